Context: an optimization exercise on an open-source flow, tuned for small area, a short achievable clock period and few clock cycles per item. The choices shown serve that exercise and are no tape-out recipe. The RTL was checked by simulation tests, not by an equivalence proof against the original design. The runs stand in the order in which they began. Some may have run side by side, so a run need not build on the results above it, and the first need not be the original design. Not every run is shown, and edits may drop behaviour that the tests do not exercise.

--- flow/run.sh ---
#!/bin/bash
# synth_recipe.tcl (not shown) runs the flow's synth.tcl, then flattens the netlist and writes it again
# the make line also repeats each setting of config.mk as NAME=value (left out here)
make -C /OpenROAD-flow-scripts/flow DESIGN_CONFIG=/design/flow/config.mk WORK_HOME=/design/flow/orfs CLKGATE_MAP_FILE= SYNTH_SCRIPT=/design/flow/synth_recipe.tcl finish
--- flow/config.mk ---
export PLATFORM = sky130hd
export DESIGN_NAME = sbcore
export DESIGN_NICKNAME = sbcore
export VERILOG_FILES = /design/flow/design.v
export SDC_FILE = /design/flow/constraint.sdc
export NUM_CORES = 8
export LEC_CHECK = 0
export CAP_MARGIN = 20
export CORE_MARGIN = 2
export CORE_UTILIZATION = 30
export SLEW_MARGIN = 20
--- flow/constraint.sdc ---
create_clock -name core_clock -period 15.0 [get_ports {clk}]
set_input_delay 3.0000 -clock core_clock [delete_from_list [all_inputs] [get_ports {clk}]]
set_output_delay 3.0000 -clock core_clock [all_outputs]
set_load 0.01 [all_outputs]
--- flow/design.v ---
module sbcore (
    input  wire         clk,
    input  wire         rst,           
    input  wire         req_valid,
    output wire         req_ready,
    input  wire [31:0]  req_cmd,
    input  wire [127:0] req_a,
    input  wire [127:0] req_b,
    output wire         resp_valid,
    input  wire         resp_ready,
    output wire [7:0]   resp_status,
    output wire [127:0] resp_r
);
    localparam [31:0] K_HASH_IN  = 32'h79C68E4A;
    localparam [31:0] K_SHUFFLE  = 32'h5A7E3F1B;
    localparam [31:0] K_SEED_MUL = 32'h9C8F2D3B;
    localparam [127:0] K_LANE    = {32'hB40CC1B8, 32'h691E72CA, 32'h174F18AB, 32'h912F69BA};
    localparam [31:0] OWEN_M1    = 32'h3D20ADEA;
    localparam [31:0] OWEN_M2    = 32'h05526C56;
    localparam [31:0] OWEN_M3    = 32'h53A22864;
    localparam [31:0] HASH_C1    = 32'h7FEB352D;
    localparam [31:0] HASH_C2    = 32'h846CA68B;
    localparam [31:0] NUM_DIMENSIONS        = 32'd8;
    localparam [31:0] NUM_DIMENSION_SETS_4D = 32'd2;
    localparam [2047:0] DV = {
        16'h925D, 16'h457F, 16'h28BE, 16'h144D, 16'h0826, 16'h0410, 16'h0279, 16'h016E,
        16'h00B4, 16'h0048, 16'h0024, 16'h0011, 16'h000A, 16'h0005, 16'h0002, 16'h0001,
        16'hE621, 16'h621E, 16'h21E6, 16'h1E62, 16'h08CF, 16'h0478, 16'h03C4, 16'h017D,
        16'h00C7, 16'h007C, 16'h0029, 16'h001A, 16'h000B, 16'h0005, 16'h0003, 16'h0001,
        16'hDDD1, 16'h6B6D, 16'h24FB, 16'h1379, 16'h0C28, 16'h0615, 16'h020E, 16'h0107,
        16'h00DF, 16'h006A, 16'h0024, 16'h0013, 16'h000C, 16'h0006, 16'h0002, 16'h0001,
        16'hDD02, 16'h4681, 16'h23F6, 16'h115B, 16'h0D0F, 16'h0685, 16'h03F4, 16'h015A,
        16'h00B9, 16'h005E, 16'h003B, 16'h001F, 16'h000D, 16'h0004, 16'h0002, 16'h0001,
        16'hA0C3, 16'h4041, 16'h302D, 16'h101E, 16'h0B67, 16'h079A, 16'h02A4, 16'h011B,
        16'h00C9, 16'h0045, 16'h002E, 16'h001F, 16'h000A, 16'h0004, 16'h0003, 16'h0001,
        16'hAA09, 16'h7706, 16'h3903, 16'h1601, 16'h09AA, 16'h0677, 16'h0339, 16'h0116,
        16'h00A3, 16'h0071, 16'h003A, 16'h0017, 16'h0009, 16'h0006, 16'h0003, 16'h0001,
        16'hFFFF, 16'h5555, 16'h3333, 16'h1111, 16'h0F0F, 16'h0505, 16'h0303, 16'h0101,
        16'h00FF, 16'h0055, 16'h0033, 16'h0011, 16'h000F, 16'h0005, 16'h0003, 16'h0001,
        16'h8000, 16'h4000, 16'h2000, 16'h1000, 16'h0800, 16'h0400, 16'h0200, 16'h0100,
        16'h0080, 16'h0040, 16'h0020, 16'h0010, 16'h0008, 16'h0004, 16'h0002, 16'h0001
    };
    localparam [7:0] ST_OK        = 8'h00;
    localparam [7:0] ST_ILLEGAL   = 8'h01;
    localparam [7:0] ST_DIM_RANGE = 8'h02;
    localparam [7:0] ST_SET_RANGE = 8'h03;
    localparam [7:0] ST_IDX_RANGE = 8'h04;
    localparam [7:0] OP_RDCONST  = 8'h01;
    localparam [7:0] OP_REV32    = 8'h10;
    localparam [7:0] OP_HASH     = 8'h11;
    localparam [7:0] OP_OWEN     = 8'h12;
    localparam [7:0] OP_SOBOL    = 8'h13;
    localparam [7:0] OP_TONORM   = 8'h14;
    localparam [7:0] OP_SAMPLE   = 8'h15;
    localparam [7:0] OP_I4ADD    = 8'h20;
    localparam [7:0] OP_I4SUB    = 8'h21;
    localparam [7:0] OP_I4MUL    = 8'h22;
    localparam [7:0] OP_I4AND    = 8'h23;
    localparam [7:0] OP_I4OR     = 8'h24;
    localparam [7:0] OP_I4XOR    = 8'h25;
    localparam [7:0] OP_I4SHL    = 8'h26;
    localparam [7:0] OP_I4SHR    = 8'h27;
    localparam [7:0] OP_I4REV    = 8'h28;
    localparam [7:0] OP_I4TONORM = 8'h29;
    localparam [7:0] OP_HASH4    = 8'h31;
    localparam [7:0] OP_OWEN4    = 8'h32;
    localparam [7:0] OP_SOBOL4   = 8'h33;
    localparam [7:0] OP_SAMPLE4D = 8'h35;
    localparam [3:0] U_ADD    = 4'd0;
    localparam [3:0] U_SUB    = 4'd1;
    localparam [3:0] U_MUL    = 4'd2;
    localparam [3:0] U_AND    = 4'd3;
    localparam [3:0] U_OR     = 4'd4;
    localparam [3:0] U_XOR    = 4'd5;
    localparam [3:0] U_SHL    = 4'd6;
    localparam [3:0] U_SHR    = 4'd7;
    localparam [3:0] U_REV    = 4'd8;
    localparam [3:0] U_TONORM = 4'd9;
    localparam [3:0] U_XSHR   = 4'd10;    
    localparam [3:0] U_XMUL   = 4'd11;    
    localparam [3:0] U_MULHI  = 4'd12;    
    localparam [3:0] U_FOLD   = 4'd13;    
    localparam [3:0] U_PASSX  = 4'd14;
    localparam [3:0] U_PASSY  = 4'd15;
    localparam [2:0] X_A     = 3'd0;
    localparam [2:0] X_V     = 3'd1;
    localparam [2:0] X_S     = 3'd2;
    localparam [2:0] X_SEED  = 3'd3;      
    localparam [2:0] X_INDEX = 3'd4;      
    localparam [2:0] Y_B     = 3'd0;
    localparam [2:0] Y_S     = 3'd1;
    localparam [2:0] Y_CONST = 3'd2;      
    localparam [2:0] Y_LANE  = 3'd3;      
    localparam [2:0] Y_GROUP = 3'd4;      
    localparam [3:0] C_HASH_IN  = 4'd0;
    localparam [3:0] C_C1       = 4'd1;
    localparam [3:0] C_C2       = 4'd2;
    localparam [3:0] C_M1       = 4'd3;
    localparam [3:0] C_M2       = 4'd4;
    localparam [3:0] C_M3       = 4'd5;
    localparam [3:0] C_SHUFFLE  = 4'd6;
    localparam [3:0] C_SEED_MUL = 4'd7;
    localparam [3:0] C_NDIM     = 4'd8;
    localparam [3:0] C_NSETS    = 4'd9;
    localparam [6:0] UP_HASH    = 7'd0;
    localparam [6:0] UP_OWEN    = 7'd8;
    localparam [6:0] UP_SAMPLE  = 7'd16;
    localparam [6:0] UP_SINGLE  = 7'd64;
    localparam [1:0] S_IDLE = 2'd0;
    localparam [1:0] S_RUN  = 2'd1;
    localparam [1:0] S_RESP = 2'd2;
    reg [1:0]   state;
    reg [6:0]   upc;
    reg [31:0]  cmd_r;
    reg [127:0] a_r;
    reg [127:0] b_r;
    reg [7:0]   status_r;
    reg [127:0] v_r;          
    reg [127:0] s_r;          
    assign req_ready  = (state == S_IDLE);
    assign resp_valid = (state == S_RESP);
    wire [7:0]  in_op   = req_cmd[7:0];
    wire [31:0] in_a0   = req_a[31:0];
    wire [31:0] in_b0   = req_b[31:0];
    reg        in_legal;
    reg [7:0]  in_status;
    reg [6:0]  in_entry;
    always @* begin
        case (in_op)
            OP_RDCONST:              in_legal = (req_cmd[31:9] == 23'd0);
            OP_I4SHL, OP_I4SHR:      in_legal = (req_cmd[31:13] == 19'd0);
            OP_REV32, OP_HASH, OP_OWEN, OP_SOBOL, OP_TONORM, OP_SAMPLE,
            OP_I4ADD, OP_I4SUB, OP_I4MUL, OP_I4AND, OP_I4OR, OP_I4XOR,
            OP_I4REV, OP_I4TONORM, OP_HASH4, OP_OWEN4, OP_SOBOL4, OP_SAMPLE4D:
                                     in_legal = (req_cmd[31:8] == 24'd0);
            default:                 in_legal = 1'b0;
        endcase
        if (!in_legal)
            in_status = ST_ILLEGAL;
        else if ((in_op == OP_SOBOL || in_op == OP_SAMPLE) && in_b0 >= NUM_DIMENSIONS)
            in_status = ST_DIM_RANGE;
        else if ((in_op == OP_SOBOL4 || in_op == OP_SAMPLE4D) && in_b0 >= NUM_DIMENSION_SETS_4D)
            in_status = ST_SET_RANGE;
        else if ((in_op == OP_SAMPLE || in_op == OP_SAMPLE4D) && in_a0 >= 32'h00010000)
            in_status = ST_IDX_RANGE;
        else
            in_status = ST_OK;
        case (in_op)
            OP_HASH, OP_HASH4:       in_entry = UP_HASH;
            OP_OWEN, OP_OWEN4:       in_entry = UP_OWEN;
            OP_SAMPLE, OP_SAMPLE4D:  in_entry = UP_SAMPLE;
            default:                 in_entry = UP_SINGLE;
        endcase
    end
    wire [7:0]  op       = cmd_r[7:0];
    wire [4:0]  cmd_sh   = cmd_r[12:8];
    wire        scalar_d = (op == OP_SOBOL) || (op == OP_SAMPLE);
    wire [31:0] group    = scalar_d ? {2'b00, b_r[31:2]} : b_r[31:0];
    wire [1:0]  lane_sel = b_r[1:0];
    wire [31:0] seed     = b_r[63:32];
    wire [31:0] index    = a_r[31:0];
    reg        u_last;
    reg        u_dst_s;       
    reg [2:0]  u_xsel;
    reg [2:0]  u_ysel;
    reg [3:0]  u_csel;
    reg [3:0]  u_op;
    reg [4:0]  u_sh;
    always @* begin
        u_last  = 1'b0;
        u_dst_s = 1'b0;
        u_xsel  = X_V;
        u_ysel  = Y_CONST;
        u_csel  = C_HASH_IN;
        u_op    = U_PASSX;
        u_sh    = 5'd0;
        case (upc)
            7'd0:  begin u_xsel = X_A; u_op = U_XOR; u_csel = C_HASH_IN; end
            7'd1:  begin u_op = U_XSHR; u_sh = 5'd16; end
            7'd2:  begin u_op = U_MUL;  u_csel = C_C1; end
            7'd3:  begin u_op = U_XSHR; u_sh = 5'd15; end
            7'd4:  begin u_op = U_MUL;  u_csel = C_C2; end
            7'd5:  begin u_op = U_XSHR; u_sh = 5'd16; u_last = 1'b1; end
            7'd8:  begin u_dst_s = 1'b1; u_op = U_PASSY; u_ysel = Y_B; end
            7'd9:  begin u_xsel = X_A; u_op = U_XMUL; u_csel = C_M1; end
            7'd10: begin u_op = U_ADD;   u_ysel = Y_S; end
            7'd11: begin u_op = U_MULHI; u_ysel = Y_S; end
            7'd12: begin u_op = U_XMUL;  u_csel = C_M2; end
            7'd13: begin u_op = U_XMUL;  u_csel = C_M3; u_last = 1'b1; end
            7'd16: begin u_xsel = X_SEED; u_op = U_XOR; u_csel = C_SHUFFLE; end
            7'd17: begin u_op = U_XOR;  u_csel = C_HASH_IN; end
            7'd18: begin u_op = U_XSHR; u_sh = 5'd16; end
            7'd19: begin u_op = U_MUL;  u_csel = C_C1; end
            7'd20: begin u_op = U_XSHR; u_sh = 5'd15; end
            7'd21: begin u_op = U_MUL;  u_csel = C_C2; end
            7'd22: begin u_op = U_XSHR; u_sh = 5'd16; end
            7'd23: begin u_dst_s = 1'b1; u_op = U_PASSX; end
            7'd24: begin u_xsel = X_INDEX; u_op = U_REV; end
            7'd25: begin u_op = U_XMUL;  u_csel = C_M1; end
            7'd26: begin u_op = U_ADD;   u_ysel = Y_S; end
            7'd27: begin u_op = U_MULHI; u_ysel = Y_S; end
            7'd28: begin u_op = U_XMUL;  u_csel = C_M2; end
            7'd29: begin u_op = U_XMUL;  u_csel = C_M3; end
            7'd30: begin u_op = U_FOLD; end
            7'd31: begin u_dst_s = 1'b1; u_xsel = X_SEED; u_op = U_MUL; u_csel = C_SEED_MUL; end
            7'd32: begin u_dst_s = 1'b1; u_xsel = X_S; u_op = U_XOR; u_ysel = Y_GROUP; end
            7'd33: begin u_dst_s = 1'b1; u_xsel = X_S; u_op = U_XOR; u_ysel = Y_LANE; end
            7'd34: begin u_dst_s = 1'b1; u_xsel = X_S; u_op = U_XOR;  u_csel = C_HASH_IN; end
            7'd35: begin u_dst_s = 1'b1; u_xsel = X_S; u_op = U_XSHR; u_sh = 5'd16; end
            7'd36: begin u_dst_s = 1'b1; u_xsel = X_S; u_op = U_MUL;  u_csel = C_C1; end
            7'd37: begin u_dst_s = 1'b1; u_xsel = X_S; u_op = U_XSHR; u_sh = 5'd15; end
            7'd38: begin u_dst_s = 1'b1; u_xsel = X_S; u_op = U_MUL;  u_csel = C_C2; end
            7'd39: begin u_dst_s = 1'b1; u_xsel = X_S; u_op = U_XSHR; u_sh = 5'd16; end
            7'd40: begin u_op = U_XMUL;  u_csel = C_M1; end
            7'd41: begin u_op = U_ADD;   u_ysel = Y_S; end
            7'd42: begin u_op = U_MULHI; u_ysel = Y_S; end
            7'd43: begin u_op = U_XMUL;  u_csel = C_M2; end
            7'd44: begin u_op = U_XMUL;  u_csel = C_M3; end
            7'd45: begin u_op = U_REV; end
            7'd46: begin u_op = U_TONORM; u_last = 1'b1; end
            7'd64: begin
                u_last = 1'b1;
                u_xsel = X_A;
                u_ysel = Y_B;
                u_sh   = cmd_sh;
                case (op)
                    OP_RDCONST:  begin u_op = U_PASSY; u_ysel = Y_CONST;
                                       u_csel = cmd_sh[0] ? C_NSETS : C_NDIM; end
                    OP_REV32,
                    OP_I4REV:    u_op = U_REV;
                    OP_SOBOL,
                    OP_SOBOL4:   u_op = U_FOLD;
                    OP_TONORM,
                    OP_I4TONORM: u_op = U_TONORM;
                    OP_I4ADD:    u_op = U_ADD;
                    OP_I4SUB:    u_op = U_SUB;
                    OP_I4MUL:    u_op = U_MUL;
                    OP_I4AND:    u_op = U_AND;
                    OP_I4OR:     u_op = U_OR;
                    OP_I4XOR:    u_op = U_XOR;
                    OP_I4SHL:    u_op = U_SHL;
                    OP_I4SHR:    u_op = U_SHR;
                    default:     u_op = U_PASSX;
                endcase
            end
            default: u_last = 1'b1;
        endcase
    end
    reg [31:0]  konst;
    reg [127:0] x_in;
    reg [127:0] y_in;
    always @* begin
        case (u_csel)
            C_HASH_IN:  konst = K_HASH_IN;
            C_C1:       konst = HASH_C1;
            C_C2:       konst = HASH_C2;
            C_M1:       konst = OWEN_M1;
            C_M2:       konst = OWEN_M2;
            C_M3:       konst = OWEN_M3;
            C_SHUFFLE:  konst = K_SHUFFLE;
            C_SEED_MUL: konst = K_SEED_MUL;
            C_NDIM:     konst = NUM_DIMENSIONS;
            C_NSETS:    konst = NUM_DIMENSION_SETS_4D;
            default:    konst = 32'd0;
        endcase
        case (u_xsel)
            X_A:     x_in = a_r;
            X_V:     x_in = v_r;
            X_S:     x_in = s_r;
            X_SEED:  x_in = {4{seed}};
            X_INDEX: x_in = {4{index}};
            default: x_in = v_r;
        endcase
        case (u_ysel)
            Y_B:     y_in = b_r;
            Y_S:     y_in = s_r;
            Y_CONST: y_in = {4{konst}};
            Y_LANE:  y_in = K_LANE;
            Y_GROUP: y_in = {4{group}};
            default: y_in = {4{konst}};
        endcase
    end
    wire [127:0] alu_out;
    wire [31:0]  fold_index = x_in[31:0];
    wire         fold_group = group[0];
    genvar k;
    generate
        for (k = 0; k < 4; k = k + 1) begin : g_lane
            wire [31:0] x = x_in[32*k +: 32];
            wire [31:0] y = y_in[32*k +: 32];
            wire [31:0] mul_b = (u_op == U_MULHI) ? ((y >> 16) | 32'd1) : y;
            wire [31:0] prod  = x * mul_b;
            reg [31:0] rev;
            integer i;
            always @* begin
                for (i = 0; i < 32; i = i + 1)
                    rev[i] = x[31 - i];
            end
            wire [22:0] tn_k = x[31:9];
            reg  [4:0]  tn_p;
            reg  [45:0] tn_shifted;
            reg  [31:0] tonorm;
            integer j;
            always @* begin
                tn_p = 5'd0;
                for (j = 0; j < 23; j = j + 1)
                    if (tn_k[j]) tn_p = j[4:0];
                tn_shifted = {23'd0, tn_k} << (5'd23 - tn_p);
                if (tn_k == 23'd0)
                    tonorm = 32'd0;
                else
                    tonorm = {1'b0, 8'd104 + {3'b000, tn_p}, tn_shifted[22:0]};
            end
            reg [15:0] fold;
            integer l;
            always @* begin
                fold = 16'd0;
                for (l = 0; l < 16; l = l + 1)
                    if (fold_index[31 - l])
                        fold = fold ^ DV[(((fold_group ? 4 : 0) + k) * 16 + l) * 16 +: 16];
            end
            reg [31:0] res;
            always @* begin
                case (u_op)
                    U_ADD:    res = x + y;
                    U_SUB:    res = x - y;
                    U_MUL:    res = prod;
                    U_AND:    res = x & y;
                    U_OR:     res = x | y;
                    U_XOR:    res = x ^ y;
                    U_SHL:    res = x << u_sh;
                    U_SHR:    res = x >> u_sh;
                    U_REV:    res = rev;
                    U_TONORM: res = tonorm;
                    U_XSHR:   res = x ^ (x >> u_sh);
                    U_XMUL:   res = x ^ prod;
                    U_MULHI:  res = prod;
                    U_FOLD:   res = {16'd0, fold};
                    U_PASSX:  res = x;
                    default:  res = y;
                endcase
            end
            assign alu_out[32*k +: 32] = res;
        end
    endgenerate
    always @(posedge clk) begin
        if (rst) begin
            state <= S_IDLE;
        end else begin
            case (state)
                S_IDLE: if (req_valid) begin
                    cmd_r    <= req_cmd;
                    a_r      <= req_a;
                    b_r      <= req_b;
                    status_r <= in_status;
                    upc      <= in_entry;
                    state    <= (in_status == ST_OK) ? S_RUN : S_RESP;
                end
                S_RUN: begin
                    if (u_dst_s)
                        s_r <= alu_out;
                    else
                        v_r <= alu_out;
                    upc <= upc + 7'd1;
                    if (u_last)
                        state <= S_RESP;
                end
                S_RESP: if (resp_ready)
                    state <= S_IDLE;
                default: state <= S_IDLE;
            endcase
        end
    end
    wire scalar_op = (op[7:4] == 4'h0) || (op[7:4] == 4'h1);
    reg [31:0] scalar_val;
    always @* begin
        if (scalar_d)
            scalar_val = v_r[32*lane_sel +: 32];
        else
            scalar_val = v_r[31:0];
    end
    assign resp_status = status_r;
    assign resp_r      = scalar_op ? {96'd0, scalar_val} : v_r;
endmodule
==> out/metrics.yaml, run 1 <==
global_route:
  antenna_found_initial: 106
  grt_pass1_wl_mm: 1070
  grt_max_degree: 168
  track_usage: 0.365
  grt_pass1_vias: 128000
  grt_overflow: 0
die:
  start_util: 0.302
  core_um2: 414000
  die-area_um2: 422000
  rows: 236
  die_y_um: 649
  chipWidth_um: 649
  io-pin-count: 430
synthesis:
  synth.area.top_cells: "fa_1, edfxtp_1, nor2_1"
  ys_seq_elements: 537
  synth-edff-count: 535
  ys.flop_type: "edfxtp_1"
  synth_cell_types: 137
  synth_top_cell_area_share: 0.262
  synthesis.area_um2: 125000
  async_reset_ff_frac: 0
  synth_top_cell_by_area: "fa_1"
  syn_area_per_cell_um2: 8.03
  synth-seq-area-share: 0.129
  syn_inst: 15600
  yosysWarnings: 1
place:
  dpl.hpwl_mm: 608
  gp_congestion: 1.16
  port_buffers: 424
  dp_slack_ns: 1.71
sta:
  period_needed_ns: 14.33
  hold_viol_final: 0
  max_freq_mhz: 69.8
  finalSetupTns_ns: 0
  relSlewSlack: 0.0360
  fin_crit_sh: 0.955
  setup_ws_ns: 0.668
  rsz0062_at_grt: "no"
  fin_skew_ns: 0.0804
  setup_viol: 0
  drv_slew: 0
  worstMarginPinSlew_ns: 1.45
finish:
  regArea_um2: 16100
  fill_cells: 44000
  drive_gt1_frac: 0.0759
  mostFrequentLayoutCell: "nor2_1"
  multi_input_area_um2: 98900
  final_cell_mix: "nor2_1, nand2_1, inv_1"
  finalNetCount: 18200
  area_growth_pct: 12.1
  finish.utilization: 0.338
clocking:
  htree_num_levels: 3
  cts.clk_slew.worst_paths_ns: 0.07
  cts_buffers: 66
  postCtsHoldBufs: 0
  clock_sinks: 537
  clock_latency_ns: 0.75
  cts_tree: "done"
  cts_resized: 0
  clock_path_buffers: 3
  cts_root_buffer: "clkbuf_16"
  post-cts-setup-buffers: 0
setup_path:
  start_kind: "register"
  cpPeakStageDelay_ns: 1.01
  endpoint_kind: "register"
  crit_family: "compound AO/OA/AOI/OAI gates"
  rrSetupSlack_ns: 0.67
  crit_buf_inv: 7
  cp_max_fo: 17
  cp.required_ns: 15.37
  critPathSlowestCell: "xor2_1"
  crit_arrival_ns: 14.71
  path_class: "register to register"
detailed_routing:
  routed_wirelength_mm: 797
  vias: 135000
  vias_per_cell: 6.35
  drc: 0
  routedWlPerCell_um: 37.6
  dr.pass1.iters: 15
  drt_iter0_drc: 23000
  postRouteAntennaNets: 0
run:
  max_cap_viol_count: 0
min_path:
  holdCritPathClass: "register to register"
status:
  status: "complete, no violations"
## routing by layer
layer | track usage | wire length [µm]
met1 | 0.408 | 272000
met2 | 0.507 | 313000
met3 | 0.182 | 120000
met4 | 0.322 | 90500
met5 | 0.0314 | 1690
## flip-flops by register name, indices dropped and copies added (netlist names)
register / count
v_r: 128
state: 2
s_r: 128
b_r: 128
cmd_r: 13
status_r: 3
a_r: 128
upc: 7
## worst paths after layout
| path | start | depth (start not counted) | to |
|---|---|---|---|
| max | upc[0] | 34 | s_r[15] |
| max reg2reg | upc[0] | 34 | s_r[15] |
| min reg2reg | upc[0] | 1 | upc[0] |
| min | upc[0] | 1 | upc[0] |
## per-stage QoR
step                      std cells  hold WS [ns]  instance area [µm²]
after detailed placement      21000         0.681               137000
final                         21200         0.709               140000
after CTS                     21100         0.694               140000
after floorplan               15600         0.550               125000
after global routing          21100         0.727               140000
after global placement        21000         0.679               137000
## final cells by class
cell class / count / share of cell area
clock buffers: 75 / 0.0120
inverters: 1743 / 0.0467
multi-input cells: 12200 / 0.706
diodes: 99 / 0.00177
repair buffers: 1055 / 0.0655
clock inverters: 45 / 0.00451
well taps: 5474 / 0.0489
flip-flops and latches: 537 / 0.115
## synth_stat cells (33+ instances only)
cell type and instances:
nor2_1 2268, a221oi_1 191, o22ai_1 93, inv_1 1698
a211oi_1 154, edfxtp_1 535, a31oi_1 157, nand2b_1 165
and2_1 62, o21a_1 85, o211ai_1 80, a21boi_0 44
a21oi_1 1104, buf_1 137, nand4_1 33, a22o_1 43
o21bai_1 52, fa_1 1636, mux2i_1 323, a21o_1 105
xor2_1 168, o22a_1 44, o221ai_1 149, nand2_1 1712
buf_4 41, o31ai_1 42, a31o_2 47, ha_1 647
o21ai_0 746, or2_2 43, a22oi_1 117, xnor2_1 688
buf_2 137, nor4_1 43, mux2_2 46, nand3_1 183
nor2b_1 143, clkbuf_1 768, nor3_1 99, and3_1 64
o21ai_1 62
## cell families (layout without fill, tap and decap cells)
group,after synthesis,count (layout),share of synthesized area
mux,389,389,0.0326
other cells,1,104,0.0000300
flops,537,537,0.129
buf+inv,2858,2918,0.0904
xor+xnor,862,862,0.0609
simple gates,4950,4950,0.168
fa+ha+maj,2283,2283,0.327
compound gates,3686,3686,0.193
Testbench counts, summed over its fixed seeds: cycles 57,635, items 2,400.
Power of run 1 is left out: the tool's default activity adds up to more than one toggle a clock period on the data nets, which glitch-free logic cannot reach.
## Run 2: large edit since run 1, in outline
flow/design.v: 384 -> 4928 lines; modules unchanged: 0
  sbcore: edited, 384 -> 418 lines, not shown
  sb_cm_c1: new, 404 lines, not shown
  sb_cm_c2: new, 368 lines, not shown
  sb_cm_m1: new, 288 lines, not shown
  sb_cm_m2: new, 342 lines, not shown
  sb_cm_m3: new, 232 lines, not shown
  sb_cm_ksm: new, 330 lines, not shown
  sb_cm23_m1: new, 136 lines
  sb_cm23_m2: new, 170 lines
  sb_cm23_m3: new, 100 lines
  sb_gmul: new, 1462 lines, shown in part
  sb_lmul: new, 658 lines, not shown
  sb_fold0: new, 5 lines
  sb_fold1: new, 5 lines
  sb_fold2: new, 5 lines
  sb_fold3: new, 5 lines
==> module sb_cm23_m1 as of run 2 <==
module sb_cm23_m1 (input wire [15:0] x, output wire [22:0] p);
wire n1 = x[13] ^ x[11];
wire n2 = x[13] & x[11];
wire n3 = x[14] ^ x[12];
wire n4 = x[14] & x[12];
wire n5 = x[15] ^ x[13] ^ ~x[11];
wire n6 = (x[15] & x[13]) | (x[15] & ~x[11]) | (x[13] & ~x[11]);
wire n7 = x[14] ^ ~x[12];
wire n8 = x[14] & ~x[12];
wire n9 = x[15] ^ ~x[13];
wire n10 = x[15] & ~x[13];
wire n11 = x[8] ^ x[6];
wire n12 = x[8] & x[6];
wire n13 = x[9] ^ x[7];
wire n14 = x[9] & x[7];
wire n15 = x[10] ^ x[8];
wire n16 = x[10] & x[8];
wire n17 = x[11] ^ x[9] ^ ~x[7];
wire n18 = (x[11] & x[9]) | (x[11] & ~x[7]) | (x[9] & ~x[7]);
wire n19 = ~x[3] ^ ~x[0];
wire n20 = ~x[3] & ~x[0];
wire n21 = x[12] ^ x[10] ^ ~x[8];
wire n22 = (x[12] & x[10]) | (x[12] & ~x[8]) | (x[10] & ~x[8]);
wire n23 = ~x[4] ^ ~x[1];
wire n24 = ~x[4] & ~x[1];
wire n25 = n1 ^ ~x[9] ^ ~x[5];
wire n26 = (n1 & ~x[9]) | (n1 & ~x[5]) | (~x[9] & ~x[5]);
wire n27 = ~x[2] ^ ~x[0] ^ 1'b1;
wire n28 = (~x[2] & ~x[0]) | (~x[2] & 1'b1) | (~x[0] & 1'b1);
wire n29 = n2 ^ n3 ^ ~x[10];
wire n30 = (n2 & n3) | (n2 & ~x[10]) | (n3 & ~x[10]);
wire n31 = ~x[6] ^ ~x[3] ^ ~x[1];
wire n32 = (~x[6] & ~x[3]) | (~x[6] & ~x[1]) | (~x[3] & ~x[1]);
wire n33 = n4 ^ n5 ^ ~x[7];
wire n34 = (n4 & n5) | (n4 & ~x[7]) | (n5 & ~x[7]);
wire n35 = ~x[4] ^ ~x[2] ^ x[0];
wire n36 = (~x[4] & ~x[2]) | (~x[4] & x[0]) | (~x[2] & x[0]);
wire n37 = n6 ^ n7 ^ ~x[8];
wire n38 = (n6 & n7) | (n6 & ~x[8]) | (n7 & ~x[8]);
wire n39 = ~x[5] ^ ~x[3] ^ x[1];
wire n40 = (~x[5] & ~x[3]) | (~x[5] & x[1]) | (~x[3] & x[1]);
wire n41 = n8 ^ n9 ^ ~x[9];
wire n42 = (n8 & n9) | (n8 & ~x[9]) | (n9 & ~x[9]);
wire n43 = ~x[6] ^ ~x[4] ^ x[2];
wire n44 = (~x[6] & ~x[4]) | (~x[6] & x[2]) | (~x[4] & x[2]);
wire n45 = n10 ^ ~x[14] ^ ~x[10];
wire n46 = (n10 & ~x[14]) | (n10 & ~x[10]) | (~x[14] & ~x[10]);
wire n47 = ~x[7] ^ ~x[5] ^ x[3];
wire n48 = (~x[7] & ~x[5]) | (~x[7] & x[3]) | (~x[5] & x[3]);
wire n49 = ~x[15] ^ ~x[11] ^ ~x[8];
wire n50 = (~x[15] & ~x[11]) | (~x[15] & ~x[8]) | (~x[11] & ~x[8]);
wire n51 = ~x[6] ^ x[4];
wire n52 = ~x[6] & x[4];
wire n53 = ~x[12] ^ ~x[9] ^ ~x[7];
wire n54 = (~x[12] & ~x[9]) | (~x[12] & ~x[7]) | (~x[9] & ~x[7]);
wire n55 = x[5] ^ x[0] ^ 1'b1;
wire n56 = (x[5] & x[0]) | (x[5] & 1'b1) | (x[0] & 1'b1);
wire n57 = ~x[13] ^ ~x[10] ^ ~x[8];
wire n58 = (~x[13] & ~x[10]) | (~x[13] & ~x[8]) | (~x[10] & ~x[8]);
wire n59 = x[6] ^ x[1] ^ 1'b1;
wire n60 = (x[6] & x[1]) | (x[6] & 1'b1) | (x[1] & 1'b1);
wire n61 = x[4] ^ x[2];
wire n62 = x[4] & x[2];
wire n63 = x[5] ^ x[3];
wire n64 = x[5] & x[3];
wire n65 = x[6] ^ x[4];
wire n66 = x[6] & x[4];
wire n67 = x[7] ^ x[5];
wire n68 = x[7] & x[5];
wire n69 = n11 ^ ~x[4] ^ ~x[0];
wire n70 = (n11 & ~x[4]) | (n11 & ~x[0]) | (~x[4] & ~x[0]);
wire n71 = n12 ^ n13 ^ ~x[5];
wire n72 = (n12 & n13) | (n12 & ~x[5]) | (n13 & ~x[5]);
wire n73 = n14 ^ n15 ^ ~x[6];
wire n74 = (n14 & n15) | (n14 & ~x[6]) | (n15 & ~x[6]);
wire n75 = n16 ^ n17 ^ n19;
wire n76 = (n16 & n17) | (n16 & n19) | (n17 & n19);
wire n77 = n18 ^ n20 ^ n21;
wire n78 = (n18 & n20) | (n18 & n21) | (n20 & n21);
wire n79 = n22 ^ n24 ^ n25;
wire n80 = (n22 & n24) | (n22 & n25) | (n24 & n25);
wire n81 = n26 ^ n28 ^ n29;
wire n82 = (n26 & n28) | (n26 & n29) | (n28 & n29);
wire n83 = n30 ^ n32 ^ n33;
wire n84 = (n30 & n32) | (n30 & n33) | (n32 & n33);
wire n85 = n34 ^ n36 ^ n37;
wire n86 = (n34 & n36) | (n34 & n37) | (n36 & n37);
wire n87 = n38 ^ n40 ^ n41;
wire n88 = (n38 & n40) | (n38 & n41) | (n40 & n41);
wire n89 = n42 ^ n44 ^ n45;
wire n90 = (n42 & n44) | (n42 & n45) | (n44 & n45);
wire n91 = n46 ^ n48 ^ n49;
wire n92 = (n46 & n48) | (n46 & n49) | (n48 & n49);
wire n93 = n50 ^ n52 ^ n53;
wire n94 = (n50 & n52) | (n50 & n53) | (n52 & n53);
wire n95 = n54 ^ n56 ^ n57;
wire n96 = (n54 & n56) | (n54 & n57) | (n56 & n57);
wire n97 = n61 ^ ~x[0];
wire n98 = n61 & ~x[0];
wire n99 = n62 ^ n63 ^ ~x[1];
wire n100 = (n62 & n63) | (n62 & ~x[1]) | (n63 & ~x[1]);
wire n101 = n64 ^ n65 ^ ~x[2];
wire n102 = (n64 & n65) | (n64 & ~x[2]) | (n65 & ~x[2]);
wire n103 = n66 ^ n67 ^ ~x[3];
wire n104 = (n66 & n67) | (n66 & ~x[3]) | (n67 & ~x[3]);
wire n105 = n68 ^ n69 ^ 1'b1;
wire n106 = (n68 & n69) | (n68 & 1'b1) | (n69 & 1'b1);
wire n107 = n70 ^ n71 ^ ~x[1];
wire n108 = (n70 & n71) | (n70 & ~x[1]) | (n71 & ~x[1]);
wire n109 = n72 ^ n73 ^ ~x[2];
wire n110 = (n72 & n73) | (n72 & ~x[2]) | (n73 & ~x[2]);
wire n111 = n74 ^ n75 ^ 1'b1;
wire n112 = (n74 & n75) | (n74 & 1'b1) | (n75 & 1'b1);
wire n113 = n76 ^ n77 ^ n23;
wire n114 = (n76 & n77) | (n76 & n23) | (n77 & n23);
wire n115 = n78 ^ n79 ^ n27;
wire n116 = (n78 & n79) | (n78 & n27) | (n79 & n27);
wire n117 = n80 ^ n81 ^ n31;
wire n118 = (n80 & n81) | (n80 & n31) | (n81 & n31);
wire n119 = n82 ^ n83 ^ n35;
wire n120 = (n82 & n83) | (n82 & n35) | (n83 & n35);
wire n121 = n84 ^ n85 ^ n39;
wire n122 = (n84 & n85) | (n84 & n39) | (n85 & n39);
wire n123 = n86 ^ n87 ^ n43;
wire n124 = (n86 & n87) | (n86 & n43) | (n87 & n43);
wire n125 = n88 ^ n89 ^ n47;
wire n126 = (n88 & n89) | (n88 & n47) | (n89 & n47);
wire n127 = n90 ^ n91 ^ n51;
wire n128 = (n90 & n91) | (n90 & n51) | (n91 & n51);
wire n129 = n92 ^ n93 ^ n55;
wire n130 = (n92 & n93) | (n92 & n55) | (n93 & n55);
wire n131 = n94 ^ n95 ^ n59;
wire n132 = (n94 & n95) | (n94 & n59) | (n95 & n59);
wire [22:0] n133 = {n130, n128, n126, n124, n122, n120, n118, n116, n114, n112, n110, n108, n106, n104, n102, n100, n98, n97, x[3], x[2], x[1], x[0], 1'b0} + {n131, n129, n127, n125, n123, n121, n119, n117, n115, n113, n111, n109, n107, n105, n103, n101, n99, 1'b1, x[1], x[0], 1'b0, 1'b0, 1'b0};
assign p = n133;
endmodule
==> module sb_cm23_m2 as of run 2 <==
module sb_cm23_m2 (input wire [22:0] x, output wire [22:0] p);
wire n1 = ~x[21] ^ ~x[19];
wire n2 = ~x[21] & ~x[19];
wire n3 = ~x[11] ^ ~x[9];
wire n4 = ~x[11] & ~x[9];
wire n5 = ~x[12] ^ ~x[10];
wire n6 = ~x[12] & ~x[10];
wire n7 = ~x[13] ^ ~x[11];
wire n8 = ~x[13] & ~x[11];
wire n9 = ~x[14] ^ ~x[12] ^ ~x[10];
wire n10 = (~x[14] & ~x[12]) | (~x[14] & ~x[10]) | (~x[12] & ~x[10]);
wire n11 = ~x[15] ^ ~x[13] ^ ~x[11];
wire n12 = (~x[15] & ~x[13]) | (~x[15] & ~x[11]) | (~x[13] & ~x[11]);
wire n13 = ~x[16] ^ ~x[14] ^ ~x[12];
wire n14 = (~x[16] & ~x[14]) | (~x[16] & ~x[12]) | (~x[14] & ~x[12]);
wire n15 = x[10] ^ ~x[7];
wire n16 = x[10] & ~x[7];
wire n17 = ~x[17] ^ ~x[15] ^ ~x[13];
wire n18 = (~x[17] & ~x[15]) | (~x[17] & ~x[13]) | (~x[15] & ~x[13]);
wire n19 = x[11] ^ ~x[8] ^ ~x[6];
wire n20 = (x[11] & ~x[8]) | (x[11] & ~x[6]) | (~x[8] & ~x[6]);
wire n21 = ~x[18] ^ ~x[16] ^ ~x[14];
wire n22 = (~x[18] & ~x[16]) | (~x[18] & ~x[14]) | (~x[16] & ~x[14]);
wire n23 = x[12] ^ ~x[9] ^ ~x[7];
wire n24 = (x[12] & ~x[9]) | (x[12] & ~x[7]) | (~x[9] & ~x[7]);
wire n25 = ~x[19] ^ ~x[17] ^ ~x[15];
wire n26 = (~x[19] & ~x[17]) | (~x[19] & ~x[15]) | (~x[17] & ~x[15]);
wire n27 = x[13] ^ ~x[10] ^ ~x[8];
wire n28 = (x[13] & ~x[10]) | (x[13] & ~x[8]) | (~x[10] & ~x[8]);
wire n29 = x[5] ^ x[3];
wire n30 = x[5] & x[3];
wire n31 = ~x[20] ^ ~x[18] ^ ~x[16];
wire n32 = (~x[20] & ~x[18]) | (~x[20] & ~x[16]) | (~x[18] & ~x[16]);
wire n33 = x[14] ^ ~x[11] ^ ~x[9];
wire n34 = (x[14] & ~x[11]) | (x[14] & ~x[9]) | (~x[11] & ~x[9]);
wire n35 = x[6] ^ x[4] ^ x[1];
wire n36 = (x[6] & x[4]) | (x[6] & x[1]) | (x[4] & x[1]);
wire n37 = n1 ^ ~x[17] ^ x[15];
wire n38 = (n1 & ~x[17]) | (n1 & x[15]) | (~x[17] & x[15]);
wire n39 = ~x[12] ^ ~x[10] ^ x[7];
wire n40 = (~x[12] & ~x[10]) | (~x[12] & x[7]) | (~x[10] & x[7]);
wire n41 = x[5] ^ x[2] ^ x[0];
wire n42 = (x[5] & x[2]) | (x[5] & x[0]) | (x[2] & x[0]);
wire n43 = ~x[9] ^ ~x[7] ^ ~x[5];
wire n44 = (~x[9] & ~x[7]) | (~x[9] & ~x[5]) | (~x[7] & ~x[5]);
wire n45 = ~x[10] ^ ~x[8] ^ ~x[6];
wire n46 = (~x[10] & ~x[8]) | (~x[10] & ~x[6]) | (~x[8] & ~x[6]);
wire n47 = n3 ^ ~x[7] ^ x[5];
wire n48 = (n3 & ~x[7]) | (n3 & x[5]) | (~x[7] & x[5]);
wire n49 = ~x[2] ^ ~x[0];
wire n50 = ~x[2] & ~x[0];
wire n51 = n4 ^ n5 ^ ~x[8];
wire n52 = (n4 & n5) | (n4 & ~x[8]) | (n5 & ~x[8]);
wire n53 = x[6] ^ ~x[3] ^ ~x[1];
wire n54 = (x[6] & ~x[3]) | (x[6] & ~x[1]) | (~x[3] & ~x[1]);
wire n55 = n6 ^ n7 ^ ~x[9];
wire n56 = (n6 & n7) | (n6 & ~x[9]) | (n7 & ~x[9]);
wire n57 = x[7] ^ ~x[4] ^ ~x[2];
wire n58 = (x[7] & ~x[4]) | (x[7] & ~x[2]) | (~x[4] & ~x[2]);
wire n59 = n8 ^ n9 ^ x[8];
wire n60 = (n8 & n9) | (n8 & x[8]) | (n9 & x[8]);
wire n61 = ~x[5] ^ ~x[3] ^ x[0];
wire n62 = (~x[5] & ~x[3]) | (~x[5] & x[0]) | (~x[3] & x[0]);
wire n63 = n10 ^ n11 ^ x[9];
wire n64 = (n10 & n11) | (n10 & x[9]) | (n11 & x[9]);
wire n65 = ~x[6] ^ ~x[4] ^ x[1];
wire n66 = (~x[6] & ~x[4]) | (~x[6] & x[1]) | (~x[4] & x[1]);
wire n67 = n12 ^ n13 ^ n15;
wire n68 = (n12 & n13) | (n12 & n15) | (n13 & n15);
wire n69 = ~x[5] ^ x[2] ^ x[0];
wire n70 = (~x[5] & x[2]) | (~x[5] & x[0]) | (x[2] & x[0]);
wire n71 = n14 ^ n16 ^ n17;
wire n72 = (n14 & n16) | (n14 & n17) | (n16 & n17);
wire n73 = n19 ^ x[3] ^ x[1];
wire n74 = (n19 & x[3]) | (n19 & x[1]) | (x[3] & x[1]);
wire n75 = n18 ^ n20 ^ n21;
wire n76 = (n18 & n20) | (n18 & n21) | (n20 & n21);
wire n77 = n23 ^ x[4] ^ x[2];
wire n78 = (n23 & x[4]) | (n23 & x[2]) | (x[4] & x[2]);
wire n79 = n22 ^ n24 ^ n25;
wire n80 = (n22 & n24) | (n22 & n25) | (n24 & n25);
wire n81 = n27 ^ n29 ^ x[0];
wire n82 = (n27 & n29) | (n27 & x[0]) | (n29 & x[0]);
wire n83 = n26 ^ n28 ^ n30;
wire n84 = (n26 & n28) | (n26 & n30) | (n28 & n30);
wire n85 = n31 ^ n33 ^ n35;
wire n86 = (n31 & n33) | (n31 & n35) | (n33 & n35);
wire n87 = n32 ^ n34 ^ n36;
wire n88 = (n32 & n34) | (n32 & n36) | (n34 & n36);
wire n89 = n37 ^ n39 ^ n41;
wire n90 = (n37 & n39) | (n37 & n41) | (n39 & n41);
wire n91 = ~x[4] ^ ~x[2];
wire n92 = ~x[4] & ~x[2];
wire n93 = ~x[5] ^ ~x[3];
wire n94 = ~x[5] & ~x[3];
wire n95 = ~x[6] ^ ~x[4] ^ ~x[2];
wire n96 = (~x[6] & ~x[4]) | (~x[6] & ~x[2]) | (~x[4] & ~x[2]);
wire n97 = ~x[7] ^ ~x[5] ^ ~x[3];
wire n98 = (~x[7] & ~x[5]) | (~x[7] & ~x[3]) | (~x[5] & ~x[3]);
wire n99 = ~x[8] ^ ~x[6] ^ ~x[4];
wire n100 = (~x[8] & ~x[6]) | (~x[8] & ~x[4]) | (~x[6] & ~x[4]);
wire n101 = n43 ^ x[3] ^ ~x[0];
wire n102 = (n43 & x[3]) | (n43 & ~x[0]) | (x[3] & ~x[0]);
wire n103 = n44 ^ n45 ^ x[4];
wire n104 = (n44 & n45) | (n44 & x[4]) | (n45 & x[4]);
wire n105 = n46 ^ n47 ^ n49;
wire n106 = (n46 & n47) | (n46 & n49) | (n47 & n49);
wire n107 = n48 ^ n50 ^ n51;
wire n108 = (n48 & n50) | (n48 & n51) | (n50 & n51);
wire n109 = n52 ^ n54 ^ n55;
wire n110 = (n52 & n54) | (n52 & n55) | (n54 & n55);
wire n111 = n56 ^ n58 ^ n59;
wire n112 = (n56 & n58) | (n56 & n59) | (n58 & n59);
wire n113 = n60 ^ n62 ^ n63;
wire n114 = (n60 & n62) | (n60 & n63) | (n62 & n63);
wire n115 = n64 ^ n66 ^ n67;
wire n116 = (n64 & n66) | (n64 & n67) | (n66 & n67);
wire n117 = n68 ^ n70 ^ n71;
wire n118 = (n68 & n70) | (n68 & n71) | (n70 & n71);
wire n119 = n72 ^ n74 ^ n75;
wire n120 = (n72 & n74) | (n72 & n75) | (n74 & n75);
wire n121 = n76 ^ n78 ^ n79;
wire n122 = (n76 & n78) | (n76 & n79) | (n78 & n79);
wire n123 = n80 ^ n82 ^ n83;
wire n124 = (n80 & n82) | (n80 & n83) | (n82 & n83);
wire n125 = n84 ^ n86 ^ n87;
wire n126 = (n84 & n86) | (n84 & n87) | (n86 & n87);
wire n127 = ~x[2] ^ ~x[0];
wire n128 = ~x[2] & ~x[0];
wire n129 = ~x[3] ^ ~x[1];
wire n130 = ~x[3] & ~x[1];
wire n131 = n91 ^ ~x[0] ^ 1'b1;
wire n132 = (n91 & ~x[0]) | (n91 & 1'b1) | (~x[0] & 1'b1);
wire n133 = n92 ^ n93 ^ ~x[1];
wire n134 = (n92 & n93) | (n92 & ~x[1]) | (n93 & ~x[1]);
wire n135 = n94 ^ n95 ^ x[0];
wire n136 = (n94 & n95) | (n94 & x[0]) | (n95 & x[0]);
wire n137 = n96 ^ n97 ^ x[1];
wire n138 = (n96 & n97) | (n96 & x[1]) | (n97 & x[1]);
wire n139 = n98 ^ n99 ^ x[2];
wire n140 = (n98 & n99) | (n98 & x[2]) | (n99 & x[2]);
wire n141 = n100 ^ n101 ^ 1'b1;
wire n142 = (n100 & n101) | (n100 & 1'b1) | (n101 & 1'b1);
wire n143 = n102 ^ n103 ^ ~x[1];
wire n144 = (n102 & n103) | (n102 & ~x[1]) | (n103 & ~x[1]);
wire n145 = n104 ^ n105 ^ 1'b1;
wire n146 = (n104 & n105) | (n104 & 1'b1) | (n105 & 1'b1);
wire n147 = n106 ^ n107 ^ n53;
wire n148 = (n106 & n107) | (n106 & n53) | (n107 & n53);
wire n149 = n108 ^ n109 ^ n57;
wire n150 = (n108 & n109) | (n108 & n57) | (n109 & n57);
wire n151 = n110 ^ n111 ^ n61;
wire n152 = (n110 & n111) | (n110 & n61) | (n111 & n61);
wire n153 = n112 ^ n113 ^ n65;
wire n154 = (n112 & n113) | (n112 & n65) | (n113 & n65);
wire n155 = n114 ^ n115 ^ n69;
wire n156 = (n114 & n115) | (n114 & n69) | (n115 & n69);
wire n157 = n116 ^ n117 ^ n73;
wire n158 = (n116 & n117) | (n116 & n73) | (n117 & n73);
wire n159 = n118 ^ n119 ^ n77;
wire n160 = (n118 & n119) | (n118 & n77) | (n119 & n77);
wire n161 = n120 ^ n121 ^ n81;
wire n162 = (n120 & n121) | (n120 & n81) | (n121 & n81);
wire n163 = n122 ^ n123 ^ n85;
wire n164 = (n122 & n123) | (n122 & n85) | (n123 & n85);
wire n165 = n124 ^ n125 ^ n89;
wire n166 = (n124 & n125) | (n124 & n89) | (n125 & n89);
wire [22:0] n167 = {n164, n162, n160, n158, n156, n154, n152, n150, n148, n146, n144, n142, n140, n138, n136, n134, n132, n130, n128, n127, ~x[1], ~x[0], 1'b0} + {n165, n163, n161, n159, n157, n155, n153, n151, n149, n147, n145, n143, n141, n139, n137, n135, n133, n131, n129, 1'b1, 1'b0, 1'b1, 1'b0};
assign p = n167;
endmodule
==> module sb_cm23_m3 as of run 2 <==
module sb_cm23_m3 (input wire [22:0] x, output wire [22:0] p);
wire n1 = x[19] ^ ~x[16];
wire n2 = x[19] & ~x[16];
wire n3 = x[20] ^ ~x[17] ^ x[15];
wire n4 = (x[20] & ~x[17]) | (x[20] & x[15]) | (~x[17] & x[15]);
wire n5 = x[11] ^ ~x[8];
wire n6 = x[11] & ~x[8];
wire n7 = x[12] ^ ~x[9] ^ x[7];
wire n8 = (x[12] & ~x[9]) | (x[12] & x[7]) | (~x[9] & x[7]);
wire n9 = x[13] ^ ~x[10] ^ x[8];
wire n10 = (x[13] & ~x[10]) | (x[13] & x[8]) | (~x[10] & x[8]);
wire n11 = x[14] ^ ~x[11] ^ x[9];
wire n12 = (x[14] & ~x[11]) | (x[14] & x[9]) | (~x[11] & x[9]);
wire n13 = x[15] ^ ~x[12] ^ x[10];
wire n14 = (x[15] & ~x[12]) | (x[15] & x[10]) | (~x[12] & x[10]);
wire n15 = x[6] ^ x[4];
wire n16 = x[6] & x[4];
wire n17 = x[16] ^ ~x[13] ^ x[11];
wire n18 = (x[16] & ~x[13]) | (x[16] & x[11]) | (~x[13] & x[11]);
wire n19 = x[7] ^ x[5] ^ x[1];
wire n20 = (x[7] & x[5]) | (x[7] & x[1]) | (x[5] & x[1]);
wire n21 = x[17] ^ ~x[14] ^ x[12];
wire n22 = (x[17] & ~x[14]) | (x[17] & x[12]) | (~x[14] & x[12]);
wire n23 = x[8] ^ x[6] ^ x[2];
wire n24 = (x[8] & x[6]) | (x[8] & x[2]) | (x[6] & x[2]);
wire n25 = x[18] ^ ~x[15] ^ x[13];
wire n26 = (x[18] & ~x[15]) | (x[18] & x[13]) | (~x[15] & x[13]);
wire n27 = x[9] ^ x[7] ^ x[3];
wire n28 = (x[9] & x[7]) | (x[9] & x[3]) | (x[7] & x[3]);
wire n29 = n1 ^ x[14] ^ x[10];
wire n30 = (n1 & x[14]) | (n1 & x[10]) | (x[14] & x[10]);
wire n31 = x[8] ^ x[4] ^ x[0];
wire n32 = (x[8] & x[4]) | (x[8] & x[0]) | (x[4] & x[0]);
wire n33 = n2 ^ n3 ^ x[11];
wire n34 = (n2 & n3) | (n2 & x[11]) | (n3 & x[11]);
wire n35 = x[9] ^ x[5] ^ x[1];
wire n36 = (x[9] & x[5]) | (x[9] & x[1]) | (x[5] & x[1]);
wire n37 = x[9] ^ ~x[6];
wire n38 = x[9] & ~x[6];
wire n39 = x[10] ^ ~x[7] ^ x[5];
wire n40 = (x[10] & ~x[7]) | (x[10] & x[5]) | (~x[7] & x[5]);
wire n41 = n5 ^ x[6] ^ x[2];
wire n42 = (n5 & x[6]) | (n5 & x[2]) | (x[6] & x[2]);
wire n43 = n6 ^ n7 ^ x[3];
wire n44 = (n6 & n7) | (n6 & x[3]) | (n7 & x[3]);
wire n45 = n8 ^ n9 ^ x[4];
wire n46 = (n8 & n9) | (n8 & x[4]) | (n9 & x[4]);
wire n47 = n10 ^ n11 ^ x[5];
wire n48 = (n10 & n11) | (n10 & x[5]) | (n11 & x[5]);
wire n49 = n12 ^ n13 ^ n15;
wire n50 = (n12 & n13) | (n12 & n15) | (n13 & n15);
wire n51 = n14 ^ n16 ^ n17;
wire n52 = (n14 & n16) | (n14 & n17) | (n16 & n17);
wire n53 = n18 ^ n20 ^ n21;
wire n54 = (n18 & n20) | (n18 & n21) | (n20 & n21);
wire n55 = n22 ^ n24 ^ n25;
wire n56 = (n22 & n24) | (n22 & n25) | (n24 & n25);
wire n57 = n26 ^ n28 ^ n29;
wire n58 = (n26 & n28) | (n26 & n29) | (n28 & n29);
wire n59 = n30 ^ n32 ^ n33;
wire n60 = (n30 & n32) | (n30 & n33) | (n32 & n33);
wire n61 = x[3] ^ ~x[0];
wire n62 = x[3] & ~x[0];
wire n63 = x[4] ^ ~x[1];
wire n64 = x[4] & ~x[1];
wire n65 = x[5] ^ ~x[2] ^ x[0];
wire n66 = (x[5] & ~x[2]) | (x[5] & x[0]) | (~x[2] & x[0]);
wire n67 = x[6] ^ ~x[3] ^ x[1];
wire n68 = (x[6] & ~x[3]) | (x[6] & x[1]) | (~x[3] & x[1]);
wire n69 = x[7] ^ ~x[4] ^ x[2];
wire n70 = (x[7] & ~x[4]) | (x[7] & x[2]) | (~x[4] & x[2]);
wire n71 = x[8] ^ ~x[5] ^ x[3];
wire n72 = (x[8] & ~x[5]) | (x[8] & x[3]) | (~x[5] & x[3]);
wire n73 = n37 ^ x[4] ^ x[0];
wire n74 = (n37 & x[4]) | (n37 & x[0]) | (x[4] & x[0]);
wire n75 = n38 ^ n39 ^ x[1];
wire n76 = (n38 & n39) | (n38 & x[1]) | (n39 & x[1]);
wire n77 = n40 ^ n41 ^ x[0];
wire n78 = (n40 & n41) | (n40 & x[0]) | (n41 & x[0]);
wire n79 = n42 ^ n43 ^ x[1];
wire n80 = (n42 & n43) | (n42 & x[1]) | (n43 & x[1]);
wire n81 = n44 ^ n45 ^ x[2];
wire n82 = (n44 & n45) | (n44 & x[2]) | (n45 & x[2]);
wire n83 = n46 ^ n47 ^ x[3];
wire n84 = (n46 & n47) | (n46 & x[3]) | (n47 & x[3]);
wire n85 = n48 ^ n49 ^ x[0];
wire n86 = (n48 & n49) | (n48 & x[0]) | (n49 & x[0]);
wire n87 = n50 ^ n51 ^ n19;
wire n88 = (n50 & n51) | (n50 & n19) | (n51 & n19);
wire n89 = n52 ^ n53 ^ n23;
wire n90 = (n52 & n53) | (n52 & n23) | (n53 & n23);
wire n91 = n54 ^ n55 ^ n27;
wire n92 = (n54 & n55) | (n54 & n27) | (n55 & n27);
wire n93 = n56 ^ n57 ^ n31;
wire n94 = (n56 & n57) | (n56 & n31) | (n57 & n31);
wire n95 = n58 ^ n59 ^ n35;
wire n96 = (n58 & n59) | (n58 & n35) | (n59 & n35);
wire [22:0] n97 = {n94, n92, n90, n88, n86, n84, n82, n80, n78, n76, n74, n72, n70, n68, n66, n64, n62, n61, x[2], x[1], x[0], 1'b0, 1'b0} + {n95, n93, n91, n89, n87, n85, n83, n81, n79, n77, n75, n73, n71, n69, n67, n65, n63, 1'b1, 1'b0, 1'b0, 1'b0, 1'b0, 1'b0};
assign p = n97;
endmodule
==> module sb_gmul as of run 2, first 69 of 1462 lines <==
module sb_gmul (input wire [31:0] x, input wire [15:0] m, input wire [15:0] y, input wire [15:0] m2, output wire [31:0] p);
wire n1 = x[0] & m[0];
wire n2 = x[1] & m[0];
wire n3 = x[2] & m[0];
wire n4 = x[3] & m[0];
wire n5 = x[4] & m[0];
wire n6 = x[5] & m[0];
wire n7 = x[6] & m[0];
wire n8 = x[7] & m[0];
wire n9 = x[8] & m[0];
wire n10 = x[9] & m[0];
wire n11 = x[10] & m[0];
wire n12 = x[11] & m[0];
wire n13 = x[12] & m[0];
wire n14 = x[13] & m[0];
wire n15 = x[14] & m[0];
wire n16 = x[15] & m[0];
wire n17 = x[16] & m[0];
wire n18 = x[17] & m[0];
wire n19 = x[18] & m[0];
wire n20 = x[19] & m[0];
wire n21 = x[20] & m[0];
wire n22 = x[21] & m[0];
wire n23 = x[22] & m[0];
wire n24 = x[23] & m[0];
wire n25 = x[24] & m[0];
wire n26 = x[25] & m[0];
wire n27 = x[26] & m[0];
wire n28 = x[27] & m[0];
wire n29 = x[28] & m[0];
wire n30 = x[29] & m[0];
wire n31 = x[30] & m[0];
wire n32 = x[31] & m[0];
wire n33 = x[0] & m[1];
wire n34 = x[1] & m[1];
wire n35 = x[2] & m[1];
wire n36 = x[3] & m[1];
wire n37 = x[4] & m[1];
wire n38 = x[5] & m[1];
wire n39 = x[6] & m[1];
wire n40 = x[7] & m[1];
wire n41 = x[8] & m[1];
wire n42 = x[9] & m[1];
wire n43 = x[10] & m[1];
wire n44 = x[11] & m[1];
wire n45 = x[12] & m[1];
wire n46 = x[13] & m[1];
wire n47 = x[14] & m[1];
wire n48 = x[15] & m[1];
wire n49 = x[16] & m[1];
wire n50 = x[17] & m[1];
wire n51 = x[18] & m[1];
wire n52 = x[19] & m[1];
wire n53 = x[20] & m[1];
wire n54 = x[21] & m[1];
wire n55 = x[22] & m[1];
wire n56 = x[23] & m[1];
wire n57 = x[24] & m[1];
wire n58 = x[25] & m[1];
wire n59 = x[26] & m[1];
wire n60 = x[27] & m[1];
wire n61 = x[28] & m[1];
wire n62 = x[29] & m[1];
wire n63 = x[30] & m[1];
wire n64 = x[0] & m[2];
wire n65 = x[1] & m[2];
wire n66 = x[2] & m[2];
wire n67 = x[3] & m[2];
wire n68 = x[4] & m[2];
==> module sb_fold0 as of run 2 <==
module sb_fold0 (input wire g, input wire [15:0] v, output wire [15:0] f);
wire [15:0] f0 = {v[15], v[14], v[13], v[12], v[11], v[10], v[9], v[8], v[7], v[6], v[5], v[4], v[3], v[2], v[1], v[0]};
wire [15:0] f1 = {v[15], v[14] ^ v[15], v[13], v[12] ^ v[15], v[11] ^ v[15], v[10] ^ v[11] ^ v[14] ^ v[15], v[9] ^ v[10] ^ v[13] ^ v[14], v[8] ^ v[9] ^ v[11] ^ v[12] ^ v[13] ^ v[15], v[7] ^ v[9] ^ v[10] ^ v[13] ^ v[14], v[6] ^ v[8] ^ v[9] ^ v[12] ^ v[13], v[5] ^ v[7] ^ v[9] ^ v[13], v[4] ^ v[5] ^ v[6] ^ v[7] ^ v[8] ^ v[9] ^ v[12] ^ v[13], v[3] ^ v[4] ^ v[5] ^ v[6] ^ v[7] ^ v[8] ^ v[11] ^ v[12], v[2] ^ v[3] ^ v[4] ^ v[6] ^ v[9] ^ v[10] ^ v[11] ^ v[13], v[1] ^ v[4] ^ v[5] ^ v[6] ^ v[8] ^ v[11] ^ v[12] ^ v[13] ^ v[15], v[0] ^ v[3] ^ v[4] ^ v[5] ^ v[7] ^ v[10] ^ v[11] ^ v[12] ^ v[14]};
assign f = g ? f1 : f0;
endmodule
==> module sb_fold1 as of run 2 <==
module sb_fold1 (input wire g, input wire [15:0] v, output wire [15:0] f);
wire [15:0] f0 = {v[15], v[14] ^ v[15], v[13] ^ v[15], v[12] ^ v[13] ^ v[14] ^ v[15], v[11] ^ v[15], v[10] ^ v[11] ^ v[14] ^ v[15], v[9] ^ v[11] ^ v[13] ^ v[15], v[8] ^ v[9] ^ v[10] ^ v[11] ^ v[12] ^ v[13] ^ v[14] ^ v[15], v[7] ^ v[15], v[6] ^ v[7] ^ v[14] ^ v[15], v[5] ^ v[7] ^ v[13] ^ v[15], v[4] ^ v[5] ^ v[6] ^ v[7] ^ v[12] ^ v[13] ^ v[14] ^ v[15], v[3] ^ v[7] ^ v[11] ^ v[15], v[2] ^ v[3] ^ v[6] ^ v[7] ^ v[10] ^ v[11] ^ v[14] ^ v[15], v[1] ^ v[3] ^ v[5] ^ v[7] ^ v[9] ^ v[11] ^ v[13] ^ v[15], v[0] ^ v[1] ^ v[2] ^ v[3] ^ v[4] ^ v[5] ^ v[6] ^ v[7] ^ v[8] ^ v[9] ^ v[10] ^ v[11] ^ v[12] ^ v[13] ^ v[14] ^ v[15]};
wire [15:0] f1 = {v[15], v[14] ^ v[15], v[13] ^ v[14], v[12] ^ v[15], v[11] ^ v[14] ^ v[15], v[10] ^ v[11] ^ v[13] ^ v[15], v[9] ^ v[10] ^ v[12] ^ v[14], v[8] ^ v[12] ^ v[14] ^ v[15], v[7] ^ v[13] ^ v[15], v[6] ^ v[7] ^ v[12] ^ v[13] ^ v[14] ^ v[15], v[5] ^ v[6] ^ v[11] ^ v[12] ^ v[13] ^ v[14], v[4] ^ v[7] ^ v[10] ^ v[12] ^ v[13] ^ v[15], v[3] ^ v[6] ^ v[7] ^ v[9] ^ v[11] ^ v[12] ^ v[13] ^ v[14], v[2] ^ v[3] ^ v[5] ^ v[7] ^ v[8] ^ v[9] ^ v[10] ^ v[14], v[1] ^ v[2] ^ v[4] ^ v[6] ^ v[7] ^ v[8] ^ v[9] ^ v[13], v[0] ^ v[4] ^ v[7] ^ v[8] ^ v[10] ^ v[12] ^ v[13] ^ v[14] ^ v[15]};
assign f = g ? f1 : f0;
endmodule
==> module sb_fold2 as of run 2 <==
module sb_fold2 (input wire g, input wire [15:0] v, output wire [15:0] f);
wire [15:0] f0 = {v[15], v[14], v[13] ^ v[14] ^ v[15], v[12] ^ v[13] ^ v[14], v[11] ^ v[13] ^ v[15], v[10] ^ v[12] ^ v[14], v[9] ^ v[10] ^ v[12] ^ v[14] ^ v[15], v[8] ^ v[9] ^ v[11] ^ v[13] ^ v[14], v[7] ^ v[11], v[6] ^ v[10], v[5] ^ v[6] ^ v[7] ^ v[9] ^ v[10] ^ v[11], v[4] ^ v[5] ^ v[6] ^ v[8] ^ v[9] ^ v[10], v[3] ^ v[5] ^ v[9] ^ v[11] ^ v[15], v[2] ^ v[4] ^ v[8] ^ v[10] ^ v[14], v[1] ^ v[2] ^ v[4] ^ v[5] ^ v[7] ^ v[8] ^ v[10] ^ v[11] ^ v[13] ^ v[14], v[0] ^ v[1] ^ v[3] ^ v[4] ^ v[6] ^ v[7] ^ v[9] ^ v[10] ^ v[12] ^ v[13] ^ v[15]};
wire [15:0] f1 = {v[15], v[14] ^ v[15], v[13] ^ v[14] ^ v[15], v[12], v[11] ^ v[12], v[10] ^ v[12] ^ v[15], v[9] ^ v[12] ^ v[14] ^ v[15], v[8] ^ v[9] ^ v[13], v[7] ^ v[9] ^ v[11] ^ v[13], v[6] ^ v[7] ^ v[8] ^ v[9] ^ v[10] ^ v[11] ^ v[12] ^ v[13], v[5] ^ v[6] ^ v[8] ^ v[10] ^ v[12] ^ v[13] ^ v[15], v[4] ^ v[6] ^ v[8] ^ v[10] ^ v[14], v[3] ^ v[4] ^ v[5] ^ v[6] ^ v[8] ^ v[10] ^ v[11] ^ v[14], v[2] ^ v[6] ^ v[7] ^ v[8] ^ v[9] ^ v[11] ^ v[13] ^ v[14], v[1] ^ v[3] ^ v[4] ^ v[7] ^ v[11] ^ v[12] ^ v[13] ^ v[14], v[0] ^ v[1] ^ v[2] ^ v[3] ^ v[5] ^ v[7] ^ v[8] ^ v[11] ^ v[15]};
assign f = g ? f1 : f0;
endmodule
==> module sb_fold3 as of run 2 <==
module sb_fold3 (input wire g, input wire [15:0] v, output wire [15:0] f);
wire [15:0] f0 = {v[15], v[14], v[13] ^ v[15], v[12] ^ v[13], v[11], v[10], v[9] ^ v[10] ^ v[11], v[8] ^ v[10] ^ v[11], v[7] ^ v[9] ^ v[10] ^ v[15], v[6] ^ v[7] ^ v[11] ^ v[14] ^ v[15], v[5] ^ v[9] ^ v[11] ^ v[13], v[4] ^ v[8] ^ v[10] ^ v[12], v[3] ^ v[4] ^ v[5] ^ v[7] ^ v[8] ^ v[10] ^ v[12] ^ v[13], v[2] ^ v[4] ^ v[5] ^ v[6] ^ v[9] ^ v[11] ^ v[12] ^ v[13], v[1] ^ v[3] ^ v[4] ^ v[5] ^ v[8] ^ v[10] ^ v[11] ^ v[12] ^ v[15], v[0] ^ v[1] ^ v[4] ^ v[6] ^ v[7] ^ v[8] ^ v[11] ^ v[13] ^ v[14] ^ v[15]};
wire [15:0] f1 = {v[15], v[14], v[13], v[12] ^ v[15], v[11] ^ v[13], v[10] ^ v[12] ^ v[14], v[9] ^ v[15], v[8] ^ v[14], v[7] ^ v[13], v[6] ^ v[8] ^ v[9] ^ v[12] ^ v[14] ^ v[15], v[5] ^ v[7] ^ v[8] ^ v[9] ^ v[11] ^ v[13] ^ v[14], v[4] ^ v[7] ^ v[9] ^ v[10] ^ v[13] ^ v[14] ^ v[15], v[3] ^ v[6] ^ v[8] ^ v[9] ^ v[12] ^ v[13] ^ v[14] ^ v[15], v[2] ^ v[5] ^ v[7] ^ v[8] ^ v[11] ^ v[12] ^ v[13] ^ v[14] ^ v[15], v[1] ^ v[3] ^ v[8] ^ v[11] ^ v[13] ^ v[14], v[0] ^ v[2] ^ v[4] ^ v[9] ^ v[12] ^ v[14] ^ v[15]};
assign f = g ? f1 : f0;
endmodule
==> run 2 against run 1 <==
Effect of this change:
- synthesized cell count rose by 78%
- global-route usage fell by 17 points
- count of clock-buffer cells in the layout increased by 245
- fmax grew 59%
- worst setup slack gained 5.3 ns
- sequential share of layout area increased by 13 points
- synthesized area up 130%
- non-clock buffer count down 163
- utilization fell by 0.63 points
==> out/metrics.yaml, run 2 <==
synthesis:
  synthesis.area_um2: 282000  # +130%
  synth.area.top_cells: "edfxtp_1, fa_1, ha_1"
  yosysWarnings: 1  # unchanged
  synth-seq-area-share: 0.270  # +0.141
  syn_area_per_cell_um2: 10.2  # +27%
  synth_top_cell_by_area: "edfxtp_1"
  ys_seq_elements: 2541  # +370%
  syn_inst: 27700  # +78%
  synth.most_common_cell: "inv_1"
  ys.flop_type: "edfxtp_1"
  synth_commonest_cells: "inv_1, fa_1, edfxtp_1"
  synth-edff-count: 2526  # +370%
  synth_top_cell_area_share: 0.269  # +0.00706
  synth_cell_types: 120  # -12%
  async_reset_ff_frac: 0  # unchanged
detailed_routing:
  met1_length_mm: 412  # +52%
  vias_per_cell: 4.96  # -22%
  dr.pass1.iters: 7  # -8
  drc: 0  # unchanged
  postRouteAntennaNets: 0  # unchanged
  top_layer_used: "met5"
  wl_met3_mm: 71.8  # -40%
  routedWlPerCell_um: 23.5  # -38%
  vias: 202000  # +50%
  dr_wl_met2_mm: 421  # +34%
  routed_wirelength_mm: 957  # +20%
  drt_iter0_drc: 19000  # -18%
clocking:
  clock_path_buffers: 4  # +1
  postCtsHoldBufs: 0  # unchanged
  clock_sinks: 2541  # +370%
  htree_num_levels: 5  # +2
  cts_tree: "done"
  cts_root_buffer: "clkbuf_16"
  cts_buffers: 278  # +320%
  cts.clk_slew.worst_paths_ns: 0.08  # about the same
  post-cts-setup-buffers: 0  # unchanged
  clock_latency_ns: 0.98  # +0.23 ns
  cts_resized: 0  # unchanged
sta:
  fin_skew_ns: 0.0664  # -0.0139 ns
  max_freq_mhz: 111  # +59%
  setup_viol: 0  # unchanged
  drv_slew: 0  # unchanged
  finalSetupTns_ns: 0  # unchanged
  hold_viol_final: 0  # unchanged
  relSlewSlack: 0.0915  # +0.0554
  period_needed_ns: 8.99  # -5.34 ns
  hold_ws_ns: 0.377  # -0.332 ns
  fin_crit_sh: 0.599  # -0.356
  worstMarginPinSlew_ns: 1.36  # -0.0832 ns
  rsz0062_at_grt: "no"
finish:
  stdcell_count: 40700  # +92%
  final_cell_mix: "inv_1, fa_1, edfxtp_1"
  drive_gt1_frac: 0.0439  # -0.0320
  finalNetCount: 33800  # +86%
  top_regs: "od (131), sd (131)"
  area_growth_pct: 10.6
  mostFrequentLayoutCell: "inv_1"
min_path:
  hold_path_end: "r3l[115]"
  hold_depth: 0  # -1
  hp-start: "r2l[115]"
  holdCritPathClass: "register to register"
die:
  die-area_um2: 947000  # +120%
  start_util: 0.300  # -0.00142
  core_um2: 938000  # +130%
  rows: 356  # +51%
  die_y_um: 973  # +50%
  io-pin-count: 430  # unchanged
  chipWidth_um: 973  # +50%
place:
  dpl.hpwl_mm: 761  # +25%
  placed_cells: 40200  # +92%
  gp_congestion: 0.987  # -15%
  port_buffers: 424  # unchanged
run:
  max_cap_viol_count: 0  # unchanged
global_route:
  track_usage: 0.197  # -0.168
  grt_pass1_wl_mm: 1400  # +31%
  grt_max_degree: 176  # +4.8%
  antenna_found_initial: 74  # -30%
  grt_pass1_vias: 207000  # +62%
  grt_overflow: 0  # unchanged
setup_path:
  path_class: "register to register"
  crit_chain: "buf_4 > inv_2 > buf_4 > nor2_1 > a21oi_1 > xnor2_1 > buf_4 > fa_1 > inv_1 > fa_1 > inv_1 > fa_1 > fa_1 > ha_1 > or4_1 > o211ai_1 > o2111ai_1 > or3b_2 > a21oi_1 > a41oi_1 > nand2_1 > a21oi_1 > xor2_1 > o21ai_0"
  start_kind: "register"
  rrSetupSlack_ns: 6.01  # +5.34 ns
  endpoint_kind: "register"
  reg2reg_from: "c4[4]"
  crit_buf_inv: 6  # -1
  cpPeakStageDelay_ns: 0.83  # -0.18 ns
  cp.required_ns: 15.65  # +0.28 ns
  crit_top_cell: "fa_1"
  cp_max_fo: 52  # +35
  critPathSlowestCell: "a21oi_1"
  rr_worst_depth: 24  # -29%
  crit_family: "adder cells"
  rr_endpoint: "r5l[27]"
  crit_arrival_ns: 9.64  # -5.07 ns
status:
  status: "complete, no violations"
[run 2: area by class of cell]
type	instances	area, µm²
Clock buffer	320	7180
Inverter	5782	21700
Tap cell	12500	15700
Fill cell	95200	627000
Antenna cell	26	65.1
Timing Repair Buffer	892	7930
Multi-Input combinational cell	18400	181000
Clock inverter	185	2100
Sequential cell	2541	76200
[run 2: cells by family (layout without fill, tap and decap cells)]
logic type | after synthesis | in the layout | synth area share
AO/OA/AOI/OAI | 4496 | 4496 | 0.101
XOR/XNOR | 2220 | 2220 | 0.0693
adder cells (fa/ha/maj) | 5584 | 5584 | 0.348
buffers and inverters | 6715 | 7179 | 0.0901
flip-flops | 2541 | 2541 | 0.270
multiplexers | 665 | 665 | 0.0262
other | 1 | 31 | 0.0000133
AND/OR/NAND/NOR | 5457 | 5457 | 0.0947
[run 2: how the worst max path moves through the flow]
stage | startpoint | endpoint | cells after the start
floorplan | sv | sd[0] | 5
global placement | c4[4] | r5l[31] | 24
detailed placement | c4[4] | r5l[27] | 24
CTS | c4[4] | r5l[27] | 24
global route | c4[4] | r5l[27] | 24
finish | c4[4] | r5l[27] | 24
[run 2: worst reg2reg max path, delay by kind of cell (launching register included)]
kind                     cells  cell delay (ns)
XOR/XNOR                     2             0.43
AND/OR/NAND/NOR              4             1.15
AO/OA/AOI/OAI                7             2.29
flip-flops                   1             0.50
buffers and inverters        6             1.97
adder cells (fa/ha/maj)      5             2.40
[run 2: layer usage]
metal,vias to the layer above,GRT usage
li1,89700,-
met1,102000,0.271
met2,8280,0.307
met3,1745,0.0320
met4,22,0.0862
met5,-,0.000500
[run 2: through the flow]
step / util / cell area [µm²] / worst slack, ns
after floorplan: - / 282000 / 2.74
after global placement: 0.322 / 302000 / 6.09
after detailed placement: 0.322 / 302000 / 5.97
after CTS: 0.332 / 311000 / 5.98
after global routing: 0.332 / 311000 / 5.47
final: 0.332 / 312000 / 6.01
Testbench counts for the RTL of run 2, summed over its fixed seeds: cycles 2,808, items 2,400.
Power of run 2 is left out for the same reason.
==> run 3, diff against run 2 <==
--- a/flow/design.v
+++ b/flow/design.v
@@ -41,182 +41,172 @@
             in_st = 3'd0;
     end
     wire in_ok = (in_st == 3'd0);
-    wire in_samp  = in_ok && (in_op == 8'h15 || in_op == 8'h35);
-    wire in_sobol = in_ok && (in_op == 8'h13 || in_op == 8'h33);
-    wire in_hash  = in_ok && (in_op == 8'h11 || in_op == 8'h31);
-    wire in_owen  = in_ok && (in_op == 8'h12 || in_op == 8'h32);
-    wire in_ton   = in_ok && (in_op == 8'h14 || in_op == 8'h29);
-    wire in_rev   = in_ok && (in_op == 8'h10 || in_op == 8'h28);
-    wire in_alu   = in_ok && (in_op[7:4] == 4'h2) && (in_op[3:0] <= 4'h7) && (in_op != 8'h22);
-    wire in_mul   = in_ok && (in_op == 8'h22);
-    wire in_rdc   = in_ok && (in_op == 8'h01);
+    wire in_samp  = (in_op == 8'h15 || in_op == 8'h35);
+    wire in_sobol = (in_op == 8'h13 || in_op == 8'h33);
+    wire in_hash  = (in_op == 8'h11 || in_op == 8'h31);
+    wire in_owen  = (in_op == 8'h12 || in_op == 8'h32);
+    wire in_ton   = (in_op == 8'h14 || in_op == 8'h29);
+    wire in_rev   = (in_op == 8'h10 || in_op == 8'h28);
+    wire in_alu   = (in_op[7:4] == 4'h2) && (in_op[3:0] <= 4'h7) && (in_op != 8'h22);
+    wire in_mul   = (in_op == 8'h22);
+    wire in_rdc   = (in_op == 8'h01);
     wire in_scal  = (in_op[7:4] == 4'h0) || (in_op[7:4] == 4'h1);
-    wire in_multi = in_ok && (in_op == 8'h32 || in_op == 8'h22);
+    wire in_multi = (in_op == 8'h32 || in_op == 8'h22);
+    wire in_samp_op = (in_op == 8'h15 || in_op == 8'h35);     
+    wire [9:0] in_kind;
+    assign in_kind[0] = (in_op == 8'h20 || in_op == 8'h21);
+    assign in_kind[1] = (in_op == 8'h23);
+    assign in_kind[2] = (in_op == 8'h24);
+    assign in_kind[3] = (in_op == 8'h25);
+    assign in_kind[4] = (in_op == 8'h26);
+    assign in_kind[5] = (in_op == 8'h27);
+    assign in_kind[6] = in_rev | in_ton;
+    assign in_kind[7] = in_hash;
+    assign in_kind[8] = in_rdc;
+    assign in_kind[9] = ~|in_kind[8:0];
+    reg [15:0] in_nrev;
+    integer i0;
+    always @* for (i0 = 0; i0 < 16; i0 = i0 + 1) in_nrev[i0] = req_a[15 - i0];
     wire       in_four = in_op[5];                        
     wire       in_g    = in_four ? in_b0[0] : in_b0[2];
     wire [1:0] in_lane = in_four ? 2'd0 : in_b0[1:0];
-    localparam CW = 17;
-    reg          sv;             
-    wire         adv = !sv;      
+    localparam CW = 21;
+    reg          hv;             
+    reg  [3:0]   htag;
+    reg  [2:0]   hst;
+    reg  [127:0] hd;
     reg          r0v;
     reg  [2:0]   r0st;
     reg          r0samp, r0sobol, r0hash, r0owen, r0ton, r0rev, r0alu, r0mul, r0rdc, r0scal, r0multi, r0g;
     reg  [1:0]   r0lane;
     reg  [7:0]   r0cmd;          
+    reg  [9:0]   r0kind;
     reg  [127:0] r0a, r0b;
     reg  [1:0]   slot;
-    wire r0_hold = r0v && r0multi && (slot != 2'd3);
-    assign req_ready = !sv && !r0_hold;
-    wire accept = req_valid && req_ready;
+    reg  [3:0]   r0tag, ntag;
+    wire issue   = r0v && !hv;
+    wire r0_part = r0multi && (slot != 2'd3);
+    wire r0_hold = r0v && (hv || r0_part);
+    wire accept = req_valid && !r0_hold;
+    reg  rdy;
+    wire hv_next;                                    
+    wire r0v_next     = r0_hold ? r0v : accept;
+    wire r0multi_next = r0_hold ? r0multi : in_multi;
+    wire [1:0] slot_next = !r0_hold ? 2'd0 : (issue ? slot + 2'd1 : slot);
+    always @(posedge clk)
+        rdy <= rst || !(r0v_next && (hv_next || (r0multi_next && (slot_next != 2'd3))));
+    assign req_ready = rdy;
     always @(posedge clk) begin
         if (rst) begin
             r0v  <= 1'b0;
             slot <= 2'd0;
-        end else if (adv) begin
-            if (r0_hold) begin
-                slot <= slot + 2'd1;
-            end else begin
+            ntag <= 4'd0;
+        end else begin
+            if (!r0_hold) begin
                 r0v  <= accept;
                 slot <= 2'd0;
+            end else if (issue) begin
+                slot <= slot + 2'd1;
             end
+            if (accept)
+                ntag <= ntag + 4'd1;
         end
-        if (adv && !r0_hold && accept) begin
+        if (!r0_hold) begin
             r0st <= in_st;
             r0samp <= in_samp; r0sobol <= in_sobol; r0hash <= in_hash; r0owen <= in_owen;
             r0ton <= in_ton; r0rev <= in_rev; r0alu <= in_alu; r0mul <= in_mul; r0rdc <= in_rdc;
             r0scal <= in_scal; r0multi <= in_multi; r0g <= in_g; r0lane <= in_lane;
             r0cmd <= {req_cmd[12:8], req_cmd[2:0]};
-            r0a <= req_a;
+            r0kind <= in_kind;
+            r0a <= {req_a[127:32], in_samp_op ? {in_nrev, 16'd0} : req_a[31:0]};
             r0b <= req_b;
+            r0tag <= ntag;
+        end else if (issue) begin
+            r0a <= {r0a[31:0], r0a[127:32]};
+            r0b <= {r0b[31:0], r0b[127:32]};
         end
     end
-    wire [CW-1:0] c0 = {r0_hold, slot, r0lane, r0g, r0mul, r0scal, r0ton, r0owen, r0hash, r0sobol, r0samp, r0st, r0v};
-    function [31:0] rev32;
-        input [31:0] x;
-        integer i;
-        begin
-            for (i = 0; i < 32; i = i + 1) rev32[i] = x[31 - i];
-        end
-    endfunction
-    function [31:0] tonorm_rev;
-        input [22:0] y;
-        reg   [22:0] z;
-        reg   [4:0]  tz;
-        reg   [22:0] f;
-        integer i;
-        begin
-            z  = y;
-            tz = 5'd0;
-            if (z[15:0] == 16'd0) begin z = z >> 16; tz = tz + 5'd16; end
-            if (z[7:0]  == 8'd0)  begin z = z >> 8;  tz = tz + 5'd8;  end
-            if (z[3:0]  == 4'd0)  begin z = z >> 4;  tz = tz + 5'd4;  end
-            if (z[1:0]  == 2'd0)  begin z = z >> 2;  tz = tz + 5'd2;  end
-            if (z[0]    == 1'b0)  begin z = z >> 1;  tz = tz + 5'd1;  end
-            z = z >> 1;
-            for (i = 0; i < 23; i = i + 1) f[i] = z[22 - i];
-            if (y == 23'd0)
-                tonorm_rev = 32'd0;
-            else
-                tonorm_rev = {1'b0, 8'd126 - {3'd0, tz}, f};
-        end
-    endfunction
+    wire [CW-1:0] c0 = hv ? {htag, 13'd0, hst, 1'b1}
+                          : {r0tag, r0_part, slot, r0lane, r0g, r0mul, r0scal, r0ton, r0owen,
+                             r0hash, r0sobol, r0samp, r0st, r0v};
+    wire r0shared = r0samp | r0owen | r0mul | r0sobol;
     wire [31:0] r0seed = r0b[63:32];
     wire [31:0] s1_t   = r0seed ^ K_SHUFFLE ^ K_HASH_IN;
     wire [31:0] s1_sb;
     sb_cm_c1 u_s1_c1 (.x(s1_t ^ (s1_t >> 16)), .p(s1_sb));
-    wire [31:0] s1_ak = r0a[32*slot +: 32];
-    wire [31:0] s1_bk = r0b[32*slot +: 32];
-    reg  [15:0] s1_nrev;
-    integer i1;
-    always @* for (i1 = 0; i1 < 16; i1 = i1 + 1) s1_nrev[i1] = r0a[15 - i1];
-    wire [31:0] s1_x = r0samp ? {s1_nrev, 16'd0} : s1_ak;
+    wire [31:0] s1_x = r0a[31:0];
     wire [31:0] s1_xm1;
     sb_cm_m1 u_s1_m1 (.x(s1_x), .p(s1_xm1));
     wire [31:0] s1_u = s1_x ^ (s1_xm1 & {32{r0samp | r0owen}});
-    wire [31:0] s1_s = r0samp ? r0seed : s1_bk;
+    wire [31:0] s1_s = r0samp ? r0seed : r0b[31:0];
+    wire [127:0] s1_alu;
+    genvar k1;
+    generate
+        for (k1 = 0; k1 < 4; k1 = k1 + 1) begin : g_s1
+            sb_alu u_alu (.a(r0a[32*k1 +: 32]), .b(r0b[32*k1 +: 32]), .sub(r0cmd[0]),
+                          .shamt(r0cmd[7:3]), .sel(r0cmd[3]), .kind(r0kind),
+                          .r(s1_alu[32*k1 +: 32]));
+        end
+    endgenerate
     reg [127:0] s1_l;
-    integer k1;
     always @* begin
-        for (k1 = 0; k1 < 4; k1 = k1 + 1) begin : lane1
-            reg [31:0] a, b, xs, sh, r;
-            a  = r0a[32*k1 +: 32];
-            b  = r0b[32*k1 +: 32];
-            xs = (r0cmd[2:0] == 3'd7) ? rev32(a) : a;
-            sh = xs << r0cmd[7:3];
-            case (r0cmd[2:0])
-                3'd0: r = a + b;
-                3'd1: r = a - b;
-                3'd3: r = a & b;
-                3'd4: r = a | b;
-                3'd5: r = a ^ b;
-                3'd6: r = sh;
-                3'd7: r = rev32(sh);
-                default: r = a;
-            endcase
-            if (r0rev | r0ton)
-                r = rev32(a);
-            else if (r0rdc)
-                r = r0cmd[3] ? 32'd2 : 32'd8;
-            else if (!r0alu)
-                r = a;
-            s1_l[32*k1 +: 32] = r;
-        end
+        s1_l = s1_alu;
+        if (r0samp)
+            s1_l[31:0] = s1_sb;
+        if (r0shared)
+            s1_l[63:32] = s1_u;
+        if (r0samp | r0owen | r0mul)
+            s1_l[95:64] = s1_s;
+        if (hv)
+            s1_l = hd;
     end
     reg [CW-1:0] c1;
-    reg [31:0]   r1sb, r1u, r1s;
     reg [127:0]  r1l;
     always @(posedge clk) begin
-        if (rst) c1[0] <= 1'b0;
-        else if (adv) c1 <= c0;
-        if (adv) begin
-            r1sb <= s1_sb; r1u <= s1_u; r1s <= s1_s; r1l <= s1_l;
-        end
+        c1 <= {c0[CW-1:1], c0[0] & !rst};
+        r1l <= s1_l;
     end
-    wire [31:0] s2_c = r1sb ^ (r1sb >> 15);
+    wire c1samp = c1[4];
+    wire [31:0] s2_b = r1l[31:0];
+    wire [31:0] s2_c = s2_b ^ (s2_b >> 15);
     wire [31:0] s2_d;
     sb_cm_c2 u_s2_c2 (.x(s2_c), .p(s2_d));
-    wire [31:0] s2_hs = s2_d ^ (s2_d >> 16);
     reg [CW-1:0] c2;
-    reg [31:0]   r2hs, r2u, r2s;
     reg [127:0]  r2l;
     always @(posedge clk) begin
-        if (rst) c2[0] <= 1'b0;
-        else if (adv) c2 <= c1;
-        if (adv) begin
-            r2hs <= s2_hs; r2u <= r1u; r2s <= r1s; r2l <= r1l;
-        end
+        c2 <= {c1[CW-1:1], c1[0] & !rst};
+        r2l <= {r1l[127:32], c1samp ? s2_d : s2_b};      
     end
-    wire c2samp = c2[4], c2owen = c2[7], c2mul = c2[10];
-    wire [31:0] s3_sv  = c2samp ? r2hs : r2s;                 
+    wire c2samp = c2[4], c2sobol = c2[5], c2owen = c2[7], c2mul = c2[10];
+    wire c2shared = c2samp | c2owen | c2mul | c2sobol;
+    wire [31:0] s3_hs  = r2l[31:0] ^ (r2l[31:0] >> 16);
+    wire [31:0] s3_sv  = c2samp ? s3_hs : r2l[95:64];           
     wire [31:0] s3_add = (c2samp | c2owen) ? s3_sv : 32'd0;
-    wire [31:0] s3_v   = r2u + s3_add;
-    wire [15:0] s3_m   = c2mul ? r2s[15:0] : ((c2samp | c2owen) ? (s3_sv[31:16] | 16'd1) : 16'd1);
-    wire [15:0] s3_m2  = c2mul ? r2s[31:16] : 16'd0;
+    wire [31:0] s3_v;
+    sb_add32 u_s3_add (.a(r2l[63:32]), .b(s3_add), .s(s3_v));
+    wire [15:0] s3_m   = c2mul ? r2l[79:64] : ((c2samp | c2owen) ? (s3_sv[31:16] | 16'd1) : 16'd1);
+    wire [15:0] s3_m2  = c2mul ? r2l[95:80] : 16'd0;
     reg [CW-1:0] c3;
-    reg [31:0]   r3v, r3seed;
-    reg [15:0]   r3m, r3m2;
     reg [127:0]  r3l;
     always @(posedge clk) begin
-        if (rst) c3[0] <= 1'b0;
-        else if (adv) c3 <= c2;
-        if (adv) begin
-            r3v <= s3_v; r3m <= s3_m; r3m2 <= s3_m2; r3seed <= r2s; r3l <= r2l;
-        end
+        c3 <= {c2[CW-1:1], c2[0] & !rst};
+        r3l <= c2shared ? {r2l[127:64], s3_m2, s3_m, s3_v} : r2l;
     end
+    wire c3samp = c3[4], c3g = c3[11];
     wire [31:0] s4_x, s4_sk;
-    sb_gmul   u_s4_mul (.x(r3v), .m(r3m), .y(r3v[15:0]), .m2(r3m2), .p(s4_x));
-    sb_cm_ksm u_s4_ksm (.x(r3seed), .p(s4_sk));
+    sb_gmul   u_s4_mul (.x(r3l[31:0]), .m(r3l[47:32]), .y(r3l[15:0]), .m2(r3l[63:48]), .p(s4_x));
+    sb_cm_ksm u_s4_ksm (.x(r3l[95:64]), .p(s4_sk));
+    wire [31:0] s4_w = s4_sk ^ {31'd0, c3g};
+    wire [127:0] s4_n = {4{s4_w}} ^ K_LANE ^ {4{K_HASH_IN}};
     reg [CW-1:0] c4;
-    reg [31:0]   r4x, r4sk;
+    reg [31:0]   r4x;
     reg [127:0]  r4l;
     always @(posedge clk) begin
-        if (rst) c4[0] <= 1'b0;
-        else if (adv) c4 <= c3;
-        if (adv) begin
-            r4x <= s4_x; r4sk <= s4_sk; r4l <= r3l;
-        end
+        c4 <= {c3[CW-1:1], c3[0] & !rst};
+        r4x <= s4_x;
+        r4l <= c3samp ? s4_n : r3l;
     end
-    wire c4samp = c4[4], c4hash = c4[6], c4owen = c4[7], c4g = c4[11];
+    wire c4samp = c4[4], c4hash = c4[6], c4owen = c4[7];
     wire [31:0] s5_xm2;
     sb_cm_m2 u_s5_m2 (.x(r4x), .p(s5_xm2));
     wire [31:0] s5_x = r4x ^ (s5_xm2 & {32{c4samp | c4owen}});
@@ -224,9 +214,8 @@
     genvar k5;
     generate
         for (k5 = 0; k5 < 4; k5 = k5 + 1) begin : g_s5
-            wire [31:0] key = r4sk ^ {31'd0, c4g} ^ K_LANE[32*k5 +: 32];
-            wire [31:0] n   = (c4samp ? key : r4l[32*k5 +: 32]) ^ K_HASH_IN;
             wire [31:0] p;
+            wire [31:0] n = r4l[32*k5 +: 32];
             sb_cm_c1 u_c1 (.x(n ^ (n >> 16)), .p(p));
             assign s5_l[32*k5 +: 32] = (c4samp | c4hash) ? p : r4l[32*k5 +: 32];
         end
@@ -235,11 +224,9 @@
     reg [31:0]   r5x;
     reg [127:0]  r5l;
     always @(posedge clk) begin
-        if (rst) c5[0] <= 1'b0;
-        else if (adv) c5 <= c4;
-        if (adv) begin
-            r5x <= s5_x; r5l <= s5_l;
-        end
+        c5 <= {c4[CW-1:1], c4[0] & !rst};
+        r5x <= s5_x;
+        r5l <= s5_l;
     end
     wire c5samp = c5[4], c5hash = c5[6], c5owen = c5[7];
     wire [31:0] s6_xm3;
@@ -252,32 +239,29 @@
             wire [31:0] b = r5l[32*k6 +: 32];
             wire [31:0] d;
             sb_cm_c2 u_c2 (.x(b ^ (b >> 15)), .p(d));
-            assign s6_l[32*k6 +: 32] = (c5samp | c5hash) ? (d ^ (d >> 16)) : b;
+            assign s6_l[32*k6 +: 32] = (c5samp | c5hash) ? d : b;    
         end
     endgenerate
     reg [CW-1:0] c6;
     reg [31:0]   r6x;
     reg [127:0]  r6l;
     always @(posedge clk) begin
-        if (rst) c6[0] <= 1'b0;
-        else if (adv) c6 <= c5;
-        if (adv) begin
-            r6x <= s6_x; r6l <= s6_l;
-        end
+        c6 <= {c5[CW-1:1], c5[0] & !rst};
+        r6x <= s6_x;
+        r6l <= s6_l;
     end
-    wire c6v = c6[0], c6samp = c6[4], c6sobol = c6[5], c6owen = c6[7], c6mul = c6[10], c6g = c6[11];
+    wire c6v = c6[0], c6samp = c6[4], c6sobol = c6[5], c6hash = c6[6], c6owen = c6[7], c6mul = c6[10], c6g = c6[11];
     wire [1:0] c6slot = c6[15:14];
     wire c6part = c6[16];
     reg [95:0] acc;
     always @(posedge clk)
-        if (adv && c6v && c6part)
+        if (c6v && c6part)
             acc[32*c6slot +: 32] <= r6x;
     reg [15:0] s7_fv;
     integer i7;
     always @* for (i7 = 0; i7 < 16; i7 = i7 + 1) s7_fv[i7] = r6x[31 - i7];
     wire [91:0]  s7_y;
-    wire [63:0]  s7_m;
-    wire [35:0]  s7_u;
+    wire [127:0] s7_h;
     wire [15:0]  s7_f0, s7_f1, s7_f2, s7_f3;
     sb_fold0 u_f0 (.g(c6g), .v(s7_fv), .f(s7_f0));
     sb_fold1 u_f1 (.g(c6g), .v(s7_fv), .f(s7_f1));
@@ -289,75 +273,72 @@
     generate
         for (k7 = 0; k7 < 4; k7 = k7 + 1) begin : g_s7
             wire [15:0] f = s7_f[16*k7 +: 16];
-            wire [31:0] h = r6l[32*k7 +: 32];
+            wire [31:0] d = r6l[32*k7 +: 32];
+            wire [31:0] h = (c6samp | c6hash) ? (d ^ (d >> 16)) : d;
             wire [22:0] fm;
             sb_cm23_m1 u_m1 (.x(f), .p(fm));
             wire [31:0] pass = c6sobol ? {16'd0, f} :
                                (c6owen | c6mul) ? ((c6slot == k7) ? r6x : s7_accx[32*k7 +: 32]) :
                                h;
-            assign s7_y[23*k7 +: 23] = c6samp ? (({7'd0, f} ^ fm) + h[22:0]) : pass[22:0];
-            assign s7_m[16*k7 +: 16] = c6samp ? (h[31:16] | 16'd1) : 16'd1;
-            assign s7_u[9*k7 +: 9]   = pass[31:23];
+            assign s7_y[23*k7 +: 23] = {7'd0, f} ^ fm;
+            assign s7_h[32*k7 +: 32] = c6samp ? h : pass;
         end
     endgenerate
     reg [CW-1:0] c7;
     reg [91:0]   r7y;
-    reg [63:0]   r7m;
-    reg [35:0]   r7u;
+    reg [127:0]  r7h;
     always @(posedge clk) begin
-        if (rst) c7[0] <= 1'b0;
-        else if (adv) c7 <= {c6[CW-1:1], c6[0] & !c6part};
-        if (adv) begin
-            r7y <= s7_y; r7m <= s7_m; r7u <= s7_u;
-        end
-    end
-    wire [91:0] s8_y;
+        c7 <= {c6[CW-1:1], c6[0] & !c6part & !rst};
+        r7y <= s7_y;
+        r7h <= s7_h;
+    end
+    wire c7samp = c7[4];
+    wire [91:0] s8_t;
+    wire [63:0] s8_m;
+    wire [35:0] s8_u;
     genvar k8;
     generate
         for (k8 = 0; k8 < 4; k8 = k8 + 1) begin : g_s8
-            sb_lmul u_mul (.a(r7y[23*k8 +: 23]), .m(r7m[16*k8 +: 16]), .p(s8_y[23*k8 +: 23]));
+            wire [22:0] y = r7y[23*k8 +: 23];
+            wire [31:0] h = r7h[32*k8 +: 32];
+            sb_add23 u_add (.a(y & {23{c7samp}}), .b(h[22:0]), .s(s8_t[23*k8 +: 23]));
+            assign s8_m[16*k8 +: 16] = (h[31:16] & {16{c7samp}}) | 16'd1;
+            assign s8_u[9*k8 +: 9]   = h[31:23];
         end
     endgenerate
-    wire [35:0] s8_u = r7u;
     reg [CW-1:0] c8;
-    reg [91:0]   r8y;
+    reg [91:0]   r8t;
+    reg [63:0]   r8m;
     reg [35:0]   r8u;
     always @(posedge clk) begin
-        if (rst) c8[0] <= 1'b0;
-        else if (adv) c8 <= c7;
-        if (adv) begin
-            r8y <= s8_y; r8u <= s8_u;
-        end
+        c8 <= {c7[CW-1:1], c7[0] & !rst};
+        r8t <= s8_t;
+        r8m <= s8_m;
+        r8u <= s8_u;
     end
-    wire c8samp = c8[4];
-    wire [91:0] s9_y;
+    wire [91:0] s9_p;
     genvar k9;
     generate
         for (k9 = 0; k9 < 4; k9 = k9 + 1) begin : g_s9
-            wire [22:0] y = r8y[23*k9 +: 23];
-            wire [22:0] p;
-            sb_cm23_m2 u_m2 (.x(y), .p(p));
-            assign s9_y[23*k9 +: 23] = y ^ (p & {23{c8samp}});
+            sb_lmul u_mul (.a(r8t[23*k9 +: 23]), .m(r8m[16*k9 +: 16]), .p(s9_p[23*k9 +: 23]));
         end
     endgenerate
     reg [CW-1:0] c9;
-    reg [91:0]   r9y;
+    reg [91:0]   r9p;
     reg [35:0]   r9u;
     always @(posedge clk) begin
-        if (rst) c9[0] <= 1'b0;
-        else if (adv) c9 <= c8;
-        if (adv) begin
-            r9y <= s9_y; r9u <= r8u;
-        end
+        c9 <= {c8[CW-1:1], c8[0] & !rst};
+        r9p <= s9_p;
+        r9u <= r8u;
     end
     wire c9samp = c9[4];
     wire [91:0] s10_y;
     genvar k10;
     generate
         for (k10 = 0; k10 < 4; k10 = k10 + 1) begin : g_s10
-            wire [22:0] y = r9y[23*k10 +: 23];
+            wire [22:0] y = r9p[23*k10 +: 23];
             wire [22:0] p;
-            sb_cm23_m3 u_m3 (.x(y), .p(p));
+            sb_cm23_m2 u_m2 (.x(y), .p(p));
             assign s10_y[23*k10 +: 23] = y ^ (p & {23{c9samp}});
         end
     endgenerate
@@ -365,56 +346,135 @@
     reg [91:0]   r10y;
     reg [35:0]   r10u;
     always @(posedge clk) begin
-        if (rst) c10[0] <= 1'b0;
-        else if (adv) c10 <= c9;
-        if (adv) begin
-            r10y <= s10_y; r10u <= r9u;
+        c10 <= {c9[CW-1:1], c9[0] & !rst};
+        r10y <= s10_y;
+        r10u <= r9u;
+    end
+    wire c10samp = c10[4];
+    wire [91:0] s11_y;
+    genvar k11m;
+    generate
+        for (k11m = 0; k11m < 4; k11m = k11m + 1) begin : g_s11m
+            wire [22:0] y = r10y[23*k11m +: 23];
+            wire [22:0] p;
+            sb_cm23_m3 u_m3 (.x(y), .p(p));
+            assign s11_y[23*k11m +: 23] = y ^ (p & {23{c10samp}});
         end
-    end
-    wire c10v = c10[0], c10samp = c10[4], c10sobol = c10[5], c10ton = c10[8], c10scal = c10[9];
-    wire [2:0] c10st = c10[3:1];
-    wire [1:0] c10lane = c10[13:12];
-    reg [127:0] s11_r;
-    integer k11;
-    always @* begin
-        for (k11 = 0; k11 < 4; k11 = k11 + 1) begin
-            if (c10samp | c10ton)
-                s11_r[32*k11 +: 32] = tonorm_rev(r10y[23*k11 +: 23]);
-            else
-                s11_r[32*k11 +: 32] = {r10u[9*k11 +: 9], r10y[23*k11 +: 23]};
+    endgenerate
+    reg [CW-1:0] c11;
+    reg [91:0]   r11y;
+    reg [35:0]   r11u;
+    always @(posedge clk) begin
+        c11 <= {c10[CW-1:1], c10[0] & !rst};
+        r11y <= s11_y;
+        r11u <= r10u;
+    end
+    wire c11v = c11[0], c11samp = c11[4], c11sobol = c11[5], c11ton = c11[8], c11scal = c11[9];
+    wire [2:0] c11st = c11[3:1];
+    wire [1:0] c11lane = c11[13:12];
+    wire [3:0] c11tag = c11[20:17];
+    wire [127:0] s12_r;
+    genvar k12;
+    generate
+        for (k12 = 0; k12 < 4; k12 = k12 + 1) begin : g_s12
+            wire [31:0] t;
+            sb_tonorm u_tn (.y(r11y[23*k12 +: 23]), .r(t));
+            assign s12_r[32*k12 +: 32] = (c11samp | c11ton) ? t : {r11u[9*k12 +: 9], r11y[23*k12 +: 23]};
         end
-    end
-    wire [31:0]  s11_r0  = (c10samp | c10sobol) ? s11_r[32*c10lane +: 32] : s11_r[31:0];
-    wire [127:0] s11_res = c10scal ? {96'd0, s11_r0} : s11_r;
-    wire [135:0] s11_out = {5'd0, c10st, s11_res};
+    endgenerate
+    wire [31:0]  s12_r0  = (c11samp | c11sobol) ? s12_r[32*c11lane +: 32] : s12_r[31:0];
+    wire [127:0] s12_res = c11scal ? {96'd0, s12_r0} : s12_r;
     reg         ov;
-    reg [135:0] od, sd;
-    wire take = ov && resp_ready;
+    reg [2:0]   ost;
+    reg [127:0] od;
+    reg [3:0]   next_tag;
+    wire ofree   = !ov || resp_ready;
+    wire deliver = c11v && (c11tag == next_tag) && ofree;
+    assign hv_next = c11v && !deliver;
     always @(posedge clk) begin
         if (rst) begin
             ov <= 1'b0;
-            sv <= 1'b0;
-        end else if (sv) begin
-            if (take) begin
+            hv <= 1'b0;
+            next_tag <= 4'd0;
+        end else begin
+            if (deliver) begin
                 ov <= 1'b1;
-                sv <= 1'b0;
+                next_tag <= next_tag + 4'd1;
+            end else if (resp_ready) begin
+                ov <= 1'b0;
             end
-        end else if (!ov || resp_ready) begin
-            ov <= c10v;
-        end else if (c10v) begin
-            sv <= 1'b1;
-        end
-        if (sv) begin
-            if (take) od <= sd;
-        end else if (!ov || resp_ready) begin
-            od <= s11_out;
+            hv <= hv_next;
         end
-        if (!sv && ov && !resp_ready)
-            sd <= s11_out;
+        if (deliver) begin
+            ost <= c11st;
+            od  <= s12_res;
+        end
+        htag <= c11tag;
+        hst  <= c11st;
+        hd   <= s12_res;
     end
     assign resp_valid  = ov;
-    assign resp_status = od[135:128];
-    assign resp_r      = od[127:0];
+    assign resp_status = {5'd0, ost};
+    assign resp_r      = od;
+endmodule
+module sb_alu (
+    input  wire [31:0] a,
+    input  wire [31:0] b,
+    input  wire        sub,        
+    input  wire [4:0]  shamt,
+    input  wire        sel,        
+    input  wire [9:0]  kind,       
+    output wire [31:0] r
+);
+    localparam [31:0] K_HASH_IN = 32'h79C68E4A;
+    function [31:0] rev32;
+        input [31:0] x;
+        integer i;
+        begin
+            for (i = 0; i < 32; i = i + 1) rev32[i] = x[31 - i];
+        end
+    endfunction
+    wire [31:0] ra  = rev32(a);
+    wire [31:0] xs  = kind[5] ? ra : a;
+    wire [31:0] sh  = xs << shamt;
+    wire [31:0] sum = a + (b ^ {32{sub}}) + {31'd0, sub};
+    assign r = ({32{kind[0]}} & sum)
+             | ({32{kind[1]}} & (a & b))
+             | ({32{kind[2]}} & (a | b))
+             | ({32{kind[3]}} & (a ^ b))
+             | ({32{kind[4]}} & sh)
+             | ({32{kind[5]}} & rev32(sh))
+             | ({32{kind[6]}} & ra)
+             | ({32{kind[7]}} & (a ^ K_HASH_IN))
+             | ({32{kind[8]}} & (sel ? 32'd2 : 32'd8))
+             | ({32{kind[9]}} & a);
+endmodule
+module sb_add32 (input wire [31:0] a, input wire [31:0] b, output wire [31:0] s);
+    assign s = a + b;
+endmodule
+module sb_add23 (input wire [22:0] a, input wire [22:0] b, output wire [22:0] s);
+    assign s = a + b;
+endmodule
+module sb_tonorm (input wire [22:0] y, output reg [31:0] r);
+    reg [22:0] z;
+    reg [4:0]  tz;
+    reg [22:0] f;
+    integer i;
+    always @* begin
+        z  = y;
+        tz = 5'd0;
+        if (z[15:0] == 16'd0) begin z = z >> 16; tz = tz + 5'd16; end
+        if (z[7:0]  == 8'd0)  begin z = z >> 8;  tz = tz + 5'd8;  end
+        if (z[3:0]  == 4'd0)  begin z = z >> 4;  tz = tz + 5'd4;  end
+        if (z[1:0]  == 2'd0)  begin z = z >> 2;  tz = tz + 5'd2;  end
+        if (z[0]    == 1'b0)  begin z = z >> 1;  tz = tz + 5'd1;  end
+        z = z >> 1;
+        for (i = 0; i < 23; i = i + 1) f[i] = z[22 - i];
+        if (y == 23'd0)
+            r = 32'd0;
+        else
+            r = {1'b0, 8'd126 - {3'd0, tz}, f};
+    end
 endmodule
 module sb_cm_c1 (input wire [31:0] x, output wire [31:0] p);
 wire n1 = x[16] ^ ~x[14];
==> flow/flow/run.sh (new file) <==
#!/bin/bash
# Own layout flow: the standard flow (standard.sh, its synthesis unchanged),
# with a larger setup-slack target for the repair_timing steps that ORFS runs
# after floorplan, CTS and global route. The clock period and all constraints
# stay the design's (constraint.sdc is not touched).
set -euo pipefail
MARGIN=9
# 1. the standard synthesis
bash standard.sh synth > synth.log 2>&1
# 2. the rest of the standard layout, with SETUP_SLACK_MARGIN on make's command line
sed "s/CLKGATE_MAP_FILE= /CLKGATE_MAP_FILE= SETUP_SLACK_MARGIN=$MARGIN /" standard.sh > layout.sh
grep -q "SETUP_SLACK_MARGIN=$MARGIN" layout.sh
bash layout.sh finish > layout.log 2>&1
test -s out/final.def
==> flow/standard.sh (new file) <==
#!/bin/bash
# synth_recipe.tcl (not shown) runs the flow's synth.tcl, then flattens the netlist and writes it again
# the make line also repeats each setting of config.mk as NAME=value (left out here)
make -C /OpenROAD-flow-scripts/flow DESIGN_CONFIG=/design/flow/config.mk WORK_HOME=/design/flow/orfs CLKGATE_MAP_FILE= SYNTH_SCRIPT=/design/flow/synth_recipe.tcl "${@:-finish}"
--- a/flow/config.mk
+++ b/flow/config.mk
@@ -7,5 +7,8 @@
 export LEC_CHECK = 0
 export CAP_MARGIN = 20
 export CORE_MARGIN = 2
-export CORE_UTILIZATION = 30
+export CORE_UTILIZATION = 55
+export PLACE_DENSITY = 0.7
 export SLEW_MARGIN = 20
+export SYNTH_HIERARCHICAL = 1
+export SYNTH_MINIMUM_KEEP_SIZE = 0
removed: flow/run.sh
==> run 3 against run 2 <==
Effect of this change:
- global-route usage rose by 21 points
- sequential share of layout area fell by 6.3 points
- flip-flop and latch count fell by 24
- critical endpoint is now r1l[86]
- critical path depth fell by 11
- via count rose by 8.7%
==> out/metrics.yaml, run 3 <==
status:
  status: "complete, no violations"
detailed_routing:
  drt_iter0_drc: 23900  # +26%
  postRouteAntennaNets: 0  # unchanged
  routedWlPerCell_um: 28.8  # +23%
  routed_wirelength_mm: 1070  # +12%
  vias_per_cell: 5.90  # +19%
  drc: 0  # unchanged
  vias: 219000  # +8.7%
  dr.pass1.iters: 6  # -1
setup_path:
  path_class: "register to register"
  cp.required_ns: 15.81  # +0.16 ns
  start_kind: "register"
  cp_max_fo: 90  # +73%
  endpoint_kind: "register"
  crit_arrival_ns: 6.80  # -2.84 ns
synthesis:
  syn_inst: 29900  # +7.9%
  synth.most_common_cell: "inv_1"
  synth_top_cell_by_area: "fa_1"
  ys_seq_elements: 2517  # -0.94%
  synth.area.top_cells: "fa_1, dfxtp_1, ha_1"
  synthesis.area_um2: 282000  # +0.10%
  synth-seq-area-share: 0.197  # -0.0733
  synth_commonest_cells: "inv_1, fa_1, nand2_1"
  syn_area_per_cell_um2: 9.45  # -7.2%
  ys.flop_type: "dfxtp_1"
  async_reset_ff_frac: 0  # unchanged
  synth-edff-count: 515  # -80%
  yosysWarnings: 9  # +8
  synth_top_cell_area_share: 0.265  # -0.00389
  synth_cell_types: 159  # +33%
sta:
  setup_viol: 0  # unchanged
  finalSetupTns_ns: 0  # unchanged
  max_freq_mhz: 167  # +50%
  fin_skew_ns: 0.126  # +0.0600 ns
  period_needed_ns: 6.00  # -3.00 ns
  drv_slew: 0  # unchanged
  fin_crit_sh: 0.400  # -0.200
  hold_viol_final: 0  # unchanged
  worstMarginPinSlew_ns: 1.33  # -0.0289 ns
  setup_ws_ns: 9.00  # +3.00 ns
  relSlewSlack: 0.101  # +0.00988
  rsz0062_at_grt: "yes"
clocking:
  clock_path_buffers: 4  # unchanged
  htree_num_levels: 5  # unchanged
  cts_buffers: 299  # +7.6%
  cts_root_buffer: "clkbuf_16"
  cts_tree: "done"
  postCtsHoldBufs: 0  # unchanged
  cts.clk_slew.worst_paths_ns: 0.06  # -0.02 ns
  clock_sinks: 2517  # -0.94%
  clock_latency_ns: 1.04  # +0.06 ns
die:
  rows: 263  # -26%
  chipWidth_um: 720  # -26%
  io-pin-count: 430  # unchanged
  die-area_um2: 519000  # -45%
  die_y_um: 720  # -26%
  start_util: 0.551  # +0.251
  core_um2: 512000  # -45%
place:
  dpl_cell_area_um2: 293000  # -3.0%
  dp_slack_ns: 8.11  # +2.13 ns
  port_buffers: 424  # unchanged
  dpl.hpwl_mm: 853  # +12%
  gp_congestion: 1.04  # +5.3%
global_route:
  grt_overflow: 0  # unchanged
  grt_max_degree: 193  # +9.7%
  use_met1: 0.540  # +0.269
  track_usage: 0.407  # +0.210
  grt_pass1_vias: 219000  # +5.5%
  grt_util_met3: 0.104  # +0.0720
  grt_pass1_wl_mm: 1540  # +9.6%
  busiest_layer: "met2"
  antenna_found_initial: 146  # +97%
  met2_usage: 0.603  # +0.296
min_path:
  holdCritPathClass: "register to register"
finish:
  fill_cells: 44300  # -53%
  mostFrequentLayoutCell: "inv_1"
  finish.instance_area_um2: 308000  # -1.2%
  final_cell_mix: "inv_1, fa_1, nand2_1"
  area_growth_pct: 9.10
  finish.utilization: 0.601  # +0.269
  finalNetCount: 36000  # +6.5%
  drive_gt1_frac: 0.0902  # +0.0463
run:
  max_cap_viol_count: 0  # unchanged
[run 3: path summary, 6_finish.rpt]
| check | from | end | slack [ns] | cells after the start |
|---|---|---|---|---|
| worst max-delay path | r0cmd[0] | r1l[86] | 9.00 | 13 |
| worst min-delay path | c3[6] | c4[6] | 0.30 | 0 |
| worst max register to register | r0cmd[0] | r1l[86] | 9.00 | 13 |
| worst min register to register | c3[6] | c4[6] | 0.30 | 0 |
[run 3: critical path, stage by stage (launching register included)]
cell and delay (ns):
edfxtp_1 0.32, buf_4 0.61, buf_12 0.52, xor2_1 0.27
ha_1 0.29, a21oi_1 0.23, a21oi_1 0.11, o21ai_0 0.78
a21o_1 0.31, a21o_1 0.20, xor2_1 0.08, o21ai_0 0.54
a21oi_1 0.27, o21ai_0 1.09
[run 3: through the flow]
stage / hold WS (ns) / std cells
after floorplan: 0.310 / 29900
after global placement: 0.310 / 36300
after detailed placement: 0.312 / 36300
after CTS: 0.282 / 36900
after global routing: 0.300 / 37100
final: 0.296 / 37200
[run 3: cells by family (layout without fill, tap and decap cells)]
kind of cell,after synthesis,count (layout),synth area share
compound gates,4398,4398,0.108
xor+xnor,2340,2340,0.0741
fa+ha+maj,5635,5635,0.349
buf+inv,7180,7592,0.0994
flops,2517,2517,0.197
mux,1393,1393,0.0628
other cells,21,211,0.000279
simple gates,6371,6371,0.109
[run 3: per-module statistics from Yosys, one instance, submodules excluded, excerpt]
module	area, µm²	copies in the design	cells	flip-flops and latches
sb_cm_m2	5250	1	555	0
sb_add32	2050	1	275	0
sb_cm_ksm	5350	1	560	0
sb_cm_m1	4780	1	506	0
sb_cm_c2	6000	5	657	0
sb_fold2	714	1	81	0
sb_cm23_m1	2450	4	270	0
sb_tonorm	1440	4	206	0
sb_lmul	7150	4	856	0
sb_cm_c1	6170	5	650	0
sb_cm_m3	4140	1	457	0
sb_fold3	863	1	82	0
[run 3: metal layers]
metal  up-vias  part of all wire
li1      95200                 -
met1    110000              0.39
met2     11300              0.43
met3      2572              0.11
met4        76             0.072
met5         -           0.00055
[run 3: area by class of cell]
cell class	instances	area, µm²	area share
inverters	5967	22500	0.0733
diodes	154	385	0.00125
repair buffers	1084	9810	0.0319
clock buffers	379	8410	0.0273
well taps	6757	8450	0.0275
clock inverters	162	1810	0.00587
flip-flops and latches	2517	55800	0.181
multi-input cells	20200	201000	0.652
[run 3: timing repair]
| item | in CTS | in global routing |
|---|---|---|
| pin swaps | 13 | 78 |
| resized for setup | 177 | 376 |
| setup buffers | 28 | 171 |
| endpoints found under the setup margin | 107 | 146 |
| gates cloned | 2 | 8 |
| endpoints found under the hold margin | 0 | 0 |
Testbench counts for the RTL of run 3, summed over its fixed seeds: cycles 2,816, items 2,400.
Power of run 3 is left out for the same reason.
==> run 4: too many edits to list; what changed since run 3 <==
flow/design.v: 4988 -> 4976 lines; modules unchanged: 17
  sbcore: edited, 419 -> 433 lines
  sb_alu: edited, 32 -> 32 lines
  sb_gmul: edited, 1462 -> 1086 lines, shown in part
  sb_mul16: new, 350 lines
==> module sbcore, changes in run 4 <==
@@ -64,6 +64,16 @@
     assign in_kind[7] = in_hash;
     assign in_kind[8] = in_rdc;
     assign in_kind[9] = ~|in_kind[8:0];
+    wire [31:0] in_st_t = req_b[63:32] ^ K_SHUFFLE ^ K_HASH_IN;
+    wire [127:0] in_ash;
+    genvar ka;
+    generate
+        for (ka = 0; ka < 4; ka = ka + 1) begin : g_ash
+            wire [31:0] a = req_a[32*ka +: 32];
+            assign in_ash[32*ka +: 32] = (in_op == 8'h26) ? (a << {req_cmd[12:11], 3'd0}) :
+                                         (in_op == 8'h27) ? (a >> {req_cmd[12:11], 3'd0}) : a;
+        end
+    endgenerate
     reg [15:0] in_nrev;
     integer i0;
     always @* for (i0 = 0; i0 < 16; i0 = i0 + 1) in_nrev[i0] = req_a[15 - i0];
@@ -118,8 +128,8 @@
             r0scal <= in_scal; r0multi <= in_multi; r0g <= in_g; r0lane <= in_lane;
             r0cmd <= {req_cmd[12:8], req_cmd[2:0]};
             r0kind <= in_kind;
-            r0a <= {req_a[127:32], in_samp_op ? {in_nrev, 16'd0} : req_a[31:0]};
-            r0b <= req_b;
+            r0a <= {in_ash[127:32], in_samp_op ? {in_nrev, 16'd0} : in_ash[31:0]};
+            r0b <= {req_b[127:64], in_samp_op ? (in_st_t ^ (in_st_t >> 16)) : req_b[63:32], req_b[31:0]};
             r0tag <= ntag;
         end else if (issue) begin
             r0a <= {r0a[31:0], r0a[127:32]};
@@ -130,10 +140,10 @@
                           : {r0tag, r0_part, slot, r0lane, r0g, r0mul, r0scal, r0ton, r0owen,
                              r0hash, r0sobol, r0samp, r0st, r0v};
     wire r0shared = r0samp | r0owen | r0mul | r0sobol;
-    wire [31:0] r0seed = r0b[63:32];
-    wire [31:0] s1_t   = r0seed ^ K_SHUFFLE ^ K_HASH_IN;
+    wire [31:0] r0pm   = r0b[63:32];
+    wire [31:0] r0seed = r0pm ^ (r0pm >> 16) ^ K_SHUFFLE ^ K_HASH_IN;
     wire [31:0] s1_sb;
-    sb_cm_c1 u_s1_c1 (.x(s1_t ^ (s1_t >> 16)), .p(s1_sb));
+    sb_cm_c1 u_s1_c1 (.x(r0pm), .p(s1_sb));
     wire [31:0] s1_x = r0a[31:0];
     wire [31:0] s1_xm1;
     sb_cm_m1 u_s1_m1 (.x(s1_x), .p(s1_xm1));
@@ -144,7 +154,7 @@
     generate
         for (k1 = 0; k1 < 4; k1 = k1 + 1) begin : g_s1
             sb_alu u_alu (.a(r0a[32*k1 +: 32]), .b(r0b[32*k1 +: 32]), .sub(r0cmd[0]),
-                          .shamt(r0cmd[7:3]), .sel(r0cmd[3]), .kind(r0kind),
+                          .shamt(r0cmd[5:3]), .sel(r0cmd[3]), .kind(r0kind),
                           .r(s1_alu[32*k1 +: 32]));
         end
     endgenerate
@@ -185,7 +195,9 @@
     wire [31:0] s3_v;
     sb_add32 u_s3_add (.a(r2l[63:32]), .b(s3_add), .s(s3_v));
     wire [15:0] s3_m   = c2mul ? r2l[79:64] : ((c2samp | c2owen) ? (s3_sv[31:16] | 16'd1) : 16'd1);
-    wire [15:0] s3_m2  = c2mul ? r2l[95:80] : 16'd0;
+    wire [15:0] s3_hi;
+    sb_mul16 u_s3_mul (.a(r2l[47:32]), .b(r2l[95:80]), .p(s3_hi));
+    wire [15:0] s3_m2  = c2mul ? s3_hi : 16'd0;
     reg [CW-1:0] c3;
     reg [127:0]  r3l;
     always @(posedge clk) begin
@@ -194,10 +206,12 @@
     end
     wire c3samp = c3[4], c3g = c3[11];
     wire [31:0] s4_x, s4_sk;
-    sb_gmul   u_s4_mul (.x(r3l[31:0]), .m(r3l[47:32]), .y(r3l[15:0]), .m2(r3l[63:48]), .p(s4_x));
+    sb_gmul   u_s4_mul (.x(r3l[31:0]), .m(r3l[47:32]), .t(r3l[63:48]), .p(s4_x));
     sb_cm_ksm u_s4_ksm (.x(r3l[95:64]), .p(s4_sk));
-    wire [31:0] s4_w = s4_sk ^ {31'd0, c3g};
-    wire [127:0] s4_n = {4{s4_w}} ^ K_LANE ^ {4{K_HASH_IN}};
+    localparam [127:0] KN  = K_LANE ^ {4{K_HASH_IN}};
+    localparam [127:0] KNS = {KN[127:96] >> 16, KN[95:64] >> 16, KN[63:32] >> 16, KN[31:0] >> 16};
+    wire [31:0] s4_w = s4_sk ^ (s4_sk >> 16) ^ {31'd0, c3g};
+    wire [127:0] s4_n = {4{s4_w}} ^ KN ^ KNS;
     reg [CW-1:0] c4;
     reg [31:0]   r4x;
     reg [127:0]  r4l;
@@ -216,7 +230,7 @@
         for (k5 = 0; k5 < 4; k5 = k5 + 1) begin : g_s5
             wire [31:0] p;
             wire [31:0] n = r4l[32*k5 +: 32];
-            sb_cm_c1 u_c1 (.x(n ^ (n >> 16)), .p(p));
+            sb_cm_c1 u_c1 (.x(n), .p(p));
             assign s5_l[32*k5 +: 32] = (c4samp | c4hash) ? p : r4l[32*k5 +: 32];
         end
     endgenerate
==> module sb_alu, changes in run 4 <==
@@ -2,7 +2,7 @@
     input  wire [31:0] a,
     input  wire [31:0] b,
     input  wire        sub,        
-    input  wire [4:0]  shamt,
+    input  wire [2:0]  shamt,      
     input  wire        sel,        
     input  wire [9:0]  kind,       
     output wire [31:0] r
@@ -26,7 +26,7 @@
              | ({32{kind[4]}} & sh)
              | ({32{kind[5]}} & rev32(sh))
              | ({32{kind[6]}} & ra)
-             | ({32{kind[7]}} & (a ^ K_HASH_IN))
+             | ({32{kind[7]}} & (a ^ K_HASH_IN ^ ((a ^ K_HASH_IN) >> 16)))
              | ({32{kind[8]}} & (sel ? 32'd2 : 32'd8))
              | ({32{kind[9]}} & a);
 endmodule
==> module sb_gmul as of run 4, first 70 of 1086 lines <==
module sb_gmul (input wire [31:0] x, input wire [15:0] m, input wire [15:0] t, output wire [31:0] p);
wire n1 = x[0] & m[0];
wire n2 = x[1] & m[0];
wire n3 = x[2] & m[0];
wire n4 = x[3] & m[0];
wire n5 = x[4] & m[0];
wire n6 = x[5] & m[0];
wire n7 = x[6] & m[0];
wire n8 = x[7] & m[0];
wire n9 = x[8] & m[0];
wire n10 = x[9] & m[0];
wire n11 = x[10] & m[0];
wire n12 = x[11] & m[0];
wire n13 = x[12] & m[0];
wire n14 = x[13] & m[0];
wire n15 = x[14] & m[0];
wire n16 = x[15] & m[0];
wire n17 = x[16] & m[0];
wire n18 = x[17] & m[0];
wire n19 = x[18] & m[0];
wire n20 = x[19] & m[0];
wire n21 = x[20] & m[0];
wire n22 = x[21] & m[0];
wire n23 = x[22] & m[0];
wire n24 = x[23] & m[0];
wire n25 = x[24] & m[0];
wire n26 = x[25] & m[0];
wire n27 = x[26] & m[0];
wire n28 = x[27] & m[0];
wire n29 = x[28] & m[0];
wire n30 = x[29] & m[0];
wire n31 = x[30] & m[0];
wire n32 = x[31] & m[0];
wire n33 = x[0] & m[1];
wire n34 = x[1] & m[1];
wire n35 = x[2] & m[1];
wire n36 = x[3] & m[1];
wire n37 = x[4] & m[1];
wire n38 = x[5] & m[1];
wire n39 = x[6] & m[1];
wire n40 = x[7] & m[1];
wire n41 = x[8] & m[1];
wire n42 = x[9] & m[1];
wire n43 = x[10] & m[1];
wire n44 = x[11] & m[1];
wire n45 = x[12] & m[1];
wire n46 = x[13] & m[1];
wire n47 = x[14] & m[1];
wire n48 = x[15] & m[1];
wire n49 = x[16] & m[1];
wire n50 = x[17] & m[1];
wire n51 = x[18] & m[1];
wire n52 = x[19] & m[1];
wire n53 = x[20] & m[1];
wire n54 = x[21] & m[1];
wire n55 = x[22] & m[1];
wire n56 = x[23] & m[1];
wire n57 = x[24] & m[1];
wire n58 = x[25] & m[1];
wire n59 = x[26] & m[1];
wire n60 = x[27] & m[1];
wire n61 = x[28] & m[1];
wire n62 = x[29] & m[1];
wire n63 = x[30] & m[1];
wire n64 = x[0] & m[2];
wire n65 = x[1] & m[2];
wire n66 = x[2] & m[2];
wire n67 = x[3] & m[2];
wire n68 = x[4] & m[2];
wire n69 = x[5] & m[2];
==> module sb_mul16 as of run 4 <==
module sb_mul16 (input wire [15:0] a, input wire [15:0] b, output wire [15:0] p);
wire n1 = a[0] & b[0];
wire n2 = a[1] & b[0];
wire n3 = a[2] & b[0];
wire n4 = a[3] & b[0];
wire n5 = a[4] & b[0];
wire n6 = a[5] & b[0];
wire n7 = a[6] & b[0];
wire n8 = a[7] & b[0];
wire n9 = a[8] & b[0];
wire n10 = a[9] & b[0];
wire n11 = a[10] & b[0];
wire n12 = a[11] & b[0];
wire n13 = a[12] & b[0];
wire n14 = a[13] & b[0];
wire n15 = a[14] & b[0];
wire n16 = a[15] & b[0];
wire n17 = a[0] & b[1];
wire n18 = a[1] & b[1];
wire n19 = a[2] & b[1];
wire n20 = a[3] & b[1];
wire n21 = a[4] & b[1];
wire n22 = a[5] & b[1];
wire n23 = a[6] & b[1];
wire n24 = a[7] & b[1];
wire n25 = a[8] & b[1];
wire n26 = a[9] & b[1];
wire n27 = a[10] & b[1];
wire n28 = a[11] & b[1];
wire n29 = a[12] & b[1];
wire n30 = a[13] & b[1];
wire n31 = a[14] & b[1];
wire n32 = a[0] & b[2];
wire n33 = a[1] & b[2];
wire n34 = a[2] & b[2];
wire n35 = a[3] & b[2];
wire n36 = a[4] & b[2];
wire n37 = a[5] & b[2];
wire n38 = a[6] & b[2];
wire n39 = a[7] & b[2];
wire n40 = a[8] & b[2];
wire n41 = a[9] & b[2];
wire n42 = a[10] & b[2];
wire n43 = a[11] & b[2];
wire n44 = a[12] & b[2];
wire n45 = a[13] & b[2];
wire n46 = a[0] & b[3];
wire n47 = a[1] & b[3];
wire n48 = a[2] & b[3];
wire n49 = a[3] & b[3];
wire n50 = a[4] & b[3];
wire n51 = a[5] & b[3];
wire n52 = a[6] & b[3];
wire n53 = a[7] & b[3];
wire n54 = a[8] & b[3];
wire n55 = a[9] & b[3];
wire n56 = a[10] & b[3];
wire n57 = a[11] & b[3];
wire n58 = a[12] & b[3];
wire n59 = a[0] & b[4];
wire n60 = a[1] & b[4];
wire n61 = a[2] & b[4];
wire n62 = a[3] & b[4];
wire n63 = a[4] & b[4];
wire n64 = a[5] & b[4];
wire n65 = a[6] & b[4];
wire n66 = a[7] & b[4];
wire n67 = a[8] & b[4];
wire n68 = a[9] & b[4];
wire n69 = a[10] & b[4];
wire n70 = a[11] & b[4];
wire n71 = a[0] & b[5];
wire n72 = a[1] & b[5];
wire n73 = a[2] & b[5];
wire n74 = a[3] & b[5];
wire n75 = a[4] & b[5];
wire n76 = a[5] & b[5];
wire n77 = a[6] & b[5];
wire n78 = a[7] & b[5];
wire n79 = a[8] & b[5];
wire n80 = a[9] & b[5];
wire n81 = a[10] & b[5];
wire n82 = a[0] & b[6];
wire n83 = a[1] & b[6];
wire n84 = a[2] & b[6];
wire n85 = a[3] & b[6];
wire n86 = a[4] & b[6];
wire n87 = a[5] & b[6];
wire n88 = a[6] & b[6];
wire n89 = a[7] & b[6];
wire n90 = a[8] & b[6];
wire n91 = a[9] & b[6];
wire n92 = a[0] & b[7];
wire n93 = a[1] & b[7];
wire n94 = a[2] & b[7];
wire n95 = a[3] & b[7];
wire n96 = a[4] & b[7];
wire n97 = a[5] & b[7];
wire n98 = a[6] & b[7];
wire n99 = a[7] & b[7];
wire n100 = a[8] & b[7];
wire n101 = a[0] & b[8];
wire n102 = a[1] & b[8];
wire n103 = a[2] & b[8];
wire n104 = a[3] & b[8];
wire n105 = a[4] & b[8];
wire n106 = a[5] & b[8];
wire n107 = a[6] & b[8];
wire n108 = a[7] & b[8];
wire n109 = a[0] & b[9];
wire n110 = a[1] & b[9];
wire n111 = a[2] & b[9];
wire n112 = a[3] & b[9];
wire n113 = a[4] & b[9];
wire n114 = a[5] & b[9];
wire n115 = a[6] & b[9];
wire n116 = a[0] & b[10];
wire n117 = a[1] & b[10];
wire n118 = a[2] & b[10];
wire n119 = a[3] & b[10];
wire n120 = a[4] & b[10];
wire n121 = a[5] & b[10];
wire n122 = a[0] & b[11];
wire n123 = a[1] & b[11];
wire n124 = a[2] & b[11];
wire n125 = a[3] & b[11];
wire n126 = a[4] & b[11];
wire n127 = a[0] & b[12];
wire n128 = a[1] & b[12];
wire n129 = a[2] & b[12];
wire n130 = a[3] & b[12];
wire n131 = a[0] & b[13];
wire n132 = a[1] & b[13];
wire n133 = a[2] & b[13];
wire n134 = a[0] & b[14];
wire n135 = a[1] & b[14];
wire n136 = a[0] & b[15];
wire n137 = n14 ^ n29;
wire n138 = n14 & n29;
wire n139 = n15 ^ n30 ^ n44;
wire n140 = (n15 & n30) | (n15 & n44) | (n30 & n44);
wire n141 = n57 ^ n69;
wire n142 = n57 & n69;
wire n143 = n16 ^ n31 ^ n45;
wire n144 = (n16 & n31) | (n16 & n45) | (n31 & n45);
wire n145 = n58 ^ n70 ^ n81;
wire n146 = (n58 & n70) | (n58 & n81) | (n70 & n81);
wire n147 = n91 ^ n100;
wire n148 = n91 & n100;
wire n149 = n10 ^ n25;
wire n150 = n10 & n25;
wire n151 = n11 ^ n26 ^ n40;
wire n152 = (n11 & n26) | (n11 & n40) | (n26 & n40);
wire n153 = n53 ^ n65;
wire n154 = n53 & n65;
wire n155 = n12 ^ n27 ^ n41;
wire n156 = (n12 & n27) | (n12 & n41) | (n27 & n41);
wire n157 = n54 ^ n66 ^ n77;
wire n158 = (n54 & n66) | (n54 & n77) | (n66 & n77);
wire n159 = n87 ^ n96;
wire n160 = n87 & n96;
wire n161 = n13 ^ n28 ^ n42;
wire n162 = (n13 & n28) | (n13 & n42) | (n28 & n42);
wire n163 = n55 ^ n67 ^ n78;
wire n164 = (n55 & n67) | (n55 & n78) | (n67 & n78);
wire n165 = n88 ^ n97 ^ n105;
wire n166 = (n88 & n97) | (n88 & n105) | (n97 & n105);
wire n167 = n112 ^ n118;
wire n168 = n112 & n118;
wire n169 = n137 ^ n43 ^ n56;
wire n170 = (n137 & n43) | (n137 & n56) | (n43 & n56);
wire n171 = n68 ^ n79 ^ n89;
wire n172 = (n68 & n79) | (n68 & n89) | (n79 & n89);
wire n173 = n98 ^ n106 ^ n113;
wire n174 = (n98 & n106) | (n98 & n113) | (n106 & n113);
wire n175 = n119 ^ n124 ^ n128;
wire n176 = (n119 & n124) | (n119 & n128) | (n124 & n128);
wire n177 = n138 ^ n139 ^ n141;
wire n178 = (n138 & n139) | (n138 & n141) | (n139 & n141);
wire n179 = n80 ^ n90 ^ n99;
wire n180 = (n80 & n90) | (n80 & n99) | (n90 & n99);
wire n181 = n107 ^ n114 ^ n120;
wire n182 = (n107 & n114) | (n107 & n120) | (n114 & n120);
wire n183 = n125 ^ n129 ^ n132;
wire n184 = (n125 & n129) | (n125 & n132) | (n129 & n132);
wire n185 = n140 ^ n142 ^ n143;
wire n186 = (n140 & n142) | (n140 & n143) | (n142 & n143);
wire n187 = n145 ^ n147 ^ n108;
wire n188 = (n145 & n147) | (n145 & n108) | (n147 & n108);
wire n189 = n115 ^ n121 ^ n126;
wire n190 = (n115 & n121) | (n115 & n126) | (n121 & n126);
wire n191 = n130 ^ n133 ^ n135;
wire n192 = (n130 & n133) | (n130 & n135) | (n133 & n135);
wire n193 = n7 ^ n22;
wire n194 = n7 & n22;
wire n195 = n8 ^ n23 ^ n37;
wire n196 = (n8 & n23) | (n8 & n37) | (n23 & n37);
wire n197 = n50 ^ n62;
wire n198 = n50 & n62;
wire n199 = n9 ^ n24 ^ n38;
wire n200 = (n9 & n24) | (n9 & n38) | (n24 & n38);
wire n201 = n51 ^ n63 ^ n74;
wire n202 = (n51 & n63) | (n51 & n74) | (n63 & n74);
wire n203 = n84 ^ n93;
wire n204 = n84 & n93;
wire n205 = n149 ^ n39 ^ n52;
wire n206 = (n149 & n39) | (n149 & n52) | (n39 & n52);
wire n207 = n64 ^ n75 ^ n85;
wire n208 = (n64 & n75) | (n64 & n85) | (n75 & n85);
wire n209 = n94 ^ n102 ^ n109;
wire n210 = (n94 & n102) | (n94 & n109) | (n102 & n109);
wire n211 = n150 ^ n151 ^ n153;
wire n212 = (n150 & n151) | (n150 & n153) | (n151 & n153);
wire n213 = n76 ^ n86 ^ n95;
wire n214 = (n76 & n86) | (n76 & n95) | (n86 & n95);
wire n215 = n103 ^ n110 ^ n116;
wire n216 = (n103 & n110) | (n103 & n116) | (n110 & n116);
wire n217 = n152 ^ n154 ^ n155;
wire n218 = (n152 & n154) | (n152 & n155) | (n154 & n155);
wire n219 = n157 ^ n159 ^ n104;
wire n220 = (n157 & n159) | (n157 & n104) | (n159 & n104);
wire n221 = n111 ^ n117 ^ n122;
wire n222 = (n111 & n117) | (n111 & n122) | (n117 & n122);
wire n223 = n156 ^ n158 ^ n160;
wire n224 = (n156 & n158) | (n156 & n160) | (n158 & n160);
wire n225 = n161 ^ n163 ^ n165;
wire n226 = (n161 & n163) | (n161 & n165) | (n163 & n165);
wire n227 = n167 ^ n123 ^ n127;
wire n228 = (n167 & n123) | (n167 & n127) | (n123 & n127);
wire n229 = n162 ^ n164 ^ n166;
wire n230 = (n162 & n164) | (n162 & n166) | (n164 & n166);
wire n231 = n168 ^ n169 ^ n171;
wire n232 = (n168 & n169) | (n168 & n171) | (n169 & n171);
wire n233 = n173 ^ n175 ^ n131;
wire n234 = (n173 & n175) | (n173 & n131) | (n175 & n131);
wire n235 = n170 ^ n172 ^ n174;
wire n236 = (n170 & n172) | (n170 & n174) | (n172 & n174);
wire n237 = n176 ^ n177 ^ n179;
wire n238 = (n176 & n177) | (n176 & n179) | (n177 & n179);
wire n239 = n181 ^ n183 ^ n134;
wire n240 = (n181 & n183) | (n181 & n134) | (n183 & n134);
wire n241 = n178 ^ n180 ^ n182;
wire n242 = (n178 & n180) | (n178 & n182) | (n180 & n182);
wire n243 = n184 ^ n185 ^ n187;
wire n244 = (n184 & n185) | (n184 & n187) | (n185 & n187);
wire n245 = n189 ^ n191 ^ n136;
wire n246 = (n189 & n191) | (n189 & n136) | (n191 & n136);
wire n247 = n5 ^ n20;
wire n248 = n5 & n20;
wire n249 = n6 ^ n21 ^ n35;
wire n250 = (n6 & n21) | (n6 & n35) | (n21 & n35);
wire n251 = n48 ^ n60;
wire n252 = n48 & n60;
wire n253 = n193 ^ n36 ^ n49;
wire n254 = (n193 & n36) | (n193 & n49) | (n36 & n49);
wire n255 = n61 ^ n72 ^ n82;
wire n256 = (n61 & n72) | (n61 & n82) | (n72 & n82);
wire n257 = n194 ^ n195 ^ n197;
wire n258 = (n194 & n195) | (n194 & n197) | (n195 & n197);
wire n259 = n73 ^ n83 ^ n92;
wire n260 = (n73 & n83) | (n73 & n92) | (n83 & n92);
wire n261 = n196 ^ n198 ^ n199;
wire n262 = (n196 & n198) | (n196 & n199) | (n198 & n199);
wire n263 = n201 ^ n203 ^ n101;
wire n264 = (n201 & n203) | (n201 & n101) | (n203 & n101);
wire n265 = n200 ^ n202 ^ n204;
wire n266 = (n200 & n202) | (n200 & n204) | (n202 & n204);
wire n267 = n205 ^ n207 ^ n209;
wire n268 = (n205 & n207) | (n205 & n209) | (n207 & n209);
wire n269 = n206 ^ n208 ^ n210;
wire n270 = (n206 & n208) | (n206 & n210) | (n208 & n210);
wire n271 = n211 ^ n213 ^ n215;
wire n272 = (n211 & n213) | (n211 & n215) | (n213 & n215);
wire n273 = n212 ^ n214 ^ n216;
wire n274 = (n212 & n214) | (n212 & n216) | (n214 & n216);
wire n275 = n217 ^ n219 ^ n221;
wire n276 = (n217 & n219) | (n217 & n221) | (n219 & n221);
wire n277 = n218 ^ n220 ^ n222;
wire n278 = (n218 & n220) | (n218 & n222) | (n220 & n222);
wire n279 = n223 ^ n225 ^ n227;
wire n280 = (n223 & n225) | (n223 & n227) | (n225 & n227);
wire n281 = n224 ^ n226 ^ n228;
wire n282 = (n224 & n226) | (n224 & n228) | (n226 & n228);
wire n283 = n229 ^ n231 ^ n233;
wire n284 = (n229 & n231) | (n229 & n233) | (n231 & n233);
wire n285 = n230 ^ n232 ^ n234;
wire n286 = (n230 & n232) | (n230 & n234) | (n232 & n234);
wire n287 = n235 ^ n237 ^ n239;
wire n288 = (n235 & n237) | (n235 & n239) | (n237 & n239);
wire n289 = n236 ^ n238 ^ n240;
wire n290 = (n236 & n238) | (n236 & n240) | (n238 & n240);
wire n291 = n241 ^ n243 ^ n245;
wire n292 = (n241 & n243) | (n241 & n245) | (n243 & n245);
wire n293 = n4 ^ n19;
wire n294 = n4 & n19;
wire n295 = n247 ^ n34 ^ n47;
wire n296 = (n247 & n34) | (n247 & n47) | (n34 & n47);
wire n297 = n248 ^ n249 ^ n251;
wire n298 = (n248 & n249) | (n248 & n251) | (n249 & n251);
wire n299 = n250 ^ n252 ^ n253;
wire n300 = (n250 & n252) | (n250 & n253) | (n252 & n253);
wire n301 = n254 ^ n256 ^ n257;
wire n302 = (n254 & n256) | (n254 & n257) | (n256 & n257);
wire n303 = n258 ^ n260 ^ n261;
wire n304 = (n258 & n260) | (n258 & n261) | (n260 & n261);
wire n305 = n262 ^ n264 ^ n265;
wire n306 = (n262 & n264) | (n262 & n265) | (n264 & n265);
wire n307 = n266 ^ n268 ^ n269;
wire n308 = (n266 & n268) | (n266 & n269) | (n268 & n269);
wire n309 = n270 ^ n272 ^ n273;
wire n310 = (n270 & n272) | (n270 & n273) | (n272 & n273);
wire n311 = n274 ^ n276 ^ n277;
wire n312 = (n274 & n276) | (n274 & n277) | (n276 & n277);
wire n313 = n278 ^ n280 ^ n281;
wire n314 = (n278 & n280) | (n278 & n281) | (n280 & n281);
wire n315 = n282 ^ n284 ^ n285;
wire n316 = (n282 & n284) | (n282 & n285) | (n284 & n285);
wire n317 = n286 ^ n288 ^ n289;
wire n318 = (n286 & n288) | (n286 & n289) | (n288 & n289);
wire n319 = n3 ^ n18;
wire n320 = n3 & n18;
wire n321 = n293 ^ n33 ^ n46;
wire n322 = (n293 & n33) | (n293 & n46) | (n33 & n46);
wire n323 = n294 ^ n295 ^ n59;
wire n324 = (n294 & n295) | (n294 & n59) | (n295 & n59);
wire n325 = n296 ^ n297 ^ n71;
wire n326 = (n296 & n297) | (n296 & n71) | (n297 & n71);
wire n327 = n298 ^ n299 ^ n255;
wire n328 = (n298 & n299) | (n298 & n255) | (n299 & n255);
wire n329 = n300 ^ n301 ^ n259;
wire n330 = (n300 & n301) | (n300 & n259) | (n301 & n259);
wire n331 = n302 ^ n303 ^ n263;
wire n332 = (n302 & n303) | (n302 & n263) | (n303 & n263);
wire n333 = n304 ^ n305 ^ n267;
wire n334 = (n304 & n305) | (n304 & n267) | (n305 & n267);
wire n335 = n306 ^ n307 ^ n271;
wire n336 = (n306 & n307) | (n306 & n271) | (n307 & n271);
wire n337 = n308 ^ n309 ^ n275;
wire n338 = (n308 & n309) | (n308 & n275) | (n309 & n275);
wire n339 = n310 ^ n311 ^ n279;
wire n340 = (n310 & n311) | (n310 & n279) | (n311 & n279);
wire n341 = n312 ^ n313 ^ n283;
wire n342 = (n312 & n313) | (n312 & n283) | (n313 & n283);
wire n343 = n314 ^ n315 ^ n287;
wire n344 = (n314 & n315) | (n314 & n287) | (n315 & n287);
wire n345 = n316 ^ n317 ^ n291;
wire n346 = (n316 & n317) | (n316 & n291) | (n317 & n291);
wire [15:0] n347 = {n344, n342, n340, n338, n336, n334, n332, n330, n328, n326, n324, n322, n320, n319, n2, n1} + {n345, n343, n341, n339, n337, n335, n333, n331, n329, n327, n325, n323, n321, n32, n17, 1'b0};
assign p = n347;
endmodule
--- a/flow/flow/run.sh
+++ b/flow/flow/run.sh
@@ -4,7 +4,7 @@
 # after floorplan, CTS and global route. The clock period and all constraints
 # stay the design's (constraint.sdc is not touched).
 set -euo pipefail
-MARGIN=9
+MARGIN=9.5
 # 1. the standard synthesis
 bash standard.sh synth > synth.log 2>&1
 # 2. the rest of the standard layout, with SETUP_SLACK_MARGIN on make's command line
==> run 4 against run 3 <==
Effect of this change:
- cell count up 1.7%
- die area down 0.33%
- first-iteration DRC count up 2.0%
- synthesized area down 0.33%
- flip-flop and latch count down 2
- sequential share of layout area down 0.095 points
- global-route usage down 1.3 points
- register-to-register slack better by 0.36 ns
- synthesized cell count up 1.3%
- critical path type unchanged
- critical endpoint is now r1l[21]
- highest routed layer unchanged
==> out/metrics.yaml, run 4 <==
finish:
  area_growth_pct: 11.3
  multi_input_area_um2: 201000  # +0.48%
  finalNetCount: 36700  # +2.0%
  finish.utilization: 0.614  # +0.0133
  mostFrequentLayoutCell: "inv_1"
  drive_gt1_frac: 0.113  # +0.0231
  fill_cells: 43000  # -2.8%
  finish.instance_area_um2: 313000  # +1.6%
  regArea_um2: 56400  # +1.1%
  final_cell_mix: "inv_1, fa_1, nand2_1"
global_route:
  antenna_found_initial: 131  # -10%
  busiest_layer: "met2"
  grt_max_degree: 153  # -21%
  met2_usage: 0.582  # -0.0207
  grt_pass1_vias: 222000  # +1.6%
  use_met1: 0.502  # -0.0387
  grt_overflow: 0  # unchanged
  grt_pass1_wl_mm: 1500  # -2.3%
  grt_util_met3: 0.111  # +0.00722
  track_usage: 0.394  # -0.0132
setup_path:
  rrSetupSlack_ns: 9.36  # +0.36 ns
  cp.required_ns: 15.88  # +0.07 ns
  rr_worst_depth: 18  # +5
  reg2reg_from: "r0b[41]"
  endpoint: "r1l[21]"
  path_class: "register to register"
  start_kind: "register"
  cp-startpoint: "r0b[41]"
  crit_arrival_ns: 6.51  # -0.29 ns
  cp_max_fo: 9  # -90%
  endpoint_kind: "register"
  rr_endpoint: "r1l[21]"
clocking:
  postCtsHoldBufs: 0  # unchanged
  cts.clk_slew.worst_paths_ns: 0.06  # about the same
  cts_root_buffer: "clkbuf_16"
  clock_latency_ns: 1.05  # about the same
  htree_num_levels: 5  # unchanged
  cts_tree: "done"
  clock_sinks: 2515  # -0.079%
  clock_path_buffers: 4  # unchanged
  cts_buffers: 286  # -4.3%
die:
  io-pin-count: 430  # unchanged
  core_um2: 509000  # -0.57%
  die_y_um: 719  # -0.17%
  die-area_um2: 517000  # -0.33%
  chipWidth_um: 719  # -0.17%
  rows: 262  # -0.38%
  start_util: 0.552  # +0.00133
detailed_routing:
  routedWlPerCell_um: 27.5  # -4.6%
  vias: 224000  # +2.2%
  vias_per_cell: 5.93  # +0.53%
  drt_iter0_drc: 24400  # +2.0%
  drc: 0  # unchanged
  dr.pass1.iters: 7  # +1
  routed_wirelength_mm: 1040  # -3.0%
  postRouteAntennaNets: 0  # unchanged
synthesis:
  ys_seq_elements: 2515  # -0.079%
  synth.area.top_cells: "fa_1, dfxtp_1, ha_1"
  synth_commonest_cells: "inv_1, fa_1, nand2_1"
  synth_top_cell_area_share: 0.265  # about the same
  synth_top_cell_by_area: "fa_1"
  synthesis.area_um2: 281000  # -0.33%
  syn_inst: 30200  # +1.3%
  synth.most_common_cell: "inv_1"
  ys.flop_type: "dfxtp_1"
  async_reset_ff_frac: 0  # unchanged
  syn_area_per_cell_um2: 9.30  # -1.6%
  yosysWarnings: 9  # unchanged
  synth-edff-count: 513  # -0.39%
  synth_cell_types: 164  # +3.1%
  synth-seq-area-share: 0.197  # +0.000443
sta:
  finalSetupTns_ns: 0  # unchanged
  drv_slew: 0  # unchanged
  fin_skew_ns: 0.0869  # -0.0396 ns
  rsz0062_at_grt: "yes"
  worstMarginPinSlew_ns: 1.29  # -0.0411 ns
  setup_viol: 0  # unchanged
  period_needed_ns: 5.64  # -0.361 ns
  relSlewSlack: 0.138  # +0.0368
  max_freq_mhz: 177  # +6.4%
  hold_viol_final: 0  # unchanged
  fin_crit_sh: 0.376  # -0.0240
run:
  max_cap_viol_count: 0  # unchanged
place:
  gp_congestion: 1.10  # +5.6%
  port_buffers: 424  # unchanged
  dpl_cell_area_um2: 292000  # -0.46%
  dpl.hpwl_mm: 813  # -4.7%
min_path:
  hp-start: "c1[10]"
  holdCritPathClass: "register to register"
status:
  status: "complete, no violations"
[run 4: changes by cell type in the layout (fill, tap and decap cells not counted), sizes merged, moves of 114 or more]
cell / delta
nor2b: +136
mux4: -114
nand2: -128
mux2i: -122
buf: +356
o21ai: +180
and2: -120
nor2: +289
a21oi: +243
[run 4: logic make-up after synthesis]
kind of cell,Yosys count,synth area share
xor+xnor,2331,0.0741
fa+ha+maj,5636,0.350
flops,2515,0.197
other cells,21,0.000280
buf+inv,7199,0.0998
mux,1079,0.0471
compound gates,5029,0.122
simple gates,6428,0.109
[run 4: how the worst min path moves through the flow]
stage | endpoint | cells past startpoint | slack (ns)
CTS | r2l[123] | 0 | 0.29
global route | r2l[123] | 0 | 0.31
global placement | c8[8] | 0 | 0.31
floorplan | c10[12] | 0 | 0.31
finish | c2[10] | 0 | 0.31
detailed placement | c5[17] | 0 | 0.31
[run 4: worst max-delay path, cell delays in order, from the launching register on]
cell        delay (ns)
edfxtp_1          0.33
buf_4             0.35
clkinvlp_4        0.27
fa_1              0.58
fa_1              0.46
fa_1              0.57
inv_1             0.06
fa_1              0.49
inv_1             0.04
ha_2              0.41
nand4_1           0.11
a211o_1           0.29
nand3_1           0.19
a31oi_2           0.17
o21ai_1           0.17
a21oi_1           0.10
xnor2_1           0.44
mux2i_1           0.15
o21ai_0           0.30
[run 4: layer usage]
layer  share of wire  up-vias  routed length, µm
met4           0.087       80              90300
li1                -    97400                  -
met3            0.11     3323             117000
met2            0.42    12200             442000
met1            0.38   111000             391000
met5         0.00060        -                626
[run 4: area by class of cell]
type,count,area share
diodes,103,0.000824
clock buffers,361,0.0257
repair buffers,1446,0.0421
multi-input cells,20600,0.644
clock inverters,158,0.00651
well taps,6732,0.0269
flip-flops and latches,2515,0.180
inverters,5968,0.0732
[run 4: through the flow]
stage	hold WS (ns)	instances	worst slack, ns
4_1_cts	0.288	37300	9.32
2_1_floorplan	0.310	30300	7.71
6_report	0.308	37800	9.36
3_5_place_dp	0.312	36600	8.00
3_3_place_gp	0.310	36600	8.02
5_1_grt	0.310	37800	9.27
[run 4: what timing repair did]
item	in CTS	in global routing
setup buffers	210	406
hold endpoints to repair	0	0
cloned	7	8
gates resized for setup	734	815
pin swaps	99	265
endpoints found under the setup margin	356	340
[run 4: per-module statistics from Yosys, one instance, submodules excluded, a selection]
module | times used | cell area, µm²
sbcore | 1 | 87000
sb_cm_c1 | 5 | 6170
sb_cm_c2 | 5 | 6000
sb_cm_m1 | 1 | 4780
sb_add32 | 1 | 2050
sb_add23 | 4 | 1100
sb_fold3 | 1 | 863
sb_fold1 | 1 | 791
sb_fold0 | 1 | 498
Testbench counts for the RTL of run 4, summed over its fixed seeds: cycles 2,816, items 2,400.
Power of run 4 is left out for the same reason.
==> run 5, diff against run 4 <==
--- a/flow/design.v
+++ b/flow/design.v
@@ -80,10 +80,12 @@
     wire       in_four = in_op[5];                        
     wire       in_g    = in_four ? in_b0[0] : in_b0[2];
     wire [1:0] in_lane = in_four ? 2'd0 : in_b0[1:0];
-    localparam CW = 21;
+    localparam CW = 22;
     reg          hv;             
     reg  [3:0]   htag;
     reg  [2:0]   hst;
+    reg  [1:0]   hslot;
+    reg          hpart, hlw;
     reg  [127:0] hd;
     reg          r0v;
     reg  [2:0]   r0st;
@@ -136,8 +138,8 @@
             r0b <= {r0b[31:0], r0b[127:32]};
         end
     end
-    wire [CW-1:0] c0 = hv ? {htag, 13'd0, hst, 1'b1}
-                          : {r0tag, r0_part, slot, r0lane, r0g, r0mul, r0scal, r0ton, r0owen,
+    wire [CW-1:0] c0 = hv ? {hlw, htag, hpart, hslot, 10'd0, hst, 1'b1}
+                          : {r0multi, r0tag, r0_part, slot, r0lane, r0g, r0mul, r0scal, r0ton, r0owen,
                              r0hash, r0sobol, r0samp, r0st, r0v};
     wire r0shared = r0samp | r0owen | r0mul | r0sobol;
     wire [31:0] r0pm   = r0b[63:32];
@@ -267,10 +269,6 @@
     wire c6v = c6[0], c6samp = c6[4], c6sobol = c6[5], c6hash = c6[6], c6owen = c6[7], c6mul = c6[10], c6g = c6[11];
     wire [1:0] c6slot = c6[15:14];
     wire c6part = c6[16];
-    reg [95:0] acc;
-    always @(posedge clk)
-        if (c6v && c6part)
-            acc[32*c6slot +: 32] <= r6x;
     reg [15:0] s7_fv;
     integer i7;
     always @* for (i7 = 0; i7 < 16; i7 = i7 + 1) s7_fv[i7] = r6x[31 - i7];
@@ -282,7 +280,6 @@
     sb_fold2 u_f2 (.g(c6g), .v(s7_fv), .f(s7_f2));
     sb_fold3 u_f3 (.g(c6g), .v(s7_fv), .f(s7_f3));
     wire [63:0] s7_f = {s7_f3, s7_f2, s7_f1, s7_f0};
-    wire [127:0] s7_accx = {r6x, acc};
     genvar k7;
     generate
         for (k7 = 0; k7 < 4; k7 = k7 + 1) begin : g_s7
@@ -292,7 +289,7 @@
             wire [22:0] fm;
             sb_cm23_m1 u_m1 (.x(f), .p(fm));
             wire [31:0] pass = c6sobol ? {16'd0, f} :
-                               (c6owen | c6mul) ? ((c6slot == k7) ? r6x : s7_accx[32*k7 +: 32]) :
+                               (c6owen | c6mul) ? r6x :
                                h;
             assign s7_y[23*k7 +: 23] = {7'd0, f} ^ fm;
             assign s7_h[32*k7 +: 32] = c6samp ? h : pass;
@@ -302,7 +299,7 @@
     reg [91:0]   r7y;
     reg [127:0]  r7h;
     always @(posedge clk) begin
-        c7 <= {c6[CW-1:1], c6[0] & !c6part & !rst};
+        c7 <= {c6[CW-1:1], c6[0] & !rst};
         r7y <= s7_y;
         r7h <= s7_h;
     end
@@ -402,30 +399,44 @@
     reg [2:0]   ost;
     reg [127:0] od;
     reg [3:0]   next_tag;
+    reg [2:0]   lmask;           
+    wire [1:0] c11slot = c11[15:14];
+    wire c11part = c11[16], c11lw = c11[21];
     wire ofree   = !ov || resp_ready;
-    wire deliver = c11v && (c11tag == next_tag) && ofree;
+    wire deliver = c11v && (c11tag == next_tag) && ofree && (!c11lw || c11part || (lmask == 3'b111));
+    wire last    = deliver && !c11part;
     assign hv_next = c11v && !deliver;
     always @(posedge clk) begin
         if (rst) begin
             ov <= 1'b0;
             hv <= 1'b0;
             next_tag <= 4'd0;
+            lmask <= 3'd0;
         end else begin
-            if (deliver) begin
+            if (last) begin
                 ov <= 1'b1;
                 next_tag <= next_tag + 4'd1;
-            end else if (resp_ready) begin
-                ov <= 1'b0;
+                lmask <= 3'd0;
+            end else begin
+                if (deliver || resp_ready)
+                    ov <= 1'b0;
+                if (deliver)
+                    lmask[c11slot] <= 1'b1;
             end
             hv <= hv_next;
         end
-        if (deliver) begin
+        if (deliver)
             ost <= c11st;
-            od  <= s12_res;
-        end
-        htag <= c11tag;
-        hst  <= c11st;
-        hd   <= s12_res;
+        if (deliver && (!c11lw || c11slot == 2'd0)) od[31:0]   <= s12_res[31:0];
+        if (deliver && (!c11lw || c11slot == 2'd1)) od[63:32]  <= s12_res[63:32];
+        if (deliver && (!c11lw || c11slot == 2'd2)) od[95:64]  <= s12_res[95:64];
+        if (deliver && (!c11lw || c11slot == 2'd3)) od[127:96] <= s12_res[127:96];
+        htag  <= c11tag;
+        hst   <= c11st;
+        hd    <= s12_res;
+        hslot <= c11slot;
+        hpart <= c11part;
+        hlw   <= c11lw;
     end
     assign resp_valid  = ov;
     assign resp_status = {5'd0, ost};
==> run 5 against run 4 <==
Effect of this change:
- register-to-register slack got worse by 0.21 ns
- routed wire length grew 3.0%
- critical path depth grew 5
- largest cell class unchanged
- highest routed layer unchanged
==> out/metrics.yaml, run 5 <==
sta:
  rsz0062_at_grt: "yes"
  period_needed_ns: 5.85  # +0.214 ns
  setup_viol: 0  # unchanged
  worstMarginPinSlew_ns: 1.36  # +0.0685 ns
  relSlewSlack: 0.0896  # -0.0486
  drv_slew: 0  # unchanged
  finalSetupTns_ns: 0  # unchanged
  max_freq_mhz: 171  # -3.7%
  hold_viol_final: 0  # unchanged
  fin_crit_sh: 0.390  # +0.0142
  fin_skew_ns: 0.0714  # -0.0155 ns
status:
  status: "complete, no violations"
setup_path:
  crit_chain: "clkinvlp_4 > buf_6 > fa_1 > inv_1 > fa_1 > inv_2 > fa_2 > inv_2 > fa_1 > inv_1 > fa_1 > inv_2 > ha_4 > a21o_1 > a21o_1 > a21oi_4 > buf_4 > o21ai_1 > a211o_2 > a21oi_4 > xnor2_2 > mux2i_1 > o21ai_2"
  endpoint_kind: "register"
  cp_max_fo: 3  # -6
  cp.required_ns: 15.84  # -0.04 ns
  crit_top_cell: "fa_1"
  cpPeakStageDelay_ns: 0.59  # about the same
  start_kind: "register"
  critPathSlowestCell: "edfxtp_1"
  path_class: "register to register"
  crit_arrival_ns: 6.69  # +0.18 ns
  crit_buf_inv: 8  # +4
  crit_family: "adder cells"
synthesis:
  ys_seq_elements: 2452  # -2.5%
  synth-seq-area-share: 0.191  # -0.00620
  syn_inst: 30000  # -0.75%
  synth_cell_types: 164  # unchanged
  synth_top_cell_by_area: "fa_1"
  synth.most_common_cell: "inv_1"
  ys.flop_type: "dfxtp_1"
  syn_area_per_cell_um2: 9.28  # -0.14%
  synthesis.area_um2: 279000  # -0.89%
  yosysWarnings: 9  # unchanged
  synth-edff-count: 417  # -19%
  async_reset_ff_frac: 0  # unchanged
  synth_commonest_cells: "inv_1, fa_1, nand2_1"
  synth.area.top_cells: "fa_1, dfxtp_1, ha_1"
  synth_top_cell_area_share: 0.268  # +0.00239
clocking:
  clock_sinks: 2452  # -2.5%
  clock_path_buffers: 4  # unchanged
  cts_root_buffer: "clkbuf_16"
  clock_latency_ns: 1.05  # about the same
  cts_buffers: 289  # +1.0%
  cts_tree: "done"
  htree_num_levels: 5  # unchanged
  cts.clk_slew.worst_paths_ns: 0.06  # about the same
die:
  core_um2: 505000  # -0.83%
  start_util: 0.552  # about the same
  die-area_um2: 512000  # -0.89%
  die_y_um: 716  # -0.45%
  chipWidth_um: 716  # -0.45%
  rows: 261  # -0.38%
  io-pin-count: 430  # unchanged
detailed_routing:
  postRouteAntennaNets: 0  # unchanged
  vias: 225000  # +0.29%
  dr.pass1.iters: 18  # +11
  vias_per_cell: 5.95  # +0.35%
  drc: 0  # unchanged
  routed_wirelength_mm: 1070  # +3.0%
  routedWlPerCell_um: 28.3  # +3.1%
  drt_iter0_drc: 25600  # +5.1%
place:
  gp_congestion: 1.08  # -1.6%
  port_buffers: 424  # unchanged
  dpl.hpwl_mm: 839  # +3.2%
finish:
  mostFrequentLayoutCell: "inv_1"
  final_cell_mix: "inv_1, fa_1, nand2_1"
  finalNetCount: 36700  # -0.068%
  drive_gt1_frac: 0.124  # +0.0107
  area_growth_pct: 11.9
global_route:
  met2_usage: 0.594  # +0.0112
  use_met1: 0.516  # +0.0141
  track_usage: 0.409  # +0.0154
  grt_overflow: 0  # unchanged
  grt_pass1_wl_mm: 1530  # +1.8%
  grt_pass1_vias: 222000  # -0.14%
  grt_util_met3: 0.136  # +0.0246
  busiest_layer: "met2"
  antenna_found_initial: 166  # +27%
  grt_max_degree: 167  # +9.2%
min_path:
  holdCritPathClass: "register to register"
run:
  max_cap_viol_count: 0  # unchanged
run 5: changes by cell type after synthesis, sizes merged, moves of 39 or more:
| cell | before | now |
|---|---|---|
| o221ai | 96 | 57 |
| o221a | 5 | 65 |
| mux2i | 522 | 567 |
| and2 | 1007 | 1068 |
| nor2 | 1243 | 1294 |
| a21o | 471 | 382 |
| o21ai | 1156 | 1053 |
| nor2b | 375 | 205 |
| and3 | 112 | 152 |
| edfxtp | 513 | 417 |
run 5: layout make-up:
cell class	instances	area [µm²]
tap	6706	8390
clock inverter	160	1990
antenna	125	313
inverter	5945	22900
clock buffer	364	8140
multi-input combinational	20400	201000
sequential	2452	54200
fill	42800	193000
timing repair buffer	1625	14400
run 5: metrics by stage:
| stage | util | area [µm²] | hold WS (ns) | setup WS (ns) | cells |
|---|---|---|---|---|---|
| floorplan | - | 279000 | 0.310 | 8.61 | 30000 |
| global placement | 0.573 | 289000 | 0.310 | 8.25 | 36400 |
| detailed placement | 0.573 | 289000 | 0.312 | 8.29 | 36400 |
| CTS | 0.601 | 303000 | 0.309 | 9.27 | 37100 |
| global route | 0.617 | 311000 | 0.310 | 9.06 | 37700 |
| finish | 0.617 | 312000 | 0.305 | 9.15 | 37800 |
run 5: path summary, 6_finish.rpt:
| kind | start | endpoint | slack, ns | cells after the start |
|---|---|---|---|---|
| min reg2reg | r8u[16] | r9u[16] | 0.30 | 0 |
| max | r0b[43] | r1l[28] | 9.15 | 23 |
| max reg2reg | r0b[43] | r1l[28] | 9.15 | 23 |
| min | r8u[16] | r9u[16] | 0.30 | 0 |
run 5: cell families after synthesis:
| kind of cell | share of synthesized area |
|---|---|
| xor gates and xnor gates | 0.0748 |
| muxes | 0.0489 |
| AOI/OAI and AO/OA | 0.122 |
| DFF | 0.191 |
| adders and majority gates | 0.353 |
| and+or+nand+nor | 0.109 |
| other | 0.000283 |
| buffers and inverters | 0.100 |
run 5: per-module statistics from Yosys, one instance, submodules excluded, excerpt:
| module | cell area, µm² | copies in the design | flip-flops and latches | cells |
|---|---|---|---|---|
| sb_cm_ksm | 5350 | 1 | 0 | 560 |
| sb_gmul | 11900 | 1 | 0 | 1365 |
| sb_fold1 | 791 | 1 | 0 | 91 |
| sb_cm_m2 | 5250 | 1 | 0 | 555 |
| sb_cm23_m1 | 2450 | 4 | 0 | 270 |
| sb_add23 | 1280 | 4 | 0 | 166 |
run 5: layer usage:
layer  up-vias  routed length, µm
met5         -                902
li1      97100                  -
met3      3494             131000
met1    111000             399000
met4        98              92200
met2     12900             449000
run 5: what timing repair did:
action                                  4_1_cts  5_1_grt
endpoints found under the setup margin      260      254
hold buffers                                  0        0
pin swaps                                    94      284
gates resized for setup                     696      887
cloned                                        6        9
setup buffers                               190      564
endpoints found under the hold margin         0        0
Testbench counts for the RTL of run 5, summed over its fixed seeds: cycles 2,816, items 2,400.
Power of run 5 is left out for the same reason.

==> separate check: timing with driven ports <==
In the flow no input, the clock included, has a driving cell. The finished layouts below were timed again as built, in two steps.
Step 1, drivers: a clkbuf_16 drives clk and a buf_2 each remaining input, both assumed.
Step 2 also shifts input and output timing later by t, the mid clock arrival at the registers, as if the neighbouring blocks saw the same clock.
a / b / c = no drivers / after step 1 / after step 2; a / b = the first two.
run | t, ns | setup WS [ns] | worst setup path after step 2 | clock arrival spread, ns | slew at the worst register clock pin (ns)
run 1 | 0.775 | 0.668 / 0.668 / 0.668 | register to register | 0.081 / 0.081 | 0.07 / 0.07
run 2 | 1.091 | 6.009 / 6.009 / 6.009 | register to register | 0.079 / 0.080 | 0.08 / 0.08
run 3 | 1.129 | 9.004 / 9.004 / 8.295 | input to register | 0.137 / 0.137 | 0.09 / 0.09
run 4 | 1.133 | 9.365 / 9.365 / 8.544 | input to register | 0.104 / 0.104 | 0.08 / 0.08
run 5 | 1.161 | 9.151 / 9.151 / 8.459 | input to register | 0.078 / 0.077 | 0.09 / 0.09
After both steps setup and hold are still met in every run listed. The setup slack of run 4, which loses most, moves by 0.000 ns with the drivers and by -0.821 ns with both steps.
